Background: an optimization exercise with open tools, aiming at small area. Do not read the settings as production practice. Where RTL was checked, it was by simulation tests only, not by an equivalence proof against the original. The runs stand in the order in which they began. Some may have run side by side, so a run need not build on the results above it, and the first need not be the original design. Some runs may be left out. An edit can pass the tests and still lose a function that they never use. Only the layout flow was run in runs 4, 5, 10, 11 and 15; the RTL was not checked for function there. Power is estimated from default activity; no workload was simulated.

==> design/flow/design.v <==
module scsi_spc (
    input  wire        clk,
    input  wire        rst,           
    input  wire        host_cs,
    input  wire        host_we,       
    input  wire [3:0]  host_addr,     
    input  wire [7:0]  host_wdata,
    output reg  [7:0]  host_rdata,    
    output wire        irq,
    output wire        drq,
    input  wire [8:0]  scsi_ctl_i,
    input  wire [7:0]  scsi_dat_i,
    output wire [8:0]  scsi_ctl_o,
    output wire [7:0]  scsi_dat_o
);
    localparam [8:0] IO  = 9'h001, CD  = 9'h002, MSG = 9'h004, BSY = 9'h008,
                     SEL = 9'h010, REQ = 9'h020, ACK = 9'h040, ATN = 9'h080,
                     RST = 9'h100;
    localparam [3:0] D_ARB_FREE   = 4'd2;
    localparam [3:0] D_ARB_SETTLE = 4'd4;
    localparam [3:0] D_ARB_WIN    = 4'd1;
    localparam [3:0] D_SEL_FREE   = 4'd2;
    localparam [3:0] D_SEL_ID     = 4'd1;
    localparam [3:0] D_SEL_SEL    = 4'd2;
    localparam [3:0] D_SEL_OK     = 4'd1;
    localparam [3:0] D_HS         = 4'd1;
    localparam [2:0] BUS_FREE_CYCLES = 3'd4;
    localparam [3:0] R_BDID = 4'd0,  R_SCTL = 4'd1,  R_SCMD = 4'd2,  R_INTS = 4'd4,
                     R_PSNS = 4'd5,  R_SSTS = 4'd6,  R_SERR = 4'd7,  R_PCTL = 4'd8,
                     R_MBC  = 4'd9,  R_DREG = 4'd10, R_TEMP = 4'd11, R_TCH  = 4'd12,
                     R_TCM  = 4'd13, R_TCL  = 4'd14;
    localparam [7:0] I_DISC = 8'h20, I_CC = 8'h10, I_SR = 8'h08, I_TO = 8'h04,
                     I_RC = 8'h01;
    localparam [4:0] S_IDLE            = 5'd0,
                     S_ARB_WAIT_FREE   = 5'd1,
                     S_ARB_ASSERT_BSY  = 5'd2,
                     S_ARB_WAIT        = 5'd3,
                     S_ARB_ASSERT_SEL  = 5'd4,
                     S_SEL_WAIT_FREE   = 5'd5,
                     S_SEL_ASSERT_ID   = 5'd6,
                     S_SEL_ASSERT_SEL  = 5'd7,
                     S_SEL_WAIT_BSY    = 5'd8,
                     S_SEL_SUCCESS     = 5'd9,
                     S_X_WAIT_REQ      = 5'd10,
                     S_X_SEND_DATA     = 5'd11,
                     S_X_RECV_DATA     = 5'd12,
                     S_X_SEND_ACK      = 5'd13,
                     S_X_WAIT_DEASSERT = 5'd14,
                     S_X_DEASSERT_ACK  = 5'd15,
                     S_X_WAIT_EMPTY    = 5'd16;
    reg [2:0]  bdid;
    reg [7:0]  sctl, scmd, ints, sdgc, pctl, temp, dreg;
    reg        serr_xo;
    reg [23:0] tc;
    reg [7:0]  fifo_mem [0:7];
    reg [2:0]  fifo_head;
    reg [3:0]  fifo_cnt;
    reg [4:0]  state;
    reg [3:0]  dly;            
    reg [8:0]  sig;            
    reg [8:0]  diag_sig;       
    reg [7:0]  dat;            
    reg        connected, atn_q, xfer_in, xfer_dma, xfer_term, rst_seen;
    reg [2:0]  xfer_phase;
    reg        sel_armed;
    reg [24:0] sel_cnt;
    reg [2:0]  bf_cnt;
    wire [8:0] ctl  = sig | scsi_ctl_i;
    wire [7:0] data = dat | scsi_dat_i;
    wire       dm = sctl[5];
    wire [8:0] diag_ext = {2'b00, sdgc[6], sdgc[7], 1'b0, sdgc[3], sdgc[2], sdgc[1], sdgc[0]};
    wire [8:0] sense = dm ? (((diag_sig | diag_ext) & (REQ | ACK | BSY | MSG | CD | IO)) |
                             (ctl & (SEL | ATN | RST)))
                          : ctl;
    wire bus_free   = !ctl[3] && !ctl[4];
    wire bf_detect  = bus_free && (bf_cnt >= BUS_FREE_CYCLES);
    wire fam_sel  = (state >= S_ARB_WAIT_FREE) && (state <= S_SEL_SUCCESS);
    wire fam_xfer = (state >= S_X_WAIT_REQ);
    wire eng_free = (state == S_IDLE);
    wire [7:0] fifo_out = fifo_mem[fifo_head];
    wire [7:0] own_id   = 8'd1 << bdid;
    wire [8:0] hi_mask  = 9'h1FF << ({1'b0, bdid} + 4'd1);
    assign scsi_ctl_o = sig;
    assign scsi_dat_o = dat;
    assign irq = sctl[0] && ((ints != 8'h00) || serr_xo);
    assign drq = xfer_dma && fam_xfer &&
                 ((xfer_in && (fifo_cnt != 4'd0)) ||
                  (!xfer_in && (fifo_cnt < 4'd8) && ({20'd0, fifo_cnt} < tc)));
    wire host_rd = host_cs && !host_we;
    wire host_wr = host_cs && host_we;
    always @(*) begin
        case (host_addr)
            R_BDID: host_rdata = own_id;
            R_SCTL: host_rdata = sctl;
            R_SCMD: host_rdata = scmd;
            R_INTS: host_rdata = ints;
            R_PSNS: host_rdata = {sense[5], sense[6], sense[7], sense[4],
                                  sense[3], sense[2], sense[1], sense[0]};
            R_SSTS: host_rdata = {connected, 1'b0, !eng_free, fam_xfer,
                                  ctl[8], (tc == 24'd0), (fifo_cnt == 4'd8),
                                  (fifo_cnt == 4'd0)};
            R_SERR: host_rdata = {2'b00, serr_xo, 5'b00000};
            R_PCTL: host_rdata = pctl;
            R_MBC:  host_rdata = {4'h0, tc[3:0]};
            R_DREG: host_rdata = (fifo_cnt != 4'd0) ? fifo_out : dreg;
            R_TEMP: host_rdata = temp;
            R_TCH:  host_rdata = tc[23:16];
            R_TCM:  host_rdata = tc[15:8];
            R_TCL:  host_rdata = tc[7:0];
            default: host_rdata = 8'hFF;
        endcase
    end
    reg [2:0]  bdid_n;
    reg [7:0]  sctl_n, scmd_n, ints_n, sdgc_n, pctl_n, temp_n, dreg_n;
    reg        serr_n;
    reg [23:0] tc_n;
    reg [7:0]  mem_n [0:7];
    reg [2:0]  head_n;
    reg [3:0]  cnt_n;
    reg [4:0]  state_n;
    reg [3:0]  dly_n;
    reg [8:0]  own;            
    reg [8:0]  sig_n, diag_n;
    reg [7:0]  dat_n;
    reg        conn_n, atn_n, xin_n, xdma_n, xterm_n;
    reg [2:0]  xph_n;
    reg        armed_n;
    reg [24:0] selcnt_n;
    reg [2:0]  bf_n;
    reg [7:0]  int_set;
    reg        abort_all;
    reg        rst_rise;
    integer    i;
    always @(*) begin
        bdid_n   = bdid;   sctl_n = sctl;  scmd_n = scmd;  ints_n = ints;
        sdgc_n   = sdgc;   pctl_n = pctl;  temp_n = temp;  dreg_n = dreg;
        serr_n   = serr_xo;
        tc_n     = tc;
        for (i = 0; i < 8; i = i + 1) mem_n[i] = fifo_mem[i];
        head_n   = fifo_head;
        cnt_n    = fifo_cnt;
        state_n  = state;
        dly_n    = dly;
        own      = dm ? diag_sig : sig;
        sig_n    = sig;
        diag_n   = diag_sig;
        dat_n    = dat;
        conn_n   = connected;
        atn_n    = atn_q;
        xin_n    = xfer_in;
        xdma_n   = xfer_dma;
        xterm_n  = xfer_term;
        xph_n    = xfer_phase;
        armed_n  = sel_armed;
        selcnt_n = sel_cnt;
        int_set  = 8'h00;
        abort_all = 1'b0;
        rst_rise = ctl[8] && !rst_seen;
        if (bus_free) bf_n = (bf_cnt >= BUS_FREE_CYCLES) ? BUS_FREE_CYCLES : bf_cnt + 3'd1;
        else          bf_n = 3'd0;
        if (connected && eng_free && (dly == 4'd0) && bf_detect) begin
            conn_n = 1'b0;
            if (pctl[7]) int_set = int_set | I_DISC;
        end
        if (dly != 4'd0) begin
            dly_n = dly - 4'd1;
        end else begin
            case (state)
                S_ARB_WAIT_FREE:
                    if (bf_detect) begin
                        state_n = S_ARB_ASSERT_BSY; dly_n = D_ARB_FREE;
                    end
                S_ARB_ASSERT_BSY: begin
                    dat_n = own_id;
                    own   = own | BSY;
                    state_n = S_ARB_WAIT; dly_n = D_ARB_SETTLE;
                end
                S_ARB_WAIT:
                    if (({1'b0, data} & hi_mask) != 9'd0) begin
                        own   = own & ~BSY;
                        dat_n = 8'h00;
                        state_n = S_IDLE;
                    end else begin
                        state_n = S_ARB_ASSERT_SEL; dly_n = D_ARB_WIN;
                    end
                S_ARB_ASSERT_SEL: begin
                    own = own | SEL;
                    state_n = S_SEL_ASSERT_ID; dly_n = D_SEL_ID;
                end
                S_SEL_WAIT_FREE:
                    if (bf_detect) begin
                        state_n = S_SEL_ASSERT_ID; dly_n = D_SEL_FREE;
                    end
                S_SEL_ASSERT_ID: begin
                    dat_n = own_id | temp;
                    state_n = S_SEL_ASSERT_SEL; dly_n = D_SEL_ID;
                end
                S_SEL_ASSERT_SEL: begin
                    own = (own & ~(SEL | ATN | BSY)) | SEL | (atn_q ? ATN : 9'h000);
                    if (tc[23:8] != 16'd0) begin
                        armed_n  = 1'b1;
                        selcnt_n = {tc[23:8], 9'd30};    
                    end else begin
                        armed_n  = 1'b0;
                    end
                    state_n = S_SEL_WAIT_BSY; dly_n = D_SEL_SEL;
                end
                S_SEL_WAIT_BSY:
                    if (sense[3] && ((sense & (REQ | MSG | CD | IO)) == 9'd0)) begin
                        armed_n = 1'b0;
                        state_n = S_SEL_SUCCESS; dly_n = D_SEL_OK;
                    end
                S_SEL_SUCCESS:
                    if ((own & ~(ATN | RST)) == SEL) begin
                        own   = own & ~SEL;
                        dat_n = 8'h00;
                        conn_n = 1'b1;
                        int_set = int_set | I_CC;
                        state_n = S_IDLE;
                    end
                S_X_WAIT_REQ:
                    if (!sense[3] || (sense[2:0] != xfer_phase)) begin
                        own   = own & ~ACK;
                        dat_n = 8'h00;
                        if (!xfer_in) begin
                            cnt_n = 4'd0; head_n = 3'd0;
                        end
                        if (!sense[3]) begin
                            int_set = int_set | I_DISC;
                            conn_n  = 1'b0;
                        end else begin
                            int_set = int_set | I_SR;
                        end
                        state_n = S_IDLE;
                        xdma_n  = 1'b0;
                        xterm_n = 1'b0;
                    end else if (sense[5]) begin
                        state_n = xfer_in ? S_X_RECV_DATA : S_X_SEND_DATA;
                        dly_n   = D_HS;
                    end
                S_X_SEND_DATA:
                    if (tc == 24'd0) begin
                        dat_n = temp;
                        state_n = S_X_SEND_ACK; dly_n = D_HS;
                    end else if (fifo_cnt != 4'd0) begin
                        dat_n  = fifo_out;
                        head_n = fifo_head + 3'd1;
                        cnt_n  = fifo_cnt - 4'd1;
                        state_n = S_X_SEND_ACK; dly_n = D_HS;
                    end
                S_X_RECV_DATA:
                    if (tc == 24'd0) begin
                        temp_n = data;
                        state_n = S_X_SEND_ACK; dly_n = D_HS;
                    end else if (fifo_cnt != 4'd8) begin
                        mem_n[fifo_head + fifo_cnt[2:0]] = data;
                        cnt_n = fifo_cnt + 4'd1;
                        state_n = S_X_SEND_ACK; dly_n = D_HS;
                    end
                S_X_SEND_ACK: begin
                    if (xfer_phase == 3'd6 && tc <= 24'd1) begin
                        own   = (own & ~ATN) | ACK;
                        atn_n = 1'b0;
                    end else begin
                        own   = own | ACK;
                    end
                    state_n = S_X_WAIT_DEASSERT; dly_n = D_HS;
                end
                S_X_WAIT_DEASSERT:
                    if (!sense[5]) begin
                        state_n = S_X_DEASSERT_ACK; dly_n = D_HS;
                    end
                S_X_DEASSERT_ACK: begin
                    if (tc != 24'd0) tc_n = tc - 24'd1;
                    if (!xfer_in) dat_n = 8'h00;
                    own = own & ~ACK;
                    state_n = (tc <= 24'd1) ? S_X_WAIT_EMPTY : S_X_WAIT_REQ;
                    dly_n   = D_HS;
                end
                S_X_WAIT_EMPTY:
                    if (fifo_cnt == 4'd0) begin
                        dat_n   = 8'h00;
                        int_set = int_set | I_CC;
                        state_n = S_IDLE;
                        xdma_n  = 1'b0;
                        xterm_n = 1'b0;
                    end
                default: ;
            endcase
        end
        if (sel_armed && armed_n) begin
            if (sel_cnt == 25'd1) begin
                own     = own & ~(BSY | SEL | ATN | ACK);
                dat_n   = 8'h00;
                int_set = int_set | I_TO;
                state_n = S_IDLE;
                dly_n   = 4'd0;
                armed_n = 1'b0;
                atn_n   = 1'b0;
            end else begin
                selcnt_n = sel_cnt - 25'd1;
            end
        end
        if (host_wr) begin
            case (host_addr)
                R_BDID: bdid_n = host_wdata[2:0];
                R_SCTL: begin
                    sctl_n = host_wdata;
                    if (host_wdata[7] && !eng_free) abort_all = 1'b1;
                end
                R_SCMD: begin
                    scmd_n = host_wdata;
                    own = (own & ~RST) | (host_wdata[4] ? RST : 9'h000);
                    if (!sctl[7]) begin
                        case (host_wdata[7:5])
                            3'd0:  
                                if (!fam_xfer) begin
                                    own   = own & ~(BSY | SEL | ATN | ACK);
                                    dat_n = 8'h00;
                                    atn_n = 1'b0;
                                    if (fam_sel) begin
                                        state_n = S_IDLE;
                                        dly_n   = 4'd0;
                                        armed_n = 1'b0;
                                    end
                                end
                            3'd1:  
                                if (eng_free) begin
                                    serr_n  = 1'b0;
                                    state_n = sctl[4] ? S_ARB_WAIT_FREE : S_SEL_WAIT_FREE;
                                end
                            3'd2: begin  
                                atn_n = 1'b0;
                                own   = own & ~ATN;
                            end
                            3'd3: begin  
                                atn_n = 1'b1;
                                if (connected) own = own | ATN;
                            end
                            3'd4:  
                                if (eng_free) begin
                                    serr_n  = 1'b0;
                                    xph_n   = pctl[2:0];
                                    xin_n   = pctl[0];
                                    xdma_n  = !host_wdata[2];
                                    xterm_n = host_wdata[0];
                                    state_n = (tc == 24'd0 && !host_wdata[0]) ? S_X_WAIT_EMPTY
                                                                              : S_X_WAIT_REQ;
                                end
                            3'd6:  
                                if (eng_free) own = own & ~ACK;
                            3'd7:  
                                if (eng_free) own = own | ACK;
                            default: ;  
                        endcase
                    end
                end
                R_INTS: ints_n = ints & ~host_wdata;
                R_PSNS: sdgc_n = host_wdata;
                R_PCTL: pctl_n = host_wdata & 8'h87;
                R_DREG: begin
                    dreg_n = host_wdata;
                    if (cnt_n == 4'd8) begin
                        serr_n = 1'b1;
                    end else begin
                        mem_n[head_n + cnt_n[2:0]] = host_wdata;
                        cnt_n = cnt_n + 4'd1;
                    end
                end
                R_TEMP: temp_n = host_wdata;
                R_TCH:  tc_n[23:16] = host_wdata;
                R_TCM:  tc_n[15:8]  = host_wdata;
                R_TCL:  tc_n[7:0]   = host_wdata;
                default: ;
            endcase
        end else if (host_rd && host_addr == R_DREG) begin
            if (cnt_n != 4'd0) begin
                dreg_n = mem_n[head_n];
                head_n = head_n + 3'd1;
                cnt_n  = cnt_n - 4'd1;
            end
        end
        if (rst_rise) begin
            int_set = int_set | I_RC;
            if (!eng_free || (dly != 4'd0) || connected) begin
                own     = own & ~(BSY | SEL | ATN | ACK);
                dat_n   = 8'h00;
                cnt_n   = 4'd0;
                head_n  = 3'd0;
                state_n = S_IDLE;
                dly_n   = 4'd0;
                armed_n = 1'b0;
                conn_n  = 1'b0;
                atn_n   = 1'b0;
                xdma_n  = 1'b0;
                xterm_n = 1'b0;
            end
        end
        if (abort_all) ints_n = ints_n | (int_set & I_RC);
        else           ints_n = ints_n | int_set;
        if (abort_all) begin
            own     = 9'h000;
            scmd_n  = scmd_n & ~8'h10;
            cnt_n   = 4'd0;
            head_n  = 3'd0;
            state_n = S_IDLE;
            dly_n   = 4'd0;
            armed_n = 1'b0;
            conn_n  = 1'b0;
            atn_n   = 1'b0;
            xterm_n = 1'b0;
            xdma_n  = 1'b0;
            serr_n  = 1'b0;
            dat_n   = 8'h00;
        end
        if (abort_all) begin
            sig_n  = 9'h000;
            diag_n = 9'h000;
        end else if (dm) begin
            diag_n = own;
        end else begin
            sig_n  = own;
        end
    end
    always @(posedge clk) begin
        if (rst) begin
            bdid      <= 3'd7;
            sctl      <= 8'h00;
            scmd      <= 8'h00;
            ints      <= 8'h00;
            sdgc      <= 8'h00;
            pctl      <= 8'h00;
            temp      <= 8'h00;
            dreg      <= 8'h00;
            serr_xo   <= 1'b0;
            tc        <= 24'd0;
            fifo_head <= 3'd0;
            fifo_cnt  <= 4'd0;
            state     <= S_IDLE;
            dly       <= 4'd0;
            sig       <= 9'h000;
            diag_sig  <= 9'h000;
            dat       <= 8'h00;
            connected <= 1'b0;
            atn_q     <= 1'b0;
            xfer_in   <= 1'b0;
            xfer_dma  <= 1'b0;
            xfer_term <= 1'b0;
            xfer_phase <= 3'd0;
            rst_seen  <= 1'b0;
            sel_armed <= 1'b0;
            sel_cnt   <= 25'd0;
            bf_cnt    <= 3'd0;
        end else begin
            bdid      <= bdid_n;
            sctl      <= sctl_n;
            scmd      <= scmd_n;
            ints      <= ints_n;
            sdgc      <= sdgc_n;
            pctl      <= pctl_n;
            temp      <= temp_n;
            dreg      <= dreg_n;
            serr_xo   <= serr_n;
            tc        <= tc_n;
            fifo_head <= head_n;
            fifo_cnt  <= cnt_n;
            state     <= state_n;
            dly       <= dly_n;
            sig       <= sig_n;
            diag_sig  <= diag_n;
            dat       <= dat_n;
            connected <= conn_n;
            atn_q     <= atn_n;
            xfer_in   <= xin_n;
            xfer_dma  <= xdma_n;
            xfer_term <= xterm_n;
            xfer_phase <= xph_n;
            rst_seen  <= ctl[8];
            sel_armed <= armed_n;
            sel_cnt   <= selcnt_n;
            bf_cnt    <= bf_n;
        end
    end
    always @(posedge clk) begin
        for (i = 0; i < 8; i = i + 1) fifo_mem[i] <= mem_n[i];
    end
endmodule
==> design/flow/run.sh <==
#!/bin/bash
# synth_recipe.tcl (not shown) runs the flow's synth.tcl, then flattens the netlist and writes it again
# the make line also repeats each setting of config.mk as NAME=value (left out here)
make -C /OpenROAD-flow-scripts/flow DESIGN_CONFIG=/design/flow/config.mk WORK_HOME=/design/flow/orfs CLKGATE_MAP_FILE= SYNTH_SCRIPT=/design/flow/synth_recipe.tcl finish
==> design/flow/config.mk <==
export PLATFORM = sky130hd
export DESIGN_NAME = scsi_spc
export DESIGN_NICKNAME = scsi_spc
export VERILOG_FILES = /design/flow/design.v
export SDC_FILE = /design/flow/constraint.sdc
export NUM_CORES = 4
export LEC_CHECK = 0
export CAP_MARGIN = 20
export CORE_MARGIN = 2
export CORE_UTILIZATION = 40
export PLACE_DENSITY = 0.6
export SLEW_MARGIN = 20
==> design/flow/constraint.sdc <==
create_clock -name core_clock -period 10.0 [get_ports {clk}]
set_input_delay 2.0000 -clock core_clock [delete_from_list [all_inputs] [get_ports {clk}]]
set_output_delay 2.0000 -clock core_clock [all_outputs]
set_load 0.01 [all_outputs]
==> metrics.md, run 1 <==
| Metric | Value |
|---|---|
| Io pins | `60` |
| Most frequent cells in the layout | `nor2_1 (229), dfxtp_1 (219), nand2_1 (164), a21oi_1 (146), o21ai_0 (96)` |
| Crit path required time | `8.00 ns` |
| Max_cap viols | `0` |
| DR iter-0 viols | `1,860` |
| Die height | `roughly 190 um` |
| Maximum clock frequency | `136.8 MHz` |
| Avg Synthesized Cell Area | `7.822 um2` |
| Total Nets Final | `between 1,500 and 2,000` |
| Total GRT Usage | `29.48%` |
| Antenna violations before repair | `0` |
| FFs w/ async S/R, synth | `0%` |
| Final WL | `~56 mm` |
| Worst reg2reg setup slack | `~4.2 ns` |
| Die ar. | `37,210 um2` |
| Commonest non-fill, non-tap cell in the layout | `nor2_1` |
| Worst setup SP type | `input port` |
| Die Width | `around 190 um` |
| Number of flops mapped to enable cells by yosys | `0` |
| Post-CTS Setup Bufs | `0` |
| Hold path startpoint | `scmd[5]$_SDFFE_PP0P_` |
| RSZ-0062 raised after global routing | `false` |
| First-pass detailed-route iteration total | `6` |
| Initial Utilization | `40.33%` |
| Final hold vios | `0` |
| Worst-Skew Late Latency | `0.57 ns` |
| Core ar. | `35,400 um2` |
| Leak | `0.005870 uW` |
| Syn Inst Count | `1,825` |
| Routed WL per cell | `24.17 um` |
| Worst Hold End | `scmd[5]$_SDFFE_PP0P_` |
| # DRC | `0` |
| Routed Antenna Nets | `0` |
| Setup TNS | `0 ns` |
| Post-synthesis sequential area ratio | `30.71%` |
| FP Rows | `69` |
| Max_slew headroom | `between 20% and 30%` |
| Multi-input logic area | `9268 um2` |
| WHS Path Cells | `2` |
| Distinct cell type count after synthesis | `78` |
| Largest fanout on the critical path | `29` |
| Overall Power | `between 2000 and 2500 uW` |
| Mapped cell area | `14,270 um2` |
| Reg2reg path depth | `13` |
| Area Growth Syn to Fin | `12.84%` |
| CP startpoint | `host_addr[2]` |
| Root buf cell | `clkbuf_16` |
| Register area | `4384 um2` |
| Crit Path Class | `in -> out` |
| # clock sinks | `219` |
| Setup violators final | `0` |
| CTS tree | `built` |
| Largest net degree at the start of global routing | `93` |
| Gpl congestion | `0.9614` |
| Min Clock Period, post-route | `~7.3 ns` |
| First-pass GRT wire length | `between 80 and 90 mm` |
| Final Max Tran Viols | `0` |
| Clock tree buffer depth | `3` |
| Share of post-route cells with drive strength above 1 | `10.17%` |
| DR vias/cell | `6.443` |
| Worst hold path class | `reg -> reg` |
| HPWL after detailed placement | `40.39 mm` |
| Data arrival, critical path | `5.31 ns` |
| Warnings from Yosys | `3` |
| Worst-Margin Slew | `1.107 ns` |
| Final period util | `73.11%` |
| VDD IR-drop max | `0.1098 mV` |
| Cts hold-fix bufs | `0` |
| Synth Flop Type | `dfxtp_1` |
| Worst reg2reg path endpoint | `fifo_mem[1][0]$_DFF_P_` |
| Clock transition at the registers of the reported paths | `roughly 0.050 ns` |
| PD cells | `142.6 nW/um2` |
| Vias in the first global route | `13,530` |
| Number of buffers created by CTS | `27` |
| Vias | `approximately 15,000` |
| Input/output buffers | `59` |
| Status | `no timing/DRC/antenna violations` |
| Max Clock Skew | `between 0.015 and 0.02 ns` |
| Flops & latches, synth | `219` |
| H-tree depth | `1` |
| Post-CTS sizing | `0` |
| Total gr overflow | `0` |
| Critical Path End Type | `primary output` |
| Filler cell count | `3,545` |
| RR Startpoint | `tc[11]$_SDFF_PP0_` |
-- through the flow --
step | util [%] | area (um2) | setup WS (ns) | cells | hold slack, ns
global route | 45.50 | 16110 | 2.553 | 2300 | 0.4815
finish | 45.51 | 16110 | 2.689 | 2301 | 0.4578
detailed placement | 43.04 | 15230 | 2.811 | 2252 | 0.4511
global placement | 43.02 | 15230 | 2.933 | 2252 | 0.4443
CTS | 45.46 | 16090 | 2.806 | 2300 | 0.4591
floorplan | - | 14270 | 4.502 | 1825 | 0.4252
-- flip-flops by register name, summed over array words and instances (netlist names), 4 cells and up --
register and flops:
scmd 8, sel_cnt 25, dly 4, fifo_cnt 4
dat 8, sctl 8, state 5, temp 8
ints 8, dreg 8, sig 9, pctl 4
tc 24, diag_sig 8, fifo_mem 64, sdgc 6
-- worst max-delay path by stage --
stage | to | slack [ns]
floorplan | fifo_mem[0][0]$_DFF_P_ | 4.50
global placement | host_rdata[2] | 2.93
detailed placement | host_rdata[2] | 2.81
CTS | host_rdata[2] | 2.81
global route | host_rdata[2] | 2.55
finish | host_rdata[2] | 2.69
-- final cells by class --
type                            instances  area share, %
Antenna cell                            1        0.01554
Clock buffer                           40          4.870
Clock inverter                          8         0.4583
Inverter                               50          1.181
Multi-Input combinational cell       1431          57.53
Sequential cell                       219          27.22
Tap cell                              461          3.581
Timing Repair Buffer                   91          5.142
-- power breakdown --
| part | internal, uW | total, uW | switching [uW] |
|---|---|---|---|
| registers | 903 | 929 | 25.7 |
| clock network | 565 | 974 | 409 |
| logic | 131 | 394 | 263 |
-- logic make-up after synthesis --
family                   after synthesis  synth area share [%]
adder cells (fa/ha/maj)               40                 3.611
buffers and inverters                175                 4.707
AND/OR/NAND/NOR                      711                 24.66
multiplexers                         141                 10.61
XOR/XNOR                              27                 1.893
flip-flops                           219                 30.71
AO/OA/AOI/OAI                        512                 23.81
-- worst max-delay path: stages --
cell and delay, ns:
clkdlybuf4s50_1 0.45, buf_4 0.28, nand2b_1 0.34, nor2_1 0.92
a22oi_1 0.24, and4_1 0.27, o311ai_0 0.15, clkdlybuf4s50_1 0.65
-- Yosys cell counts (18+ instances only) --
library cell | n | area [um2]
nor2_1 | 230 | 863.3
dfxtp_1 | 219 | 4384
nand2_1 | 164 | 615.6
a21oi_1 | 146 | 730.7
clkbuf_1 | 103 | 386.6
o21ai_0 | 96 | 480.5
mux2_2 | 71 | 799.5
mux2i_1 | 68 | 680.7
nor3_1 | 53 | 265.3
inv_1 | 48 | 180.2
nand3_1 | 47 | 235.2
a211oi_1 | 39 | 292.8
ha_1 | 38 | 475.5
nor4_1 | 30 | 187.7
nand2b_1 | 25 | 156.4
a22oi_1 | 24 | 180.2
a221oi_1 | 23 | 201.4
or3_1 | 22 | 137.6
a31oi_1 | 19 | 118.9
o211ai_1 | 18 | 135.1
-- layer usage --
metal  share of wire (%)  global-route usage, %  vias to the layer above
met5                   0                      0                        -
met4                 3.2                  10.37                        0
met3                 9.1                  4.674                      111
met2                  43                  43.63                      796
met1                  45                  43.07                     7158
li1                    -                      -                     6760
==> inputs of run 2 (changes only) <==
--- a/design/flow/config.mk
+++ b/design/flow/config.mk
@@ -8,5 +8,6 @@
 export CAP_MARGIN = 20
 export CORE_MARGIN = 2
 export CORE_UTILIZATION = 40
+export CTS_BUF_LIST = sky130_fd_sc_hd__clkbuf_4
 export PLACE_DENSITY = 0.6
 export SLEW_MARGIN = 20
==> run 2 against run 1 <==
Still clean on timing, DRC and antenna. Core utilization decreased by 0.29 points. Hold slack improved by 0.0034 ns. Synthesized cell count unchanged. Critical path depth unchanged. Sequential share of layout area increased by 0.17 points. Cell area decreased by 0.64%. Combinational power about the same. Register-to-register slack improved by 0.08 ns.
==> metrics.md, run 2 <==
| Metric | Value |
|---|---|
| Worst reg2reg setup slack | `4.30 ns (was 4.22 ns)` |
| # clock sinks | `219 (unchanged)` |
| Share of post-route cells with drive strength above 1 | `12.91% (was 10.17%)` |
| Syn Inst Count | `1,825 (unchanged)` |
| Commonest non-fill, non-tap cell in the layout | `nor2_1 (unchanged)` |
| Fin area | `16,010 um2 (was 16,110 um2)` |
| Internal power | `1452 uW (was 1599 uW)` |
| Registers with the most flip-flops | `fifo_mem (64), sel_cnt (25), tc (24) (unchanged)` |
| Worst setup SP type | `input port (unchanged)` |
| DR vias/cell | `6.374 (was 6.443)` |
| Total gr overflow | `0 (unchanged)` |
| Final period util | `73.61% (was 73.11%)` |
| Largest fanout on the critical path | `29 (unchanged)` |
| Number of buffers created by CTS | `67 (was 27)` |
| Max_slew headroom | `21.30% (was 25.43%)` |
| Post-synthesis sequential area ratio | `30.71% (unchanged)` |
| Initial Utilization | `40.33% (unchanged)` |
| Synth top cells by count | `nor2_1 (230), dfxtp_1 (219), nand2_1 (164), a21oi_1 (146), clkbuf_1 (103) (unchanged)` |
| WHS | `0.4612 ns (was 0.4578 ns)` |
| Post-CTS Setup Bufs | `0 (unchanged)` |
| Avg Synthesized Cell Area | `7.822 um2 (unchanged)` |
| Gpl congestion | `0.9614 (unchanged)` |
| Area fraction in compound gates after synthesis | `23.81% (unchanged)` |
| Area leader, netlist | `dfxtp_1 (unchanged)` |
| Total GRT Usage | `30.10% (was 29.48%)` |
| RSZ-0062 raised after global routing | `false (unchanged)` |
| Min Clock Period, post-route | `7.361 ns (was 7.311 ns)` |
| Clock network power share | `38.9% (was 42.4%)` |
| VDD IR-drop max | `0.1100 mV (was 0.1098 mV)` |
| CP Capture Point | `host_rdata[2] (unchanged)` |
| PD cells | `135.2 nW/um2 (was 142.6 nW/um2)` |
| Vias in the first global route | `13,950 (was 13,530)` |
| Non-Filler Instances | `2,364 (was 2,301)` |
| Mapped cell area | `14,270 um2 (unchanged)` |
| Reg2reg path depth | `13 (unchanged)` |
| DP Cell Count | `2,252 (unchanged)` |
| Data arrival, critical path | `5.36 ns (was 5.31 ns)` |
| Setup TNS | `0 ns (unchanged)` |
| Max_cap viols | `0 (unchanged)` |
| Die height | `192.9 um (unchanged)` |
| Portion of netlist area occupied by mux cells | `10.61% (unchanged)` |
| Final hold vios | `0 (unchanged)` |
| Flops & latches, synth | `219 (unchanged)` |
| Maximum clock frequency | `135.8 MHz (was 136.8 MHz)` |
| FP Rows | `69 (unchanged)` |
| Register area | `4384 um2 (unchanged)` |
| Number of flops mapped to enable cells by yosys | `0 (unchanged)` |
| Crit Path Class | `in -> out (unchanged)` |
| CP startpoint | `host_addr[2] (unchanged)` |
| Worst Path Buf+Inv | `3 (unchanged)` |
| Die Width | `192.9 um (unchanged)` |
| Worst-Skew Late Latency | `0.77 ns (was 0.57 ns)` |
| Vias | `15,070 (was 14,830)` |
| Root buf cell | `clkbuf_4 (was clkbuf_16)` |
| Io pins | `60 (unchanged)` |
| Max reg flops | `64 (unchanged)` |
| Multi-input logic area | `9261 um2 (was 9268 um2)` |
| Most used cell, CP | `clkdlybuf4s50_1 (unchanged)` |
| Distinct cell type count after synthesis | `78 (unchanged)` |
| Filler cell count | `3,589 (was 3,545)` |
| Post-CTS sizing | `0 (unchanged)` |
| Logic pwr share | `18.2% (was 17.1%)` |
| Final WL | `56.11 mm (was 55.61 mm)` |
| Largest net degree at the start of global routing | `93 (unchanged)` |
| Crit path required time | `8.00 ns (about the same)` |
| Synth Flop Type | `dfxtp_1 (unchanged)` |
| Max Clock Skew | `0.05484 ns (was 0.01978 ns)` |
| Setup violators final | `0 (unchanged)` |
| Area Growth Syn to Fin | `12.12% (was 12.84%)` |
| H-tree depth | `3 (was 1)` |
| Final Max Tran Viols | `0 (unchanged)` |
| Total Nets Final | `1,933 (was 1,893)` |
| Yosys top cell area share | `30.71% (unchanged)` |
| Largest delay contributor family on the critical path | `simple AND/OR/NAND/NOR gates (unchanged)` |
| Synth top area cells | `dfxtp_1 (31%), nor2_1 (6.0%), mux2_2 (5.6%) (unchanged)` |
| CTS tree | `built (unchanged)` |
| FFs w/ async S/R, synth | `0% (unchanged)` |
| Routed Antenna Nets | `0 (unchanged)` |
| Crit. path cell count | `8 (unchanged)` |
| Switching Fraction | `32.90% (was 30.35%)` |
| First-pass GRT wire length | `84.92 mm (was 83.92 mm)` |
| Share of total power in sequential cells | `42.9% (was 40.4%)` |
| Post-DP Area | `15,230 um2 (unchanged)` |
| Clock transition at the registers of the reported paths | `0.07 ns (was 0.05 ns)` |
| Worst reg2reg path endpoint | `fifo_mem[1][0]$_DFF_P_ (unchanged)` |
| Peak per-stage delay on the critical path | `0.94 ns (was 0.92 ns)` |
| CP max stage cell | `nor2_1 (unchanged)` |
| Clock tree buffer depth | `3 (unchanged)` |
| Most common cell in the netlist | `nor2_1 (unchanged)` |
| HPWL after detailed placement | `40.39 mm (unchanged)` |
| Biggest register | `fifo_mem (unchanged)` |
| Most frequent cells in the layout | `nor2_1 (229), dfxtp_1 (219), nand2_1 (164), a21oi_1 (146), o21ai_0 (96) (unchanged)` |
| Post-synthesis xor/xnor area fraction | `1.893% (unchanged)` |
| Crit path cell chain | `clkdlybuf4s50_1 -> buf_4 -> nand2b_1 -> nor2_1 -> a22oi_1 -> and4_1 -> o311ai_0 -> clkdlybuf4s50_1 (unchanged)` |
| Adder-cell area share of the yosys netlist | `3.611% (unchanged)` |
| Main combinational cell family by area after synthesis | `simple AND/OR/NAND/NOR gates (unchanged)` |
| Cts hold-fix bufs | `0 (unchanged)` |
| Antenna violations before repair | `3 (was 0)` |
| P_sw | `711.8 uW (was 697.1 uW)` |
| DR iter-0 viols | `1,960 (was 1,860)` |
| Core ar. | `35,400 um2 (unchanged)` |
| Warnings from Yosys | `3 (unchanged)` |
| Status | `no timing/DRC/antenna violations (unchanged)` |
| First-pass detailed-route iteration total | `6 (unchanged)` |
| Worst hold path class | `reg -> reg (unchanged)` |
| Routed WL per cell | `23.74 um (was 24.17 um)` |
| Simple-gate share of the synthesized area | `24.66% (unchanged)` |
| Critical Path End Type | `primary output (unchanged)` |
| RR Startpoint | `tc[11]$_SDFF_PP0_ (unchanged)` |
| Leak | `0.005914 uW (was 0.005870 uW)` |
| # DRC | `0 (unchanged)` |
| Die ar. | `37,210 um2 (unchanged)` |
| Worst-Margin Slew | `1.164 ns (was 1.107 ns)` |
| Input/output buffers | `59 (unchanged)` |
[run 2: final cells by class]
class                   count  share of cell area, %
diodes                      5                0.07817
flip-flops and latches    219                  27.39
inverters                  50                  1.188
repair buffers             91                  5.175
multi-input cells        1431                  57.86
well taps                 461                  3.604
clock inverters            16                 0.4300
clock buffers              91                  4.268
[run 2: how the worst min path moves through the flow]
stage                              start                    to  slack (ns)  cells past startpoint
finish              bf_cnt[0]$_SDFF_PP0_  bf_cnt[0]$_SDFF_PP0_        0.46                      1
global placement    scmd[6]$_SDFFE_PP0P_  scmd[6]$_SDFFE_PP0P_        0.44                      2
CTS                 scmd[6]$_SDFFE_PP0P_  scmd[6]$_SDFFE_PP0P_        0.46                      2
global route        scmd[5]$_SDFFE_PP0P_  scmd[5]$_SDFFE_PP0P_        0.48                      2
detailed placement  scmd[6]$_SDFFE_PP0P_  scmd[6]$_SDFFE_PP0P_        0.45                      2
floorplan           ints[7]$_SDFFE_PP0P_  ints[7]$_SDFFE_PP0P_        0.43                      2
[run 2: per-layer routing]
metal | vias up | global-route usage [%] | routed length [um]
met5 | - | 0 | 0
met4 | 0 | 12.88 | 2199
met3 | 143 | 6.110 | 5633
met2 | 816 | 43.40 | 23570
met1 | 7245 | 43.22 | 24710
li1 | 6864 | - | -
[run 2: through the flow]
step                      utilization [%]  power [uW]  setup slack [ns]
after floorplan                         -        1186             4.502
after global placement              43.02        1323             2.933
after detailed placement            43.04        1328             2.811
after CTS                           45.16        2166             2.813
after global routing                45.21        2257             2.584
final                               45.22        2164             2.639
[run 2: power groups by stage]
stage | clock network [uW] | registers [uW] | logic [uW]
after floorplan | 0 | 937 | 249
after global placement | 0 | 947 | 376
after detailed placement | 0 | 947 | 382
after CTS | 855 | 928 | 383
after global routing | 905 | 932 | 421
final | 841 | 929 | 394
[run 2: cells by family (layout without fill, tap and decap cells)]
group,Yosys count,after routing
buf+inv,175,248
xor+xnor,27,27
simple gates,711,711
other cells,0,5
fa+ha+maj,40,40
compound gates,512,512
flops,219,219
mux,141,141
==> inputs of run 3 (changes only) <==
--- a/design/flow/config.mk
+++ b/design/flow/config.mk
@@ -8,6 +8,7 @@
 export CAP_MARGIN = 20
 export CORE_MARGIN = 2
 export CORE_UTILIZATION = 40
-export CTS_BUF_LIST = sky130_fd_sc_hd__clkbuf_4
+export CTS_BUF_LIST = sky130_fd_sc_hd__clkbuf_8
+export CTS_CLUSTER_SIZE = 30
 export PLACE_DENSITY = 0.6
 export SLEW_MARGIN = 20
==> run 3 against run 2 <==
Still clean on timing, DRC and antenna. Clock skew fell by 0.026 ns. Setup slack improved by 0.053 ns. Hold slack lost 0.0012 ns. Synthesized cell count unchanged. Maximum frequency grew 0.72%. Core utilization grew 0.55 points. Power is 8.0% higher. Register-to-register slack worse by 0.02 ns. Routed wire length about the same. Critical path type unchanged.
==> metrics.md, run 3 <==
| Metric | Value |
|---|---|
| Crit path required time | `8.00 ns (about the same)` |
| Core Util, Final | `45.77% (was 45.22%)` |
| Status | `no timing/DRC/antenna violations (unchanged)` |
| # clock sinks | `219 (unchanged)` |
| Distinct cell type count after synthesis | `78 (unchanged)` |
| Setup violators final | `0 (unchanged)` |
| Number of flops mapped to enable cells by yosys | `0 (unchanged)` |
| Most common cell in the netlist | `nor2_1 (unchanged)` |
| Root buf cell | `clkbuf_8 (was clkbuf_4)` |
| Data arrival, critical path | `5.31 ns (was 5.36 ns)` |
| Antenna violations before repair | `0 (was 3)` |
| Worst-Skew Late Latency | `0.63 ns (was 0.77 ns)` |
| Largest net degree at the start of global routing | `93 (unchanged)` |
| Worst-Margin Slew | `1.226 ns (was 1.164 ns)` |
| Slack of the critical path | `2.691 ns (was 2.639 ns)` |
| First-pass GRT wire length | `84.06 mm (was 84.92 mm)` |
| DR iter-0 viols | `1,845 (was 1,960)` |
| Cts hold-fix bufs | `0 (unchanged)` |
| Area leader, netlist | `dfxtp_1 (unchanged)` |
| Die Width | `192.9 um (unchanged)` |
| Maximum clock frequency | `136.8 MHz (was 135.8 MHz)` |
| Area Growth Syn to Fin | `13.48% (was 12.12%)` |
| VDD IR-drop max | `0.1186 mV (was 0.1100 mV)` |
| Filler cell count | `3,545 (was 3,589)` |
| Core ar. | `35,400 um2 (unchanged)` |
| Final WL | `56.14 mm (was 56.11 mm)` |
| Die ar. | `37,210 um2 (unchanged)` |
| Max Clock Skew | `0.02849 ns (was 0.05484 ns)` |
| # diodes | `0 (was 5)` |
| Vias in the first global route | `13,710 (was 13,950)` |
| DR vias/cell | `6.406 (was 6.374)` |
| Synth top cells by count | `nor2_1 (230), dfxtp_1 (219), nand2_1 (164), a21oi_1 (146), clkbuf_1 (103) (unchanged)` |
| Commonest non-fill, non-tap cell in the layout | `nor2_1 (unchanged)` |
| Max_cap viols | `0 (unchanged)` |
| H-tree depth | `2 (was 3)` |
| Largest delay contributor family on the critical path | `simple AND/OR/NAND/NOR gates (unchanged)` |
| Total GRT Usage | `29.90% (was 30.10%)` |
| Crit path cell chain | `clkdlybuf4s50_1 -> buf_4 -> nand2b_1 -> nor2_1 -> a22oi_1 -> and4_1 -> o311ai_0 -> clkdlybuf4s50_1 (unchanged)` |
| Final Max Tran Viols | `0 (unchanged)` |
| Number of buffers created by CTS | `43 (was 67)` |
| Clock transition at the registers of the reported paths | `0.05 ns (was 0.07 ns)` |
| Total Nets Final | `1,909 (was 1,933)` |
| Initial Utilization | `40.33% (unchanged)` |
| Input/output buffers | `59 (unchanged)` |
| Setup TNS | `0 ns (unchanged)` |
| Biggest register | `fifo_mem (unchanged)` |
| Gpl congestion | `0.9614 (unchanged)` |
| Max_slew headroom | `17.08% (was 21.30%)` |
| Post-CTS sizing | `0 (unchanged)` |
| Final period util | `73.09% (was 73.61%)` |
| First-pass detailed-route iteration total | `7 (was 6)` |
| Peak per-stage delay on the critical path | `0.90 ns (was 0.94 ns)` |
| FFs w/ async S/R, synth | `0% (unchanged)` |
| CP max stage cell | `nor2_1 (unchanged)` |
| CTS tree | `built (unchanged)` |
| Post-synthesis sequential area ratio | `30.71% (unchanged)` |
| Synth Flop Type | `dfxtp_1 (unchanged)` |
| Max reg flops | `64 (unchanged)` |
| Post-CTS Setup Bufs | `0 (unchanged)` |
| Clock tree buffer depth | `3 (unchanged)` |
| Min Clock Period, post-route | `7.309 ns (was 7.361 ns)` |
| Most used cell, CP | `clkdlybuf4s50_1 (unchanged)` |
| Share of post-route cells with drive strength above 1 | `11.77% (was 12.91%)` |
| Critical Path End Type | `primary output (unchanged)` |
| Total gr overflow | `0 (unchanged)` |
| Vias | `14,930 (was 15,070)` |
| Synth top area cells | `dfxtp_1 (31%), nor2_1 (6.0%), mux2_2 (5.6%) (unchanged)` |
| Warnings from Yosys | `3 (unchanged)` |
| DP Worst Slack | `2.811 ns (unchanged)` |
| # DRC | `0 (unchanged)` |
| Routed WL per cell | `24.09 um (was 23.74 um)` |
| Worst Path Buf+Inv | `3 (unchanged)` |
| Avg Synthesized Cell Area | `7.822 um2 (unchanged)` |
| Worst hold path class | `reg -> reg (unchanged)` |
| Registers with the most flip-flops | `fifo_mem (64), sel_cnt (25), tc (24) (unchanged)` |
| FP Rows | `69 (unchanged)` |
| Flops & latches, synth | `219 (unchanged)` |
| RSZ-0062 raised after global routing | `false (unchanged)` |
| PD cells | `144.2 nW/um2 (was 135.2 nW/um2)` |
| Mapped cell area | `14,270 um2 (unchanged)` |
| Io pins | `60 (unchanged)` |
| Most frequent cells in the layout | `nor2_1 (229), dfxtp_1 (219), nand2_1 (164), a21oi_1 (146), o21ai_0 (96) (unchanged)` |
| Leak | `0.005954 uW (was 0.005914 uW)` |
| Routed Antenna Nets | `0 (unchanged)` |
| HPWL after detailed placement | `40.39 mm (unchanged)` |
| Die height | `192.9 um (unchanged)` |
| Crit Path Class | `in -> out (unchanged)` |
| Worst setup SP type | `input port (unchanged)` |
| Syn Inst Count | `1,825 (unchanged)` |
| Largest fanout on the critical path | `29 (unchanged)` |
| Final hold vios | `0 (unchanged)` |
| Yosys top cell area share | `30.71% (unchanged)` |
run 3: stage by stage:
step	area, um2	hold slack (ns)	instances	total power, uW
floorplan	14270	0.4252	1825	1186
global placement	15230	0.4443	2252	1323
detailed placement	15230	0.4511	2252	1328
CTS	16190	0.4600	2330	2340
global route	16200	0.4877	2330	2425
finish	16200	0.4599	2330	2336
run 3: final cells by class:
class / count / area [um2] / area share (%)
tap: 461 / 576.8 / 3.561
clock buffer: 58 / 798.3 / 4.928
sequential: 219 / 4384 / 27.06
clock inverter: 20 / 160.2 / 0.9886
inverter: 50 / 190.2 / 1.174
multi-input combinational: 1431 / 9261 / 57.17
timing repair buffer: 91 / 828.3 / 5.113
run 3: path summary, 6_finish.rpt:
path                            cells past startpoint                     end                  from  slack [ns]
worst max-delay path                                8           host_rdata[2]          host_addr[2]        2.69
worst min-delay path                                1    bf_cnt[0]$_SDFF_PP0_  bf_cnt[0]$_SDFF_PP0_        0.46
worst max register to register                     13  fifo_mem[1][0]$_DFF_P_     tc[11]$_SDFF_PP0_        4.28
worst min register to register                      1    bf_cnt[0]$_SDFF_PP0_  bf_cnt[0]$_SDFF_PP0_        0.46
run 3: cell families (layout without fill, tap and decap cells):
family,count (synthesis),count (layout),synth area share (%)
compound gates,512,512,23.81
mux,141,141,10.61
simple gates,711,711,24.66
buf+inv,175,219,4.707
xor+xnor,27,27,1.893
flops,219,219,30.71
fa+ha+maj,40,40,3.611
run 3: layer usage:
| metal | vias up | GRT usage (%) | wire length, um | part of all wire, % |
|---|---|---|---|---|
| met5 | - | 0 | 0 | 0 |
| met4 | 0 | 14.28 | 2412 | 4.3 |
| met3 | 142 | 6.110 | 5721 | 10 |
| met2 | 878 | 42.71 | 23320 | 42 |
| met1 | 7120 | 42.67 | 24690 | 44 |
| li1 | 6786 | - | - | - |
run 3: power by group:
| group | internal, uW | switching (uW) | total [uW] |
|---|---|---|---|
| Combinational | 131 | 264 | 395 |
| Sequential | 904 | 26.2 | 930 |
| Clock | 573 | 439 | 1010 |
==> inputs of run 4 (changes only) <==
==> design/flow/design.v (replaced) <==
module scsi_spc (
    input  wire        clk,
    input  wire        rst,           
    input  wire        host_cs,
    input  wire        host_we,       
    input  wire [3:0]  host_addr,     
    input  wire [7:0]  host_wdata,
    output reg  [7:0]  host_rdata,    
    output wire        irq,
    output wire        drq,
    input  wire [8:0]  scsi_ctl_i,
    input  wire [7:0]  scsi_dat_i,
    output wire [8:0]  scsi_ctl_o,
    output wire [7:0]  scsi_dat_o
);
    localparam [4:0] O_BSY = 5'h01, O_SEL = 5'h02, O_ACK = 5'h04, O_ATN = 5'h08,
                     O_RST = 5'h10;
    localparam [2:0] D_ARB_FREE   = 3'd2;
    localparam [2:0] D_ARB_SETTLE = 3'd4;
    localparam [2:0] D_ARB_WIN    = 3'd1;
    localparam [2:0] D_SEL_FREE   = 3'd2;
    localparam [2:0] D_SEL_ID     = 3'd1;
    localparam [2:0] D_SEL_SEL    = 3'd2;
    localparam [2:0] D_SEL_OK     = 3'd1;
    localparam [2:0] D_HS         = 3'd1;
    localparam [3:0] R_BDID = 4'd0,  R_SCTL = 4'd1,  R_SCMD = 4'd2,  R_INTS = 4'd4,
                     R_PSNS = 4'd5,  R_SSTS = 4'd6,  R_SERR = 4'd7,  R_PCTL = 4'd8,
                     R_MBC  = 4'd9,  R_DREG = 4'd10, R_TEMP = 4'd11, R_TCH  = 4'd12,
                     R_TCM  = 4'd13, R_TCL  = 4'd14;
    localparam [7:0] I_DISC = 8'h20, I_CC = 8'h10, I_SR = 8'h08, I_TO = 8'h04,
                     I_RC = 8'h01;
    localparam [4:0] S_IDLE            = 5'd0,
                     S_ARB_WAIT_FREE   = 5'd1,
                     S_ARB_ASSERT_BSY  = 5'd2,
                     S_ARB_WAIT        = 5'd3,
                     S_ARB_ASSERT_SEL  = 5'd4,
                     S_SEL_WAIT_FREE   = 5'd5,
                     S_SEL_ASSERT_ID   = 5'd6,
                     S_SEL_ASSERT_SEL  = 5'd7,
                     S_SEL_WAIT_BSY    = 5'd8,
                     S_SEL_SUCCESS     = 5'd9,
                     S_X_WAIT_REQ      = 5'd16,
                     S_X_SEND_DATA     = 5'd17,
                     S_X_RECV_DATA     = 5'd18,
                     S_X_SEND_ACK      = 5'd19,
                     S_X_WAIT_DEASSERT = 5'd20,
                     S_X_DEASSERT_ACK  = 5'd21,
                     S_X_WAIT_EMPTY    = 5'd22;
    reg [2:0]  bdid;
    reg [7:0]  sctl, scmd, temp, dreg;
    reg [5:0]  ints;           
    reg [7:0]  sdgc;
    reg [7:0]  pctl;           
    reg        serr_xo;
    reg [23:0] tc;
    reg [7:0]  fifo_mem [0:7];
    reg [2:0]  fifo_head;
    reg [3:0]  fifo_cnt;
    reg        dreg_lz;        
    reg [4:0]  state;
    reg [2:0]  dly;            
    reg [4:0]  sig;            
    reg [4:0]  diag_sig;       
    reg [7:0]  dat;            
    reg        connected, atn_q, xfer_dma, rst_seen;
    reg [2:0]  xfer_phase;
    reg        sel_armed;
    reg [24:0] sel_cnt;        
    reg [2:0]  bf_cnt;
    wire       xfer_in = xfer_phase[0];
    wire [8:0] sig9 = {sig[4], sig[3], sig[2], 1'b0, sig[1], sig[0], 3'b000};
    wire [8:0] ctl  = sig9 | scsi_ctl_i;
    wire [7:0] data = dat | scsi_dat_i;
    wire       dm = sctl[5];
    wire [8:0] sense = dm ? {ctl[8], ctl[7], diag_sig[2] | sdgc[6], sdgc[7], ctl[4],
                             diag_sig[0] | sdgc[3], sdgc[2], sdgc[1], sdgc[0]}
                          : ctl;
    wire bus_free   = !ctl[3] && !ctl[4];
    wire bf_detect  = bus_free && bf_cnt[2];
    wire fam_xfer = state[4];
    wire eng_free = (state == S_IDLE);
    wire fam_sel  = !fam_xfer && !eng_free;
    wire run      = (dly == 3'd0);
    wire [7:0] own_id = 8'd1 << bdid;
    reg        hi_seen;
    integer    j;
    always @(*) begin
        hi_seen = 1'b0;
        for (j = 0; j < 7; j = j + 1)
            if (bdid == j[2:0]) hi_seen = |(data >> (j + 1));
    end
    reg [24:0] tc_z;           
    integer    k;
    always @(*) begin
        tc_z[0] = 1'b1;
        for (k = 1; k < 25; k = k + 1) tc_z[k] = tc_z[k-1] & !tc[k-1];
    end
    wire tc_zero = tc_z[24];
    wire tc_hi0  = (tc[23:1] == 23'd0);
    wire tc_le1  = tc_hi0;
    reg [25:0] sc_z;
    always @(*) begin
        sc_z[0] = 1'b1;
        for (k = 1; k < 26; k = k + 1) sc_z[k] = sc_z[k-1] & !sel_cnt[k-1];
    end
    wire sc_zero = sc_z[25];
    wire       cnt_zero = (fifo_cnt == 4'd0);
    wire       cnt_full = fifo_cnt[3];
    wire [2:0] tail     = fifo_head + fifo_cnt[2:0];
    wire       h_rd_dreg = host_cs && !host_we && (host_addr == R_DREG);
    wire       h_wr_dreg = host_cs && host_we && (host_addr == R_DREG);
    wire [2:0] rd_ptr   = (dreg_lz && !(h_rd_dreg && !cnt_zero)) ? fifo_head - 3'd1 : fifo_head;
    wire [7:0] fifo_out = fifo_mem[rd_ptr];
    assign scsi_ctl_o = sig9;
    assign scsi_dat_o = dat;
    assign irq = sctl[0] && ((ints != 6'd0) || serr_xo);
    assign drq = xfer_dma && fam_xfer &&
                 (xfer_in ? !cnt_zero
                          : (!cnt_full && ((tc[23:4] != 20'd0) || tc[3] ||
                                           (fifo_cnt[2:0] < tc[2:0]))));
    wire host_wr = host_cs && host_we;
    always @(*) begin
        case (host_addr)
            R_BDID: host_rdata = own_id;
            R_SCTL: host_rdata = sctl;
            R_SCMD: host_rdata = scmd;
            R_INTS: host_rdata = {2'b00, ints[5:2], 1'b0, ints[0]};
            R_PSNS: host_rdata = {sense[5], sense[6], sense[7], sense[4],
                                  sense[3], sense[2], sense[1], sense[0]};
            R_SSTS: host_rdata = {connected, 1'b0, !eng_free, fam_xfer,
                                  ctl[8], tc_zero, cnt_full, cnt_zero};
            R_SERR: host_rdata = {2'b00, serr_xo, 5'b00000};
            R_PCTL: host_rdata = {pctl[7], 4'h0, pctl[2:0]};
            R_MBC:  host_rdata = {4'h0, tc[3:0]};
            R_DREG: host_rdata = (!cnt_zero || dreg_lz) ? fifo_out : dreg;
            R_TEMP: host_rdata = temp;
            R_TCH:  host_rdata = tc[23:16];
            R_TCM:  host_rdata = tc[15:8];
            R_TCL:  host_rdata = tc[7:0];
            default: host_rdata = 8'hFF;
        endcase
    end
    reg [2:0]  bdid_n;
    reg [7:0]  sctl_n, scmd_n, sdgc_n, pctl_n, temp_n, dreg_n;
    reg [5:0]  ints_n;
    reg        serr_n;
    reg [23:0] tc_n;
    reg [4:0]  state_n;
    reg [2:0]  dly_n;
    reg [4:0]  own;            
    reg [4:0]  sig_n, diag_n;
    reg [7:0]  dat_n;
    reg        conn_n, atn_n, armed_n, lz_n;
    reg [24:0] selcnt_n;
    reg [2:0]  bf_n;
    reg [5:0]  int_set;
    reg        abort_all, rst_rise, flush;
    reg        e_pop, e_push, e_flush, h_push, h_pop, sel_ok, tc_dec;
    reg [3:0]  cnt1, cnt_n;
    reg [2:0]  head_n;
    always @(*) begin
        bdid_n   = bdid;   sctl_n = sctl;  scmd_n = scmd;  ints_n = ints;
        sdgc_n   = sdgc;   pctl_n = pctl;  temp_n = temp;  dreg_n = dreg;
        serr_n   = serr_xo;
        state_n  = state;
        dly_n    = dly;
        own      = dm ? diag_sig : sig;
        sig_n    = sig;
        diag_n   = diag_sig;
        dat_n    = dat;
        conn_n   = connected;
        atn_n    = atn_q;
        armed_n  = sel_armed;
        int_set  = 6'h00;
        abort_all = 1'b0;
        flush    = 1'b0;
        e_pop    = 1'b0;
        e_push   = 1'b0;
        e_flush  = 1'b0;
        sel_ok   = 1'b0;
        tc_dec   = 1'b0;
        rst_rise = ctl[8] && !rst_seen;
        if (!bus_free)      bf_n = 3'd0;
        else if (bf_cnt[2]) bf_n = 3'd4;
        else                bf_n = {bf_cnt[1] & bf_cnt[0], bf_cnt[1] ^ bf_cnt[0], !bf_cnt[0]};
        if (connected && eng_free && bf_detect) begin
            conn_n = 1'b0;
            if (pctl[7]) int_set = int_set | I_DISC[5:0];
        end
        if (!run) begin
            dly_n = dly - 3'd1;
        end else begin
            case (state)
                S_ARB_WAIT_FREE:
                    if (bf_detect) begin
                        state_n = S_ARB_ASSERT_BSY; dly_n = D_ARB_FREE;
                    end
                S_ARB_ASSERT_BSY: begin
                    dat_n = own_id;
                    own   = own | O_BSY;
                    state_n = S_ARB_WAIT; dly_n = D_ARB_SETTLE;
                end
                S_ARB_WAIT:
                    if (hi_seen) begin
                        own   = own & ~O_BSY;
                        dat_n = 8'h00;
                        state_n = S_IDLE;
                    end else begin
                        state_n = S_ARB_ASSERT_SEL; dly_n = D_ARB_WIN;
                    end
                S_ARB_ASSERT_SEL: begin
                    own = own | O_SEL;
                    state_n = S_SEL_ASSERT_ID; dly_n = D_SEL_ID;
                end
                S_SEL_WAIT_FREE:
                    if (bf_detect) begin
                        state_n = S_SEL_ASSERT_ID; dly_n = D_SEL_FREE;
                    end
                S_SEL_ASSERT_ID: begin
                    dat_n = own_id | temp;
                    state_n = S_SEL_ASSERT_SEL; dly_n = D_SEL_ID;
                end
                S_SEL_ASSERT_SEL: begin
                    own = (own & ~(O_SEL | O_ATN | O_BSY)) | O_SEL | (atn_q ? O_ATN : 5'h00);
                    armed_n = (tc[23:8] != 16'd0);
                    state_n = S_SEL_WAIT_BSY; dly_n = D_SEL_SEL;
                end
                S_SEL_WAIT_BSY:
                    if (sense[3] && !sense[5] && (sense[2:0] == 3'd0)) begin
                        armed_n = 1'b0;
                        sel_ok  = 1'b1;
                        state_n = S_SEL_SUCCESS; dly_n = D_SEL_OK;
                    end
                S_SEL_SUCCESS:
                    if ((own & ~(O_ATN | O_RST)) == O_SEL) begin
                        own   = own & ~O_SEL;
                        dat_n = 8'h00;
                        conn_n = 1'b1;
                        int_set = int_set | I_CC[5:0];
                        state_n = S_IDLE;
                    end
                S_X_WAIT_REQ:
                    if (!sense[3] || (sense[2:0] != xfer_phase)) begin
                        own   = own & ~O_ACK;
                        dat_n = 8'h00;
                        e_flush = !xfer_in;
                        if (!sense[3]) begin
                            int_set = int_set | I_DISC[5:0];
                            conn_n  = 1'b0;
                        end else begin
                            int_set = int_set | I_SR[5:0];
                        end
                        state_n = S_IDLE;
                    end else if (sense[5]) begin
                        state_n = xfer_in ? S_X_RECV_DATA : S_X_SEND_DATA;
                        dly_n   = D_HS;
                    end
                S_X_SEND_DATA:
                    if (tc_zero) begin
                        dat_n = temp;
                        state_n = S_X_SEND_ACK; dly_n = D_HS;
                    end else if (!cnt_zero) begin
                        dat_n  = fifo_out;
                        e_pop  = 1'b1;
                        state_n = S_X_SEND_ACK; dly_n = D_HS;
                    end
                S_X_RECV_DATA:
                    if (tc_zero) begin
                        temp_n = data;
                        state_n = S_X_SEND_ACK; dly_n = D_HS;
                    end else if (!cnt_full) begin
                        e_push = 1'b1;
                        state_n = S_X_SEND_ACK; dly_n = D_HS;
                    end
                S_X_SEND_ACK: begin
                    if (xfer_phase == 3'd6 && tc_le1) begin
                        own   = (own & ~O_ATN) | O_ACK;
                        atn_n = 1'b0;
                    end else begin
                        own   = own | O_ACK;
                    end
                    state_n = S_X_WAIT_DEASSERT; dly_n = D_HS;
                end
                S_X_WAIT_DEASSERT:
                    if (!sense[5]) begin
                        state_n = S_X_DEASSERT_ACK; dly_n = D_HS;
                    end
                S_X_DEASSERT_ACK: begin
                    tc_dec = !tc_zero;
                    if (!xfer_in) dat_n = 8'h00;
                    own = own & ~O_ACK;
                    state_n = tc_le1 ? S_X_WAIT_EMPTY : S_X_WAIT_REQ;
                    dly_n   = D_HS;
                end
                S_X_WAIT_EMPTY:
                    if (cnt_zero) begin
                        dat_n   = 8'h00;
                        int_set = int_set | I_CC[5:0];
                        state_n = S_IDLE;
                    end
                default: ;
            endcase
        end
        if (sel_armed && !sel_ok && sc_zero) begin
            own     = own & ~(O_BSY | O_SEL | O_ATN | O_ACK);
            dat_n   = 8'h00;
            int_set = int_set | I_TO[5:0];
            state_n = S_IDLE;
            dly_n   = 3'd0;
            armed_n = 1'b0;
            atn_n   = 1'b0;
        end
        cnt1 = e_flush ? 4'd0 :
               e_pop   ? fifo_cnt - 4'd1 :
               e_push  ? fifo_cnt + 4'd1 : fifo_cnt;
        h_push = 1'b0;
        h_pop  = 1'b0;
        lz_n   = 1'b0;
        if (host_wr) begin
            case (host_addr)
                R_BDID: bdid_n = host_wdata[2:0];
                R_SCTL: begin
                    sctl_n = host_wdata;
                    if (host_wdata[7] && !eng_free) abort_all = 1'b1;
                end
                R_SCMD: begin
                    scmd_n = host_wdata;
                    own = (own & ~O_RST) | (host_wdata[4] ? O_RST : 5'h00);
                    if (!sctl[7]) begin
                        case (host_wdata[7:5])
                            3'd0:  
                                if (!fam_xfer) begin
                                    own   = own & ~(O_BSY | O_SEL | O_ATN | O_ACK);
                                    dat_n = 8'h00;
                                    atn_n = 1'b0;
                                    if (fam_sel) begin
                                        state_n = S_IDLE;
                                        dly_n   = 3'd0;
                                        armed_n = 1'b0;
                                    end
                                end
                            3'd1:  
                                if (eng_free) begin
                                    serr_n  = 1'b0;
                                    state_n = sctl[4] ? S_ARB_WAIT_FREE : S_SEL_WAIT_FREE;
                                end
                            3'd2: begin  
                                atn_n = 1'b0;
                                own   = own & ~O_ATN;
                            end
                            3'd3: begin  
                                atn_n = 1'b1;
                                if (connected) own = own | O_ATN;
                            end
                            3'd4:  
                                if (eng_free) begin
                                    serr_n  = 1'b0;
                                    state_n = (tc_zero && !host_wdata[0]) ? S_X_WAIT_EMPTY
                                                                          : S_X_WAIT_REQ;
                                end
                            3'd6:  
                                if (eng_free) own = own & ~O_ACK;
                            3'd7:  
                                if (eng_free) own = own | O_ACK;
                            default: ;  
                        endcase
                    end
                end
                R_INTS: ints_n = ints & ~host_wdata[5:0];
                R_PSNS: sdgc_n = host_wdata;
                R_PCTL: pctl_n = host_wdata & 8'h87;
                R_TEMP: temp_n = host_wdata;
                default: ;
            endcase
        end
        if (h_wr_dreg) begin
            dreg_n = host_wdata;
            if (cnt1 == 4'd8) serr_n = 1'b1;
            else              h_push = 1'b1;
        end else if (h_rd_dreg && cnt1 != 4'd0) begin
            h_pop = 1'b1;
            if (e_pop || e_push) lz_n = 1'b1;    
            else dreg_n = fifo_out;
        end else if (dreg_lz) begin
            dreg_n = fifo_out;
        end
        cnt_n = cnt1 + (h_push ? 4'd1 : 4'd0) - (h_pop ? 4'd1 : 4'd0);
        if (rst_rise) begin
            int_set = int_set | I_RC[5:0];
            if (!eng_free || connected) begin
                own     = own & ~(O_BSY | O_SEL | O_ATN | O_ACK);
                dat_n   = 8'h00;
                flush   = 1'b1;
                state_n = S_IDLE;
                dly_n   = 3'd0;
                armed_n = 1'b0;
                conn_n  = 1'b0;
                atn_n   = 1'b0;
            end
        end
        if (abort_all) ints_n = ints_n | (int_set & I_RC[5:0]);
        else           ints_n = ints_n | int_set;
        if (abort_all) begin
            own     = 5'h00;
            scmd_n  = scmd_n & ~8'h10;
            flush   = 1'b1;
            state_n = S_IDLE;
            dly_n   = 3'd0;
            armed_n = 1'b0;
            conn_n  = 1'b0;
            atn_n   = 1'b0;
            serr_n  = 1'b0;
            dat_n   = 8'h00;
        end
        if (flush) cnt_n = 4'd0;
        head_n = e_flush ? tail : fifo_head + {2'b00, e_pop} + {2'b00, h_pop};
        if (abort_all) begin
            sig_n  = 5'h00;
            diag_n = 5'h00;
        end else if (dm) begin
            diag_n = own;
        end else begin
            sig_n  = own;
        end
        for (k = 0; k < 24; k = k + 1) tc_n[k] = tc[k] ^ (tc_dec & tc_z[k]);
        if (host_wr && host_addr == R_TCH) tc_n[23:16] = host_wdata;
        if (host_wr && host_addr == R_TCM) tc_n[15:8]  = host_wdata;
        if (host_wr && host_addr == R_TCL) tc_n[7:0]   = host_wdata;
        if (state == S_SEL_ASSERT_SEL && run)
            selcnt_n = {tc[23:8], 9'd29};
        else
            for (k = 0; k < 25; k = k + 1) selcnt_n[k] = sel_cnt[k] ^ sc_z[k];
    end
    wire [7:0] t_oh  = 8'd1 << tail;
    wire [7:0] h_oh  = e_push ? {t_oh[6:0], t_oh[7]} : t_oh;
    always @(posedge clk) begin
        if (rst) begin
            bdid      <= 3'd7;
            sctl      <= 8'h00;
            scmd      <= 8'h00;
            ints      <= 6'h00;
            sdgc      <= 8'h00;
            pctl      <= 8'h00;
            temp      <= 8'h00;
            dreg      <= 8'h00;
            serr_xo   <= 1'b0;
            tc        <= 24'd0;
            fifo_head <= 3'd0;
            fifo_cnt  <= 4'd0;
            dreg_lz   <= 1'b0;
            state     <= S_IDLE;
            dly       <= 3'd0;
            sig       <= 5'h00;
            diag_sig  <= 5'h00;
            dat       <= 8'h00;
            connected <= 1'b0;
            atn_q     <= 1'b0;
            rst_seen  <= 1'b0;
            sel_armed <= 1'b0;
            bf_cnt    <= 3'd0;
        end else begin
            bdid      <= bdid_n;
            sctl      <= sctl_n;
            scmd      <= scmd_n;
            ints      <= ints_n & 6'h3D;
            sdgc      <= sdgc_n;
            pctl      <= pctl_n;
            temp      <= temp_n;
            dreg      <= dreg_n;
            serr_xo   <= serr_n;
            tc        <= tc_n;
            fifo_head <= head_n;
            fifo_cnt  <= cnt_n;
            dreg_lz   <= lz_n;
            state     <= state_n;
            dly       <= dly_n;
            sig       <= sig_n;
            diag_sig  <= diag_n;
            dat       <= dat_n;
            connected <= conn_n;
            atn_q     <= atn_n;
            rst_seen  <= ctl[8];
            sel_armed <= armed_n;
            bf_cnt    <= bf_n;
        end
    end
    always @(posedge clk) begin
        if (eng_free) begin
            xfer_phase <= pctl[2:0];
            xfer_dma   <= !host_wdata[2];
        end
        sel_cnt <= selcnt_n;
    end
    integer i;
    always @(posedge clk) begin
        for (i = 0; i < 8; i = i + 1)
            if (e_push && t_oh[i])
                fifo_mem[i] <= data;
            else if (h_push && h_oh[i])
                fifo_mem[i] <= host_wdata;
    end
endmodule
--- a/design/flow/config.mk
+++ b/design/flow/config.mk
@@ -5,10 +5,12 @@
 export SDC_FILE = /design/flow/constraint.sdc
 export NUM_CORES = 4
 export LEC_CHECK = 0
+export ABC_AREA = 1
 export CAP_MARGIN = 20
 export CORE_MARGIN = 2
 export CORE_UTILIZATION = 40
 export CTS_BUF_LIST = sky130_fd_sc_hd__clkbuf_8
-export CTS_CLUSTER_SIZE = 30
+export CTS_CLUSTER_DIAMETER = 80
+export CTS_CLUSTER_SIZE = 18
 export PLACE_DENSITY = 0.6
 export SLEW_MARGIN = 20
==> run 4 against run 3 <==
Critical path depth increased by 9. Cell area decreased by 12%. Non-clock buffer count down 19. Critical endpoint is now host_rdata[7]. Largest cell class unchanged.
==> metrics.md, run 4 <==
| Metric | Value |
|---|---|
| Syn Inst Count | `1,825 (unchanged)` |
| Worst reg2reg setup slack | `4.06 ns (was 4.28 ns)` |
| Largest fanout on the critical path | `29 (unchanged)` |
| Worst-Margin Slew | `1.123 ns (was 1.226 ns)` |
| Final period util | `75.51% (was 73.09%)` |
| Leak | `0.006300 uW (was 0.005954 uW)` |
| Clock tree buffer depth | `3 (unchanged)` |
| RSZ-0062 raised after global routing | `false (unchanged)` |
| RR Startpoint | `sel_cnt[0]$_SDFF_PP1_ (was tc[11]$_SDFF_PP0_)` |
| Area fraction in compound gates after synthesis | `17.42% (was 23.81%)` |
| Max reg flops | `64 (unchanged)` |
| FP Rows | `66 (was 69)` |
| Initial Utilization | `40.25% (was 40.33%)` |
| Largest delay contributor family on the critical path | `simple AND/OR/NAND/NOR gates (unchanged)` |
| PD cells | `140.5 nW/um2 (was 144.2 nW/um2)` |
| Gpl congestion | `0.9805 (was 0.9614)` |
| Min Clock Period, post-route | `7.551 ns (was 7.309 ns)` |
| Main combinational cell family by area after synthesis | `simple AND/OR/NAND/NOR gates (unchanged)` |
| HPWL after detailed placement | `34.64 mm (was 40.39 mm)` |
| Crit path cell chain | `clkdlybuf4s50_1 -> nand2_2 -> nor2_8 -> nand3_4 -> nand2_4 -> nand2_1 -> nand2_2 -> inv_2 -> o21ai_0 -> nand2_1 -> nor2_1 -> nand2_1 -> a21oi_1 -> nor2_1 -> a21oi_1 -> nand4_1 -> clkdlybuf4s50_1 (was clkdlybuf4s50_1 -> buf_4 -> nand2b_1 -> nor2_1 -> a22oi_1 -> and4_1 -> o311ai_0 -> clkdlybuf4s50_1)` |
| Simple-gate share of the synthesized area | `29.72% (was 24.66%)` |
| Distinct cell type count after synthesis | `63 (was 78)` |
| Post-synthesis xor/xnor area fraction | `0.6740% (was 1.893%)` |
| Root buf cell | `clkbuf_8 (unchanged)` |
| Antenna violations before repair | `1 (was 0)` |
| Max Clock Skew | `0.03991 ns (was 0.02849 ns)` |
| CTS tree | `built (unchanged)` |
| Number of flops mapped to enable cells by yosys | `68 (was 0)` |
| Commonest non-fill, non-tap cell in the layout | `nand2_1 (was nor2_1)` |
| Crit. path cell count | `17 (was 8)` |
| Total GRT Usage | `26.90% (was 29.90%)` |
| Max_cap viols | `0 (unchanged)` |
| Final Max Tran Viols | `0 (unchanged)` |
| Total gr overflow | `0 (unchanged)` |
| Overall Power | `2001 uW (was 2336 uW)` |
| Biggest register | `fifo_mem (unchanged)` |
| Area Growth Syn to Fin | `9.561% (was 13.48%)` |
| Input/output buffers | `55 (was 59)` |
| Vias in the first global route | `11,770 (was 13,710)` |
| Hold path startpoint | `sel_cnt[0]$_SDFF_PP1_ (was bf_cnt[0]$_SDFF_PP0_)` |
| Area leader, netlist | `dfxtp_1 (unchanged)` |
| Die ar. | `33,940 um2 (was 37,210 um2)` |
| Post-synthesis sequential area ratio | `37.44% (was 30.71%)` |
| Core ar. | `32,290 um2 (was 35,400 um2)` |
| CP max stage cell | `clkdlybuf4s50_1 (was nor2_1)` |
| Synth Flop Type | `dfxtp_1 (unchanged)` |
| Critical Path End Type | `primary output (unchanged)` |
| Die Width | `184.2 um (was 192.9 um)` |
| Most common cell in the netlist | `nand2_1 (was nor2_1)` |
| # clock sinks | `209 (was 219)` |
| First-pass detailed-route iteration total | `5 (was 7)` |
| Data arrival, critical path | `5.55 ns (was 5.31 ns)` |
| Most frequent cells in the layout | `nand2_1 (420), inv_1 (231), o21ai_0 (173), nor2_1 (166), dfxtp_1 (141) (was nor2_1 (229), dfxtp_1 (219), nand2_1 (164), a21oi_1 (146), o21ai_0 (96))` |
| Setup TNS | `0 ns (unchanged)` |
| Io pins | `60 (unchanged)` |
| Vias | `12,590 (was 14,930)` |
| Share of post-route cells with drive strength above 1 | `7.377% (was 11.77%)` |
| CP Capture Point | `host_rdata[7] (was host_rdata[2])` |
| Avg Synthesized Cell Area | `7.121 um2 (was 7.822 um2)` |
| Largest net degree at the start of global routing | `48 (was 93)` |
| VDD IR-drop max | `0.09459 mV (was 0.1186 mV)` |
| H-tree depth | `1 (was 2)` |
| Post-CTS sizing | `0 (unchanged)` |
| Die height | `184.2 um (was 192.9 um)` |
| Worst-Skew Late Latency | `0.55 ns (was 0.63 ns)` |
| Routed Antenna Nets | `0 (unchanged)` |
| CP startpoint | `host_addr[1] (was host_addr[2])` |
| DR iter-0 viols | `1,269 (was 1,845)` |
| Final WL | `45.54 mm (was 56.14 mm)` |
| Reg2reg path depth | `31 (was 13)` |
| Final hold vios | `0 (unchanged)` |
| Cts hold-fix bufs | `0 (unchanged)` |
| Portion of netlist area occupied by mux cells | `0% (was 10.61%)` |
| Most used cell, CP | `nand2_1 (was clkdlybuf4s50_1)` |
| Worst setup SP type | `input port (unchanged)` |
| Yosys top cell area share | `21.72% (was 30.71%)` |
| Flops & latches, synth | `209 (was 219)` |
| First-pass GRT wire length | `69.10 mm (was 84.06 mm)` |
| DR vias/cell | `5.475 (was 6.406)` |
| Synth top area cells | `dfxtp_1 (22%), edfxtp_1 (16%), nand2_1 (12%) (was dfxtp_1 (31%), nor2_1 (6.0%), mux2_2 (5.6%))` |
| Peak per-stage delay on the critical path | `0.56 ns (was 0.90 ns)` |
| Registers with the most flip-flops | `fifo_mem (64), sel_cnt (25), tc (24) (unchanged)` |
| Worst reg2reg path endpoint | `sig[1]$_SDFFE_PP0N_ (was fifo_mem[1][0]$_DFF_P_)` |
| Worst Path Buf+Inv | `3 (unchanged)` |
| Maximum clock frequency | `132.4 MHz (was 136.8 MHz)` |
| Mapped cell area | `12,990 um2 (was 14,270 um2)` |
| Status | `no timing/DRC/antenna violations (unchanged)` |
| Post-CTS Setup Bufs | `0 (unchanged)` |
| Routed WL per cell | `19.80 um (was 24.09 um)` |
| Number of buffers created by CTS | `17 (was 43)` |
| Warnings from Yosys | `2 (was 3)` |
| Setup violators final | `0 (unchanged)` |
| Total Nets Final | `1,926 (was 1,909)` |
| Adder-cell area share of the yosys netlist | `4.410% (was 3.611%)` |
| Crit Path Class | `in -> out (unchanged)` |
| Synth top cells by count | `nand2_1 (420), inv_1 (228), o21ai_0 (173), nor2_1 (168), dfxtp_1 (141) (was nor2_1 (230), dfxtp_1 (219), nand2_1 (164), a21oi_1 (146), clkbuf_1 (103))` |
| FFs w/ async S/R, synth | `0% (unchanged)` |
| Crit path required time | `8.00 ns (about the same)` |
| Worst hold path class | `reg -> reg (unchanged)` |
| Clock transition at the registers of the reported paths | `0.10 ns (was 0.05 ns)` |
| Max_slew headroom | `24.95% (was 17.08%)` |
| # DRC | `0 (unchanged)` |
run 4: changes by cell type after synthesis, sizes merged, moves of 46 or more:
cell    before  now
nand3       47   93
a21oi      146   96
nand2      164  441
dfxtp      219  141
inv         49  250
mux2        72    0
mux2i       68    0
edfxtp       0   68
clkbuf     103   39
o21ai       99  178
run 4: worst min path at each step:
| stage | depth (start not counted) | to | slack [ns] |
|---|---|---|---|
| 2_1_floorplan | 1 | sel_cnt[0]$_SDFF_PP1_ | 0.37 |
| 3_3_place_gp | 1 | sel_cnt[0]$_SDFF_PP1_ | 0.38 |
| 3_5_place_dp | 1 | sel_cnt[0]$_SDFF_PP1_ | 0.38 |
| 4_1_cts | 1 | sel_cnt[0]$_SDFF_PP1_ | 0.41 |
| 5_1_grt | 1 | sel_cnt[0]$_SDFF_PP1_ | 0.44 |
| 6_report | 1 | sel_cnt[0]$_SDFF_PP1_ | 0.41 |
run 4: where the power goes:
part	internal [uW]	total, uW	switching [uW]	leakage [uW]
Combinational	154	521	367	0.00434
Clock	226	540	314	0.000196
Sequential	910	941	30.4	0.00176
Total	1290	2000	711	0.00630
run 4: final cells by class:
cell class	count	area [um2]
fill	3343	18050
clock inverter	9	115.1
inverter	256	968.4
timing repair buffer	72	678.2
sequential	209	4865
tap	442	553.0
antenna	1	2.502
multi-input combinational	1293	6808
clock buffer	18	247.7
run 4: per-stage QoR:
| stage | setup WS (ns) | cell area (um2) | hold WS [ns] | std cells | util, % |
|---|---|---|---|---|---|
| after global placement | 2.524 | 13870 | 0.3763 | 2272 | 42.96 |
| after detailed placement | 2.490 | 13870 | 0.3822 | 2272 | 42.96 |
| after global routing | 2.156 | 14230 | 0.4379 | 2299 | 44.09 |
| final | 2.449 | 14240 | 0.4104 | 2300 | 44.09 |
| after floorplan | 4.446 | 13010 | 0.3663 | 1828 | - |
| after CTS | 2.485 | 14230 | 0.4079 | 2299 | 44.09 |
run 4: kinds of logic after synthesis:
family                     after synthesis
and+or+nand+nor                        846
AOI/OAI and AO/OA                      389
buffers and inverters                  326
DFF                                    209
adders and majority gates               44
xor gates and xnor gates                10
other                                    1
run 4: worst reg2reg max path: cells and delay by family (launching register included):
family	cells	cell delay, ns
fa+ha+maj	24	4.49
simple gates	3	0.64
flops	1	0.35
compound gates	2	0.28
buf+inv	2	0.12
run 4: layer usage:
metal / global-route usage (%) / share of wire, % / up-vias
li1: - / - / 6138
met1: 34.70 / 42 / 5885
met2: 45.84 / 47 / 473
met3: 3.695 / 7.2 / 97
met4: 9.952 / 3.8 / 0
met5: 0 / 0 / -
==> inputs of run 5 (changes only) <==
==> design/flow/flow/run.sh (new file) <==
#!/bin/bash
# Layout flow: the standard ORFS flow (standard.sh), with
#  - an area-oriented ABC mapping script (flow/abc_area.script, used with ABC_AREA 1),
#  - the smallest buffer cell for the port buffers,
#  - clock tree synthesis without dummy loads, on small clock buffers.
# Registers and their names come from the standard synthesis unchanged: only the
# combinational mapping script differs.
set -euo pipefail
W=$PWD
rm -rf "$W/scripts_x"
cp -r "$FLOW_HOME/scripts" "$W/scripts_x"
cp "$W/flow/abc_area.script" "$W/scripts_x/abc_area.script"
export SCRIPTS_DIR="$W/scripts_x"
export BUFFER_PORTS_ARGS="-buffer_cell sky130_fd_sc_hd__buf_1"
export CTS_ARGS="-sink_clustering_enable -repair_clock_nets -dont_use_dummy_load -buf_list {sky130_fd_sc_hd__clkbuf_8} -sink_clustering_size 14 -sink_clustering_max_diameter 60"
bash standard.sh > "$W/orfs_flow.log" 2>&1
==> design/flow/flow/abc_area.script (new file) <==
strash
&get -n
&deepsyn -T 30
&put
dch
amap
strash
dch
amap
topo
stime -c
==> design/flow/standard.sh (new file) <==
#!/bin/bash
# synth_recipe.tcl (not shown) runs the flow's synth.tcl, then flattens the netlist and writes it again
# the make line also repeats each setting of config.mk as NAME=value (left out here)
make -C /OpenROAD-flow-scripts/flow DESIGN_CONFIG=/design/flow/config.mk WORK_HOME=/design/flow/orfs CLKGATE_MAP_FILE= SYNTH_SCRIPT=/design/flow/synth_recipe.tcl "${@:-finish}"
--- a/design/flow/config.mk
+++ b/design/flow/config.mk
@@ -9,8 +9,5 @@
 export CAP_MARGIN = 20
 export CORE_MARGIN = 2
 export CORE_UTILIZATION = 40
-export CTS_BUF_LIST = sky130_fd_sc_hd__clkbuf_8
-export CTS_CLUSTER_DIAMETER = 80
-export CTS_CLUSTER_SIZE = 18
 export PLACE_DENSITY = 0.6
 export SLEW_MARGIN = 20
removed: design/flow/run.sh
==> run 5 against run 4 <==
Power shrank 14%. Combinational power is 43% lower. Die area shrank 18%. Maximum frequency fell by 2.3%. Clock skew is 0.058 ns higher. Setup slack lost 0.18 ns. Core utilization up 0.30 points. Area after synthesis is 19% lower. Clock power fell by 9.1%. Critical path type unchanged. Largest power group unchanged. Highest routed layer unchanged.
==> metrics.md, run 5 <==
| Metric | Value |
|---|---|
| Commonest non-fill, non-tap cell in the layout | `nor2_1 (was nand2_1)` |
| First-pass detailed-route iteration total | `6 (was 5)` |
| Final hold vios | `0 (unchanged)` |
| # DRC | `0 (unchanged)` |
| # diodes | `0 (was 1)` |
| PD cells | `149.8 nW/um2 (was 140.5 nW/um2)` |
| Area Growth Syn to Fin | `9.333% (was 9.561%)` |
| FFs w/ async S/R, synth | `0% (unchanged)` |
| Initial Utilization | `40.61% (was 40.25%)` |
| Min Clock Period, post-route | `7.732 ns (was 7.551 ns)` |
| Max reg flops | `64 (unchanged)` |
| Share of post-route cells with drive strength above 1 | `2.315% (was 7.377%)` |
| Number of flops mapped to enable cells by yosys | `68 (unchanged)` |
| Filler cell count | `2,653 (was 3,343)` |
| Most common cell in the netlist | `nor2_1 (was nand2_1)` |
| Register area | `4845 um2 (was 4865 um2)` |
| Yosys top cell area share | `26.56% (was 21.72%)` |
| Syn Inst Count | `1,254 (was 1,825)` |
| Clock transition at the registers of the reported paths | `0.09 ns (was 0.10 ns)` |
| Final WL | `37.68 mm (was 45.54 mm)` |
| Setup TNS | `0 ns (unchanged)` |
| RSZ-0062 raised after global routing | `false (unchanged)` |
| Gpl congestion | `0.9839 (was 0.9805)` |
| Antenna violations before repair | `0 (was 1)` |
| Multi-input logic area | `4977 um2 (was 6808 um2)` |
| CP max stage cell | `nor3_1 (was clkdlybuf4s50_1)` |
| DP Worst Slack | `2.060 ns (was 2.490 ns)` |
| Biggest register | `fifo_mem (unchanged)` |
| Input/output buffers | `55 (unchanged)` |
| Maximum clock frequency | `129.3 MHz (was 132.4 MHz)` |
| WHS | `0.3952 ns (was 0.4104 ns)` |
| H-tree depth | `1 (unchanged)` |
| Vias in the first global route | `9,642 (was 11,770)` |
| Peak per-stage delay on the critical path | `0.48 ns (was 0.56 ns)` |
| Number of buffers created by CTS | `22 (was 17)` |
| Mapped cell area | `10,550 um2 (was 12,990 um2)` |
| Crit Path Class | `in -> out (unchanged)` |
| Registers with the most flip-flops | `fifo_mem (64), sel_cnt (25), tc (24) (unchanged)` |
| Worst reg2reg setup slack | `2.82 ns (was 4.06 ns)` |
| Data arrival, critical path | `5.73 ns (was 5.55 ns)` |
| Die Width | `166.4 um (was 184.2 um)` |
| Post-synthesis sequential area ratio | `45.91% (was 37.44%)` |
| # clock sinks | `208 (was 209)` |
| Largest delay contributor family on the critical path | `simple AND/OR/NAND/NOR gates (unchanged)` |
| Total Nets Final | `1,418 (was 1,926)` |
| Worst-Margin Slew | `1.151 ns (was 1.123 ns)` |
| VDD IR-drop max | `0.08996 mV (was 0.09459 mV)` |
| Worst-Skew Late Latency | `0.58 ns (was 0.55 ns)` |
| Core Util, Final | `44.40% (was 44.09%)` |
| Critical Path End Type | `primary output (unchanged)` |
| Area leader, netlist | `dfxtp_1 (unchanged)` |
| Root buf cell | `clkbuf_8 (unchanged)` |
| Clock tree buffer depth | `3 (unchanged)` |
| Io pins | `60 (unchanged)` |
| Total GRT Usage | `26.40% (was 26.90%)` |
| Warnings from Yosys | `2 (unchanged)` |
| Crit path required time | `8.00 ns (about the same)` |
| Max Clock Skew | `0.09754 ns (was 0.03991 ns)` |
| Worst setup SP type | `input port (unchanged)` |
| DR iter-0 viols | `1,482 (was 1,269)` |
| Vias | `10,260 (was 12,590)` |
| Die ar. | `27,690 um2 (was 33,940 um2)` |
| Final Max Tran Viols | `0 (unchanged)` |
| Overall Power | `1728 uW (was 2001 uW)` |
| CTS tree | `built (unchanged)` |
| Post-CTS Setup Bufs | `0 (unchanged)` |
| First-pass GRT wire length | `57.53 mm (was 69.10 mm)` |
| Cts hold-fix bufs | `0 (unchanged)` |
| HPWL after detailed placement | `28.92 mm (was 34.64 mm)` |
| Synth top area cells | `dfxtp_1 (27%), edfxtp_1 (19%), o22ai_1 (9.0%) (was dfxtp_1 (22%), edfxtp_1 (16%), nand2_1 (12%))` |
| Routed Antenna Nets | `0 (unchanged)` |
| Largest fanout on the critical path | `8 (was 29)` |
| FP Rows | `59 (was 66)` |
| DR vias/cell | `6.131 (was 5.475)` |
| Synth Flop Type | `dfxtp_1 (unchanged)` |
| Leak | `0.003972 uW (was 0.006300 uW)` |
| Flops & latches, synth | `208 (was 209)` |
| Max_cap viols | `0 (unchanged)` |
| Core ar. | `25,980 um2 (was 32,290 um2)` |
| Total gr overflow | `0 (unchanged)` |
| Worst hold path class | `reg -> reg (unchanged)` |
| Most frequent cells in the layout | `nor2_1 (198), clkinv_1 (190), o22ai_1 (151), dfxtp_1 (140), nand2_1 (95) (was nand2_1 (420), inv_1 (231), o21ai_0 (173), nor2_1 (166), dfxtp_1 (141))` |
| Slack of the critical path | `2.268 ns (was 2.449 ns)` |
| Synth top cells by count | `nor2_1 (199), clkinv_1 (190), o22ai_1 (151), dfxtp_1 (140), nand2_1 (95) (was nand2_1 (420), inv_1 (228), o21ai_0 (173), nor2_1 (168), dfxtp_1 (141))` |
| Largest net degree at the start of global routing | `25 (was 48)` |
| Final period util | `77.32% (was 75.51%)` |
| Crit path cell chain | `buf_1 -> clkinv_1 -> nor2_1 -> clkinv_1 -> nor2_1 -> nand2_1 -> o31ai_1 -> clkinv_1 -> nand2_1 -> o22ai_1 -> a222oi_1 -> nand2_1 -> nor3_1 -> o2111ai_1 -> buf_1 (was clkdlybuf4s50_1 -> nand2_2 -> nor2_8 -> nand3_4 -> nand2_4 -> nand2_1 -> nand2_2 -> inv_2 -> o21ai_0 -> nand2_1 -> nor2_1 -> nand2_1 -> a21oi_1 -> nor2_1 -> a21oi_1 -> nand4_1 -> clkdlybuf4s50_1)` |
| Avg Synthesized Cell Area | `8.414 um2 (was 7.121 um2)` |
| Routed WL per cell | `22.51 um (was 19.80 um)` |
| Max_slew headroom | `23.02% (was 24.95%)` |
| Distinct cell type count after synthesis | `50 (was 63)` |
| Post-CTS sizing | `0 (unchanged)` |
| Worst Path Buf+Inv | `5 (was 3)` |
| Die height | `166.4 um (was 184.2 um)` |
| Status | `no timing/DRC/antenna violations (unchanged)` |
| Setup violators final | `0 (unchanged)` |
==> run 5: cell count changes after synthesis, moves of 59 or more <==
| cell | before | now |
|---|---|---|
| inv_1 | 228 | 0 |
| a21oi_1 | 95 | 36 |
| o22ai_1 | 19 | 151 |
| clkinv_1 | 5 | 190 |
| nand2_1 | 420 | 95 |
| o21ai_0 | 173 | 68 |
==> run 5: kinds of logic (layout without fill, tap and decap cells) <==
logic type | Yosys count | after routing | synth area share [%]
buffers and inverters | 194 | 276 | 7.044
flip-flops | 208 | 208 | 45.91
other | 1 | 4 | 0.03554
adder cells (fa/ha/maj) | 44 | 44 | 5.431
AO/OA/AOI/OAI | 387 | 387 | 24.32
AND/OR/NAND/NOR | 420 | 420 | 17.25
==> run 5: stage by stage <==
| stage | std cells | cell area (um2) |
|---|---|---|
| 4_1_cts | 1673 | 11520 |
| 2_1_floorplan | 1257 | 10560 |
| 3_3_place_gp | 1651 | 11220 |
| 3_5_place_dp | 1651 | 11220 |
| 6_report | 1674 | 11540 |
| 5_1_grt | 1674 | 11540 |
==> run 5: worst paths after layout <==
| check | startpoint | endpoint | cells past startpoint |
|---|---|---|---|
| setup / recovery | host_addr[3] | host_rdata[2] | 15 |
| hold / removal | sel_cnt[0]$_SDFF_PP1_ | sel_cnt[0]$_SDFF_PP1_ | 1 |
| setup reg to reg | sel_cnt[0]$_SDFF_PP1_ | dat[1]$_SDFF_PP0_ | 34 |
| hold reg to reg | sel_cnt[0]$_SDFF_PP1_ | sel_cnt[0]$_SDFF_PP1_ | 1 |
==> run 5: cell type report <==
| cell class | instances | share of cell area, % |
|---|---|---|
| Multi-Input combinational cell | 855 | 43.15 |
| Inverter | 190 | 6.182 |
| Clock buffer | 22 | 2.625 |
| Sequential cell | 208 | 42.00 |
| Tap cell | 335 | 3.633 |
| Timing Repair Buffer | 64 | 2.419 |
==> run 5: routing by layer <==
layer	vias to the layer above	routed length, um	global-route usage, %	share of wire (%)
li1	4790	-	-	-
met1	4828	15680	35.45	42
met2	559	17320	43.23	46
met3	86	3304	4.420	8.8
met4	0	1378	9.220	3.7
met5	-	0	0	0
==> run 5: power by group <==
group	internal, uW	switching [uW]	total [uW]	leakage, uW
registers	911	27.1	938	0.00175
clock network	196	295	491	0.000158
logic	87.0	212	299	0.00206
==> inputs of run 6 (changes only) <==
--- a/design/flow/design.v
+++ b/design/flow/design.v
@@ -15,14 +15,7 @@
 );
     localparam [4:0] O_BSY = 5'h01, O_SEL = 5'h02, O_ACK = 5'h04, O_ATN = 5'h08,
                      O_RST = 5'h10;
-    localparam [2:0] D_ARB_FREE   = 3'd2;
-    localparam [2:0] D_ARB_SETTLE = 3'd4;
-    localparam [2:0] D_ARB_WIN    = 3'd1;
-    localparam [2:0] D_SEL_FREE   = 3'd2;
-    localparam [2:0] D_SEL_ID     = 3'd1;
-    localparam [2:0] D_SEL_SEL    = 3'd2;
-    localparam [2:0] D_SEL_OK     = 3'd1;
-    localparam [2:0] D_HS         = 3'd1;
+    localparam D_1 = 1'b1;
     localparam [3:0] R_BDID = 4'd0,  R_SCTL = 4'd1,  R_SCMD = 4'd2,  R_INTS = 4'd4,
                      R_PSNS = 4'd5,  R_SSTS = 4'd6,  R_SERR = 4'd7,  R_PCTL = 4'd8,
                      R_MBC  = 4'd9,  R_DREG = 4'd10, R_TEMP = 4'd11, R_TCH  = 4'd12,
@@ -31,14 +24,19 @@
                      I_RC = 8'h01;
     localparam [4:0] S_IDLE            = 5'd0,
                      S_ARB_WAIT_FREE   = 5'd1,
-                     S_ARB_ASSERT_BSY  = 5'd2,
-                     S_ARB_WAIT        = 5'd3,
-                     S_ARB_ASSERT_SEL  = 5'd4,
-                     S_SEL_WAIT_FREE   = 5'd5,
-                     S_SEL_ASSERT_ID   = 5'd6,
-                     S_SEL_ASSERT_SEL  = 5'd7,
-                     S_SEL_WAIT_BSY    = 5'd8,
-                     S_SEL_SUCCESS     = 5'd9,
+                     S_ARB_PRE_BSY     = 5'd2,
+                     S_ARB_ASSERT_BSY  = 5'd3,
+                     S_ARB_SETTLE1     = 5'd4,
+                     S_ARB_SETTLE2     = 5'd5,
+                     S_ARB_WAIT        = 5'd6,
+                     S_ARB_ASSERT_SEL  = 5'd7,
+                     S_SEL_WAIT_FREE   = 5'd8,
+                     S_SEL_PRE_ID      = 5'd9,
+                     S_SEL_ASSERT_ID   = 5'd10,
+                     S_SEL_ASSERT_SEL  = 5'd11,
+                     S_SEL_PRE_WAIT    = 5'd12,
+                     S_SEL_WAIT_BSY    = 5'd13,
+                     S_SEL_SUCCESS     = 5'd14,
                      S_X_WAIT_REQ      = 5'd16,
                      S_X_SEND_DATA     = 5'd17,
                      S_X_RECV_DATA     = 5'd18,
@@ -52,20 +50,22 @@
     reg [7:0]  sdgc;
     reg [7:0]  pctl;           
     reg        serr_xo;
-    reg [23:0] tc;
+    reg [23:0] tc_inv;         
+    wire [23:0] tc = ~tc_inv;
     reg [7:0]  fifo_mem [0:7];
     reg [2:0]  fifo_head;
     reg [3:0]  fifo_cnt;
     reg        dreg_lz;        
     reg [4:0]  state;
-    reg [2:0]  dly;            
+    reg        dly;            
     reg [4:0]  sig;            
-    reg [4:0]  diag_sig;       
+    reg [2:0]  diag_sig;
     reg [7:0]  dat;            
     reg        connected, atn_q, xfer_dma, rst_seen;
     reg [2:0]  xfer_phase;
     reg        sel_armed;
-    reg [24:0] sel_cnt;        
+    reg [8:0]  sel_lo;
+    reg [15:0] sel_hi;
     reg [2:0]  bf_cnt;
     wire       xfer_in = xfer_phase[0];
     wire [8:0] sig9 = {sig[4], sig[3], sig[2], 1'b0, sig[1], sig[0], 3'b000};
@@ -80,7 +80,7 @@
     wire fam_xfer = state[4];
     wire eng_free = (state == S_IDLE);
     wire fam_sel  = !fam_xfer && !eng_free;
-    wire run      = (dly == 3'd0);
+    wire run      = !dly;
     wire [7:0] own_id = 8'd1 << bdid;
     reg        hi_seen;
     integer    j;
@@ -98,12 +98,15 @@
     wire tc_zero = tc_z[24];
     wire tc_hi0  = (tc[23:1] == 23'd0);
     wire tc_le1  = tc_hi0;
-    reg [25:0] sc_z;
+    wire       lo_z8   = (sel_lo[7:0] == 8'd0);
+    wire       lo_zero = lo_z8 && !sel_lo[8];
+    wire [8:0] lo_next = {sel_lo[7:0], sel_lo[8] ^ sel_lo[4] ^ lo_z8};
+    reg [16:0] hi_z;
     always @(*) begin
-        sc_z[0] = 1'b1;
-        for (k = 1; k < 26; k = k + 1) sc_z[k] = sc_z[k-1] & !sel_cnt[k-1];
+        hi_z[0] = 1'b1;
+        for (k = 1; k < 17; k = k + 1) hi_z[k] = hi_z[k-1] & !sel_hi[k-1];
     end
-    wire sc_zero = sc_z[25];
+    wire sc_zero = lo_zero && hi_z[16];
     wire       cnt_zero = (fifo_cnt == 4'd0);
     wire       cnt_full = fifo_cnt[3];
     wire [2:0] tail     = fifo_head + fifo_cnt[2:0];
@@ -146,12 +149,14 @@
     reg        serr_n;
     reg [23:0] tc_n;
     reg [4:0]  state_n;
-    reg [2:0]  dly_n;
+    reg        dly_n;
     reg [4:0]  own;            
-    reg [4:0]  sig_n, diag_n;
+    reg [4:0]  sig_n;
+    reg [2:0]  diag_n;
     reg [7:0]  dat_n;
     reg        conn_n, atn_n, armed_n, lz_n;
-    reg [24:0] selcnt_n;
+    reg [8:0]  sello_n;
+    reg [15:0] selhi_n;
     reg [2:0]  bf_n;
     reg [5:0]  int_set;
     reg        abort_all, rst_rise, flush;
@@ -164,7 +169,7 @@
         serr_n   = serr_xo;
         state_n  = state;
         dly_n    = dly;
-        own      = dm ? diag_sig : sig;
+        own      = dm ? {2'b00, diag_sig} : sig;
         sig_n    = sig;
         diag_n   = diag_sig;
         dat_n    = dat;
@@ -188,48 +193,59 @@
             if (pctl[7]) int_set = int_set | I_DISC[5:0];
         end
         if (!run) begin
-            dly_n = dly - 3'd1;
+            dly_n = 1'b0;
         end else begin
             case (state)
                 S_ARB_WAIT_FREE:
                     if (bf_detect) begin
-                        state_n = S_ARB_ASSERT_BSY; dly_n = D_ARB_FREE;
+                        state_n = S_ARB_PRE_BSY; dly_n = D_1;
                     end
+                S_ARB_PRE_BSY:
+                    state_n = S_ARB_ASSERT_BSY;
                 S_ARB_ASSERT_BSY: begin
                     dat_n = own_id;
                     own   = own | O_BSY;
-                    state_n = S_ARB_WAIT; dly_n = D_ARB_SETTLE;
+                    state_n = S_ARB_SETTLE1; dly_n = D_1;
                 end
+                S_ARB_SETTLE1: begin
+                    state_n = S_ARB_SETTLE2; dly_n = D_1;
+                end
+                S_ARB_SETTLE2:
+                    state_n = S_ARB_WAIT;
                 S_ARB_WAIT:
                     if (hi_seen) begin
                         own   = own & ~O_BSY;
                         dat_n = 8'h00;
                         state_n = S_IDLE;
                     end else begin
-                        state_n = S_ARB_ASSERT_SEL; dly_n = D_ARB_WIN;
+                        state_n = S_ARB_ASSERT_SEL; dly_n = D_1;
                     end
                 S_ARB_ASSERT_SEL: begin
                     own = own | O_SEL;
-                    state_n = S_SEL_ASSERT_ID; dly_n = D_SEL_ID;
+                    state_n = S_SEL_ASSERT_ID; dly_n = D_1;
                 end
                 S_SEL_WAIT_FREE:
                     if (bf_detect) begin
-                        state_n = S_SEL_ASSERT_ID; dly_n = D_SEL_FREE;
+                        state_n = S_SEL_PRE_ID; dly_n = D_1;
                     end
+                S_SEL_PRE_ID:
+                    state_n = S_SEL_ASSERT_ID;
                 S_SEL_ASSERT_ID: begin
                     dat_n = own_id | temp;
-                    state_n = S_SEL_ASSERT_SEL; dly_n = D_SEL_ID;
+                    state_n = S_SEL_ASSERT_SEL; dly_n = D_1;
                 end
                 S_SEL_ASSERT_SEL: begin
                     own = (own & ~(O_SEL | O_ATN | O_BSY)) | O_SEL | (atn_q ? O_ATN : 5'h00);
                     armed_n = (tc[23:8] != 16'd0);
-                    state_n = S_SEL_WAIT_BSY; dly_n = D_SEL_SEL;
+                    state_n = S_SEL_PRE_WAIT; dly_n = D_1;
                 end
+                S_SEL_PRE_WAIT:
+                    state_n = S_SEL_WAIT_BSY;
                 S_SEL_WAIT_BSY:
                     if (sense[3] && !sense[5] && (sense[2:0] == 3'd0)) begin
                         armed_n = 1'b0;
                         sel_ok  = 1'b1;
-                        state_n = S_SEL_SUCCESS; dly_n = D_SEL_OK;
+                        state_n = S_SEL_SUCCESS; dly_n = D_1;
                     end
                 S_SEL_SUCCESS:
                     if ((own & ~(O_ATN | O_RST)) == O_SEL) begin
@@ -253,24 +269,24 @@
                         state_n = S_IDLE;
                     end else if (sense[5]) begin
                         state_n = xfer_in ? S_X_RECV_DATA : S_X_SEND_DATA;
-                        dly_n   = D_HS;
+                        dly_n   = D_1;
                     end
                 S_X_SEND_DATA:
                     if (tc_zero) begin
                         dat_n = temp;
-                        state_n = S_X_SEND_ACK; dly_n = D_HS;
+                        state_n = S_X_SEND_ACK; dly_n = D_1;
                     end else if (!cnt_zero) begin
                         dat_n  = fifo_out;
                         e_pop  = 1'b1;
-                        state_n = S_X_SEND_ACK; dly_n = D_HS;
+                        state_n = S_X_SEND_ACK; dly_n = D_1;
                     end
                 S_X_RECV_DATA:
                     if (tc_zero) begin
                         temp_n = data;
-                        state_n = S_X_SEND_ACK; dly_n = D_HS;
+                        state_n = S_X_SEND_ACK; dly_n = D_1;
                     end else if (!cnt_full) begin
                         e_push = 1'b1;
-                        state_n = S_X_SEND_ACK; dly_n = D_HS;
+                        state_n = S_X_SEND_ACK; dly_n = D_1;
                     end
                 S_X_SEND_ACK: begin
                     if (xfer_phase == 3'd6 && tc_le1) begin
@@ -279,18 +295,18 @@
                     end else begin
                         own   = own | O_ACK;
                     end
-                    state_n = S_X_WAIT_DEASSERT; dly_n = D_HS;
+                    state_n = S_X_WAIT_DEASSERT; dly_n = D_1;
                 end
                 S_X_WAIT_DEASSERT:
                     if (!sense[5]) begin
-                        state_n = S_X_DEASSERT_ACK; dly_n = D_HS;
+                        state_n = S_X_DEASSERT_ACK; dly_n = D_1;
                     end
                 S_X_DEASSERT_ACK: begin
                     tc_dec = !tc_zero;
                     if (!xfer_in) dat_n = 8'h00;
                     own = own & ~O_ACK;
                     state_n = tc_le1 ? S_X_WAIT_EMPTY : S_X_WAIT_REQ;
-                    dly_n   = D_HS;
+                    dly_n   = D_1;
                 end
                 S_X_WAIT_EMPTY:
                     if (cnt_zero) begin
@@ -306,7 +322,7 @@
             dat_n   = 8'h00;
             int_set = int_set | I_TO[5:0];
             state_n = S_IDLE;
-            dly_n   = 3'd0;
+            dly_n   = 1'b0;
             armed_n = 1'b0;
             atn_n   = 1'b0;
         end
@@ -335,7 +351,7 @@
                                     atn_n = 1'b0;
                                     if (fam_sel) begin
                                         state_n = S_IDLE;
-                                        dly_n   = 3'd0;
+                                        dly_n   = 1'b0;
                                         armed_n = 1'b0;
                                     end
                                 end
@@ -392,7 +408,7 @@
                 dat_n   = 8'h00;
                 flush   = 1'b1;
                 state_n = S_IDLE;
-                dly_n   = 3'd0;
+                dly_n   = 1'b0;
                 armed_n = 1'b0;
                 conn_n  = 1'b0;
                 atn_n   = 1'b0;
@@ -405,7 +421,7 @@
             scmd_n  = scmd_n & ~8'h10;
             flush   = 1'b1;
             state_n = S_IDLE;
-            dly_n   = 3'd0;
+            dly_n   = 1'b0;
             armed_n = 1'b0;
             conn_n  = 1'b0;
             atn_n   = 1'b0;
@@ -416,9 +432,9 @@
         head_n = e_flush ? tail : fifo_head + {2'b00, e_pop} + {2'b00, h_pop};
         if (abort_all) begin
             sig_n  = 5'h00;
-            diag_n = 5'h00;
+            diag_n = 3'h0;
         end else if (dm) begin
-            diag_n = own;
+            diag_n = own[2:0];
         end else begin
             sig_n  = own;
         end
@@ -426,10 +442,13 @@
         if (host_wr && host_addr == R_TCH) tc_n[23:16] = host_wdata;
         if (host_wr && host_addr == R_TCM) tc_n[15:8]  = host_wdata;
         if (host_wr && host_addr == R_TCL) tc_n[7:0]   = host_wdata;
-        if (state == S_SEL_ASSERT_SEL && run)
-            selcnt_n = {tc[23:8], 9'd29};
-        else
-            for (k = 0; k < 25; k = k + 1) selcnt_n[k] = sel_cnt[k] ^ sc_z[k];
+        if (state == S_SEL_ASSERT_SEL && run) begin
+            sello_n = 9'h1B5;              
+            selhi_n = tc[23:8];
+        end else begin
+            sello_n = lo_next;
+            for (k = 0; k < 16; k = k + 1) selhi_n[k] = sel_hi[k] ^ (lo_zero & hi_z[k]);
+        end
     end
     wire [7:0] t_oh  = 8'd1 << tail;
     wire [7:0] h_oh  = e_push ? {t_oh[6:0], t_oh[7]} : t_oh;
@@ -444,14 +463,14 @@
             temp      <= 8'h00;
             dreg      <= 8'h00;
             serr_xo   <= 1'b0;
-            tc        <= 24'd0;
+            tc_inv    <= 24'hFFFFFF;
             fifo_head <= 3'd0;
             fifo_cnt  <= 4'd0;
             dreg_lz   <= 1'b0;
             state     <= S_IDLE;
-            dly       <= 3'd0;
+            dly       <= 1'b0;
             sig       <= 5'h00;
-            diag_sig  <= 5'h00;
+            diag_sig  <= 3'h0;
             dat       <= 8'h00;
             connected <= 1'b0;
             atn_q     <= 1'b0;
@@ -468,7 +487,7 @@
             temp      <= temp_n;
             dreg      <= dreg_n;
             serr_xo   <= serr_n;
-            tc        <= tc_n;
+            tc_inv    <= ~tc_n;
             fifo_head <= head_n;
             fifo_cnt  <= cnt_n;
             dreg_lz   <= lz_n;
@@ -489,7 +508,8 @@
             xfer_phase <= pctl[2:0];
             xfer_dma   <= !host_wdata[2];
         end
-        sel_cnt <= selcnt_n;
+        sel_lo <= sello_n;
+        sel_hi <= selhi_n;
     end
     integer i;
     always @(posedge clk) begin
--- a/design/flow/flow/run.sh
+++ b/design/flow/flow/run.sh
@@ -12,5 +12,5 @@
 cp "$W/flow/abc_area.script" "$W/scripts_x/abc_area.script"
 export SCRIPTS_DIR="$W/scripts_x"
 export BUFFER_PORTS_ARGS="-buffer_cell sky130_fd_sc_hd__buf_1"
-export CTS_ARGS="-sink_clustering_enable -repair_clock_nets -dont_use_dummy_load -buf_list {sky130_fd_sc_hd__clkbuf_8} -sink_clustering_size 14 -sink_clustering_max_diameter 60"
+export CTS_ARGS="-sink_clustering_enable -repair_clock_nets -dont_use_dummy_load -buf_list {sky130_fd_sc_hd__clkbuf_4} -sink_clustering_size 8 -sink_clustering_max_diameter 50"
 bash standard.sh > "$W/orfs_flow.log" 2>&1
==> run 6 against run 5 <==
Critical path type unchanged. Cell area shrank 2.4%. Largest power group unchanged. Setup slack better by 0.15 ns. Highest routed layer unchanged. Combinational power is 39% lower. Still clean on timing, DRC and antenna.
==> metrics.md, run 6 <==
| Metric | Value |
|---|---|
| Status | `no timing/DRC/antenna violations (unchanged)` |
| Share of post-route cells with drive strength above 1 | `3.598% (was 2.315%)` |
| Worst reg2reg path endpoint | `dat[6]$_SDFF_PP0_ (was dat[1]$_SDFF_PP0_)` |
| Max_cap viols | `0 (unchanged)` |
| Share of total power in sequential cells | `59.3% (was 54.3%)` |
| Die Width | `164.5 um (was 166.4 um)` |
| DP Cell Count | `1,630 (was 1,651)` |
| Routed WL per cell | `24.17 um (was 22.51 um)` |
| Final hold vios | `0 (unchanged)` |
| Switching Fraction | `28.68% (was 30.89%)` |
| DR vias/cell | `6.318 (was 6.131)` |
| Worst reg2reg setup slack | `3.77 ns (was 2.82 ns)` |
| Clock network power share | `29.1% (was 28.4%)` |
| Maximum clock frequency | `131.9 MHz (was 129.3 MHz)` |
| RR Startpoint | `sel_lo[4]$_SDFF_PP1_ (was sel_cnt[0]$_SDFF_PP1_)` |
| Non-Filler Instances | `1,665 (was 1,674)` |
| Most used cell, CP | `nand2_1` |
| H-tree depth | `2 (was 1)` |
| Most frequent cells in the layout | `nor2_1 (208), clkinv_1 (161), o22ai_1 (148), dfxtp_1 (137), nand2_1 (83) (was nor2_1 (198), clkinv_1 (190), o22ai_1 (151), dfxtp_1 (140), nand2_1 (95))` |
| # clock sinks | `205 (was 208)` |
| Area Growth Syn to Fin | `9.250% (was 9.333%)` |
| Total GRT Usage | `29.78% (was 26.40%)` |
| Warnings from Yosys | `2 (unchanged)` |
| Synth top cells by count | `nor2_1 (210), clkinv_1 (161), o22ai_1 (148), dfxtp_1 (137), nand2_1 (83) (was nor2_1 (199), clkinv_1 (190), o22ai_1 (151), dfxtp_1 (140), nand2_1 (95))` |
| Largest delay contributor family on the critical path | `compound AO/OA/AOI/OAI gates (was simple AND/OR/NAND/NOR gates)` |
| Die height | `164.5 um (was 166.4 um)` |
| Total Nets Final | `1,388 (was 1,418)` |
| # DRC | `0 (unchanged)` |
| PD cells | `138.3 nW/um2 (was 149.8 nW/um2)` |
| FP Rows | `58 (was 59)` |
| Crit path required time | `8.00 ns (about the same)` |
| Setup TNS | `0 ns (unchanged)` |
| Total gr overflow | `0 (unchanged)` |
| RSZ-0062 raised after global routing | `false (unchanged)` |
| Worst setup SP type | `input port (unchanged)` |
| Worst-Skew Late Latency | `0.64 ns (was 0.58 ns)` |
| Leak | `0.003740 uW (was 0.003972 uW)` |
| WHS Path Cells | `1 (unchanged)` |
| Vias in the first global route | `9,707 (was 9,642)` |
| Post-CTS sizing | `0 (unchanged)` |
| Synth top area cells | `dfxtp_1 (27%), edfxtp_1 (20%), o22ai_1 (9.0%) (was dfxtp_1 (27%), edfxtp_1 (19%), o22ai_1 (9.0%))` |
| Internal power | `1111 uW (was 1194 uW)` |
| Crit Path Class | `in -> out (unchanged)` |
| Post-CTS Setup Bufs | `0 (unchanged)` |
| Max Clock Skew | `0.04859 ns (was 0.09754 ns)` |
| Crit path cell chain | `buf_1 -> clkinv_1 -> nor2_1 -> nand3_1 -> nor3b_1 -> nand2_1 -> nand2_1 -> clkinv_1 -> nand2_1 -> o22ai_1 -> a22o_1 -> a221o_1 -> a2111oi_0 -> buf_4 -> o221ai_1 -> buf_1 (was buf_1 -> clkinv_1 -> nor2_1 -> clkinv_1 -> nor2_1 -> nand2_1 -> o31ai_1 -> clkinv_1 -> nand2_1 -> o22ai_1 -> a222oi_1 -> nand2_1 -> nor3_1 -> o2111ai_1 -> buf_1)` |
| Commonest non-fill, non-tap cell in the layout | `nor2_1 (unchanged)` |
| FFs w/ async S/R, synth | `0% (unchanged)` |
| Final Max Tran Viols | `0 (unchanged)` |
| Filler cell count | `2,615 (was 2,653)` |
| Final WL | `40.24 mm (was 37.68 mm)` |
| Root buf cell | `clkbuf_4 (was clkbuf_8)` |
| Worst-Margin Slew | `1.119 ns (was 1.151 ns)` |
| HPWL after detailed placement | `30.47 mm (was 28.92 mm)` |
| Core ar. | `25,250 um2 (was 25,980 um2)` |
| Distinct cell type count after synthesis | `53 (was 50)` |
| Area leader, netlist | `dfxtp_1 (unchanged)` |
| Flops & latches, synth | `205 (was 208)` |
| Peak per-stage delay on the critical path | `0.42 ns (was 0.48 ns)` |
| Post-synthesis sequential area ratio | `46.42% (was 45.91%)` |
| P_sw | `446.8 uW (was 533.7 uW)` |
| Clock tree buffer depth | `3 (unchanged)` |
| Reg2reg path depth | `32 (was 34)` |
| Cts hold-fix bufs | `0 (unchanged)` |
| Synth Flop Type | `dfxtp_1 (unchanged)` |
| Biggest register | `fifo_mem (unchanged)` |
| Number of flops mapped to enable cells by yosys | `68 (unchanged)` |
| Antenna violations before repair | `2 (was 0)` |
| CP max stage cell | `a2111oi_0 (was nor3_1)` |
| Input/output buffers | `55 (unchanged)` |
| Worst Hold End | `bf_cnt[0]$_SDFF_PP0_ (was sel_cnt[0]$_SDFF_PP1_)` |
| Largest fanout on the critical path | `8 (unchanged)` |
| Clock transition at the registers of the reported paths | `0.09 ns (about the same)` |
| First-pass detailed-route iteration total | `6 (unchanged)` |
| Avg Synthesized Cell Area | `8.353 um2 (was 8.414 um2)` |
| Routed Antenna Nets | `0 (unchanged)` |
| Max_slew headroom | `24.59% (was 23.02%)` |
| DR iter-0 viols | `1,397 (was 1,482)` |
| CTS tree | `built (unchanged)` |
| Critical Path End Type | `primary output (unchanged)` |
| Io pins | `60 (unchanged)` |
| Worst Path Buf+Inv | `5 (unchanged)` |
| Most common cell in the netlist | `nor2_1 (unchanged)` |
| VDD IR-drop max | `0.08473 mV (was 0.08996 mV)` |
| Syn Inst Count | `1,234 (was 1,254)` |
| Registers with the most flip-flops | `fifo_mem (64), tc_inv (24), sel_hi (16) (was fifo_mem (64), sel_cnt (25), tc (24))` |
| Vias | `10,520 (was 10,260)` |
| Slack of the critical path | `2.421 ns (was 2.268 ns)` |
| Data arrival, critical path | `5.58 ns (was 5.73 ns)` |
| First-pass GRT wire length | `60.09 mm (was 57.53 mm)` |
| Worst hold path class | `reg -> reg (unchanged)` |
| Initial Utilization | `40.81% (was 40.61%)` |
| Max reg flops | `64 (unchanged)` |
| Largest net degree at the start of global routing | `34 (was 25)` |
| Gpl congestion | `0.9861 (was 0.9839)` |
| Min Clock Period, post-route | `7.579 ns (was 7.732 ns)` |
| DP Worst Slack | `2.607 ns (was 2.060 ns)` |
| Hold path startpoint | `bf_cnt[0]$_SDFF_PP0_ (was sel_cnt[0]$_SDFF_PP1_)` |
| Final period util | `75.79% (was 77.32%)` |
| Number of buffers created by CTS | `34 (was 22)` |
| Mapped cell area | `10,310 um2 (was 10,550 um2)` |
| Setup violators final | `0 (unchanged)` |
| Logic pwr share | `11.6% (was 17.3%)` |
| Yosys top cell area share | `26.61% (was 26.56%)` |
| Die ar. | `27,070 um2 (was 27,690 um2)` |
-- run 6: layer usage --
layer	vias to the layer above	wire length, um	GRT usage [%]
met5	-	0	0
met4	0	1971	12.81
met3	131	3350	4.470
met2	624	18460	48.84
met1	4927	16460	39.15
li1	4838	-	-
-- run 6: worst max-delay path by stage --
stage | startpoint | to | slack (ns) | depth (start not counted)
final | host_addr[3] | host_rdata[2] | 2.42 | 16
after global routing | host_addr[3] | host_rdata[2] | 2.20 | 16
after CTS | host_addr[3] | host_rdata[2] | 2.58 | 16
after detailed placement | host_addr[3] | host_rdata[2] | 2.61 | 16
after global placement | host_addr[3] | host_rdata[4] | 2.69 | 15
after floorplan | host_addr[3] | host_rdata[2] | 3.47 | 13
-- run 6: through the flow --
| step | power [uW] | hold slack [ns] | util (%) | area (um2) |
|---|---|---|---|---|
| floorplan | 1042 | 0.3989 | - | 10320 |
| global placement | 1115 | 0.4118 | 43.56 | 11000 |
| detailed placement | 1116 | 0.4186 | 43.56 | 11000 |
| CTS | 1562 | 0.4328 | 44.57 | 11260 |
| global route | 1616 | 0.4433 | 44.59 | 11260 |
| finish | 1558 | 0.4274 | 44.59 | 11260 |
-- run 6: power groups by stage --
stage | Clock [uW] | Combinational (uW) | Sequential, uW
2_1_floorplan | 0 | 109 | 933
4_1_cts | 463 | 176 | 923
3_5_place_dp | 0 | 175 | 941
3_3_place_gp | 0 | 174 | 941
6_report | 453 | 181 | 924
5_1_grt | 493 | 195 | 928
-- run 6: final cells by class --
type / count / area (um2) / area share [%]
multi-input cells: 867 / 4905 / 43.56
repair buffers: 67 / 296.5 / 2.633
inverters: 161 / 604.3 / 5.367
diodes: 1 / 2.502 / 0.02222
clock buffers: 34 / 255.2 / 2.267
well taps: 330 / 412.9 / 3.667
flip-flops and latches: 205 / 4785 / 42.49
-- run 6: cell families (layout without fill, tap and decap cells) --
family	after synthesis	in the layout	share of synthesized area, %
simple gates	453	453	19.73
flops	205	205	46.42
compound gates	391	391	25.14
fa+ha+maj	19	19	2.525
buf+inv	165	262	6.154
other cells	1	5	0.03638
==> inputs of run 7 (changes only) <==
--- a/design/flow/design.v
+++ b/design/flow/design.v
@@ -154,6 +154,7 @@
     reg [4:0]  sig_n;
     reg [2:0]  diag_n;
     reg [7:0]  dat_n;
+    reg        d_clr, d_id, d_tmp, d_fifo;    
     reg        conn_n, atn_n, armed_n, lz_n;
     reg [8:0]  sello_n;
     reg [15:0] selhi_n;
@@ -172,7 +173,10 @@
         own      = dm ? {2'b00, diag_sig} : sig;
         sig_n    = sig;
         diag_n   = diag_sig;
-        dat_n    = dat;
+        d_clr    = 1'b0;
+        d_id     = 1'b0;
+        d_tmp    = 1'b0;
+        d_fifo   = 1'b0;
         conn_n   = connected;
         atn_n    = atn_q;
         armed_n  = sel_armed;
@@ -203,7 +207,7 @@
                 S_ARB_PRE_BSY:
                     state_n = S_ARB_ASSERT_BSY;
                 S_ARB_ASSERT_BSY: begin
-                    dat_n = own_id;
+                    d_id  = 1'b1;
                     own   = own | O_BSY;
                     state_n = S_ARB_SETTLE1; dly_n = D_1;
                 end
@@ -215,7 +219,7 @@
                 S_ARB_WAIT:
                     if (hi_seen) begin
                         own   = own & ~O_BSY;
-                        dat_n = 8'h00;
+                        d_clr = 1'b1;
                         state_n = S_IDLE;
                     end else begin
                         state_n = S_ARB_ASSERT_SEL; dly_n = D_1;
@@ -231,7 +235,8 @@
                 S_SEL_PRE_ID:
                     state_n = S_SEL_ASSERT_ID;
                 S_SEL_ASSERT_ID: begin
-                    dat_n = own_id | temp;
+                    d_id  = 1'b1;
+                    d_tmp = 1'b1;
                     state_n = S_SEL_ASSERT_SEL; dly_n = D_1;
                 end
                 S_SEL_ASSERT_SEL: begin
@@ -250,7 +255,7 @@
                 S_SEL_SUCCESS:
                     if ((own & ~(O_ATN | O_RST)) == O_SEL) begin
                         own   = own & ~O_SEL;
-                        dat_n = 8'h00;
+                        d_clr = 1'b1;
                         conn_n = 1'b1;
                         int_set = int_set | I_CC[5:0];
                         state_n = S_IDLE;
@@ -258,7 +263,7 @@
                 S_X_WAIT_REQ:
                     if (!sense[3] || (sense[2:0] != xfer_phase)) begin
                         own   = own & ~O_ACK;
-                        dat_n = 8'h00;
+                        d_clr = 1'b1;
                         e_flush = !xfer_in;
                         if (!sense[3]) begin
                             int_set = int_set | I_DISC[5:0];
@@ -273,10 +278,10 @@
                     end
                 S_X_SEND_DATA:
                     if (tc_zero) begin
-                        dat_n = temp;
+                        d_tmp = 1'b1;
                         state_n = S_X_SEND_ACK; dly_n = D_1;
                     end else if (!cnt_zero) begin
-                        dat_n  = fifo_out;
+                        d_fifo = 1'b1;
                         e_pop  = 1'b1;
                         state_n = S_X_SEND_ACK; dly_n = D_1;
                     end
@@ -303,14 +308,14 @@
                     end
                 S_X_DEASSERT_ACK: begin
                     tc_dec = !tc_zero;
-                    if (!xfer_in) dat_n = 8'h00;
+                    if (!xfer_in) d_clr = 1'b1;
                     own = own & ~O_ACK;
                     state_n = tc_le1 ? S_X_WAIT_EMPTY : S_X_WAIT_REQ;
                     dly_n   = D_1;
                 end
                 S_X_WAIT_EMPTY:
                     if (cnt_zero) begin
-                        dat_n   = 8'h00;
+                        d_clr   = 1'b1;
                         int_set = int_set | I_CC[5:0];
                         state_n = S_IDLE;
                     end
@@ -319,7 +324,7 @@
         end
         if (sel_armed && !sel_ok && sc_zero) begin
             own     = own & ~(O_BSY | O_SEL | O_ATN | O_ACK);
-            dat_n   = 8'h00;
+            d_clr   = 1'b1;
             int_set = int_set | I_TO[5:0];
             state_n = S_IDLE;
             dly_n   = 1'b0;
@@ -347,7 +352,7 @@
                             3'd0:  
                                 if (!fam_xfer) begin
                                     own   = own & ~(O_BSY | O_SEL | O_ATN | O_ACK);
-                                    dat_n = 8'h00;
+                                    d_clr = 1'b1;
                                     atn_n = 1'b0;
                                     if (fam_sel) begin
                                         state_n = S_IDLE;
@@ -405,7 +410,7 @@
             int_set = int_set | I_RC[5:0];
             if (!eng_free || connected) begin
                 own     = own & ~(O_BSY | O_SEL | O_ATN | O_ACK);
-                dat_n   = 8'h00;
+                d_clr   = 1'b1;
                 flush   = 1'b1;
                 state_n = S_IDLE;
                 dly_n   = 1'b0;
@@ -426,10 +431,16 @@
             conn_n  = 1'b0;
             atn_n   = 1'b0;
             serr_n  = 1'b0;
-            dat_n   = 8'h00;
+            d_clr   = 1'b1;
         end
         if (flush) cnt_n = 4'd0;
         head_n = e_flush ? tail : fifo_head + {2'b00, e_pop} + {2'b00, h_pop};
+        if (d_clr)
+            dat_n = 8'h00;
+        else if (d_id || d_tmp || d_fifo)
+            dat_n = ({8{d_id}} & own_id) | ({8{d_tmp}} & temp) | ({8{d_fifo}} & fifo_out);
+        else
+            dat_n = dat;
         if (abort_all) begin
             sig_n  = 5'h00;
             diag_n = 3'h0;
==> run 7 against run 6 <==
Cell area increased by 0.29%. Non-clock buffer count is 3 lower. Critical path depth is 3 higher. First-iteration DRC count fell by 13%. Register-to-register slack improved by 0.14 ns. Setup slack got worse by 0.78 ns. Still clean on timing, DRC and antenna. Hold slack improved by 0.010 ns. Count of clock-buffer cells in the layout is 2 higher. Clock power is 3% higher.
==> metrics.md, run 7 <==
| Metric | Value |
|---|---|
| Syn Inst Count | `1,233 (was 1,234)` |
| Final WL | `40.26 mm (was 40.24 mm)` |
| Die Width | `164.9 um (was 164.5 um)` |
| Io pins | `60 (unchanged)` |
| Input/output buffers | `55 (unchanged)` |
| Final Max Tran Viols | `0 (unchanged)` |
| Routed WL per cell | `24.19 um (was 24.17 um)` |
| First-pass GRT wire length | `60.13 mm (was 60.09 mm)` |
| Max_cap viols | `0 (unchanged)` |
| Post-CTS Setup Bufs | `0 (unchanged)` |
| Area leader, netlist | `dfxtp_1 (unchanged)` |
| Gpl congestion | `1.009 (was 0.9861)` |
| Data arrival, critical path | `6.36 ns (was 5.58 ns)` |
| Clock tree buffer depth | `3 (unchanged)` |
| HPWL after detailed placement | `30.27 mm (was 30.47 mm)` |
| Cts hold-fix bufs | `0 (unchanged)` |
| Initial Utilization | `40.87% (was 40.81%)` |
| Setup TNS | `0 ns (unchanged)` |
| Worst-Skew Late Latency | `0.66 ns (was 0.64 ns)` |
| Max Clock Skew | `0.09655 ns (was 0.04859 ns)` |
| Total gr overflow | `0 (unchanged)` |
| Status | `no timing/DRC/antenna violations (unchanged)` |
| Largest net degree at the start of global routing | `29 (was 34)` |
| Crit path cell chain | `buf_1 -> clkinv_1 -> nor2_1 -> clkinv_1 -> nor2_1 -> nand2_1 -> nor2_1 -> nand2_1 -> nand2_1 -> clkinv_1 -> nand2_1 -> o22ai_1 -> a22o_1 -> a221o_1 -> a2111oi_0 -> nor2_1 -> nor4_1 -> o211ai_1 -> buf_1 (was buf_1 -> clkinv_1 -> nor2_1 -> nand3_1 -> nor3b_1 -> nand2_1 -> nand2_1 -> clkinv_1 -> nand2_1 -> o22ai_1 -> a22o_1 -> a221o_1 -> a2111oi_0 -> buf_4 -> o221ai_1 -> buf_1)` |
| CP max stage cell | `a2111oi_0 (unchanged)` |
| Leak | `0.003678 uW (was 0.003740 uW)` |
| Root buf cell | `clkbuf_4 (unchanged)` |
| Final period util | `83.55% (was 75.79%)` |
| Distinct cell type count after synthesis | `47 (was 53)` |
| DR iter-0 viols | `1,221 (was 1,397)` |
| Worst hold path class | `reg -> reg (unchanged)` |
| Die ar. | `27,180 um2 (was 27,070 um2)` |
| Mapped cell area | `10,350 um2 (was 10,310 um2)` |
| Worst-Margin Slew | `1.271 ns (was 1.119 ns)` |
| Portion of netlist area occupied by mux cells | `0% (unchanged)` |
| # DRC | `0 (unchanged)` |
| Total GRT Usage | `30.07% (was 29.78%)` |
| Hold path startpoint | `bf_cnt[0]$_SDFF_PP0_ (unchanged)` |
| Clock transition at the registers of the reported paths | `0.10 ns (was 0.09 ns)` |
| Worst reg2reg path endpoint | `fifo_cnt[2]$_SDFF_PP0_ (was dat[6]$_SDFF_PP0_)` |
| Max reg flops | `64 (unchanged)` |
| Commonest non-fill, non-tap cell in the layout | `nor2_1 (unchanged)` |
| Maximum clock frequency | `119.7 MHz (was 131.9 MHz)` |
| First-pass detailed-route iteration total | `6 (unchanged)` |
| Post-synthesis xor/xnor area fraction | `0% (unchanged)` |
| Synth top cells by count | `nor2_1 (194), clkinv_1 (174), o22ai_1 (149), dfxtp_1 (137), nand2_1 (92) (was nor2_1 (210), clkinv_1 (161), o22ai_1 (148), dfxtp_1 (137), nand2_1 (83))` |
| Flops & latches, synth | `205 (unchanged)` |
| Synth top area cells | `dfxtp_1 (26%), edfxtp_1 (20%), o22ai_1 (9.0%) (was dfxtp_1 (27%), edfxtp_1 (20%), o22ai_1 (9.0%))` |
| Worst setup SP type | `input port (unchanged)` |
| Adder-cell area share of the yosys netlist | `2.515% (was 2.525%)` |
| # clock sinks | `205 (unchanged)` |
| Worst Path Buf+Inv | `5 (unchanged)` |
| Antenna violations before repair | `2 (unchanged)` |
| Number of flops mapped to enable cells by yosys | `68 (unchanged)` |
| Share of post-route cells with drive strength above 1 | `3.378% (was 3.598%)` |
| H-tree depth | `2 (unchanged)` |
| Area Growth Syn to Fin | `9.115% (was 9.250%)` |
| WHS Path Cells | `1 (unchanged)` |
| CTS tree | `built (unchanged)` |
| Number of buffers created by CTS | `36 (was 34)` |
| Max_slew headroom | `14.39% (was 24.59%)` |
| RR Startpoint | `tc_inv[8]$_SDFF_PP1_ (was sel_lo[4]$_SDFF_PP1_)` |
| Total Nets Final | `1,386 (was 1,388)` |
| FP Rows | `58 (unchanged)` |
| Registers with the most flip-flops | `fifo_mem (64), tc_inv (24), sel_hi (16) (unchanged)` |
| Setup violators final | `0 (unchanged)` |
| Largest fanout on the critical path | `8 (unchanged)` |
| Die height | `164.9 um (was 164.5 um)` |
| Core Util, Final | `44.59% (about the same)` |
| Synth Flop Type | `dfxtp_1 (unchanged)` |
| Biggest register | `fifo_mem (unchanged)` |
| Avg Synthesized Cell Area | `8.394 um2 (was 8.353 um2)` |
| PD cells | `132.4 nW/um2 (was 138.3 nW/um2)` |
| Most common cell in the netlist | `nor2_1 (unchanged)` |
| Core ar. | `25,330 um2 (was 25,250 um2)` |
| DR vias/cell | `6.339 (was 6.318)` |
| Final hold vios | `0 (unchanged)` |
| Crit path required time | `8.00 ns (about the same)` |
| Worst Hold End | `bf_cnt[0]$_SDFF_PP0_ (unchanged)` |
| Simple-gate share of the synthesized area | `17.76% (was 19.73%)` |
| Reg2reg path depth | `20 (was 32)` |
| Post-synthesis sequential area ratio | `46.23% (was 46.42%)` |
| VDD IR-drop max | `0.09194 mV (was 0.08473 mV)` |
| Largest delay contributor family on the critical path | `compound AO/OA/AOI/OAI gates (unchanged)` |
| Post-CTS sizing | `0 (unchanged)` |
| RSZ-0062 raised after global routing | `false (unchanged)` |
| Routed Antenna Nets | `0 (unchanged)` |
| Peak per-stage delay on the critical path | `0.76 ns (was 0.42 ns)` |
| Vias | `10,550 (was 10,520)` |
| Most frequent cells in the layout | `nor2_1 (194), clkinv_1 (174), o22ai_1 (149), dfxtp_1 (137), nand2_1 (92) (was nor2_1 (208), clkinv_1 (161), o22ai_1 (148), dfxtp_1 (137), nand2_1 (83))` |
| Main combinational cell family by area after synthesis | `compound AO/OA/AOI/OAI gates (unchanged)` |
| Vias in the first global route | `9,790 (was 9,707)` |
| Min Clock Period, post-route | `8.355 ns (was 7.579 ns)` |
| Area fraction in compound gates after synthesis | `26.86% (was 25.14%)` |
| Worst reg2reg setup slack | `3.91 ns (was 3.77 ns)` |
| Critical Path End Type | `primary output (unchanged)` |
| Crit Path Class | `in -> out (unchanged)` |
| Warnings from Yosys | `2 (unchanged)` |
| Yosys top cell area share | `26.50% (was 26.61%)` |
| Filler cell count | `2,606 (was 2,615)` |
| FFs w/ async S/R, synth | `0% (unchanged)` |
-- run 7: changes by cell type after synthesis, moves of 7 or more --
cell / change
nor3_1: -14
clkinv_1: +13
a222oi_1: -9
nand2_1: +9
a211oi_1: +7
nor2_1: -16
o21a_1: +7
o21ai_0: +11
a21oi_1: -16
o22a_1: +25
-- run 7: per-stage QoR --
| step | setup WS [ns] | hold WS (ns) | total power (uW) | instance area, um2 | std cells |
|---|---|---|---|---|---|
| final | 1.645 | 0.4374 | 1495 | 11290 | 1664 |
| after detailed placement | 1.770 | 0.4166 | 1044 | 11020 | 1626 |
| after CTS | 1.766 | 0.4348 | 1500 | 11290 | 1662 |
| after floorplan | 3.338 | 0.3989 | 985.8 | 10360 | 1236 |
| after global placement | 1.823 | 0.4203 | 1042 | 11020 | 1626 |
| after global routing | 1.040 | 0.4663 | 1555 | 11290 | 1663 |
-- run 7: where the power goes --
part,internal [uW],total [uW],switching [uW]
Clock,165,467,301
Sequential,882,895,13.2
Combinational,40.3,133,93.0
Total,1090,1500,407
-- run 7: layout make-up --
class	count	area [um2]	share of cell area, %
Tap cell	330	412.9	3.656
Clock buffer	36	270.3	2.393
Timing Repair Buffer	64	274.0	2.426
Antenna cell	2	5.005	0.04432
Sequential cell	205	4785	42.37
Inverter	174	653.1	5.783
Multi-Input combinational cell	853	4893	43.33
-- run 7: how the worst max path moves through the flow --
stage,end,startpoint,cells past startpoint
detailed placement,host_rdata[7],host_addr[3],19
finish,host_rdata[7],host_addr[3],19
floorplan,host_rdata[7],host_addr[3],17
global route,host_rdata[7],host_addr[3],19
global placement,host_rdata[7],host_addr[3],19
CTS,host_rdata[7],host_addr[3],19
-- run 7: kinds of logic after synthesis --
logic type / Yosys count
flops: 205
other cells: 1
compound gates: 413
fa+ha+maj: 19
simple gates: 417
buf+inv: 178
-- run 7: layer usage --
metal | GRT usage [%] | wire length [um] | vias up
met1 | 42.59 | 17370 | 5031
met3 | 10.37 | 5192 | 96
met2 | 42.45 | 16440 | 633
met5 | 0 | 0 | -
met4 | 10.40 | 1259 | 0
li1 | - | - | 4788
==> inputs of run 8 (changes only) <==
--- a/design/flow/design.v
+++ b/design/flow/design.v
@@ -37,13 +37,15 @@
                      S_SEL_PRE_WAIT    = 5'd12,
                      S_SEL_WAIT_BSY    = 5'd13,
                      S_SEL_SUCCESS     = 5'd14,
-                     S_X_WAIT_REQ      = 5'd16,
-                     S_X_SEND_DATA     = 5'd17,
-                     S_X_RECV_DATA     = 5'd18,
-                     S_X_SEND_ACK      = 5'd19,
-                     S_X_WAIT_DEASSERT = 5'd20,
-                     S_X_DEASSERT_ACK  = 5'd21,
-                     S_X_WAIT_EMPTY    = 5'd22;
+                     S_SEL_PRE_WAIT_A  = 5'd15,    
+                     S_SEL_WAIT_BSY_A  = 5'd16,    
+                     S_X_WAIT_REQ      = 5'd24,
+                     S_X_SEND_DATA     = 5'd25,
+                     S_X_RECV_DATA     = 5'd26,
+                     S_X_SEND_ACK      = 5'd27,
+                     S_X_WAIT_DEASSERT = 5'd28,
+                     S_X_DEASSERT_ACK  = 5'd29,
+                     S_X_WAIT_EMPTY    = 5'd30;
     reg [2:0]  bdid;
     reg [7:0]  sctl, scmd, temp, dreg;
     reg [5:0]  ints;           
@@ -63,7 +65,6 @@
     reg [7:0]  dat;            
     reg        connected, atn_q, xfer_dma, rst_seen;
     reg [2:0]  xfer_phase;
-    reg        sel_armed;
     reg [8:0]  sel_lo;
     reg [15:0] sel_hi;
     reg [2:0]  bf_cnt;
@@ -77,7 +78,8 @@
                           : ctl;
     wire bus_free   = !ctl[3] && !ctl[4];
     wire bf_detect  = bus_free && bf_cnt[2];
-    wire fam_xfer = state[4];
+    wire fam_xfer = state[4] && state[3];
+    wire sel_armed = (state == S_SEL_PRE_WAIT_A) || (state == S_SEL_WAIT_BSY_A);
     wire eng_free = (state == S_IDLE);
     wire fam_sel  = !fam_xfer && !eng_free;
     wire run      = !dly;
@@ -155,7 +157,7 @@
     reg [2:0]  diag_n;
     reg [7:0]  dat_n;
     reg        d_clr, d_id, d_tmp, d_fifo;    
-    reg        conn_n, atn_n, armed_n, lz_n;
+    reg        conn_n, atn_n, lz_n;
     reg [8:0]  sello_n;
     reg [15:0] selhi_n;
     reg [2:0]  bf_n;
@@ -179,7 +181,6 @@
         d_fifo   = 1'b0;
         conn_n   = connected;
         atn_n    = atn_q;
-        armed_n  = sel_armed;
         int_set  = 6'h00;
         abort_all = 1'b0;
         flush    = 1'b0;
@@ -241,14 +242,15 @@
                 end
                 S_SEL_ASSERT_SEL: begin
                     own = (own & ~(O_SEL | O_ATN | O_BSY)) | O_SEL | (atn_q ? O_ATN : 5'h00);
-                    armed_n = (tc[23:8] != 16'd0);
-                    state_n = S_SEL_PRE_WAIT; dly_n = D_1;
+                    state_n = (tc[23:8] != 16'd0) ? S_SEL_PRE_WAIT_A : S_SEL_PRE_WAIT;
+                    dly_n = D_1;
                 end
                 S_SEL_PRE_WAIT:
                     state_n = S_SEL_WAIT_BSY;
-                S_SEL_WAIT_BSY:
+                S_SEL_PRE_WAIT_A:
+                    state_n = S_SEL_WAIT_BSY_A;
+                S_SEL_WAIT_BSY, S_SEL_WAIT_BSY_A:
                     if (sense[3] && !sense[5] && (sense[2:0] == 3'd0)) begin
-                        armed_n = 1'b0;
                         sel_ok  = 1'b1;
                         state_n = S_SEL_SUCCESS; dly_n = D_1;
                     end
@@ -328,7 +330,6 @@
             int_set = int_set | I_TO[5:0];
             state_n = S_IDLE;
             dly_n   = 1'b0;
-            armed_n = 1'b0;
             atn_n   = 1'b0;
         end
         cnt1 = e_flush ? 4'd0 :
@@ -357,7 +358,6 @@
                                     if (fam_sel) begin
                                         state_n = S_IDLE;
                                         dly_n   = 1'b0;
-                                        armed_n = 1'b0;
                                     end
                                 end
                             3'd1:  
@@ -414,7 +414,6 @@
                 flush   = 1'b1;
                 state_n = S_IDLE;
                 dly_n   = 1'b0;
-                armed_n = 1'b0;
                 conn_n  = 1'b0;
                 atn_n   = 1'b0;
             end
@@ -427,7 +426,6 @@
             flush   = 1'b1;
             state_n = S_IDLE;
             dly_n   = 1'b0;
-            armed_n = 1'b0;
             conn_n  = 1'b0;
             atn_n   = 1'b0;
             serr_n  = 1'b0;
@@ -486,7 +484,6 @@
             connected <= 1'b0;
             atn_q     <= 1'b0;
             rst_seen  <= 1'b0;
-            sel_armed <= 1'b0;
             bf_cnt    <= 3'd0;
         end else begin
             bdid      <= bdid_n;
@@ -510,7 +507,6 @@
             connected <= conn_n;
             atn_q     <= atn_n;
             rst_seen  <= ctl[8];
-            sel_armed <= armed_n;
             bf_cnt    <= bf_n;
         end
     end
==> run 8 against run 7 <==
Still clean on timing, DRC and antenna. Maximum frequency decreased by 0.53%. Core utilization increased by 0.15 points. Non-clock buffer count increased by 6. Synthesized cell count decreased by 2.1%. Area after synthesis decreased by 0.75%. Sequential share of layout area decreased by 0.074 points. Clock skew decreased by 0.0020 ns. Critical path type unchanged. Largest power group unchanged.
==> metrics.md, run 8 <==
| Metric | Value |
|---|---|
| Status | `no timing/DRC/antenna violations (unchanged)` |
| Io pins | `60 (unchanged)` |
| Worst setup SP type | `input port (unchanged)` |
| VDD IR-drop max | `0.09063 mV (was 0.09194 mV)` |
| WHS Path Cells | `2 (was 1)` |
| Share of post-route cells with drive strength above 1 | `3.890% (was 3.378%)` |
| Synth top area cells | `dfxtp_1 (27%), edfxtp_1 (20%), o22ai_1 (8.9%) (was dfxtp_1 (26%), edfxtp_1 (20%), o22ai_1 (9.0%))` |
| Crit Path Class | `in -> out (unchanged)` |
| Max_cap viols | `0 (unchanged)` |
| WHS | `0.4305 ns (was 0.4374 ns)` |
| Worst-Margin Slew | `1.153 ns (was 1.271 ns)` |
| Total Nets Final | `1,365 (was 1,386)` |
| Routed WL per cell | `24.32 um (was 24.19 um)` |
| Clock tree buffer depth | `3 (unchanged)` |
| Area leader, netlist | `dfxtp_1 (unchanged)` |
| Worst hold path class | `reg -> reg (unchanged)` |
| Max reg flops | `64 (unchanged)` |
| # DRC | `0 (unchanged)` |
| Non-Filler Instances | `1,643 (was 1,664)` |
| DP Cell Count | `1,605 (was 1,626)` |
| Reg2reg path depth | `21 (was 20)` |
| Registers with the most flip-flops | `fifo_mem (64), tc_inv (24), sel_hi (16) (unchanged)` |
| Largest delay contributor family on the critical path | `compound AO/OA/AOI/OAI gates (unchanged)` |
| Total GRT Usage | `29.67% (was 30.07%)` |
| H-tree depth | `2 (unchanged)` |
| RR Startpoint | `tc_inv[10]$_SDFF_PP1_ (was tc_inv[8]$_SDFF_PP1_)` |
| Critical Path End Type | `primary output (unchanged)` |
| Core ar. | `25,180 um2 (was 25,330 um2)` |
| Die Width | `164.3 um (was 164.9 um)` |
| Input/output buffers | `55 (unchanged)` |
| Syn Inst Count | `1,207 (was 1,233)` |
| Synth top cells by count | `nor2_1 (170), clkinv_1 (164), o22ai_1 (146), dfxtp_1 (136), nand2_1 (92) (was nor2_1 (194), clkinv_1 (174), o22ai_1 (149), dfxtp_1 (137), nand2_1 (92))` |
| Hold path startpoint | `sel_lo[2]$_SDFF_PP1_ (was bf_cnt[0]$_SDFF_PP0_)` |
| Vias | `10,490 (was 10,550)` |
| Max Clock Skew | `0.09454 ns (was 0.09655 ns)` |
| Largest fanout on the critical path | `8 (unchanged)` |
| Cts hold-fix bufs | `0 (unchanged)` |
| Most common cell in the netlist | `nor2_1 (unchanged)` |
| DR vias/cell | `6.385 (was 6.339)` |
| Flops & latches, synth | `204 (was 205)` |
| Setup TNS | `0 ns (unchanged)` |
| Area Growth Syn to Fin | `9.671% (was 9.115%)` |
| Mapped cell area | `10,270 um2 (was 10,350 um2)` |
| Vias in the first global route | `9,329 (was 9,790)` |
| Filler cell count | `2,551 (was 2,606)` |
| Crit path cell chain | `buf_1 -> clkinv_1 -> nor2_1 -> clkinv_1 -> nor3_1 -> clkinv_1 -> nor2_1 -> nand2_1 -> o21ai_0 -> clkinv_1 -> nand2_1 -> o22ai_1 -> a222oi_1 -> nand2_1 -> a2111oi_0 -> o221ai_1 -> buf_1 (was buf_1 -> clkinv_1 -> nor2_1 -> clkinv_1 -> nor2_1 -> nand2_1 -> nor2_1 -> nand2_1 -> nand2_1 -> clkinv_1 -> nand2_1 -> o22ai_1 -> a22o_1 -> a221o_1 -> a2111oi_0 -> nor2_1 -> nor4_1 -> o211ai_1 -> buf_1)` |
| Leak | `0.003674 uW (was 0.003678 uW)` |
| Peak per-stage delay on the critical path | `0.81 ns (was 0.76 ns)` |
| Maximum clock frequency | `119.0 MHz (was 119.7 MHz)` |
| Worst-Skew Late Latency | `0.67 ns (was 0.66 ns)` |
| Worst Hold End | `sel_lo[3]$_SDFF_PP0_ (was bf_cnt[0]$_SDFF_PP0_)` |
| Post-synthesis sequential area ratio | `46.38% (was 46.23%)` |
| Gpl congestion | `0.9814 (was 1.009)` |
| PD cells | `131.1 nW/um2 (was 132.4 nW/um2)` |
| Synth Flop Type | `dfxtp_1 (unchanged)` |
| First-pass GRT wire length | `59.32 mm (was 60.13 mm)` |
| Avg Synthesized Cell Area | `8.511 um2 (was 8.394 um2)` |
| Final Max Tran Viols | `0 (unchanged)` |
| Commonest non-fill, non-tap cell in the layout | `nor2_1 (unchanged)` |
| Largest net degree at the start of global routing | `28 (was 29)` |
| Setup violators final | `0 (unchanged)` |
| Die height | `164.3 um (was 164.9 um)` |
| Number of flops mapped to enable cells by yosys | `68 (unchanged)` |
| Routed Antenna Nets | `0 (unchanged)` |
| Clock transition at the registers of the reported paths | `0.07 ns (was 0.10 ns)` |
| Yosys top cell area share | `26.50% (about the same)` |
| Number of buffers created by CTS | `35 (was 36)` |
| Most frequent cells in the layout | `nor2_1 (170), clkinv_1 (164), o22ai_1 (146), dfxtp_1 (136), nand2_1 (92) (was nor2_1 (194), clkinv_1 (174), o22ai_1 (149), dfxtp_1 (137), nand2_1 (92))` |
| Distinct cell type count after synthesis | `47 (unchanged)` |
| Final WL | `39.96 mm (was 40.26 mm)` |
| Min Clock Period, post-route | `8.400 ns (was 8.355 ns)` |
| Fin area | `11,270 um2 (was 11,290 um2)` |
| Final period util | `84.00% (was 83.55%)` |
| Biggest register | `fifo_mem (unchanged)` |
| Multi-input logic area | `4888 um2 (was 4893 um2)` |
| CTS tree | `built (unchanged)` |
| Warnings from Yosys | `2 (unchanged)` |
| FFs w/ async S/R, synth | `0% (unchanged)` |
| First-pass detailed-route iteration total | `6 (unchanged)` |
| Die ar. | `26,980 um2 (was 27,180 um2)` |
| Antenna violations before repair | `1 (was 2)` |
| Total gr overflow | `0 (unchanged)` |
| HPWL after detailed placement | `29.89 mm (was 30.27 mm)` |
| Initial Utilization | `40.79% (was 40.87%)` |
| Register area | `4765 um2 (was 4785 um2)` |
| Worst Path Buf+Inv | `6 (was 5)` |
| Most used cell, CP | `clkinv_1` |
| RSZ-0062 raised after global routing | `false (unchanged)` |
| CP max stage cell | `a2111oi_0 (unchanged)` |
| Final hold vios | `0 (unchanged)` |
| DR iter-0 viols | `1,410 (was 1,221)` |
| # clock sinks | `204 (was 205)` |
| Max_slew headroom | `22.35% (was 14.39%)` |
| Post-CTS Setup Bufs | `0 (unchanged)` |
| Post-CTS sizing | `0 (unchanged)` |
| FP Rows | `58 (unchanged)` |
| Root buf cell | `clkbuf_4 (unchanged)` |
| Data arrival, critical path | `6.40 ns (was 6.36 ns)` |
| Worst reg2reg path endpoint | `fifo_cnt[2]$_SDFF_PP0_ (unchanged)` |
| Post-DP Area | `10,980 um2 (was 11,020 um2)` |
| Crit path required time | `8.00 ns (about the same)` |
| Worst reg2reg setup slack | `4.19 ns (was 3.91 ns)` |
[run 8: cell count changes in the layout (fill, tap and decap cells not counted), sizes merged, moves of 7 or more]
cell	delta
clkinv	-10
o22a	+10
a21oi	-19
nand4	-11
o21ai	+13
or3	+8
nor4	+7
nor2	-24
a22oi	-10
a222oi	+9
[run 8: layout make-up]
| class | instances | area share [%] |
|---|---|---|
| clock buffer | 35 | 2.332 |
| sequential | 204 | 42.29 |
| multi-input combinational | 838 | 43.39 |
| tap | 330 | 3.665 |
| timing repair buffer | 70 | 2.810 |
| antenna | 2 | 0.04442 |
| inverter | 164 | 5.464 |
[run 8: power breakdown]
part / total (uW) / internal, uW / switching (uW)
sequential: 886 / 874 / 11.6
clock: 462 / 161 / 301
combinational: 129 / 38.6 / 90.8
[run 8: layer usage]
layer | track usage (%) | wire (um) | vias up
met4 | 9.290 | 1126 | 0
met3 | 7.121 | 4663 | 94
met2 | 43.21 | 17050 | 616
li1 | - | - | 4780
met5 | 0 | 0 | -
met1 | 43.14 | 17120 | 5001
[run 8: stage by stage]
| step | power (uW) | utilization (%) | worst slack (ns) |
|---|---|---|---|
| final | 1477 | 44.74 | 1.600 |
| after global routing | 1529 | 44.74 | 1.319 |
| after CTS | 1485 | 44.66 | 1.791 |
| after detailed placement | 1030 | 43.62 | 1.807 |
| after global placement | 1029 | 43.62 | 1.988 |
| after floorplan | 972.7 | - | 3.317 |
[run 8: how the worst max path moves through the flow]
stage | end | startpoint | slack, ns | cells after the start
2_1_floorplan | host_rdata[0] | host_addr[3] | 3.32 | 15
3_3_place_gp | host_rdata[0] | host_addr[3] | 1.99 | 17
3_5_place_dp | host_rdata[0] | host_addr[3] | 1.81 | 17
4_1_cts | host_rdata[0] | host_addr[3] | 1.79 | 17
5_1_grt | host_rdata[0] | host_addr[3] | 1.32 | 17
6_report | host_rdata[0] | host_addr[3] | 1.60 | 17
[run 8: worst reg2reg max path: stages (launching register included)]
cell and delay, ns:
dfxtp_1 0.51, nand4_1 0.22, or2_0 0.27, or4_1 0.43, nor4_1 0.36, buf_4 0.24, nand3_1 0.11, nor2_1 0.36
clkinv_1 0.28, nand2_1 0.21, clkinv_1 0.16, nor2_1 0.20, nand2_1 0.07, a31oi_1 0.32, clkinv_1 0.23, a31oi_1 0.42
ha_1 0.31, clkinv_1 0.05, ha_1 0.16, clkinv_1 0.09, fa_1 0.41, a211oi_1 0.26
[run 8: logic make-up (layout without fill, tap and decap cells)]
family	after synthesis	after routing	synth area share, %
AOI/OAI and AO/OA	402	402	26.47
adders and majority gates	19	19	2.533
buffers and inverters	168	269	6.285
DFF	204	204	46.38
other	1	6	0.03651
and+or+nand+nor	413	413	18.29
==> inputs of run 9 (changes only) <==
--- a/design/flow/design.v
+++ b/design/flow/design.v
@@ -461,6 +461,9 @@
     end
     wire [7:0] t_oh  = 8'd1 << tail;
     wire [7:0] h_oh  = e_push ? {t_oh[6:0], t_oh[7]} : t_oh;
+    wire [7:0] f_we  = ({8{e_push}} & t_oh) | ({8{h_push}} & h_oh);
+    wire [7:0] wd_even = (e_push && !tail[0]) ? data : host_wdata;
+    wire [7:0] wd_odd  = (e_push &&  tail[0]) ? data : host_wdata;
     always @(posedge clk) begin
         if (rst) begin
             bdid      <= 3'd7;
@@ -521,9 +524,7 @@
     integer i;
     always @(posedge clk) begin
         for (i = 0; i < 8; i = i + 1)
-            if (e_push && t_oh[i])
-                fifo_mem[i] <= data;
-            else if (h_push && h_oh[i])
-                fifo_mem[i] <= host_wdata;
+            if (f_we[i])
+                fifo_mem[i] <= i[0] ? wd_odd : wd_even;
     end
 endmodule
==> run 9 against run 8 <==
Clock power decreased by 4.8%. Critical path depth increased by 2. Area after synthesis decreased by 3.0%. Register-to-register slack got worse by 1.1 ns. Setup slack got worse by 0.20 ns. Power increased by 14%. Non-clock buffer count decreased by 5. Critical path type unchanged.
==> metrics.md, run 9 <==
| Metric | Value |
|---|---|
| Leak | `0.003639 uW (was 0.003674 uW)` |
| Worst Path Buf+Inv | `6 (unchanged)` |
| Vias in the first global route | `9,065 (was 9,329)` |
| DP Worst Slack | `1.491 ns (was 1.807 ns)` |
| Worst-Skew Late Latency | `0.65 ns (was 0.67 ns)` |
| DR iter-0 viols | `1,018 (was 1,410)` |
| RSZ-0062 raised after global routing | `false (unchanged)` |
| Number of flops mapped to enable cells by yosys | `68 (unchanged)` |
| Avg Synthesized Cell Area | `8.433 um2 (was 8.511 um2)` |
| Final hold vios | `0 (unchanged)` |
| Max_slew headroom | `31.54% (was 22.35%)` |
| First-pass detailed-route iteration total | `14 (was 6)` |
| Warnings from Yosys | `2 (unchanged)` |
| Distinct cell type count after synthesis | `49 (was 47)` |
| WHS Path Cells | `1 (was 2)` |
| Max_cap viols | `0 (unchanged)` |
| Maximum clock frequency | `116.3 MHz (was 119.0 MHz)` |
| Status | `no timing/DRC/antenna violations (unchanged)` |
| Die height | `161.9 um (was 164.3 um)` |
| H-tree depth | `2 (unchanged)` |
| Worst hold path class | `reg -> reg (unchanged)` |
| Core Util, Final | `44.70% (was 44.74%)` |
| PD cells | `154.4 nW/um2 (was 131.1 nW/um2)` |
| Io pins | `60 (unchanged)` |
| Antenna violations before repair | `1 (unchanged)` |
| Commonest non-fill, non-tap cell in the layout | `nor2_1 (unchanged)` |
| FP Rows | `57 (was 58)` |
| Flops & latches, synth | `204 (unchanged)` |
| Syn Inst Count | `1,182 (was 1,207)` |
| Data arrival, critical path | `6.60 ns (was 6.40 ns)` |
| Number of buffers created by CTS | `34 (was 35)` |
| Synth top cells by count | `nor2_1 (216), clkinv_1 (149), dfxtp_1 (136), o22ai_1 (86), nand2_1 (82) (was nor2_1 (170), clkinv_1 (164), o22ai_1 (146), dfxtp_1 (136), nand2_1 (92))` |
| Most used cell, CP | `clkinv_1 (unchanged)` |
| Routed WL per cell | `22.05 um (was 24.32 um)` |
| Post-CTS Setup Bufs | `0 (unchanged)` |
| Crit path cell chain | `buf_1 -> clkinv_1 -> nor2_1 -> clkinv_1 -> nor3_1 -> clkinv_1 -> nor2_1 -> nand2_1 -> o21ai_0 -> nand2_1 -> o22ai_1 -> clkinv_1 -> o21ai_0 -> o2111ai_1 -> o21ai_0 -> nor2_1 -> nor4_1 -> a21bo_1 -> buf_1 (was buf_1 -> clkinv_1 -> nor2_1 -> clkinv_1 -> nor3_1 -> clkinv_1 -> nor2_1 -> nand2_1 -> o21ai_0 -> clkinv_1 -> nand2_1 -> o22ai_1 -> a222oi_1 -> nand2_1 -> a2111oi_0 -> o221ai_1 -> buf_1)` |
| Die ar. | `26,200 um2 (was 26,980 um2)` |
| Final period util | `86.01% (was 84.00%)` |
| Most frequent cells in the layout | `nor2_1 (216), clkinv_1 (149), dfxtp_1 (136), o22ai_1 (86), nand2_1 (82) (was nor2_1 (170), clkinv_1 (164), o22ai_1 (146), dfxtp_1 (136), nand2_1 (92))` |
| Peak per-stage delay on the critical path | `0.64 ns (was 0.81 ns)` |
| Total GRT Usage | `27.18% (was 29.67%)` |
| Initial Utilization | `40.87% (was 40.79%)` |
| Root buf cell | `clkbuf_4 (unchanged)` |
| Reg2reg path depth | `17 (was 21)` |
| Most common cell in the netlist | `nor2_1 (unchanged)` |
| Largest delay contributor family on the critical path | `compound AO/OA/AOI/OAI gates (unchanged)` |
| Biggest register | `fifo_mem (unchanged)` |
| Final WL | `35.40 mm (was 39.96 mm)` |
| Area leader, netlist | `dfxtp_1 (unchanged)` |
| Share of post-route cells with drive strength above 1 | `3.516% (was 3.890%)` |
| Max Clock Skew | `0.07661 ns (was 0.09454 ns)` |
| Registers with the most flip-flops | `fifo_mem (64), tc_inv (24), sel_hi (16) (unchanged)` |
| Worst setup SP type | `input port (unchanged)` |
| Die Width | `161.9 um (was 164.3 um)` |
| Max reg flops | `64 (unchanged)` |
| Total gr overflow | `0 (unchanged)` |
| FFs w/ async S/R, synth | `0% (unchanged)` |
| Worst-Margin Slew | `1.019 ns (was 1.153 ns)` |
| Critical Path End Type | `primary output (unchanged)` |
| Gpl congestion | `0.9777 (was 0.9814)` |
| Setup violators final | `0 (unchanged)` |
| Clock tree buffer depth | `3 (unchanged)` |
| Crit. path cell count | `19 (was 17)` |
| HPWL after detailed placement | `27.35 mm (was 29.89 mm)` |
| VDD IR-drop max | `0.06713 mV (was 0.09063 mV)` |
| First-pass GRT wire length | `54.27 mm (was 59.32 mm)` |
| Crit Path Class | `in -> out (unchanged)` |
| # clock sinks | `204 (unchanged)` |
| Final Max Tran Viols | `0 (unchanged)` |
| Input/output buffers | `55 (unchanged)` |
| Synth Flop Type | `dfxtp_1 (unchanged)` |
| Cts hold-fix bufs | `0 (unchanged)` |
| Largest net degree at the start of global routing | `26 (was 28)` |
| Vias | `9,686 (was 10,490)` |
| DR vias/cell | `6.035 (was 6.385)` |
| WHS | `0.4260 ns (was 0.4305 ns)` |
| CP max stage cell | `o22ai_1 (was a2111oi_0)` |
| Min Clock Period, post-route | `8.601 ns (was 8.400 ns)` |
| Post-CTS sizing | `0 (unchanged)` |
| Total Nets Final | `1,334 (was 1,365)` |
| Synth top area cells | `dfxtp_1 (27%), edfxtp_1 (20%), nor2_1 (8.1%) (was dfxtp_1 (27%), edfxtp_1 (20%), o22ai_1 (8.9%))` |
| Routed Antenna Nets | `0 (unchanged)` |
| Largest fanout on the critical path | `8 (unchanged)` |
| CTS tree | `built (unchanged)` |
| Post-synthesis sequential area ratio | `47.80% (was 46.38%)` |
| Clock transition at the registers of the reported paths | `0.08 ns (was 0.07 ns)` |
| Yosys top cell area share | `27.31% (was 26.50%)` |
| Crit path required time | `8.00 ns (about the same)` |
| Mapped cell area | `9968 um2 (was 10,270 um2)` |
| Setup TNS | `0 ns (unchanged)` |
| # DRC | `0 (unchanged)` |
| Area Growth Syn to Fin | `9.364% (was 9.671%)` |
| Slack of the critical path | `1.399 ns (was 1.600 ns)` |
| Core ar. | `24,390 um2 (was 25,180 um2)` |
## run 9: cell types whose count changed in the layout (fill, tap and decap cells not counted), moves of 6 or more
cell,change
a21oi_1,+35
a31oi_1,-9
a32oi_1,+6
clkinv_1,-15
nand2_1,-10
nand3_1,+8
nand4_1,+6
nor2_1,+46
nor4_1,-8
o221ai_1,-13
o22a_1,-32
o22ai_1,-60
or2_0,+8
## run 9: cells by family after synthesis
kind of cell / synth area share [%]
compound gates: 23.53
flops: 47.80
other cells: 0.03762
fa+ha+maj: 2.611
simple gates: 20.11
buf+inv: 5.912
## run 9: final timing paths
check | startpoint | endpoint | slack [ns]
worst max register to register | tc_inv[11]$_SDFF_PP1_ | fifo_mem[2][7]$_DFFE_PP_ | 3.10
worst max-delay path | host_addr[3] | host_rdata[1] | 1.40
worst min-delay path | bf_cnt[0]$_SDFF_PP0_ | bf_cnt[0]$_SDFF_PP0_ | 0.43
worst min register to register | bf_cnt[0]$_SDFF_PP0_ | bf_cnt[0]$_SDFF_PP0_ | 0.43
## run 9: per-stage QoR
stage,area (um2),total power (uW),instances
global route,10900,1766,1605
global placement,10640,1255,1570
detailed placement,10640,1254,1570
floorplan,9980,1141,1185
CTS,10900,1686,1604
finish,10900,1683,1605
## run 9: where the power goes
part | leakage, uW | internal (uW) | total (uW) | switching [uW]
Sequential | 0.00173 | 903 | 941 | 38.4
Combinational | 0.00176 | 92.8 | 302 | 209
Clock | 0.000156 | 157 | 440 | 283
Total | 0.00364 | 1150 | 1680 | 531
## run 9: metal layers
| metal | GRT usage, % | part of all wire [%] |
|---|---|---|
| met5 | 0 | 0 |
| met4 | 10.98 | 4.3 |
| met3 | 4.469 | 8.8 |
| met2 | 40.64 | 43 |
| met1 | 39.17 | 44 |
## run 9: cell type report
| type | count | area (um2) |
|---|---|---|
| clock buffers | 34 | 255.2 |
| inverters | 149 | 559.3 |
| multi-input cells | 828 | 4633 |
| fillers | 2509 | 13490 |
| diodes | 1 | 2.502 |
| well taps | 324 | 405.4 |
| flip-flops and latches | 204 | 4765 |
| repair buffers | 65 | 281.5 |
==> inputs of run 10 (changes only) <==
--- a/design/flow/design.v
+++ b/design/flow/design.v
@@ -460,8 +460,9 @@
         end
     end
     wire [7:0] t_oh  = 8'd1 << tail;
-    wire [7:0] h_oh  = e_push ? {t_oh[6:0], t_oh[7]} : t_oh;
-    wire [7:0] f_we  = ({8{e_push}} & t_oh) | ({8{h_push}} & h_oh);
+    wire       we_a  = e_push || h_push;        
+    wire       we_b  = e_push && h_push;        
+    wire [7:0] f_we  = ({8{we_a}} & t_oh) | ({8{we_b}} & {t_oh[6:0], t_oh[7]});
     wire [7:0] wd_even = (e_push && !tail[0]) ? data : host_wdata;
     wire [7:0] wd_odd  = (e_push &&  tail[0]) ? data : host_wdata;
     always @(posedge clk) begin
==> run 10 against run 9 <==
Still clean on timing, DRC and antenna. Final cell count up 0.50%. Maximum frequency up 1.3%. Routed wire length up 3.4%. Non-clock buffer count down 2. Synthesized cell count up 0.85%. Sequential share of layout area down 0.065 points. First-iteration DRC count up 1.4%. Combinational power down about 40%.
==> metrics.md, run 10 <==
| Metric | Value |
|---|---|
| Worst setup SP type | `input port (unchanged)` |
| Max_cap viols | `0 (unchanged)` |
| Crit path required time | `8.00 ns (about the same)` |
| P_sw | `447.5 uW (was 530.6 uW)` |
| FFs w/ async S/R, synth | `0% (unchanged)` |
| Registers with the most flip-flops | `fifo_mem (64), tc_inv (24), sel_hi (16) (unchanged)` |
| PD cells | `141.7 nW/um2 (was 154.4 nW/um2)` |
| Worst hold path class | `reg -> reg (unchanged)` |
| Leak | `0.003651 uW (was 0.003639 uW)` |
| Internal power | `1100 uW (was 1152 uW)` |
| Mapped cell area | `9992 um2 (was 9968 um2)` |
| Antenna violations before repair | `1 (unchanged)` |
| Distinct cell type count after synthesis | `50 (was 49)` |
| Final Max Tran Viols | `0 (unchanged)` |
| Slack of the critical path | `1.506 ns (was 1.399 ns)` |
| Commonest non-fill, non-tap cell in the layout | `nor2_1 (unchanged)` |
| Io pins | `60 (unchanged)` |
| Register area | `4765 um2 (unchanged)` |
| Multi-input logic area | `4593 um2 (was 4633 um2)` |
| Total GRT Usage | `27.50% (was 27.18%)` |
| Share of total power in sequential cells | `59.5% (was 55.9%)` |
| WHS | `0.4283 ns (was 0.4260 ns)` |
| Setup TNS | `0 ns (unchanged)` |
| Data arrival, critical path | `6.49 ns (was 6.60 ns)` |
| Main combinational cell family by area after synthesis | `compound AO/OA/AOI/OAI gates (unchanged)` |
| Vias in the first global route | `9,035 (was 9,065)` |
| Filler cell count | `2,487 (was 2,509)` |
| CP startpoint | `host_addr[3] (unchanged)` |
| # DRC | `0 (unchanged)` |
| Maximum clock frequency | `117.7 MHz (was 116.3 MHz)` |
| Most common cell in the netlist | `nor2_1 (unchanged)` |
| Switching Fraction | `28.92% (was 31.52%)` |
| Worst reg2reg setup slack | `3.74 ns (was 3.10 ns)` |
| Die height | `162.1 um (was 161.9 um)` |
| RSZ-0062 raised after global routing | `false (unchanged)` |
| Synth top cells by count | `nor2_1 (224), clkinv_1 (168), dfxtp_1 (136), o22ai_1 (88), nand2_1 (84) (was nor2_1 (216), clkinv_1 (149), dfxtp_1 (136), o22ai_1 (86), nand2_1 (82))` |
| FP Rows | `57 (unchanged)` |
| Avg Synthesized Cell Area | `8.383 um2 (was 8.433 um2)` |
| Share of post-route cells with drive strength above 1 | `3.494% (was 3.516%)` |
| Largest net degree at the start of global routing | `30 (was 26)` |
| Min Clock Period, post-route | `8.494 ns (was 8.601 ns)` |
| Max reg flops | `64 (unchanged)` |
| Number of buffers created by CTS | `34 (unchanged)` |
| Most frequent cells in the layout | `nor2_1 (223), clkinv_1 (168), dfxtp_1 (136), o22ai_1 (88), nand2_1 (84) (was nor2_1 (216), clkinv_1 (149), dfxtp_1 (136), o22ai_1 (86), nand2_1 (82))` |
| Logic pwr share | `11.7% (was 17.9%)` |
| Post-CTS Setup Bufs | `0 (unchanged)` |
| Synth Flop Type | `dfxtp_1 (unchanged)` |
| Setup violators final | `0 (unchanged)` |
| Routed Antenna Nets | `0 (unchanged)` |
| First-pass GRT wire length | `54.90 mm (was 54.27 mm)` |
| Critical Path End Type | `primary output (unchanged)` |
| CTS tree | `built (unchanged)` |
| Post-CTS sizing | `0 (unchanged)` |
| Flops & latches, synth | `204 (unchanged)` |
| Initial Utilization | `40.97% (was 40.87%)` |
| Cts hold-fix bufs | `0 (unchanged)` |
| Final hold vios | `0 (unchanged)` |
| Area Growth Syn to Fin | `9.267% (was 9.364%)` |
| H-tree depth | `2 (unchanged)` |
| Clock transition at the registers of the reported paths | `0.09 ns (was 0.08 ns)` |
| Die Width | `162.1 um (was 161.9 um)` |
| Routed WL per cell | `22.70 um (was 22.05 um)` |
| Area fraction in compound gates after synthesis | `23.23% (was 23.53%)` |
| Max Clock Skew | `0.06690 ns (was 0.07661 ns)` |
| Final period util | `84.94% (was 86.01%)` |
| HPWL after detailed placement | `28.19 mm (was 27.35 mm)` |
| Status | `no timing/DRC/antenna violations (unchanged)` |
| Total gr overflow | `0 (unchanged)` |
| Post-synthesis xor/xnor area fraction | `0% (unchanged)` |
| Portion of netlist area occupied by mux cells | `0% (unchanged)` |
| Post-synthesis sequential area ratio | `47.68% (was 47.80%)` |
| Largest fanout on the critical path | `8 (unchanged)` |
| Adder-cell area share of the yosys netlist | `2.605% (was 2.611%)` |
| Clock tree buffer depth | `3 (unchanged)` |
| DR iter-0 viols | `1,032 (was 1,018)` |
| Crit Path Class | `in -> out (unchanged)` |
| Input/output buffers | `55 (unchanged)` |
| Simple-gate share of the synthesized area | `19.83% (was 20.11%)` |
| Worst-Margin Slew | `1.168 ns (was 1.019 ns)` |
| Die ar. | `26,260 um2 (was 26,200 um2)` |
| Number of flops mapped to enable cells by yosys | `68 (unchanged)` |
| First-pass detailed-route iteration total | `8 (was 14)` |
| DR vias/cell | `6.081 (was 6.035)` |
| Max_slew headroom | `21.84% (was 31.54%)` |
| Worst-Skew Late Latency | `0.64 ns (was 0.65 ns)` |
| Root buf cell | `clkbuf_4 (unchanged)` |
| RR Startpoint | `sel_lo[4]$_SDFF_PP1_ (was tc_inv[11]$_SDFF_PP1_)` |
| Vias | `9,808 (was 9,686)` |
| Warnings from Yosys | `2 (unchanged)` |
| Total Nets Final | `1,342 (was 1,334)` |
| Syn Inst Count | `1,192 (was 1,182)` |
| DP Worst Slack | `1.624 ns (was 1.491 ns)` |
| Core Util, Final | `44.76% (was 44.70%)` |
| Core ar. | `24,390 um2 (unchanged)` |
| Gpl congestion | `0.9896 (was 0.9777)` |
| VDD IR-drop max | `0.08735 mV (was 0.06713 mV)` |
| Biggest register | `fifo_mem (unchanged)` |
| # clock sinks | `204 (unchanged)` |
| Final WL | `36.61 mm (was 35.40 mm)` |
| Synth top area cells | `dfxtp_1 (27%), edfxtp_1 (20%), nor2_1 (8.4%) (was dfxtp_1 (27%), edfxtp_1 (20%), nor2_1 (8.1%))` |
| Area leader, netlist | `dfxtp_1 (unchanged)` |
| Yosys top cell area share | `27.25% (was 27.31%)` |
| Clock network power share | `28.8% (was 26.1%)` |
| Hold path startpoint | `bf_cnt[0]$_SDFF_PP0_ (unchanged)` |
==> run 10: changes by cell type after synthesis, moves of 6 or more <==
cell,before,now
a222oi_1,17,9
nor3_1,38,31
or3_1,15,7
nor4_1,7,13
o21ai_0,58,45
clkinv_1,149,168
a21oi_1,73,66
nor2_1,216,224
==> run 10: kinds of logic (layout without fill, tap and decap cells) <==
group,count (synthesis),in the layout
flops,204,204
other cells,1,5
fa+ha+maj,19,19
buf+inv,172,265
compound gates,345,345
simple gates,451,451
==> run 10: path summary, 6_finish.rpt <==
path | end | cells after the start
worst min-delay path | bf_cnt[0]$_SDFF_PP0_ | 1
worst max register to register | dat[5]$_SDFFE_PP0P_ | 31
worst min register to register | bf_cnt[0]$_SDFF_PP0_ | 1
worst max-delay path | host_rdata[5] | 17
==> run 10: area by class of cell <==
type,instances,share of cell area [%]
Antenna cell,1,0.02292
Clock buffer,34,2.338
Inverter,168,5.776
Multi-Input combinational cell,819,42.07
Sequential cell,204,43.64
Tap cell,324,3.713
Timing Repair Buffer,63,2.441
==> run 10: critical path, cell delays in order <==
cell and delay [ns]:
buf_1 0.18, clkinv_1 0.17, nor2_1 0.29, nand3_1 0.30, nor2_1 0.17, nand2_1 0.09
o21ai_0 0.32, nand2_1 0.17, o22ai_1 0.68, nor2b_1 0.31, clkinv_1 0.16, nand2_1 0.06
a221o_1 0.25, o32ai_1 0.53, o221ai_1 0.22, or3_1 0.42, buf_1 0.15
==> run 10: stage by stage <==
step	instances	cell area, um2	total power [uW]
final	1613	10920	1547
after global routing	1613	10920	1610
after CTS	1612	10900	1548
after detailed placement	1578	10650	1114
after global placement	1578	10650	1117
after floorplan	1195	10000	1039
==> run 10: power groups by stage <==
stage / logic [uW] / clock network [uW] / registers [uW]
CTS: 177 / 452 / 919
floorplan: 112 / 0 / 927
global route: 196 / 490 / 924
finish: 182 / 445 / 921
global placement: 178 / 0 / 939
detailed placement: 176 / 0 / 938
==> run 10: per-layer routing <==
metal | vias to the layer above | wire, um | global-route usage (%) | share of wire [%]
met5 | - | 0 | 0 | 0
met4 | 0 | 1192 | 9.614 | 3.3
met3 | 87 | 3237 | 4.801 | 8.8
met2 | 515 | 16360 | 43.31 | 45
li1 | 4558 | - | - | -
met1 | 4648 | 15820 | 38.19 | 43
==> inputs of run 11 (changes only) <==
--- a/design/flow/config.mk
+++ b/design/flow/config.mk
@@ -8,6 +8,6 @@
 export ABC_AREA = 1
 export CAP_MARGIN = 20
 export CORE_MARGIN = 2
-export CORE_UTILIZATION = 40
-export PLACE_DENSITY = 0.6
+export CORE_UTILIZATION = 60
+export PLACE_DENSITY = 0.75
 export SLEW_MARGIN = 20
==> run 11 against run 10 <==
Hold slack better by 0.016 ns. Setup slack worse by 0.050 ns. Clock skew up 0.014 ns. Maximum frequency down 0.59%. Register-to-register slack worse by 0.06 ns. Flip-flop and latch count unchanged. Critical path type unchanged. Largest power group unchanged.
==> metrics.md, run 11 <==
| Metric | Value |
|---|---|
| Clock transition at the registers of the reported paths | `0.08 ns (was 0.09 ns)` |
| FP Rows | `47 (was 57)` |
| Worst hold path class | `reg -> reg (unchanged)` |
| Vias | `10,140 (was 9,808)` |
| Core ar. | `16,410 um2 (was 24,390 um2)` |
| Most common cell in the netlist | `nor2_1 (unchanged)` |
| Final WL | `35.32 mm (was 36.61 mm)` |
| Antenna violations before repair | `1 (unchanged)` |
| Multi-input logic area | `4593 um2 (unchanged)` |
| Clock network power share | `27.6% (was 28.8%)` |
| Synth top area cells | `dfxtp_1 (27%), edfxtp_1 (20%), nor2_1 (8.4%) (unchanged)` |
| Logic pwr share | `12.0% (was 11.7%)` |
| Die ar. | `17,700 um2 (was 26,260 um2)` |
| Flops & latches, synth | `204 (unchanged)` |
| Clock tree buffer depth | `3 (unchanged)` |
| Number of flops mapped to enable cells by yosys | `68 (unchanged)` |
| Hold path startpoint | `bf_cnt[0]$_SDFF_PP0_ (unchanged)` |
| Avg Synthesized Cell Area | `8.383 um2 (unchanged)` |
| Worst setup SP type | `input port (unchanged)` |
| VDD IR-drop max | `0.1075 mV (was 0.08735 mV)` |
| Maximum clock frequency | `117.0 MHz (was 117.7 MHz)` |
| Die height | `133.1 um (was 162.1 um)` |
| Setup TNS | `0 ns (unchanged)` |
| FFs w/ async S/R, synth | `0% (unchanged)` |
| H-tree depth | `1 (was 2)` |
| DR iter-0 viols | `1,415 (was 1,032)` |
| WHS Path Cells | `1 (unchanged)` |
| PD cells | `141.8 nW/um2 (was 141.7 nW/um2)` |
| Share of total power in sequential cells | `60.3% (was 59.5%)` |
| Crit path required time | `8.00 ns (about the same)` |
| Max_cap viols | `0 (unchanged)` |
| Biggest register | `fifo_mem (unchanged)` |
| Max_slew headroom | `18.48% (was 21.84%)` |
| Total GRT Usage | `39.49% (was 27.50%)` |
| Final Max Tran Viols | `0 (unchanged)` |
| DR vias/cell | `6.740 (was 6.081)` |
| Largest net degree at the start of global routing | `30 (unchanged)` |
| Crit Path Class | `in -> out (unchanged)` |
| # DRC | `0 (unchanged)` |
| Post-DP Area | `10,520 um2 (was 10,650 um2)` |
| Initial Utilization | `60.90% (was 40.97%)` |
| Worst-Margin Slew | `1.218 ns (was 1.168 ns)` |
| Synth Flop Type | `dfxtp_1 (unchanged)` |
| RSZ-0062 raised after global routing | `false (unchanged)` |
| Final period util | `85.44% (was 84.94%)` |
| Share of post-route cells with drive strength above 1 | `3.193% (was 3.494%)` |
| Mapped cell area | `9992 um2 (unchanged)` |
| Max reg flops | `64 (unchanged)` |
| Worst reg2reg path endpoint | `dat[2]$_SDFFE_PP0P_ (was dat[5]$_SDFFE_PP0P_)` |
| Met3 GRT Util | `7.893% (was 4.801%)` |
| Data arrival, critical path | `6.54 ns (was 6.49 ns)` |
| Distinct cell type count after synthesis | `50 (unchanged)` |
| Max Clock Skew | `0.08042 ns (was 0.06690 ns)` |
| Commonest non-fill, non-tap cell in the layout | `nor2_1 (unchanged)` |
| Reg2reg path depth | `31 (unchanged)` |
| # clock sinks | `204 (unchanged)` |
| Largest fanout on the critical path | `8 (unchanged)` |
| Leak | `0.003630 uW (was 0.003651 uW)` |
| Input/output buffers | `55 (unchanged)` |
| Met2 usage | `61.66% (was 43.31%)` |
| Final hold vios | `0 (unchanged)` |
| Internal power | `1084 uW (was 1100 uW)` |
| P_sw | `441.9 uW (was 447.5 uW)` |
| Critical Path End Type | `primary output (unchanged)` |
| Area Growth Syn to Fin | `7.663% (was 9.267%)` |
| Worst reg2reg setup slack | `3.68 ns (was 3.74 ns)` |
| Core Util, Final | `65.57% (was 44.76%)` |
| Synth top cells by count | `nor2_1 (224), clkinv_1 (168), dfxtp_1 (136), o22ai_1 (88), nand2_1 (84) (unchanged)` |
| Registers with the most flip-flops | `fifo_mem (64), tc_inv (24), sel_hi (16) (unchanged)` |
| Total gr overflow | `0 (unchanged)` |
| Yosys top cell area share | `27.25% (unchanged)` |
| First-pass detailed-route iteration total | `9 (was 8)` |
| Cts hold-fix bufs | `0 (unchanged)` |
| Warnings from Yosys | `2 (unchanged)` |
| Setup violators final | `0 (unchanged)` |
| Most frequent cells in the layout | `nor2_1 (223), clkinv_1 (168), dfxtp_1 (136), o22ai_1 (88), nand2_1 (84) (unchanged)` |
| Syn Inst Count | `1,192 (unchanged)` |
| Area leader, netlist | `dfxtp_1 (unchanged)` |
| Vias in the first global route | `9,505 (was 9,035)` |
| CTS tree | `built (unchanged)` |
| HPWL after detailed placement | `26.93 mm (was 28.19 mm)` |
| Busiest grt layer | `met2 (unchanged)` |
| Number of buffers created by CTS | `31 (was 34)` |
| Register area | `4765 um2 (unchanged)` |
| Root buf cell | `clkbuf_4 (unchanged)` |
| Routed WL per cell | `23.47 um (was 22.70 um)` |
| Worst-Skew Late Latency | `0.72 ns (was 0.64 ns)` |
| Filler cell count | `1,419 (was 2,487)` |
| RR Startpoint | `sel_lo[4]$_SDFF_PP1_ (unchanged)` |
| Min Clock Period, post-route | `8.544 ns (was 8.494 ns)` |
| Switching Fraction | `28.97% (was 28.92%)` |
| Io pins | `60 (unchanged)` |
| First-pass GRT wire length | `53.58 mm (was 54.90 mm)` |
| Total Nets Final | `1,338 (was 1,342)` |
| Post-CTS sizing | `0 (unchanged)` |
| Met1 usage | `52.41% (was 38.19%)` |
| Status | `no timing/DRC/antenna violations (unchanged)` |
| Routed Antenna Nets | `0 (unchanged)` |
| Die Width | `133.1 um (was 162.1 um)` |
| Gpl congestion | `1.039 (was 0.9896)` |
| Post-synthesis sequential area ratio | `47.68% (unchanged)` |
| Fin area | `10,760 um2 (was 10,920 um2)` |
| Post-CTS Setup Bufs | `0 (unchanged)` |
| Worst Hold End | `bf_cnt[0]$_SDFF_PP0_ (unchanged)` |
==> run 11: cell counts after synthesis <==
No cell type changed its count.
==> run 11: cell families after synthesis <==
family | synth area share, %
other cells | 0.03753
fa+ha+maj | 2.605
buf+inv | 6.612
compound gates | 23.23
simple gates | 19.83
flops | 47.68
==> run 11: worst max-delay path by stage <==
stage,start,end,slack [ns],cells after the start
2_1_floorplan,host_addr[3],host_rdata[5],3.21,15
3_3_place_gp,host_addr[3],host_rdata[5],1.90,17
3_5_place_dp,host_addr[3],host_rdata[5],1.68,17
4_1_cts,host_addr[3],host_rdata[5],1.66,17
5_1_grt,host_addr[3],host_rdata[5],1.30,17
6_report,host_addr[3],host_rdata[5],1.46,17
==> run 11: metrics by stage <==
stage               worst slack, ns  hold WS (ns)  total power (uW)  cells
finish                        1.456        0.4442              1526   1505
detailed placement            1.679        0.4347              1112   1473
floorplan                     3.206        0.3974              1039   1195
CTS                           1.659        0.4472              1514   1504
global placement              1.903        0.4084              1110   1473
global route                  1.302        0.4518              1567   1505
==> run 11: worst max-delay path, stage by stage <==
cell,delay [ns]
buf_1,0.18
clkinv_1,0.17
nor2_1,0.27
nand3_1,0.27
nor2_1,0.17
nand2_1,0.10
o21ai_0,0.41
nand2_1,0.19
o22ai_1,0.65
nor2b_1,0.32
clkinv_1,0.16
nand2_1,0.07
a221o_1,0.27
o32ai_1,0.54
o221ai_1,0.27
or3_1,0.37
buf_1,0.13
==> run 11: layout make-up <==
cell class | count | area share [%]
antenna | 1 | 0.02326
clock buffer | 31 | 2.163
inverter | 168 | 5.862
sequential | 204 | 44.29
tap | 220 | 2.559
multi-input combinational | 819 | 42.70
timing repair buffer | 62 | 2.408
==> run 11: per-layer routing <==
| layer | routed length, um | share of wire, % | vias up |
|---|---|---|---|
| met5 | 0 | 0 | - |
| met4 | 2196 | 6.2 | 0 |
| met3 | 4287 | 12 | 183 |
| met2 | 15360 | 43 | 764 |
| met1 | 13470 | 38 | 4650 |
| li1 | - | - | 4546 |
==> run 11: power groups by stage <==
stage / Clock (uW) / Sequential, uW / Combinational [uW]
final: 422 / 920 / 184
after global routing: 450 / 922 / 194
after CTS: 420 / 919 / 175
after detailed placement: 0 / 937 / 174
after global placement: 0 / 937 / 173
after floorplan: 0 / 927 / 112
==> inputs of run 12 (changes only) <==
--- a/design/flow/design.v
+++ b/design/flow/design.v
@@ -460,9 +460,8 @@
         end
     end
     wire [7:0] t_oh  = 8'd1 << tail;
-    wire       we_a  = e_push || h_push;        
-    wire       we_b  = e_push && h_push;        
-    wire [7:0] f_we  = ({8{we_a}} & t_oh) | ({8{we_b}} & {t_oh[6:0], t_oh[7]});
+    wire [7:0] h_oh  = e_push ? {t_oh[6:0], t_oh[7]} : t_oh;
+    wire [7:0] f_we  = ({8{e_push}} & t_oh) | ({8{h_push}} & h_oh);
     wire [7:0] wd_even = (e_push && !tail[0]) ? data : host_wdata;
     wire [7:0] wd_odd  = (e_push &&  tail[0]) ? data : host_wdata;
     always @(posedge clk) begin
--- a/design/flow/flow/run.sh
+++ b/design/flow/flow/run.sh
@@ -12,5 +12,5 @@
 cp "$W/flow/abc_area.script" "$W/scripts_x/abc_area.script"
 export SCRIPTS_DIR="$W/scripts_x"
 export BUFFER_PORTS_ARGS="-buffer_cell sky130_fd_sc_hd__buf_1"
-export CTS_ARGS="-sink_clustering_enable -repair_clock_nets -dont_use_dummy_load -buf_list {sky130_fd_sc_hd__clkbuf_4} -sink_clustering_size 8 -sink_clustering_max_diameter 50"
+export CTS_ARGS="-sink_clustering_enable -repair_clock_nets -dont_use_dummy_load -buf_list {sky130_fd_sc_hd__clkbuf_4} -sink_clustering_size 10 -sink_clustering_max_diameter 40"
 bash standard.sh > "$W/orfs_flow.log" 2>&1
==> run 12 against run 11 <==
Still clean. Sequential power grew 2.8%. Die area shrank 0.23%. Combinational power grew 67%. Synthesized cell count shrank 0.84%. Setup slack gained 0.083 ns. Core utilization shrank 0.099 points. Routed wire length shrank 3.5%. Global-route usage shrank 1.2 points. Cell area shrank 0.15%. Register-to-register slack lost 0.26 ns. Critical path type unchanged. Largest power group unchanged.
==> metrics.md, run 12 <==
| Metric | Value |
|---|---|
| Antenna violations before repair | `1 (unchanged)` |
| Crit path cell chain | `buf_1 -> clkinv_1 -> nor2_1 -> clkinv_1 -> nor3_1 -> clkinv_1 -> nor2_1 -> nand2_1 -> o21ai_0 -> nand2_1 -> o22ai_1 -> clkinv_1 -> a32oi_1 -> nand3_1 -> clkinv_1 -> o221ai_1 -> nor4_1 -> o211ai_1 -> buf_1 (was buf_1 -> clkinv_1 -> nor2_1 -> nand3_1 -> nor2_1 -> nand2_1 -> o21ai_0 -> nand2_1 -> o22ai_1 -> nor2b_1 -> clkinv_1 -> nand2_1 -> a221o_1 -> o32ai_1 -> o221ai_1 -> or3_1 -> buf_1)` |
| Total Nets Final | `1,330 (was 1,338)` |
| Cts hold-fix bufs | `0 (unchanged)` |
| Area fraction in compound gates after synthesis | `23.53% (was 23.23%)` |
| FFs w/ async S/R, synth | `0% (unchanged)` |
| Number of buffers created by CTS | `31 (unchanged)` |
| Initial Utilization | `60.76% (was 60.90%)` |
| Syn Inst Count | `1,182 (was 1,192)` |
| Main combinational cell family by area after synthesis | `compound AO/OA/AOI/OAI gates (unchanged)` |
| Largest delay contributor family on the critical path | `compound AO/OA/AOI/OAI gates (unchanged)` |
| Status | `no timing/DRC/antenna violations (unchanged)` |
| Critical Path End Type | `primary output (unchanged)` |
| Final WL | `34.08 mm (was 35.32 mm)` |
| Max Clock Skew | `0.07060 ns (was 0.08042 ns)` |
| Area leader, netlist | `dfxtp_1 (unchanged)` |
| RR Startpoint | `tc_inv[11]$_SDFF_PP1_ (was sel_lo[4]$_SDFF_PP1_)` |
| Min Clock Period, post-route | `8.461 ns (was 8.544 ns)` |
| Reg2reg path depth | `17 (was 31)` |
| VDD IR-drop max | `0.1232 mV (was 0.1075 mV)` |
| Die Width | `132.9 um (was 133.1 um)` |
| Synth top cells by count | `nor2_1 (216), clkinv_1 (149), dfxtp_1 (136), o22ai_1 (86), nand2_1 (82) (was nor2_1 (224), clkinv_1 (168), dfxtp_1 (136), o22ai_1 (88), nand2_1 (84))` |
| Maximum clock frequency | `118.2 MHz (was 117.0 MHz)` |
| Setup violators final | `0 (unchanged)` |
| Number of flops mapped to enable cells by yosys | `68 (unchanged)` |
| Synth Flop Type | `dfxtp_1 (unchanged)` |
| Most common cell in the netlist | `nor2_1 (unchanged)` |
| Area Growth Syn to Fin | `7.757% (was 7.663%)` |
| Warnings from Yosys | `2 (unchanged)` |
| Final hold vios | `0 (unchanged)` |
| DP Worst Slack | `1.688 ns (was 1.679 ns)` |
| Non-Filler Instances | `1,497 (was 1,505)` |
| Hold path startpoint | `bf_cnt[0]$_SDFF_PP0_ (unchanged)` |
| Clock tree buffer depth | `3 (unchanged)` |
| Io pins | `60 (unchanged)` |
| Commonest non-fill, non-tap cell in the layout | `nor2_1 (unchanged)` |
| Vias in the first global route | `9,105 (was 9,505)` |
| Leak | `0.003620 uW (was 0.003630 uW)` |
| HPWL after detailed placement | `26.06 mm (was 26.93 mm)` |
| Routed WL per cell | `22.77 um (was 23.47 um)` |
| Max reg flops | `64 (unchanged)` |
| Overall Power | `1662 uW (was 1526 uW)` |
| First-pass GRT wire length | `51.89 mm (was 53.58 mm)` |
| Worst Path Buf+Inv | `7 (was 4)` |
| Post-synthesis sequential area ratio | `47.80% (was 47.68%)` |
| Mapped cell area | `9968 um2 (was 9992 um2)` |
| Crit Path Class | `in -> out (unchanged)` |
| Largest net degree at the start of global routing | `26 (was 30)` |
| PD cells | `154.7 nW/um2 (was 141.8 nW/um2)` |
| Post-CTS sizing | `0 (unchanged)` |
| Worst reg2reg setup slack | `3.42 ns (was 3.68 ns)` |
| Worst hold path class | `reg -> reg (unchanged)` |
| Share of post-route cells with drive strength above 1 | `3.213% (was 3.193%)` |
| CTS tree | `built (unchanged)` |
| Portion of netlist area occupied by mux cells | `0% (unchanged)` |
| # DRC | `0 (unchanged)` |
| Gpl congestion | `1.049 (was 1.039)` |
| Clock transition at the registers of the reported paths | `0.10 ns (was 0.08 ns)` |
| Worst reg2reg path endpoint | `fifo_mem[2][4]$_DFFE_PP_ (was dat[2]$_SDFFE_PP0P_)` |
| RSZ-0062 raised after global routing | `false (unchanged)` |
| Biggest register | `fifo_mem (unchanged)` |
| Total GRT Usage | `38.32% (was 39.49%)` |
| Post-synthesis xor/xnor area fraction | `0% (unchanged)` |
| CP max stage cell | `o22ai_1 (unchanged)` |
| First-pass detailed-route iteration total | `8 (was 9)` |
| Root buf cell | `clkbuf_4 (unchanged)` |
| Registers with the most flip-flops | `fifo_mem (64), tc_inv (24), sel_hi (16) (unchanged)` |
| Crit path required time | `8.00 ns (about the same)` |
| Setup TNS | `0 ns (unchanged)` |
| WHS Path Cells | `1 (unchanged)` |
| Die height | `132.9 um (was 133.1 um)` |
| Fin area | `10,740 um2 (was 10,760 um2)` |
| Data arrival, critical path | `6.46 ns (was 6.54 ns)` |
| Yosys top cell area share | `27.31% (was 27.25%)` |
| # clock sinks | `204 (unchanged)` |
| H-tree depth | `1 (unchanged)` |
| Final Max Tran Viols | `0 (unchanged)` |
| Most used cell, CP | `clkinv_1 (was nand2_1)` |
| Max_cap viols | `0 (unchanged)` |
| Routed Antenna Nets | `0 (unchanged)` |
| Worst Hold End | `bf_cnt[0]$_SDFF_PP0_ (unchanged)` |
| Most frequent cells in the layout | `nor2_1 (216), clkinv_1 (149), dfxtp_1 (136), o22ai_1 (86), nand2_1 (82) (was nor2_1 (223), clkinv_1 (168), dfxtp_1 (136), o22ai_1 (88), nand2_1 (84))` |
| Slack of the critical path | `1.539 ns (was 1.456 ns)` |
| DR vias/cell | `6.641 (was 6.740)` |
| Peak per-stage delay on the critical path | `0.59 ns (was 0.65 ns)` |
| Flops & latches, synth | `204 (unchanged)` |
| Post-CTS Setup Bufs | `0 (unchanged)` |
| Total gr overflow | `0 (unchanged)` |
| Simple-gate share of the synthesized area | `20.11% (was 19.83%)` |
| Core ar. | `16,410 um2 (unchanged)` |
| Post-DP Area | `10,510 um2 (was 10,520 um2)` |
| DR iter-0 viols | `1,363 (was 1,415)` |
| Vias | `9,941 (was 10,140)` |
| Input/output buffers | `55 (unchanged)` |
| DP Cell Count | `1,465 (was 1,473)` |
| Worst setup SP type | `input port (unchanged)` |
| Worst-Skew Late Latency | `0.72 ns (about the same)` |
| Distinct cell type count after synthesis | `49 (was 50)` |
| Largest fanout on the critical path | `8 (unchanged)` |
| Worst-Margin Slew | `1.038 ns (was 1.218 ns)` |
| Adder-cell area share of the yosys netlist | `2.611% (was 2.605%)` |
| Final period util | `84.61% (was 85.44%)` |
| Synth top area cells | `dfxtp_1 (27%), edfxtp_1 (20%), nor2_1 (8.1%) (was dfxtp_1 (27%), edfxtp_1 (20%), nor2_1 (8.4%))` |
| Avg Synthesized Cell Area | `8.433 um2 (was 8.383 um2)` |
| Max_slew headroom | `30.30% (was 18.48%)` |
| FP Rows | `47 (unchanged)` |
| Die ar. | `17,660 um2 (was 17,700 um2)` |
-- run 12: layout make-up --
class                           instances  area [um2]
Fill cell                            1452        5665
Sequential cell                       204        4765
Multi-Input combinational cell        828        4633
Inverter                              149       559.3
Tap cell                              220       275.3
Timing Repair Buffer                   64       274.0
Clock buffer                           31       232.7
Antenna cell                            1       2.502
-- run 12: logic make-up after synthesis --
group           after synthesis
flops                       204
buf+inv                     153
compound gates              353
fa+ha+maj                    19
simple gates                452
other cells                   1
-- run 12: per-stage QoR --
stage,util [%],hold slack (ns)
after floorplan,-,0.3992
after global placement,64.04,0.4123
after detailed placement,64.04,0.4291
after CTS,65.45,0.4435
after global routing,65.47,0.4646
final,65.47,0.4339
-- run 12: worst max path at each step --
stage / from / to / slack [ns] / depth (start not counted)
6_report: host_addr[3] / host_rdata[7] / 1.54 / 19
3_3_place_gp: host_addr[3] / host_rdata[7] / 1.87 / 19
4_1_cts: host_addr[3] / host_rdata[7] / 1.66 / 19
3_5_place_dp: host_addr[3] / host_rdata[7] / 1.69 / 19
2_1_floorplan: host_addr[3] / host_rdata[1] / 3.10 / 19
5_1_grt: host_addr[3] / host_rdata[7] / 1.22 / 21
-- run 12: layer usage --
metal | global-route usage [%] | vias up | wire [um]
met5 | 0 | - | 0
met4 | 18.82 | 0 | 1990
met3 | 8.161 | 154 | 4139
met2 | 60.36 | 705 | 14850
met1 | 50.40 | 4547 | 13100
li1 | - | 4535 | -
-- run 12: power breakdown --
part	switching (uW)	internal [uW]
logic	215	93.1
registers	42.5	903
clock network	268	140
==> inputs of run 13 (changes only) <==
--- a/design/flow/flow/run.sh
+++ b/design/flow/flow/run.sh
@@ -12,5 +12,5 @@
 cp "$W/flow/abc_area.script" "$W/scripts_x/abc_area.script"
 export SCRIPTS_DIR="$W/scripts_x"
 export BUFFER_PORTS_ARGS="-buffer_cell sky130_fd_sc_hd__buf_1"
-export CTS_ARGS="-sink_clustering_enable -repair_clock_nets -dont_use_dummy_load -buf_list {sky130_fd_sc_hd__clkbuf_4} -sink_clustering_size 10 -sink_clustering_max_diameter 40"
+export CTS_ARGS="-sink_clustering_enable -repair_clock_nets -dont_use_dummy_load -buf_list {sky130_fd_sc_hd__clkbuf_4} -sink_clustering_size 9 -sink_clustering_max_diameter 50"
 bash standard.sh > "$W/orfs_flow.log" 2>&1
==> run 13 against run 12 <==
Still clean on timing, DRC and antenna. Maximum frequency down 1.1%. Area after synthesis is the same. Cell area did not move. Clock skew decreased by 0.019 ns. Core utilization unchanged. Hold slack is essentially flat. Sequential power barely moved. Synthesized cell count stayed put. Combinational power hardly changed. Global-route usage is essentially flat. Count of clock-buffer cells in the layout stayed put. Largest cell class unchanged.
==> metrics.md, run 13 <==
| Metric | Value |
|---|---|
| Vias | `9,976 (was 9,941)` |
| Clock transition at the registers of the reported paths | `0.09 ns (was 0.10 ns)` |
| First-pass detailed-route iteration total | `9 (was 8)` |
| Gpl congestion | `1.049 (unchanged)` |
| Total gr overflow | `0 (unchanged)` |
| Synth top cells by count | `nor2_1 (216), clkinv_1 (149), dfxtp_1 (136), o22ai_1 (86), nand2_1 (82) (unchanged)` |
| # clock sinks | `204 (unchanged)` |
| FFs w/ async S/R, synth | `0% (unchanged)` |
| Total Nets Final | `1,330 (unchanged)` |
| Yosys top cell area share | `27.31% (unchanged)` |
| H-tree depth | `1 (unchanged)` |
| Root buf cell | `clkbuf_4 (unchanged)` |
| Most frequent cells in the layout | `nor2_1 (216), clkinv_1 (149), dfxtp_1 (136), o22ai_1 (86), nand2_1 (82) (unchanged)` |
| First-pass GRT wire length | `51.78 mm (was 51.89 mm)` |
| Register area | `4765 um2 (unchanged)` |
| Biggest register | `fifo_mem (unchanged)` |
| Registers with the most flip-flops | `fifo_mem (64), tc_inv (24), sel_hi (16) (unchanged)` |
| Setup violators final | `0 (unchanged)` |
| Mapped cell area | `9968 um2 (unchanged)` |
| Post-synthesis sequential area ratio | `47.80% (unchanged)` |
| HPWL after detailed placement | `26.06 mm (unchanged)` |
| RSZ-0062 raised after global routing | `false (unchanged)` |
| Max_slew headroom | `33.25% (was 30.30%)` |
| Min Clock Period, post-route | `8.558 ns (was 8.461 ns)` |
| Status | `no timing/DRC/antenna violations (unchanged)` |
| Clock tree buffer depth | `3 (unchanged)` |
| Initial Utilization | `60.76% (unchanged)` |
| Setup TNS | `0 ns (unchanged)` |
| Worst setup SP type | `input port (unchanged)` |
| Flops & latches, synth | `204 (unchanged)` |
| Routed Antenna Nets | `0 (unchanged)` |
| Core ar. | `16,410 um2 (unchanged)` |
| WHS | `0.4343 ns (was 0.4339 ns)` |
| Number of buffers created by CTS | `31 (unchanged)` |
| Distinct cell type count after synthesis | `49 (unchanged)` |
| Synth Flop Type | `dfxtp_1 (unchanged)` |
| # DRC | `0 (unchanged)` |
| Share of post-route cells with drive strength above 1 | `3.213% (unchanged)` |
| Total GRT Usage | `38.28% (was 38.32%)` |
| Synth top area cells | `dfxtp_1 (27%), edfxtp_1 (20%), nor2_1 (8.1%) (unchanged)` |
| Die height | `132.9 um (unchanged)` |
| Worst hold path class | `reg -> reg (unchanged)` |
| Io pins | `60 (unchanged)` |
| PD cells | `154.7 nW/um2 (about the same)` |
| Area leader, netlist | `dfxtp_1 (unchanged)` |
| Die ar. | `17,660 um2 (unchanged)` |
| CTS tree | `built (unchanged)` |
| Critical Path End Type | `primary output (unchanged)` |
| Area Growth Syn to Fin | `7.757% (unchanged)` |
| Antenna violations before repair | `1 (unchanged)` |
| Warnings from Yosys | `2 (unchanged)` |
| Worst-Skew Late Latency | `0.70 ns (was 0.72 ns)` |
| Data arrival, critical path | `6.56 ns (was 6.46 ns)` |
| Worst-Margin Slew | `0.9936 ns (was 1.038 ns)` |
| Crit Path Class | `in -> out (unchanged)` |
| DR iter-0 viols | `1,391 (was 1,363)` |
| Vias in the first global route | `9,124 (was 9,105)` |
| Largest fanout on the critical path | `8 (unchanged)` |
| DP Worst Slack | `1.688 ns (unchanged)` |
| Maximum clock frequency | `116.8 MHz (was 118.2 MHz)` |
| Non-Filler Instances | `1,497 (unchanged)` |
| Leak | `0.003620 uW (unchanged)` |
| Largest net degree at the start of global routing | `26 (unchanged)` |
| Overall Power | `1662 uW (about the same)` |
| DR vias/cell | `6.664 (was 6.641)` |
| FP Rows | `47 (unchanged)` |
| Avg Synthesized Cell Area | `8.433 um2 (unchanged)` |
| Commonest non-fill, non-tap cell in the layout | `nor2_1 (unchanged)` |
| Multi-input logic area | `4633 um2 (unchanged)` |
| Crit path required time | `8.00 ns (about the same)` |
| Input/output buffers | `55 (unchanged)` |
| Slack of the critical path | `1.442 ns (was 1.539 ns)` |
| Die Width | `132.9 um (unchanged)` |
| Most common cell in the netlist | `nor2_1 (unchanged)` |
| Max reg flops | `64 (unchanged)` |
| Cts hold-fix bufs | `0 (unchanged)` |
| DP Cell Count | `1,465 (unchanged)` |
| Worst reg2reg setup slack | `3.48 ns (was 3.42 ns)` |
| Routed WL per cell | `22.85 um (was 22.77 um)` |
| Max_cap viols | `0 (unchanged)` |
| Final period util | `85.58% (was 84.61%)` |
| Post-CTS Setup Bufs | `0 (unchanged)` |
| Final Max Tran Viols | `0 (unchanged)` |
| Filler cell count | `1,451 (was 1,452)` |
| Post-CTS sizing | `0 (unchanged)` |
| VDD IR-drop max | `0.1232 mV (about the same)` |
| Final hold vios | `0 (unchanged)` |
| Final WL | `34.20 mm (was 34.08 mm)` |
| Number of flops mapped to enable cells by yosys | `68 (unchanged)` |
| Syn Inst Count | `1,182 (unchanged)` |
| Max Clock Skew | `0.05196 ns (was 0.07060 ns)` |
[run 13: cell counts after synthesis]
Identical to the previous run, type by type.
[run 13: final timing paths]
path | startpoint | to | cells after the start
hold / removal | bf_cnt[0]$_SDFF_PP0_ | bf_cnt[0]$_SDFF_PP0_ | 1
setup / recovery | host_addr[3] | host_rdata[7] | 19
hold reg to reg | bf_cnt[0]$_SDFF_PP0_ | bf_cnt[0]$_SDFF_PP0_ | 1
setup reg to reg | tc_inv[11]$_SDFF_PP1_ | fifo_mem[2][4]$_DFFE_PP_ | 17
[run 13: logic make-up after synthesis]
kind of cell	after synthesis	share of synthesized area [%]
buf+inv	153	5.912
flops	204	47.80
fa+ha+maj	19	2.611
simple gates	452	20.11
other cells	1	0.03762
compound gates	353	23.53
[run 13: layout make-up]
cell class,count,share of cell area (%)
Sequential cell,204,44.36
Antenna cell,1,0.02330
Timing Repair Buffer,64,2.551
Clock buffer,31,2.167
Tap cell,220,2.563
Multi-Input combinational cell,828,43.13
Inverter,149,5.207
[run 13: layer usage]
metal | GRT usage, % | vias to the layer above | wire, um
li1 | - | 4526 | -
met1 | 51.07 | 4576 | 13200
met2 | 59.87 | 721 | 14900
met3 | 7.816 | 153 | 4131
met4 | 18.46 | 0 | 1967
met5 | 0 | - | 0
[run 13: power breakdown]
| group | internal [uW] | switching (uW) |
|---|---|---|
| logic | 93.1 | 215 |
| registers | 903 | 42.4 |
| clock network | 140 | 268 |
[run 13: stage by stage]
step           cell area (um2)  util (%)
2_1_floorplan             9980         -
3_3_place_gp             10510     64.04
3_5_place_dp             10510     64.04
4_1_cts                  10740     65.45
5_1_grt                  10740     65.47
6_report                 10740     65.47
[run 13: critical path, cell delays in order]
cell	delay, ns
buf_1	0.21
clkinv_1	0.22
nor2_1	0.14
clkinv_1	0.15
nor3_1	0.30
clkinv_1	0.17
nor2_1	0.11
nand2_1	0.13
o21ai_0	0.46
nand2_1	0.19
o22ai_1	0.59
clkinv_1	0.39
a32oi_1	0.28
nand3_1	0.23
clkinv_1	0.13
o221ai_1	0.11
nor4_1	0.41
o211ai_1	0.17
buf_1	0.17
==> inputs of run 14 (changes only) <==
--- a/design/flow/config.mk
+++ b/design/flow/config.mk
@@ -8,6 +8,6 @@
 export ABC_AREA = 1
 export CAP_MARGIN = 20
 export CORE_MARGIN = 2
-export CORE_UTILIZATION = 60
-export PLACE_DENSITY = 0.75
+export CORE_UTILIZATION = 75
+export PLACE_DENSITY = 0.88
 export SLEW_MARGIN = 20
==> run 14 against run 13 <==
Register-to-register slack worse by 0.24 ns. Global-route usage up 10 points. Non-clock buffer count up 1. Routed wire length up 1.6%. Sequential power about the same. Maximum frequency down 0.82%. Via count up 5.2%. Power down 1.0%. Combinational power up 2%. First-iteration DRC count up 55%. Setup slack worse by 0.071 ns. Largest cell class unchanged.
==> metrics.md, run 14 <==
| Metric | Value |
|---|---|
| Status | `no timing/DRC/antenna violations (unchanged)` |
| Setup violators final | `0 (unchanged)` |
| Mapped cell area | `9968 um2 (unchanged)` |
| H-tree depth | `1 (unchanged)` |
| DR vias/cell | `7.222 (was 6.664)` |
| # clock sinks | `204 (unchanged)` |
| Max Clock Skew | `0.06302 ns (was 0.05196 ns)` |
| Final hold vios | `0 (unchanged)` |
| Cts hold-fix bufs | `0 (unchanged)` |
| Maximum clock frequency | `115.9 MHz (was 116.8 MHz)` |
| Largest fanout on the critical path | `8 (unchanged)` |
| Crit. path cell count | `19 (unchanged)` |
| Crit path cell chain | `buf_1 -> clkinv_1 -> nor2_1 -> clkinv_1 -> nor3_1 -> clkinv_1 -> nor2_1 -> nand2_1 -> o21ai_0 -> nand2_1 -> o22ai_1 -> clkinv_1 -> nand2_1 -> o2111ai_1 -> clkinv_1 -> nor2_1 -> nor3_1 -> o221ai_1 -> buf_1 (was buf_1 -> clkinv_1 -> nor2_1 -> clkinv_1 -> nor3_1 -> clkinv_1 -> nor2_1 -> nand2_1 -> o21ai_0 -> nand2_1 -> o22ai_1 -> clkinv_1 -> a32oi_1 -> nand3_1 -> clkinv_1 -> o221ai_1 -> nor4_1 -> o211ai_1 -> buf_1)` |
| Warnings from Yosys | `2 (unchanged)` |
| First-pass detailed-route iteration total | `8 (was 9)` |
| Most common cell in the netlist | `nor2_1 (unchanged)` |
| Worst Path Buf+Inv | `7 (unchanged)` |
| Synth top area cells | `dfxtp_1 (27%), edfxtp_1 (20%), nor2_1 (8.1%) (unchanged)` |
| Max reg flops | `64 (unchanged)` |
| Io pins | `60 (unchanged)` |
| Number of buffers created by CTS | `26 (was 31)` |
| Critical Path End Type | `primary output (unchanged)` |
| Post-CTS sizing | `0 (unchanged)` |
| Worst setup SP type | `input port (unchanged)` |
| Vias | `10,490 (was 9,976)` |
| Worst-Skew Late Latency | `0.69 ns (was 0.70 ns)` |
| Registers with the most flip-flops | `fifo_mem (64), tc_inv (24), sel_hi (16) (unchanged)` |
| Commonest non-fill, non-tap cell in the layout | `nor2_1 (unchanged)` |
| Die Width | `119.3 um (was 132.9 um)` |
| HPWL after detailed placement | `25.82 mm (was 26.06 mm)` |
| Worst hold path class | `reg -> reg (unchanged)` |
| VDD IR-drop max | `0.1062 mV (was 0.1232 mV)` |
| Yosys top cell area share | `27.31% (unchanged)` |
| Area Growth Syn to Fin | `6.929% (was 7.757%)` |
| Crit Path Class | `in -> out (unchanged)` |
| Overall Power | `1645 uW (was 1662 uW)` |
| Area leader, netlist | `dfxtp_1 (unchanged)` |
| Syn Inst Count | `1,182 (unchanged)` |
| Max_cap viols | `0 (unchanged)` |
| Distinct cell type count after synthesis | `49 (unchanged)` |
| DP Cell Count | `1,422 (was 1,465)` |
| RSZ-0062 raised after global routing | `false (unchanged)` |
| Antenna violations before repair | `1 (unchanged)` |
| Max_slew headroom | `24.59% (was 33.25%)` |
| # DRC | `0 (unchanged)` |
| Post-DP Area | `10,450 um2 (was 10,510 um2)` |
| CTS tree | `built (unchanged)` |
| Synth top cells by count | `nor2_1 (216), clkinv_1 (149), dfxtp_1 (136), o22ai_1 (86), nand2_1 (82) (unchanged)` |
| Vias in the first global route | `9,828 (was 9,124)` |
| DR iter-0 viols | `2,157 (was 1,391)` |
| Post-CTS Setup Bufs | `0 (unchanged)` |
| Data arrival, critical path | `6.63 ns (was 6.56 ns)` |
| Synth Flop Type | `dfxtp_1 (unchanged)` |
| Final period util | `86.29% (was 85.58%)` |
| Core ar. | `13,090 um2 (was 16,410 um2)` |
| Gpl congestion | `1.113 (was 1.049)` |
| Leak | `0.003602 uW (was 0.003620 uW)` |
| Non-Filler Instances | `1,453 (was 1,497)` |
| Most frequent cells in the layout | `nor2_1 (216), clkinv_1 (149), dfxtp_1 (136), o22ai_1 (86), nand2_1 (82) (unchanged)` |
| FFs w/ async S/R, synth | `0% (unchanged)` |
| WHS Path Cells | `1 (unchanged)` |
| Filler cell count | `861 (was 1,451)` |
| Share of post-route cells with drive strength above 1 | `2.830% (was 3.213%)` |
| Largest delay contributor family on the critical path | `compound AO/OA/AOI/OAI gates (unchanged)` |
| Root buf cell | `clkbuf_4 (unchanged)` |
| Total Nets Final | `1,326 (was 1,330)` |
| Final Max Tran Viols | `0 (unchanged)` |
| Biggest register | `fifo_mem (unchanged)` |
| Worst-Margin Slew | `1.119 ns (was 0.9936 ns)` |
| Reg2reg path depth | `17 (unchanged)` |
| Flops & latches, synth | `204 (unchanged)` |
| Routed WL per cell | `23.91 um (was 22.85 um)` |
| Peak per-stage delay on the critical path | `0.72 ns (was 0.59 ns)` |
| Die ar. | `14,230 um2 (was 17,660 um2)` |
| Total GRT Usage | `48.39% (was 38.28%)` |
| Post-synthesis sequential area ratio | `47.80% (unchanged)` |
| Setup TNS | `0 ns (unchanged)` |
| Number of flops mapped to enable cells by yosys | `68 (unchanged)` |
| FP Rows | `42 (was 47)` |
| Clock tree buffer depth | `3 (unchanged)` |
| Fin area | `10,660 um2 (was 10,740 um2)` |
| Largest net degree at the start of global routing | `26 (unchanged)` |
| PD cells | `154.3 nW/um2 (was 154.7 nW/um2)` |
| Routed Antenna Nets | `0 (unchanged)` |
| Clock transition at the registers of the reported paths | `0.10 ns (was 0.09 ns)` |
| Most used cell, CP | `clkinv_1 (unchanged)` |
| Min Clock Period, post-route | `8.629 ns (was 8.558 ns)` |
| Initial Utilization | `76.18% (was 60.76%)` |
| Crit path required time | `8.00 ns (about the same)` |
| Input/output buffers | `55 (unchanged)` |
| Avg Synthesized Cell Area | `8.433 um2 (unchanged)` |
| Die height | `119.3 um (was 132.9 um)` |
| Final WL | `34.74 mm (was 34.20 mm)` |
| CP max stage cell | `o22ai_1 (unchanged)` |
| Total gr overflow | `0 (unchanged)` |
| First-pass GRT wire length | `52.64 mm (was 51.78 mm)` |
[run 14: cell types whose count changed in the layout (fill, tap and decap cells not counted), sizes merged]
cell | before | now
clkbuf | 31 | 26
diode | 1 | 5
buf | 64 | 65
[run 14: kinds of logic after synthesis]
group / count (synthesis) / synth area share [%]
other cells: 1 / 0.03762
fa+ha+maj: 19 / 2.611
simple gates: 452 / 20.11
flops: 204 / 47.80
buf+inv: 153 / 5.912
compound gates: 353 / 23.53
[run 14: final cells by class]
cell class	instances	area, um2	area share, %
antenna	5	12.51	0.1174
multi-input combinational	828	4626	43.40
timing repair buffer	65	281.5	2.641
inverter	149	559.3	5.247
sequential	204	4765	44.70
clock buffer	26	195.2	1.831
tap	176	220.2	2.066
[run 14: path summary, 6_finish.rpt]
kind / startpoint / to / slack (ns)
max: host_addr[3] / host_rdata[0] / 1.37
min: bf_cnt[0]$_SDFF_PP0_ / bf_cnt[0]$_SDFF_PP0_ / 0.46
max reg2reg: tc_inv[11]$_SDFF_PP1_ / fifo_mem[2][2]$_DFFE_PP_ / 3.24
min reg2reg: bf_cnt[0]$_SDFF_PP0_ / bf_cnt[0]$_SDFF_PP0_ / 0.46
[run 14: stage by stage]
stage / util (%) / setup slack [ns] / hold slack (ns)
after floorplan: - / 3.104 / 0.3992
after global placement: 79.87 / 1.973 / 0.4104
after detailed placement: 79.87 / 1.645 / 0.4355
after CTS: 81.36 / 1.626 / 0.4626
after global routing: 81.46 / 0.9951 / 0.4715
final: 81.46 / 1.371 / 0.4618
[run 14: per-layer routing]
metal	global-route usage [%]	share of wire (%)	vias up
met5	0.3676	0	-
li1	-	-	4509
met1	58.03	33	4680
met3	14.37	15	300
met4	34.45	9.6	0
met2	74.39	42	1004
[run 14: where the power goes]
part	switching, uW	internal (uW)	total, uW
Combinational	221	92.8	314
Sequential	42.5	903	945
Clock	266	119	386
Total	530	1120	1640
==> inputs of run 15 (changes only) <==
--- a/design/flow/design.v
+++ b/design/flow/design.v
@@ -165,6 +165,7 @@
     reg        abort_all, rst_rise, flush;
     reg        e_pop, e_push, e_flush, h_push, h_pop, sel_ok, tc_dec;
     reg [3:0]  cnt1, cnt_n;
+    reg        full1, empty1;
     reg [2:0]  head_n;
     always @(*) begin
         bdid_n   = bdid;   sctl_n = sctl;  scmd_n = scmd;  ints_n = ints;
@@ -332,9 +333,8 @@
             dly_n   = 1'b0;
             atn_n   = 1'b0;
         end
-        cnt1 = e_flush ? 4'd0 :
-               e_pop   ? fifo_cnt - 4'd1 :
-               e_push  ? fifo_cnt + 4'd1 : fifo_cnt;
+        full1  = !e_flush && ((cnt_full && !e_pop) || (fifo_cnt == 4'd7 && e_push));
+        empty1 = e_flush || (cnt_zero && !e_push) || (fifo_cnt == 4'd1 && e_pop);
         h_push = 1'b0;
         h_pop  = 1'b0;
         lz_n   = 1'b0;
@@ -396,16 +396,21 @@
         end
         if (h_wr_dreg) begin
             dreg_n = host_wdata;
-            if (cnt1 == 4'd8) serr_n = 1'b1;
+            if (full1) serr_n = 1'b1;
             else              h_push = 1'b1;
-        end else if (h_rd_dreg && cnt1 != 4'd0) begin
+        end else if (h_rd_dreg && !empty1) begin
             h_pop = 1'b1;
             if (e_pop || e_push) lz_n = 1'b1;    
             else dreg_n = fifo_out;
         end else if (dreg_lz) begin
             dreg_n = fifo_out;
         end
-        cnt_n = cnt1 + (h_push ? 4'd1 : 4'd0) - (h_pop ? 4'd1 : 4'd0);
+        cnt1 = e_flush ? 4'd0 : fifo_cnt;
+        if (e_push && h_push)                          cnt_n = cnt1 + 4'd2;
+        else if (e_pop && h_pop)                       cnt_n = cnt1 - 4'd2;
+        else if ((e_push || h_push) && !(e_pop || h_pop)) cnt_n = cnt1 + 4'd1;
+        else if ((e_pop || h_pop) && !(e_push || h_push)) cnt_n = cnt1 - 4'd1;
+        else                                           cnt_n = cnt1;
         if (rst_rise) begin
             int_set = int_set | I_RC[5:0];
             if (!eng_free || connected) begin
@@ -460,8 +465,9 @@
         end
     end
     wire [7:0] t_oh  = 8'd1 << tail;
-    wire [7:0] h_oh  = e_push ? {t_oh[6:0], t_oh[7]} : t_oh;
-    wire [7:0] f_we  = ({8{e_push}} & t_oh) | ({8{h_push}} & h_oh);
+    wire       we_a  = e_push || h_push;        
+    wire       we_b  = e_push && h_push;        
+    wire [7:0] f_we  = ({8{we_a}} & t_oh) | ({8{we_b}} & {t_oh[6:0], t_oh[7]});
     wire [7:0] wd_even = (e_push && !tail[0]) ? data : host_wdata;
     wire [7:0] wd_odd  = (e_push &&  tail[0]) ? data : host_wdata;
     always @(posedge clk) begin
==> run 15 against run 14 <==
Critical path type unchanged. Largest cell class unchanged. Critical endpoint is now host_rdata[4]. Non-clock buffer count unchanged. Area after synthesis up 0.46%. Global-route usage up 1.2 points. Hold slack worse by 0.026 ns.
==> metrics.md, run 15 <==
| Metric | Value |
|---|---|
| Status | `no timing/DRC/antenna violations (unchanged)` |
| Yosys top cell area share | `27.19% (was 27.31%)` |
| Total gr overflow | `0 (unchanged)` |
| Area leader, netlist | `dfxtp_1 (unchanged)` |
| DR vias/cell | `7.346 (was 7.222)` |
| Internal power | `1058 uW (was 1115 uW)` |
| Distinct cell type count after synthesis | `54 (was 49)` |
| Synth Flop Type | `dfxtp_1 (unchanged)` |
| Worst-Margin Slew | `1.065 ns (was 1.119 ns)` |
| FFs w/ async S/R, synth | `0% (unchanged)` |
| Register area | `4765 um2 (unchanged)` |
| Worst hold path class | `reg -> reg (unchanged)` |
| Vias in the first global route | `10,080 (was 9,828)` |
| Logic pwr share | `11.3% (was 19.1%)` |
| Crit Path Class | `in -> out (unchanged)` |
| Routed Antenna Nets | `0 (unchanged)` |
| Die Width | `119.6 um (was 119.3 um)` |
| DR iter-0 viols | `1,945 (was 2,157)` |
| Number of flops mapped to enable cells by yosys | `68 (unchanged)` |
| Post-CTS sizing | `0 (unchanged)` |
| Multi-input logic area | `4658 um2 (was 4626 um2)` |
| First-pass GRT wire length | `54.33 mm (was 52.64 mm)` |
| Synth top cells by count | `nor2_1 (235), clkinv_1 (153), dfxtp_1 (136), o22ai_1 (103) (was nor2_1 (216), clkinv_1 (149), dfxtp_1 (136), o22ai_1 (86), nand2_1 (82))` |
| Number of buffers created by CTS | `26 (unchanged)` |
| Largest net degree at the start of global routing | `27 (was 26)` |
| Post-DP Area | `10,500 um2 (was 10,450 um2)` |
| Final WL | `36.10 mm (was 34.74 mm)` |
| Commonest non-fill, non-tap cell in the layout | `nor2_1 (unchanged)` |
| Warnings from Yosys | `2 (unchanged)` |
| Crit path required time | `8.00 ns (about the same)` |
| Syn Inst Count | `1,207 (was 1,182)` |
| Final Max Tran Viols | `0 (unchanged)` |
| Data arrival, critical path | `7.31 ns (was 6.63 ns)` |
| Antenna violations before repair | `1 (unchanged)` |
| HPWL after detailed placement | `26.32 mm (was 25.82 mm)` |
| Biggest register | `fifo_mem (unchanged)` |
| Final period util | `93.06% (was 86.29%)` |
| Most common cell in the netlist | `nor2_1 (unchanged)` |
| Min Clock Period, post-route | `9.306 ns (was 8.629 ns)` |
| Max Clock Skew | `0.04132 ns (was 0.06302 ns)` |
| Synth top area cells | `dfxtp_1 (27%), edfxtp_1 (20%), nor2_1 (8.8%) (was dfxtp_1 (27%), edfxtp_1 (20%), nor2_1 (8.1%))` |
| Routed WL per cell | `24.49 um (was 23.91 um)` |
| Worst-Skew Late Latency | `0.69 ns (about the same)` |
| Clock tree buffer depth | `3 (unchanged)` |
| Root buf cell | `clkbuf_4 (unchanged)` |
| Largest fanout on the critical path | `12 (was 8)` |
| VDD IR-drop max | `0.1100 mV (was 0.1062 mV)` |
| # DRC | `0 (unchanged)` |
| FP Rows | `42 (unchanged)` |
| Final hold vios | `0 (unchanged)` |
| Leak | `0.003575 uW (was 0.003602 uW)` |
| Critical Path End Type | `primary output (unchanged)` |
| Max_slew headroom | `28.75% (was 24.59%)` |
| CTS tree | `built (unchanged)` |
| # clock sinks | `204 (unchanged)` |
| Mapped cell area | `10,010 um2 (was 9968 um2)` |
| Io pins | `60 (unchanged)` |
| Max_cap viols | `0 (unchanged)` |
| Area Growth Syn to Fin | `6.809% (was 6.929%)` |
| Post-synthesis sequential area ratio | `47.58% (was 47.80%)` |
| Total GRT Usage | `49.59% (was 48.39%)` |
| Gpl congestion | `1.074 (was 1.113)` |
| Flops & latches, synth | `204 (unchanged)` |
| Max reg flops | `64 (unchanged)` |
| Die height | `119.6 um (was 119.3 um)` |
| Input/output buffers | `55 (unchanged)` |
| Avg Synthesized Cell Area | `8.297 um2 (was 8.433 um2)` |
| Filler cell count | `854 (was 861)` |
| Share of total power in sequential cells | `62.1% (was 57.5%)` |
| H-tree depth | `1 (unchanged)` |
| Post-CTS Setup Bufs | `0 (unchanged)` |
| Setup violators final | `0 (unchanged)` |
| Vias | `10,830 (was 10,490)` |
| Cts hold-fix bufs | `0 (unchanged)` |
| Setup TNS | `0 ns (unchanged)` |
| PD cells | `137.9 nW/um2 (was 154.3 nW/um2)` |
| Total Nets Final | `1,347 (was 1,326)` |
| Maximum clock frequency | `107.5 MHz (was 115.9 MHz)` |
| Clock network power share | `26.6% (was 23.4%)` |
| Fin area | `10,700 um2 (was 10,660 um2)` |
| Registers with the most flip-flops | `fifo_mem (64), tc_inv (24), sel_hi (16) (unchanged)` |
| First-pass detailed-route iteration total | `14 (was 8)` |
| P_sw | `416.5 uW (was 529.9 uW)` |
| WHS | `0.4359 ns (was 0.4618 ns)` |
| Overall Power | `1475 uW (was 1645 uW)` |
| Share of post-route cells with drive strength above 1 | `2.776% (was 2.830%)` |
| Initial Utilization | `76.23% (was 76.18%)` |
| RSZ-0062 raised after global routing | `false (unchanged)` |
| Worst setup SP type | `input port (unchanged)` |
| Clock transition at the registers of the reported paths | `0.09 ns (was 0.10 ns)` |
| Core ar. | `13,140 um2 (was 13,090 um2)` |
| Switching Fraction | `28.24% (was 32.21%)` |
| Most frequent cells in the layout | `nor2_1 (235), clkinv_1 (153), dfxtp_1 (136), o22ai_1 (103) (was nor2_1 (216), clkinv_1 (149), dfxtp_1 (136), o22ai_1 (86), nand2_1 (82))` |
| Die ar. | `14,290 um2 (was 14,230 um2)` |
[run 15: cell types whose count changed after synthesis, sizes merged, moves of 6 or more]
cell	previous run	this run
a31oi	12	19
nor4	7	14
nand2	82	72
or2	23	17
or3	15	22
o22ai	86	103
nor3	38	48
nor2	216	235
a222oi	17	8
[run 15: power by group through the flow]
stage	combinational (uW)	clock, uW	sequential [uW]
finish	167	392	916
global route	175	409	919
CTS	156	381	914
detailed placement	155	0	931
global placement	147	0	929
floorplan	101	0	922
[run 15: final cells by class]
cell class | instances | area share [%]
well taps | 176 | 2.059
diodes | 1 | 0.02339
clock buffers | 26 | 1.825
flip-flops and latches | 204 | 44.54
multi-input cells | 849 | 43.55
repair buffers | 65 | 2.632
inverters | 153 | 5.369
[run 15: worst paths after layout]
path	from	endpoint	slack, ns	cells after the start
max	host_addr[3]	host_rdata[4]	0.69	19
min reg2reg	bf_cnt[0]$_SDFF_PP0_	bf_cnt[0]$_SDFF_PP0_	0.44	1
max reg2reg	sel_lo[4]$_SDFF_PP1_	dat[3]$_SDFFE_PP0P_	3.42	31
min	bf_cnt[0]$_SDFF_PP0_	bf_cnt[0]$_SDFF_PP0_	0.44	1
[run 15: logic make-up after synthesis]
group / share of synthesized area, %
AND/OR/NAND/NOR: 21.19
AO/OA/AOI/OAI: 23.14
flip-flops: 47.58
buffers and inverters: 6.034
adder cells (fa/ha/maj): 2.024
other: 0.03745
[run 15: critical path, stage by stage]
cell and delay, ns:
buf_1 0.19, clkinv_1 0.18, nor2_1 0.40, clkinv_1 0.16, nor2_1 0.22, nand2_1 0.08
nor2_1 0.29, nand2_1 0.09, nand2_1 0.12, clkinv_1 0.11, o22ai_1 0.72, clkinv_1 0.45
nor3_1 0.92, a222oi_1 0.29, o2111ai_1 0.19, a31oi_1 0.10, o22ai_1 0.46, nand3b_1 0.17
buf_1 0.15
[run 15: per-layer routing]
layer	GRT usage (%)	wire, um	up-vias
li1	-	-	4587
met1	60.57	11930	4757
met2	74.68	14780	1156
met3	18.92	6225	328
met4	29.63	3168	0
met5	0.7353	0	-
[run 15: per-stage QoR]
stage | setup slack, ns | utilization [%] | std cells
after floorplan | 2.713 | - | 1210
after global placement | 1.300 | 79.90 | 1447
after detailed placement | 1.155 | 79.90 | 1447
after CTS | 1.146 | 81.39 | 1473
after global routing | 0.3680 | 81.42 | 1474
final | 0.6942 | 81.42 | 1474
==> inputs of run 16 (changes only) <==
==> design/flow/design.v: back to that of run 9 <==
--- a/design/flow/config.mk
+++ b/design/flow/config.mk
@@ -8,6 +8,6 @@
 export ABC_AREA = 1
 export CAP_MARGIN = 20
 export CORE_MARGIN = 2
-export CORE_UTILIZATION = 75
-export PLACE_DENSITY = 0.88
+export CORE_UTILIZATION = 85
+export PLACE_DENSITY = 0.93
 export SLEW_MARGIN = 20
==> run 16 against run 15 <==
The flow now stops in global placement without I/O. Area after synthesis is 0.46% lower. Synthesized cell count is 2.1% lower.
==> metrics.md, run 16 <==
| Metric | Value |
|---|---|
| Status | `aborted with a tool error (was no timing/DRC/antenna violations)` |
| Stopped at | `global placement without I/O` |
| Run Error | `[ERROR GPL-0301] Utilization 100.189 % exceeds 100%.` |
| Area fraction in compound gates after synthesis | `23.53% (was 23.14%)` |
| Most common cell in the netlist | `nor2_1 (unchanged)` |
| Post-synthesis xor/xnor area fraction | `0% (unchanged)` |
| Mapped cell area | `9968 um2 (was 10,010 um2)` |
| Adder-cell area share of the yosys netlist | `2.611% (was 2.024%)` |
| Distinct cell type count after synthesis | `49 (was 54)` |
| Simple-gate share of the synthesized area | `20.11% (was 21.19%)` |
| Warnings from Yosys | `2 (unchanged)` |
| Synth Flop Type | `dfxtp_1 (unchanged)` |
| Number of flops mapped to enable cells by yosys | `68 (unchanged)` |
| Synth top area cells | `dfxtp_1 (27%), edfxtp_1 (20%), nor2_1 (8.1%) (was dfxtp_1 (27%), edfxtp_1 (20%), nor2_1 (8.8%))` |
| Yosys top cell area share | `27.31% (was 27.19%)` |
| Post-synthesis sequential area ratio | `47.80% (was 47.58%)` |
| FFs w/ async S/R, synth | `0% (unchanged)` |
| Flops & latches, synth | `204 (unchanged)` |
| Avg Synthesized Cell Area | `8.433 um2 (was 8.297 um2)` |
| Portion of netlist area occupied by mux cells | `0% (unchanged)` |
| Die height | `112.3 um (was 119.6 um)` |
| Initial Utilization | `87.30% (was 76.23%)` |
| Synth top cells by count | `nor2_1 (216), clkinv_1 (149), dfxtp_1 (136), o22ai_1 (86), nand2_1 (82) (was nor2_1 (235), clkinv_1 (153), dfxtp_1 (136), o22ai_1 (103))` |
| Die Width | `112.3 um (was 119.6 um)` |
| Area leader, netlist | `dfxtp_1 (unchanged)` |
| Syn Inst Count | `1,182 (was 1,207)` |
| FP Rows | `39 (was 42)` |
| Main combinational cell family by area after synthesis | `compound AO/OA/AOI/OAI gates (unchanged)` |
==> run 16: cell count changes after synthesis, sizes merged, moves of 6 or more <==
cell and delta:
o22ai -17, nor2 -19, nor3 -10, nand2 +10
a31oi -7, or2 +6, or3 -7, a222oi +9
nor4 -7
==> run 16: kinds of logic after synthesis <==
| logic type | after synthesis |
|---|---|
| buf+inv | 153 |
| compound gates | 353 |
| flops | 204 |
| other cells | 1 |
| fa+ha+maj | 19 |
| simple gates | 452 |
==> inputs of run 17 (changes only) <==
--- a/design/flow/flow/run.sh
+++ b/design/flow/flow/run.sh
@@ -12,5 +12,5 @@
 cp "$W/flow/abc_area.script" "$W/scripts_x/abc_area.script"
 export SCRIPTS_DIR="$W/scripts_x"
 export BUFFER_PORTS_ARGS="-buffer_cell sky130_fd_sc_hd__buf_1"
-export CTS_ARGS="-sink_clustering_enable -repair_clock_nets -dont_use_dummy_load -buf_list {sky130_fd_sc_hd__clkbuf_4} -sink_clustering_size 9 -sink_clustering_max_diameter 50"
+export CTS_ARGS="-sink_clustering_enable -repair_clock_nets -dont_use_dummy_load -buf_list {sky130_fd_sc_hd__clkbuf_4} -sink_clustering_size 12 -sink_clustering_max_diameter 30"
 bash standard.sh > "$W/orfs_flow.log" 2>&1
--- a/design/flow/config.mk
+++ b/design/flow/config.mk
@@ -8,6 +8,6 @@
 export ABC_AREA = 1
 export CAP_MARGIN = 20
 export CORE_MARGIN = 2
-export CORE_UTILIZATION = 85
-export PLACE_DENSITY = 0.93
+export CORE_UTILIZATION = 75
+export PLACE_DENSITY = 0.88
 export SLEW_MARGIN = 20
==> run 17 against run 16 <==
The run now finishes clean. Area after synthesis did not move. Synthesized cell count did not move.
==> metrics.md, run 17 <==
| Metric | Value |
|---|---|
| Busiest grt layer | `met2` |
| Die ar. | `14,230 um2` |
| HPWL after detailed placement | `25.82 mm` |
| Final WL | `approximately 35 mm` |
| Area Growth Syn to Fin | `7.430%` |
| Vias | `~10,000` |
| Post-CTS Setup Bufs | `0` |
| Synth top area cells | `dfxtp_1 (27%), edfxtp_1 (20%), nor2_1 (8.1%) (unchanged)` |
| First-pass GRT wire length | `52.96 mm` |
| Largest net degree at the start of global routing | `26` |
| First-pass detailed-route iteration total | `8` |
| Portion of netlist area occupied by mux cells | `0% (unchanged)` |
| Most frequent cells in the layout | `nor2_1 (216), clkinv_1 (149), dfxtp_1 (136), o22ai_1 (86), nand2_1 (82)` |
| Routed WL per cell | `24.03 um` |
| CP max stage cell | `o22ai_1` |
| DR vias/cell | `slightly above 7` |
| Worst-Skew Late Latency | `between 0.6 and 0.7 ns` |
| Worst setup SP type | `input port` |
| Crit path cell chain | `buf_1 -> clkinv_1 -> nor2_1 -> clkinv_1 -> nor3_1 -> clkinv_1 -> nor2_1 -> nand2_1 -> o21ai_0 -> nand2_1 -> o22ai_1 -> clkinv_1 -> o21ai_0 -> o2111ai_1 -> o21ai_0 -> nor2_1 -> nor4_1 -> a21bo_1 -> buf_1` |
| Final period util | `just under 90%` |
| Vias in the first global route | `9,835` |
| Avg Synthesized Cell Area | `8.433 um2 (unchanged)` |
| Die Width | `119.3 um (was 112.3 um)` |
| Mapped cell area | `9968 um2 (unchanged)` |
| Total Nets Final | `1,334` |
| Setup TNS | `0 ns` |
| H-tree depth | `2` |
| Biggest register | `fifo_mem` |
| Initial Utilization | `76.18% (was 87.30%)` |
| Worst hold path class | `reg -> reg` |
| Cts hold-fix bufs | `0` |
| Crit Path Class | `in -> out` |
| Input/output buffers | `55` |
| Most common cell in the netlist | `nor2_1 (unchanged)` |
| Non-Filler Instances | `1,457` |
| Commonest non-fill, non-tap cell in the layout | `nor2_1` |
| Post-synthesis xor/xnor area fraction | `0% (unchanged)` |
| Flops & latches, synth | `204 (unchanged)` |
| Number of flops mapped to enable cells by yosys | `68 (unchanged)` |
| Peak per-stage delay on the critical path | `around 0.73 ns` |
| # DRC | `0` |
| Synth top cells by count | `nor2_1 (216), clkinv_1 (149), dfxtp_1 (136), o22ai_1 (86), nand2_1 (82) (unchanged)` |
| Registers with the most flip-flops | `fifo_mem (64), tc_inv (24), sel_hi (16)` |
| Total gr overflow | `0` |
| Gpl congestion | `1.113` |
| Area leader, netlist | `dfxtp_1 (unchanged)` |
| Io pins | `60` |
| Root buf cell | `clkbuf_4` |
| Post-CTS sizing | `0` |
| FP Rows | `42 (was 39)` |
| WHS | `about 0.45 ns` |
| Leak | `0.003639 uW` |
| Total GRT Usage | `48.88%` |
| Final hold vios | `0` |
| Met1 usage | `59.47%` |
| Routed Antenna Nets | `0` |
| Synth Flop Type | `dfxtp_1 (unchanged)` |
| Die height | `119.3 um (was 112.3 um)` |
| Antenna violations before repair | `1` |
| Worst-Margin Slew | `1.092 ns` |
| PD cells | `between 150 and 200 nW/um2` |
| Clock transition at the registers of the reported paths | `about 0.10 ns` |
| Status | `no timing/DRC/antenna violations (was aborted with a tool error)` |
| DP Cell Count | `1,422` |
| Max_slew headroom | `about a quarter` |
| Adder-cell area share of the yosys netlist | `2.611% (unchanged)` |
| Main combinational cell family by area after synthesis | `compound AO/OA/AOI/OAI gates (unchanged)` |
| Clock tree buffer depth | `3` |
| Filler cell count | `855` |
| Warnings from Yosys | `2 (unchanged)` |
| Number of buffers created by CTS | `34` |
| CTS tree | `built` |
| FFs w/ async S/R, synth | `0% (unchanged)` |
| Min Clock Period, post-route | `around 8.7 ns` |
| Area fraction in compound gates after synthesis | `23.53% (unchanged)` |
| Maximum clock frequency | `114.7 MHz` |
| Share of post-route cells with drive strength above 1 | `3.438%` |
| Simple-gate share of the synthesized area | `20.11% (unchanged)` |
| Post-synthesis sequential area ratio | `47.80% (unchanged)` |
| Crit path required time | `roughly 8 ns` |
| Max_cap viols | `0` |
| VDD IR-drop max | `0.1040 mV` |
| Largest fanout on the critical path | `8` |
| Final Max Tran Viols | `0` |
| Yosys top cell area share | `27.31% (unchanged)` |
| RSZ-0062 raised after global routing | `false` |
| Distinct cell type count after synthesis | `49 (unchanged)` |
| Data arrival, critical path | `6.72 ns` |
| Most used cell, CP | `clkinv_1` |
| DR iter-0 viols | `between 2,000 and 2,500` |
| Max reg flops | `64` |
| Critical Path End Type | `primary output` |
| # clock sinks | `around 200` |
| Max Clock Skew | `0.07616 ns` |
| Core ar. | `~13,000 um2` |
| Met2 usage | `76.40%` |
| Setup violators final | `0` |
| Syn Inst Count | `1,182 (unchanged)` |
| Met3 GRT Util | `12.79%` |
[run 17: cell counts after synthesis]
No cell type changed its count.
[run 17: critical path, delay by kind of cell]
kind,cells,cell delay (ns)
AO/OA/AOI/OAI,6,2.24
buffers and inverters,6,1.29
AND/OR/NAND/NOR,7,1.17
[run 17: cells by family after synthesis]
| logic type | Yosys count |
|---|---|
| other | 1 |
| AOI/OAI and AO/OA | 353 |
| DFF | 204 |
| buffers and inverters | 153 |
| and+or+nand+nor | 452 |
| adders and majority gates | 19 |
[run 17: where the power goes]
part	internal (uW)	switching [uW]
registers	903	42.8
clock network	157	276
logic	92.8	222
total	1150	541
[run 17: final timing paths]
kind,depth (start not counted),to,slack [ns],start
setup / recovery,19,host_rdata[1],1.28,host_addr[3]
hold / removal,0,xfer_phase[1]$_DFFE_PP_,0.45,pctl[1]$_SDFFE_PP0P_
setup reg to reg,17,fifo_mem[2][2]$_DFFE_PP_,3.34,tc_inv[11]$_SDFF_PP1_
hold reg to reg,0,xfer_phase[1]$_DFFE_PP_,0.45,pctl[1]$_SDFFE_PP0P_
[run 17: cell type report]
type                            instances  area (um2)  area share [%]
Sequential cell                       204        4765           44.49
Multi-Input combinational cell        828        4626           43.19
Inverter                              149       559.3           5.223
Timing Repair Buffer                   65       281.5           2.629
Clock buffer                           34       255.2           2.383
Tap cell                              176       220.2           2.056
Antenna cell                            1       2.502         0.02337
[run 17: per-layer routing]
metal  wire length, um  part of all wire, %
met1             11440                   33
met2             15150                   43
met3              5439                   16
met4              2977                  8.5
met5                 0                    0
[run 17: metrics by stage]
step                      power, uW  worst slack (ns)  utilization (%)  area (um2)
after floorplan                1141             3.104                -        9980
after global placement         1240             1.973            79.87       10450
after detailed placement       1253             1.645            79.87       10450
after CTS                      1659             1.626            81.82       10710
after global routing           1739            0.9885            81.84       10710
final                          1693             1.281            81.84       10710
==> inputs of run 18 (changes only) <==
--- a/design/flow/flow/run.sh
+++ b/design/flow/flow/run.sh
@@ -12,5 +12,5 @@
 cp "$W/flow/abc_area.script" "$W/scripts_x/abc_area.script"
 export SCRIPTS_DIR="$W/scripts_x"
 export BUFFER_PORTS_ARGS="-buffer_cell sky130_fd_sc_hd__buf_1"
-export CTS_ARGS="-sink_clustering_enable -repair_clock_nets -dont_use_dummy_load -buf_list {sky130_fd_sc_hd__clkbuf_4} -sink_clustering_size 12 -sink_clustering_max_diameter 30"
+export CTS_ARGS="-sink_clustering_enable -repair_clock_nets -dont_use_dummy_load -buf_list {sky130_fd_sc_hd__clkbuf_4} -sink_clustering_size 9 -sink_clustering_max_diameter 50"
 bash standard.sh > "$W/orfs_flow.log" 2>&1
--- a/design/flow/config.mk
+++ b/design/flow/config.mk
@@ -6,8 +6,8 @@
 export NUM_CORES = 4
 export LEC_CHECK = 0
 export ABC_AREA = 1
-export CAP_MARGIN = 20
+export CAP_MARGIN = 10
 export CORE_MARGIN = 2
 export CORE_UTILIZATION = 75
 export PLACE_DENSITY = 0.88
-export SLEW_MARGIN = 20
+export SLEW_MARGIN = 10
==> run 18 against run 17 <==
Still clean. Synthesized cell count is the same. Combinational power is essentially flat. Flip-flop and latch count is the same. Register-to-register slack lost 0.10 ns. Final cell count shrank 0.27%. Cell area shrank 0.47%. Power shrank 2.9%. Largest power group unchanged. Highest routed layer unchanged.
==> metrics.md, run 18 <==
| Metric | Value |
|---|---|
| Worst reg2reg path endpoint | `fifo_mem[2][2]$_DFFE_PP_ (unchanged)` |
| Post-CTS sizing | `0 (unchanged)` |
| Warnings from Yosys | `2 (unchanged)` |
| Max_cap viols | `0 (unchanged)` |
| PD cells | `154.3 nW/um2 (was 158.1 nW/um2)` |
| Largest net degree at the start of global routing | `26 (unchanged)` |
| Worst reg2reg setup slack | `3.24 ns (was 3.34 ns)` |
| Crit path required time | `8.00 ns (about the same)` |
| VDD IR-drop max | `0.1062 mV (was 0.1040 mV)` |
| Mapped cell area | `9968 um2 (unchanged)` |
| First-pass GRT wire length | `52.64 mm (was 52.96 mm)` |
| Critical Path End Type | `primary output (unchanged)` |
| Vias | `10,490 (was 10,480)` |
| Synth Flop Type | `dfxtp_1 (unchanged)` |
| Worst-Margin Slew | `1.119 ns (was 1.092 ns)` |
| HPWL after detailed placement | `25.82 mm (unchanged)` |
| Core ar. | `13,090 um2 (unchanged)` |
| Max_slew headroom | `24.59% (was 26.43%)` |
| Total Nets Final | `1,326 (was 1,334)` |
| Post-synthesis sequential area ratio | `47.80% (unchanged)` |
| Largest delay contributor family on the critical path | `compound AO/OA/AOI/OAI gates (unchanged)` |
| Distinct cell type count after synthesis | `49 (unchanged)` |
| Clock transition at the registers of the reported paths | `0.10 ns (about the same)` |
| Leak | `0.003602 uW (was 0.003639 uW)` |
| First-pass detailed-route iteration total | `8 (unchanged)` |
| DP Cell Count | `1,422 (unchanged)` |
| Hold path startpoint | `bf_cnt[0]$_SDFF_PP0_ (was pctl[1]$_SDFFE_PP0P_)` |
| Initial Utilization | `76.18% (unchanged)` |
| Commonest non-fill, non-tap cell in the layout | `nor2_1 (unchanged)` |
| Data arrival, critical path | `6.63 ns (was 6.72 ns)` |
| Io pins | `60 (unchanged)` |
| Yosys top cell area share | `27.31% (unchanged)` |
| Post-CTS Setup Bufs | `0 (unchanged)` |
| Gpl congestion | `1.113 (unchanged)` |
| Share of post-route cells with drive strength above 1 | `2.830% (was 3.438%)` |
| # DRC | `0 (unchanged)` |
| Worst Path Buf+Inv | `7 (was 6)` |
| Most used cell, CP | `clkinv_1 (unchanged)` |
| Peak per-stage delay on the critical path | `0.72 ns (was 0.73 ns)` |
| Cts hold-fix bufs | `0 (unchanged)` |
| Number of flops mapped to enable cells by yosys | `68 (unchanged)` |
| DR vias/cell | `7.222 (was 7.194)` |
| Worst setup SP type | `input port (unchanged)` |
| WHS Path Cells | `1 (was 0)` |
| Input/output buffers | `55 (unchanged)` |
| Final period util | `86.29% (was 87.19%)` |
| FFs w/ async S/R, synth | `0% (unchanged)` |
| Reg2reg path depth | `17 (unchanged)` |
| Synth top cells by count | `nor2_1 (216), clkinv_1 (149), dfxtp_1 (136), o22ai_1 (86), nand2_1 (82) (unchanged)` |
| Filler cell count | `861 (was 855)` |
| RR Startpoint | `tc_inv[11]$_SDFF_PP1_ (unchanged)` |
| Worst Hold End | `bf_cnt[0]$_SDFF_PP0_ (was xfer_phase[1]$_DFFE_PP_)` |
| Max Clock Skew | `0.06302 ns (was 0.07616 ns)` |
| Die ar. | `14,230 um2 (unchanged)` |
| Root buf cell | `clkbuf_4 (unchanged)` |
| CTS tree | `built (unchanged)` |
| Final WL | `34.74 mm (was 35.01 mm)` |
| WHS | `0.4618 ns (was 0.4510 ns)` |
| Synth top area cells | `dfxtp_1 (27%), edfxtp_1 (20%), nor2_1 (8.1%) (unchanged)` |
| CP max stage cell | `o22ai_1 (unchanged)` |
| Worst-Skew Late Latency | `0.69 ns (was 0.67 ns)` |
| Final hold vios | `0 (unchanged)` |
| Total GRT Usage | `48.39% (was 48.88%)` |
| Registers with the most flip-flops | `fifo_mem (64), tc_inv (24), sel_hi (16) (unchanged)` |
| Status | `no timing/DRC/antenna violations (unchanged)` |
| DR iter-0 viols | `2,157 (was 2,388)` |
| Maximum clock frequency | `115.9 MHz (was 114.7 MHz)` |
| Most common cell in the netlist | `nor2_1 (unchanged)` |
| Routed Antenna Nets | `0 (unchanged)` |
| Setup violators final | `0 (unchanged)` |
| Vias in the first global route | `9,828 (was 9,835)` |
| # clock sinks | `204 (unchanged)` |
| RSZ-0062 raised after global routing | `false (unchanged)` |
| Number of buffers created by CTS | `26 (was 34)` |
| Final Max Tran Viols | `0 (unchanged)` |
| Die Width | `119.3 um (unchanged)` |
| Flops & latches, synth | `204 (unchanged)` |
| Syn Inst Count | `1,182 (unchanged)` |
| Avg Synthesized Cell Area | `8.433 um2 (unchanged)` |
| Area Growth Syn to Fin | `6.929% (was 7.430%)` |
| Worst hold path class | `reg -> reg (unchanged)` |
| Total gr overflow | `0 (unchanged)` |
| Crit Path Class | `in -> out (unchanged)` |
| Largest fanout on the critical path | `8 (unchanged)` |
| FP Rows | `42 (unchanged)` |
| Die height | `119.3 um (unchanged)` |
| Area leader, netlist | `dfxtp_1 (unchanged)` |
| Min Clock Period, post-route | `8.629 ns (was 8.719 ns)` |
| Max reg flops | `64 (unchanged)` |
| Clock tree buffer depth | `3 (unchanged)` |
| Overall Power | `1645 uW (was 1693 uW)` |
| Non-Filler Instances | `1,453 (was 1,457)` |
| Antenna violations before repair | `1 (unchanged)` |
| Routed WL per cell | `23.91 um (was 24.03 um)` |
| Biggest register | `fifo_mem (unchanged)` |
| Most frequent cells in the layout | `nor2_1 (216), clkinv_1 (149), dfxtp_1 (136), o22ai_1 (86), nand2_1 (82) (unchanged)` |
| Crit path cell chain | `buf_1 -> clkinv_1 -> nor2_1 -> clkinv_1 -> nor3_1 -> clkinv_1 -> nor2_1 -> nand2_1 -> o21ai_0 -> nand2_1 -> o22ai_1 -> clkinv_1 -> nand2_1 -> o2111ai_1 -> clkinv_1 -> nor2_1 -> nor3_1 -> o221ai_1 -> buf_1 (was buf_1 -> clkinv_1 -> nor2_1 -> clkinv_1 -> nor3_1 -> clkinv_1 -> nor2_1 -> nand2_1 -> o21ai_0 -> nand2_1 -> o22ai_1 -> clkinv_1 -> o21ai_0 -> o2111ai_1 -> o21ai_0 -> nor2_1 -> nor4_1 -> a21bo_1 -> buf_1)` |
| Setup TNS | `0 ns (unchanged)` |
| H-tree depth | `1 (was 2)` |
==> run 18: changes by cell type in the layout (fill, tap and decap cells not counted) <==
| cell | delta |
|---|---|
| clkbuf_4 | -8 |
| diode_2 | +4 |
==> run 18: cells by family after synthesis <==
| logic type | after synthesis | synth area share (%) |
|---|---|---|
| adders and majority gates | 19 | 2.611 |
| buffers and inverters | 153 | 5.912 |
| and+or+nand+nor | 452 | 20.11 |
| DFF | 204 | 47.80 |
| other | 1 | 0.03762 |
| AOI/OAI and AO/OA | 353 | 23.53 |
==> run 18: worst reg2reg max path, stage by stage, from the launching register on <==
cell	delay, ns
dfxtp_1	0.40
clkinv_1	0.15
or4_1	0.57
nor3_1	0.74
nand3_1	0.24
or3_1	0.49
nor2b_1	0.23
clkinv_1	0.28
nand2_1	0.41
clkinv_1	0.37
a22oi_1	0.33
o221ai_1	0.24
ha_1	0.28
nand3_1	0.19
nand2_1	0.18
o21ai_0	0.39
o22ai_1	0.17
nor2_1	0.71
==> run 18: per-layer routing <==
layer	global-route usage [%]	wire (um)
met2	74.39	14710
met4	34.45	3344
met3	14.37	5352
met1	58.03	11330
met5	0.3676	0
==> run 18: how the worst max path moves through the flow <==
stage	start	endpoint	slack, ns	cells after the start
after floorplan	host_addr[3]	host_rdata[1]	3.10	19
after global placement	host_addr[3]	host_rdata[7]	1.97	19
after detailed placement	host_addr[3]	host_rdata[1]	1.65	19
after CTS	host_addr[3]	host_rdata[1]	1.63	19
after global routing	host_addr[3]	host_rdata[1]	1.0	19
final	host_addr[3]	host_rdata[0]	1.37	19
==> run 18: through the flow <==
stage | instance area, um2 | utilization, % | setup WS (ns)
2_1_floorplan | 9980 | - | 3.104
3_3_place_gp | 10450 | 79.87 | 1.973
3_5_place_dp | 10450 | 79.87 | 1.645
4_1_cts | 10650 | 81.36 | 1.626
5_1_grt | 10660 | 81.46 | 0.9951
6_report | 10660 | 81.46 | 1.371
==> run 18: report_power, final <==
part / internal, uW / switching [uW]
Clock: 119 / 266
Combinational: 92.8 / 221
Sequential: 903 / 42.5
Total: 1120 / 530
==> run 18: final cells by class <==
class / instances / area, um2 / area share, %
Sequential cell: 204 / 4765 / 44.70
Tap cell: 176 / 220.2 / 2.066
Timing Repair Buffer: 65 / 281.5 / 2.641
Antenna cell: 5 / 12.51 / 0.1174
Multi-Input combinational cell: 828 / 4626 / 43.40
Inverter: 149 / 559.3 / 5.247
Clock buffer: 26 / 195.2 / 1.831

## what the ideal ports hide
No port has a modelled driver above. Below, the same layouts with a new extraction and two added sets of constraints.
Step 1 assumes that a clkbuf_16 drives the clock port and a buf_2 every other input.
Step 2 moves the port delays by t, midway between the first and last clock arrival at a register: inputs arrive t later, outputs are due t later. That takes back most of the time a late clock gives input paths.
a / b / c = ideal ports / drivers / drivers and shift; a / b = the first two.
| run | shift t [ns] | setup WS [ns] | worst hold slack (ns) | clock arrival spread, ns | worst slew at a driven data input, ns |
|---|---|---|---|---|---|
| run 1 | 0.609 | 2.689 / 2.663 / 2.663 | 0.458 / 0.458 / 0.458 | 0.020 / 0.020 | 0.05 |
| run 2 | 0.794 | 2.639 / 2.613 / 2.613 | 0.461 / 0.461 / 0.461 | 0.055 / 0.055 | 0.05 |
| run 3 | 0.663 | 2.691 / 2.666 / 2.666 | 0.460 / 0.460 / 0.460 | 0.029 / 0.029 | 0.05 |
| run 4 | 0.577 | 2.449 / 2.425 / 2.425 | 0.410 / 0.410 / 0.410 | 0.040 / 0.040 | 0.03 |
| run 5 | 0.580 | 2.268 / 2.245 / 2.245 | 0.395 / 0.395 / 0.395 | 0.098 / 0.097 | 0.03 |
| run 6 | 0.661 | 2.421 / 2.377 / 2.377 | 0.427 / 0.427 / 0.427 | 0.049 / 0.049 | 0.05 |
| run 7 | 0.653 | 1.645 / 1.615 / 1.615 | 0.437 / 0.437 / 0.437 | 0.096 / 0.097 | 0.07 |
| run 8 | 0.672 | 1.600 / 1.570 / 1.570 | 0.431 / 0.431 / 0.431 | 0.095 / 0.095 | 0.08 |
| run 9 | 0.655 | 1.399 / 1.377 / 1.377 | 0.426 / 0.426 / 0.426 | 0.077 / 0.076 | 0.04 |
| run 10 | 0.653 | 1.506 / 1.483 / 1.483 | 0.428 / 0.428 / 0.428 | 0.067 / 0.067 | 0.04 |
| run 11 | 0.716 | 1.456 / 1.432 / 1.432 | 0.444 / 0.444 / 0.444 | 0.080 / 0.080 | 0.04 |
| run 12 | 0.730 | 1.539 / 1.506 / 1.506 | 0.434 / 0.434 / 0.434 | 0.072 / 0.073 | 0.05 |
| run 13 | 0.716 | 1.442 / 1.409 / 1.409 | 0.434 / 0.434 / 0.434 | 0.055 / 0.055 | 0.05 |
| run 14 | 0.708 | 1.371 / 1.350 / 1.350 | 0.462 / 0.462 / 0.462 | 0.064 / 0.064 | 0.06 |
| run 15 | 0.710 | 0.694 / 0.670 / 0.670 | 0.436 / 0.436 / 0.436 | 0.041 / 0.041 | 0.04 |
| run 17 | 0.671 | 1.281 / 1.260 / 1.260 | 0.451 / 0.451 / 0.451 | 0.076 / 0.076 | 0.06 |
| run 18 | 0.708 | 1.371 / 1.350 / 1.350 | 0.462 / 0.462 / 0.462 | 0.064 / 0.064 | 0.06 |
After both steps setup and hold are still met in every run listed. For run 6, which loses most, drivers alone change the setup slack by -0.044 ns; drivers and shift together by -0.044 ns.
